This design comes from an exercise in tuning for small area on the open sky130 flow, not from production work.
At most, simulation tests tie the RTL to the original design; equivalence was not proved.
Order is by start time. A run may have started before the one above it ended, and the first run may already hold edits.
Not every run is shown, and edits may drop behaviour that the tests do not exercise.
Function not checked in runs 3, 5, 6, 9, 15 and 16: the RTL went through the layout flow alone.
Power is estimated from default activity; no workload was simulated.

==> flow/run.sh <==
#!/bin/bash
# synth_recipe.tcl (not shown) runs the flow's synth.tcl, then flattens the netlist and writes it again
# the make line also repeats each setting of config.mk as NAME=value (left out here)
make -C /OpenROAD-flow-scripts/flow DESIGN_CONFIG=/design/flow/config.mk WORK_HOME=/design/flow/orfs CLKGATE_MAP_FILE= SYNTH_SCRIPT=/design/flow/synth_recipe.tcl finish
==> flow/config.mk <==
export PLATFORM = sky130hd
export DESIGN_NAME = crc_link_engine
export DESIGN_NICKNAME = crc_link_engine
export VERILOG_FILES = /design/flow/design.v
export SDC_FILE = /design/flow/constraint.sdc
export NUM_CORES = 4
export LEC_CHECK = 0
export CAP_MARGIN = 20
export CORE_MARGIN = 2
export CORE_UTILIZATION = 45
export PLACE_DENSITY = 0.6
export SLEW_MARGIN = 20
==> flow/constraint.sdc <==
create_clock -name core_clock -period 10.0 [get_ports {clk}]
set_input_delay 2.0000 -clock core_clock [delete_from_list [all_inputs] [get_ports {clk}]]
set_output_delay 2.0000 -clock core_clock [all_outputs]
set_load 0.01 [all_outputs]
==> flow/design.v <==
module crc_link_engine (
    input  wire        clk,
    input  wire        rst,           
    input  wire        host_wr,
    input  wire [15:0] host_addr,
    input  wire [7:0]  host_wdata,
    output reg  [7:0]  host_rdata,
    input  wire        rx_valid,
    input  wire [7:0]  rx_data,
    output reg         rx_ready,
    output wire        tx_valid,
    output reg  [7:0]  tx_data,
    input  wire        tx_ready,
    output wire        busy
);
    localparam RESP_BUF_SIZE = 247;
    localparam [3:0] S_IDLE      = 4'h0,
                     S_DRAIN     = 4'h1,
                     S_AWAIT_ACK = 4'h2,
                     S_RETRY     = 4'h3,
                     S_AWAIT_RSP = 4'h4,
                     S_SEND_RACK = 4'h5,
                     S_DRAIN_TR  = 4'h6,
                     S_DONE      = 4'h7,
                     S_FAILED    = 4'h8;
    localparam [7:0] R_NONE     = 8'h00,
                     R_OK       = 8'h01,
                     R_COMM     = 8'h02,
                     R_CORRUPT  = 8'h03,
                     R_SEQ      = 8'h04,
                     R_PAYLOAD  = 8'h05,
                     R_UNKNOWN  = 8'h06,
                     R_ABORTED  = 8'h07;
    localparam [7:0] C_CRC_INIT   = 8'h01,
                     C_CRC_UPDATE = 8'h02,
                     C_START      = 8'h10,
                     C_ABORT      = 8'h11;
    function [15:0] crc_step;
        input [15:0] c;
        input [7:0]  x;
        integer k;
        reg [15:0] v;
        begin
            v = c ^ {x, 8'h00};
            for (k = 0; k < 8; k = k + 1)
                v = v[15] ? ((v << 1) ^ 16'h1021) : (v << 1);
            crc_step = v;
        end
    endfunction
    function [15:0] crc_hdr;
        input [7:0] b0, b1, b2, b3;
        begin
            crc_hdr = crc_step(crc_step(crc_step(crc_step(16'hFFFF, b0), b1), b2), b3);
        end
    endfunction
    reg [3:0]  state;
    reg        retried;
    reg        rej;
    reg [7:0]  result;
    reg [7:0]  req_tc, req_iid, req_rc;
    reg        req_exp;
    reg [7:0]  x_tc, x_iid, x_rc;
    reg        x_exp;
    reg [7:0]  seq;
    reg [15:0] ctr;
    reg [7:0]  resp_seq;
    reg [7:0]  resp_len;
    reg [7:0]  resp_buf [0:RESP_BUF_SIZE-1];
    reg [15:0] crc_acc;
    reg [7:0]  crc_data;
    reg [8:0]  bcnt;             
    reg [7:0]  fb [0:9];         
    reg        rsp_body;         
    reg [15:0] pcrc;             
    reg        echo_ok;          
    reg [8:0]  dlen;             
    reg        tx_busy;
    reg        tx_is_ack;
    reg [4:0]  tx_idx;
    reg [7:0]  tx_seq, tx_tc, tx_iid, tx_rc;
    reg [15:0] tx_ctr;
    assign busy     = (state >= S_DRAIN) && (state <= S_DRAIN_TR);
    assign tx_valid = tx_busy;
    wire [7:0] status = {1'b0, rej, retried, busy, state};
    wire [15:0] buf_idx = host_addr - 16'h0100;
    always @(*) begin
        case (host_addr)
            16'h0001: host_rdata = status;
            16'h0002: host_rdata = result;
            16'h0003: host_rdata = req_tc;
            16'h0004: host_rdata = req_iid;
            16'h0005: host_rdata = req_rc;
            16'h0006: host_rdata = {7'b0, req_exp};
            16'h0007: host_rdata = seq;
            16'h0008: host_rdata = ctr[7:0];
            16'h0009: host_rdata = ctr[15:8];
            16'h000A: host_rdata = resp_seq;
            16'h000B: host_rdata = resp_len;
            16'h000C: host_rdata = crc_data;
            16'h000D: host_rdata = crc_acc[7:0];
            16'h000E: host_rdata = crc_acc[15:8];
            default: begin
                if (host_addr >= 16'h0100 && host_addr < 16'h0100 + RESP_BUF_SIZE &&
                    buf_idx < {8'h00, resp_len})
                    host_rdata = resp_buf[buf_idx[7:0]];
                else
                    host_rdata = 8'h00;
            end
        endcase
    end
    wire [15:0] req_hcrc = crc_hdr(8'h80, 8'h08, 8'h00, tx_seq);
    wire [15:0] req_pcrc =
        crc_step(crc_step(crc_step(crc_step(
        crc_step(crc_step(crc_step(crc_step(16'hFFFF,
            8'h80), tx_tc), 8'h01), 8'h00), tx_iid), tx_ctr[7:0]), tx_ctr[15:8]), tx_rc);
    wire [15:0] ack_hcrc = crc_hdr(8'h40, 8'h00, 8'h00, tx_seq);
    always @(*) begin
        if (tx_is_ack) begin
            case (tx_idx)
                5'd0: tx_data = 8'hAA;
                5'd1: tx_data = 8'h55;
                5'd2: tx_data = 8'h40;
                5'd3: tx_data = 8'h00;
                5'd4: tx_data = 8'h00;
                5'd5: tx_data = tx_seq;
                5'd6: tx_data = ack_hcrc[7:0];
                5'd7: tx_data = ack_hcrc[15:8];
                default: tx_data = 8'hFF;
            endcase
        end else begin
            case (tx_idx)
                5'd0:  tx_data = 8'hAA;
                5'd1:  tx_data = 8'h55;
                5'd2:  tx_data = 8'h80;
                5'd3:  tx_data = 8'h08;
                5'd4:  tx_data = 8'h00;
                5'd5:  tx_data = tx_seq;
                5'd6:  tx_data = req_hcrc[7:0];
                5'd7:  tx_data = req_hcrc[15:8];
                5'd8:  tx_data = 8'h80;
                5'd9:  tx_data = tx_tc;
                5'd10: tx_data = 8'h01;
                5'd11: tx_data = 8'h00;
                5'd12: tx_data = tx_iid;
                5'd13: tx_data = tx_ctr[7:0];
                5'd14: tx_data = tx_ctr[15:8];
                5'd15: tx_data = tx_rc;
                5'd16: tx_data = req_pcrc[7:0];
                default: tx_data = req_pcrc[15:8];
            endcase
        end
    end
    wire [15:0] rx_hcrc   = crc_hdr(fb[2], fb[3], fb[4], fb[5]);
    wire        ack_intact = fb[0] == 8'hAA && fb[1] == 8'h55 &&
                             fb[3] == 8'h00 && fb[4] == 8'h00 &&
                             {fb[7], fb[6]} == rx_hcrc &&
                             fb[8] == 8'hFF && fb[9] == 8'hFF;
    wire        ack_is_ack   = fb[2] == 8'h40;
    wire        ack_is_retry = fb[2] == 8'h04;
    wire        hdr_ok = fb[0] == 8'hAA && fb[1] == 8'h55 && fb[2] == 8'h80 &&
                         fb[4] == 8'h00 && {fb[7], fb[6]} == rx_hcrc;
    reg [7:0] echo_byte;
    wire [8:0] pidx = bcnt - 9'd8;           
    always @(*) begin
        case (pidx[2:0])
            3'd0: echo_byte = 8'h80;
            3'd1: echo_byte = x_tc;
            3'd2: echo_byte = 8'h00;
            3'd3: echo_byte = 8'h01;
            3'd4: echo_byte = x_iid;
            3'd5: echo_byte = ctr[7:0];
            3'd6: echo_byte = ctr[15:8];
            default: echo_byte = x_rc;
        endcase
    end
    wire [8:0] plen      = {1'b0, fb[3]};
    wire [8:0] frame_len = plen + 9'd10;
    wire cmd_wr  = host_wr && host_addr == 16'h0000;
    wire do_start = cmd_wr && host_wdata == C_START && !busy;
    wire do_abort = cmd_wr && host_wdata == C_ABORT && busy;
    always @(*) begin
        rx_ready = 1'b0;
        if (!do_abort) begin
            case (state)
                S_DRAIN, S_DRAIN_TR: rx_ready = 1'b1;
                S_AWAIT_ACK, S_RETRY: rx_ready = bcnt < 9'd10;
                S_AWAIT_RSP: rx_ready = rsp_body ? (bcnt < frame_len) : (bcnt < 9'd8);
                default: rx_ready = 1'b0;
            endcase
        end
    end
    wire take = rx_ready && rx_valid;
    integer i;
    task finish;
        input [7:0] r;
        begin
            result   <= r;
            if (r != R_OK) resp_len <= 8'h00;
            rsp_body <= 1'b0;
            bcnt     <= 9'd0;
            dlen     <= 9'd0;
            seq      <= seq + 8'd1;
            ctr      <= ctr + 16'd1;
            state    <= (r == R_OK) ? S_DONE : S_FAILED;
        end
    endtask
    task send;
        input       is_ack;
        input [7:0] s;
        begin
            tx_busy   <= 1'b1;
            tx_is_ack <= is_ack;
            tx_idx    <= 5'd0;
            tx_seq    <= s;
            tx_tc     <= x_tc;
            tx_iid    <= x_iid;
            tx_rc     <= x_rc;
            tx_ctr    <= ctr;
        end
    endtask
    always @(posedge clk) begin
        if (rst) begin
            state     <= S_IDLE;
            retried   <= 1'b0;
            rej       <= 1'b0;
            result    <= R_NONE;
            req_tc    <= 8'h00;
            req_iid   <= 8'h00;
            req_rc    <= 8'h00;
            req_exp   <= 1'b0;
            x_tc      <= 8'h00;
            x_iid     <= 8'h00;
            x_rc      <= 8'h00;
            x_exp     <= 1'b0;
            seq       <= 8'h00;
            ctr       <= 16'h0000;
            resp_seq  <= 8'h00;
            resp_len  <= 8'h00;
            for (i = 0; i < RESP_BUF_SIZE; i = i + 1) resp_buf[i] <= 8'h00;
            crc_acc   <= 16'hFFFF;
            crc_data  <= 8'h00;
            bcnt      <= 9'd0;
            for (i = 0; i < 10; i = i + 1) fb[i] <= 8'h00;
            rsp_body  <= 1'b0;
            pcrc      <= 16'hFFFF;
            echo_ok   <= 1'b1;
            dlen      <= 9'd0;
            tx_busy   <= 1'b0;
            tx_is_ack <= 1'b0;
            tx_idx    <= 5'd0;
            tx_seq    <= 8'h00;
            tx_tc     <= 8'h00;
            tx_iid    <= 8'h00;
            tx_rc     <= 8'h00;
            tx_ctr    <= 16'h0000;
        end else begin
            if (tx_busy && tx_ready) begin
                if ((tx_is_ack && tx_idx == 5'd9) || (!tx_is_ack && tx_idx == 5'd17))
                    tx_busy <= 1'b0;
                else
                    tx_idx <= tx_idx + 5'd1;
            end
            if (host_wr) begin
                case (host_addr)
                    16'h0003: req_tc  <= host_wdata;
                    16'h0004: req_iid <= host_wdata;
                    16'h0005: req_rc  <= host_wdata;
                    16'h0006: req_exp <= host_wdata[0];
                    16'h0007: if (!busy) seq <= host_wdata;
                    16'h0008: if (!busy) ctr[7:0] <= host_wdata;
                    16'h0009: if (!busy) ctr[15:8] <= host_wdata;
                    16'h000C: crc_data <= host_wdata;
                    16'h0000: begin
                        case (host_wdata)
                            C_CRC_INIT:   crc_acc <= 16'hFFFF;
                            C_CRC_UPDATE: crc_acc <= crc_step(crc_acc, crc_data);
                            C_START:      if (busy) rej <= 1'b1;
                            default: ;
                        endcase
                    end
                    default: ;
                endcase
            end
            if (do_start) begin
                x_tc     <= req_tc;
                x_iid    <= req_iid;
                x_rc     <= req_rc;
                x_exp    <= req_exp;
                retried  <= 1'b0;
                rej      <= 1'b0;
                result   <= R_NONE;
                resp_seq <= 8'h00;
                resp_len <= 8'h00;
                rsp_body <= 1'b0;
                bcnt     <= 9'd0;
                dlen     <= 9'd0;
                state    <= S_DRAIN;
            end else if (do_abort) begin
                finish(R_ABORTED);
            end else begin
                if (take && bcnt < 9'd10)
                    fb[bcnt[3:0]] <= rx_data;
                case (state)
                    S_DRAIN, S_DRAIN_TR: begin
                        if (take) begin
                            bcnt <= bcnt + 9'd1;
                            case (bcnt)
                                9'd0: if (rx_data != 8'hAA) finish(R_UNKNOWN);
                                9'd1: if (rx_data != 8'h55) finish(R_UNKNOWN);
                                9'd2: begin
                                    if (rx_data == 8'h40) dlen <= 9'd10;
                                    else if (rx_data != 8'h80 && rx_data != 8'h4E) finish(R_UNKNOWN);
                                end
                                9'd3: begin
                                    if (fb[2] == 8'h80) begin
                                        dlen <= {1'b0, rx_data} + 9'd10;
                                    end
                                end
                                9'd4: begin
                                    if (fb[2] == 8'h4E) begin
                                        if (fb[3] == 8'h00 && rx_data == 8'h53) dlen <= 9'd25;
                                        else finish(R_UNKNOWN);
                                    end
                                end
                                default: ;
                            endcase
                            if (bcnt >= 9'd4 && dlen != 9'd0 && bcnt + 9'd1 == dlen) begin
                                bcnt <= 9'd0;
                                dlen <= 9'd0;
                            end
                        end else if (!rx_valid && bcnt == 9'd0) begin
                            if (state == S_DRAIN) begin
                                if (!tx_busy) begin
                                    send(1'b0, seq);
                                    state <= S_AWAIT_ACK;
                                end
                            end else begin
                                finish(R_OK);
                            end
                        end
                    end
                    S_AWAIT_ACK, S_RETRY: begin
                        if (take) begin
                            bcnt <= bcnt + 9'd1;
                        end else if (bcnt == 9'd10) begin
                            if (!ack_intact) begin
                                finish(R_CORRUPT);
                            end else if (ack_is_ack) begin
                                if (fb[5] != seq) finish(R_SEQ);
                                else begin
                                    bcnt <= 9'd0;
                                    if (x_exp) begin
                                        rsp_body <= 1'b0;
                                        state    <= S_AWAIT_RSP;
                                    end else begin
                                        state    <= S_DRAIN_TR;
                                    end
                                end
                            end else if (ack_is_retry) begin
                                if (state == S_RETRY) begin
                                    finish(R_COMM);
                                end else if (!tx_busy) begin
                                    retried <= 1'b1;
                                    send(1'b0, seq);
                                    bcnt    <= 9'd0;
                                    state   <= S_RETRY;
                                end
                            end else begin
                                finish(R_CORRUPT);
                            end
                        end
                    end
                    S_AWAIT_RSP: begin
                        if (!rsp_body) begin
                            if (take) begin
                                bcnt <= bcnt + 9'd1;
                            end else if (bcnt == 9'd8) begin
                                if (!hdr_ok) finish(R_CORRUPT);
                                else begin
                                    rsp_body <= 1'b1;
                                    pcrc     <= 16'hFFFF;
                                    echo_ok  <= 1'b1;
                                end
                            end
                        end else begin
                            if (take) begin
                                bcnt <= bcnt + 9'd1;
                                if (pidx < plen) begin
                                    pcrc <= crc_step(pcrc, rx_data);
                                    if (pidx < 9'd8) begin
                                        if (rx_data != echo_byte) echo_ok <= 1'b0;
                                    end else begin
                                        resp_buf[pidx[7:0] - 8'd8] <= rx_data;
                                    end
                                end else if (pidx == plen) begin
                                    fb[8] <= rx_data;           
                                end else begin
                                    fb[9] <= rx_data;           
                                end
                            end else if (bcnt == frame_len) begin
                                if (plen < 9'd8 || !echo_ok) finish(R_PAYLOAD);
                                else if ({fb[9], fb[8]} != pcrc) finish(R_CORRUPT);
                                else begin
                                    resp_seq <= fb[5];
                                    resp_len <= fb[3] - 8'd8;
                                    rsp_body <= 1'b0;
                                    bcnt     <= 9'd0;
                                    state    <= S_SEND_RACK;
                                end
                            end
                        end
                    end
                    S_SEND_RACK: begin
                        if (!tx_busy) begin
                            send(1'b1, resp_seq);
                            state <= S_DRAIN_TR;
                        end
                    end
                    default: ;
                endcase
            end
        end
    end
endmodule
==> results.tsv, run 1 <==
stage	metric	value	unit
setup_path	cp_max_fo	50	
timing	hold_violations	0	
floorplan	dieArea	249000	um^2
setup_path	crit_family	multiplexers	
setup_path	crit_path_end_kind	output pin	
timing	setup_viol	0	
drt	detail-route-antenna-nets	0	
timing	fin_setup_tns	0	ns
floorplan	rows	181	
floorplan	die_width	499	um
timing	rsz0062_at_grt	false	
clock_tree	post_cts_resized	0	
setup_path	reg2reg_slack	3.35	ns
yosys	syn_inst	8318	
global_routing	track_usage	28.8	%
setup_path	critPathArrivalTime	6.74	ns
min_path	holdCritStartpoint	x_tc[3]	
yosys	synthAdderAreaFrac	0.510	%
global_routing	antenna_found_initial	20	
yosys	syn-num-nets	8400	
timing	max_freq	114	MHz
placed_design	routabilityCongestion	0.927	
floorplan	fp.dieH	499	um
clock_tree	clock_latency	0.91	ns
clock_tree	cts_hold_buf	0	
min_path	min-delay-path-class	reg -> reg	
setup_path	slowest_stage	clkdlybuf4s50_1	
setup_path	crit_chain	buf_8, buf_4, buf_12, mux4_2, mux4_2, mux4_2, mux2_2, a21oi_1, o221ai_1, clkdlybuf4s50_1	
setup_path	path_buf_inv	4	
setup_path	path_class	in -> out	
yosys	netlist.area_leader.share	57.9	%
drt	via_count	73400	
layout	fin_nets	8240	
clock_tree	clock_sinks	2342	
timing	tightest_slew	1.24	ns
placed_design	portBuffers	55	
timing	clock-skew-final	0.0794	ns
outcome	status	finished clean	
yosys	synth_compound_area_share	4.64	%
job	cap_violations	0	
yosys	synth_most_common_cell	nor2_1	
timing	post-route-min-period	8.74	ns
yosys	synthSimpleGateAreaFrac	11.6	%
global_routing	grt_pass1_vias	71500	
clock_tree	cts_tree	built	
yosys	synthMuxAreaShare	15.1	%
floorplan	initial_core_util	45.3	%
yosys	ys_seq_elements	2342	
drt	viasPerCell	6.35	
clock_tree	cts_setup_buffers	0	
global_routing	overflow	0	
drt	routedWlPerCell	31.5	um
placed_design	dpl.hpwl	229000	um
yosys	syn_area	110000	um^2
yosys	yosysUniqueCellTypes	92	
yosys	yosys-top-cells-count	nor2_1, edfxtp_1, mux4_2	
yosys	postSynthAreaPerCell	13.3	um^2
clock_tree	cts_root_buf	clkbuf_16	
layout	final_util	50.4	%
drt	dr.pass1.iters	8	
timing	final_max_slew_viol_count	0	
clock_tree	numCtsBuffers	238	
pwr	p_per_area	192	nW/um^2
pwr	p_leak	0.0390	uW
yosys	synth_comb_area_leader	multiplexers	
floorplan	core	244000	um^2
setup_path	crit_start	host_addr[0]	
clock_tree	clkTransAtPathRegs	0.06	ns
drt	drc_errors	0	
setup_path	crit_path_start_kind	input port	
layout	drive_above_1_share	17.6	%
setup_path	cp_common_cell	mux4_2	
pwr	ir_worst_vdd	0.000192	V
timing	fin_crit_sh	87.4	%
yosys	ys_async_sr_fraction	0	%
setup_path	critPathMaxStageDelay	0.60	ns
clock_tree	ctsLongestPathBuffers	3	
floorplan	ios	56	
yosys	synth_area_leaders	edfxtp_1, mux4_2, nor2_1	
setup_path	required	8.00	ns
global_routing	grt_max_degree	79	
clock_tree	h-tree-depth	4	
drt	drt_iter0_drc	11100	
yosys	synth-edff-count	2128	
yosys	synth_ff_type	edfxtp_1	
yosys	synth-seq-area-share	61.8	%
layout	area_delta_synth_final	11.3	%
yosys	synthXorXnorAreaFrac	3.49	%
yosys	yosys_warnings	1	
drt	postRouteWirelength	365000	um
global_routing	grt_pass1_wl	518000	um
setup_path	reg2reg_from	bcnt[3]	
timing	relSlewSlack	17.1	%
yosys	synth_top_area_cell	edfxtp_1	
==> cell usage in the layout, fill, tap and decap left out, drive strengths merged, types with 36 or more instances in the layout <==
cell	count
mux4	672
clkinv	120
inv	53
xnor3	36
mux2i	126
xor2	114
edfxtp	2128
nor3	54
ha	45
a221oi	40
and3	49
nand2	432
clkbuf	298
nand3	89
nor2	2242
dfxtp	214
xnor2	203
buf	336
and2	95
clkdlybuf4s50	39
o21ai	257
a21oi	171
a21o	101
==> where the power goes <==
part / internal [uW] / switching, uW / total, uW
registers: 11100 / 282 / 11400
logic: 1320 / 1910 / 3230
clock network: 4950 / 4000 / 8950
total: 17400 / 6180 / 23600
==> worst min-delay path: cells and delay by family, from the launching register on <==
family / cells / cell delay [ns]
flops: 1 / 0.32
simple gates: 1 / 0.06
compound gates: 1 / 0.05
==> cell families (layout without fill, tap and decap cells) <==
| family | Yosys count | count (layout) |
|---|---|---|
| buffers and inverters | 827 | 876 |
| flip-flops | 2342 | 2342 |
| other | 0 | 5 |
| multiplexers | 821 | 821 |
| AO/OA/AOI/OAI | 797 | 797 |
| adder cells (fa/ha/maj) | 45 | 45 |
| XOR/XNOR | 361 | 361 |
| AND/OR/NAND/NOR | 3125 | 3125 |
==> registers in the layout, indices dropped and copies added, names as in the netlist, 9 cells and up <==
| name | count |
|---|---|
| resp_buf | 2048 |
| fb | 80 |
| crc_acc | 16 |
| ctr | 16 |
| pcrc | 16 |
| tx_ctr | 16 |
| bcnt | 9 |
| dlen | 9 |
==> routing by layer <==
| layer | routed length [um] | global-route usage [%] |
|---|---|---|
| met5 | 159 | 0.251 |
| met4 | 15600 | 11.2 |
| met3 | 40500 | 6.48 |
| met2 | 169000 | 45.1 |
| met1 | 140000 | 39.2 |
==> final timing paths <==
| check | endpoint | cells after the start |
|---|---|---|
| worst max-delay path | host_rdata[1] | 10 |
| worst min-delay path | x_tc[3] | 2 |
| worst max register to register | resp_buf[74][0] | 12 |
| worst min register to register | x_tc[3] | 2 |
==> stage by stage <==
step,power (uW),cell area (um^2),hold slack (ns),std cells,setup WS [ns]
4_1_cts,23600,123000,0.472,11600,1.31
6_report,23600,123000,0.478,11600,1.26
2_1_floorplan,13700,110000,0.438,8318,2.70
3_5_place_dp,14800,115000,0.464,11100,1.33
5_1_grt,24200,123000,0.500,11600,1.14
3_3_place_gp,14700,115000,0.462,11100,1.25
==> cell type report <==
type	instances	area, um^2
inverter	49	189
fill	20600	121000
clock buffer	295	6260
tap	3202	4010
sequential	2342	68200
antenna	5	12.5
multi-input combinational	5149	39300
timing repair buffer	378	3470
clock inverter	154	1510
==> run 2, diff against run 1 <==
==> flow/design.v (replaced) <==
module crc_link_engine (
    input  wire        clk,
    input  wire        rst,           
    input  wire        host_wr,
    input  wire [15:0] host_addr,
    input  wire [7:0]  host_wdata,
    output reg  [7:0]  host_rdata,
    input  wire        rx_valid,
    input  wire [7:0]  rx_data,
    output reg         rx_ready,
    output wire        tx_valid,
    output reg  [7:0]  tx_data,
    input  wire        tx_ready,
    output wire        busy
);
    localparam NB = 247;              
    localparam [3:0] S_IDLE      = 4'h0,
                     S_DRAIN     = 4'h1,
                     S_AWAIT_ACK = 4'h2,
                     S_RETRY     = 4'h3,
                     S_AWAIT_RSP = 4'h4,
                     S_SEND_RACK = 4'h5,
                     S_DRAIN_TR  = 4'h6,
                     S_DONE      = 4'h7,
                     S_FAILED    = 4'h8;
    localparam [2:0] R_NONE     = 3'd0,
                     R_OK       = 3'd1,
                     R_COMM     = 3'd2,
                     R_CORRUPT  = 3'd3,
                     R_SEQ      = 3'd4,
                     R_PAYLOAD  = 3'd5,
                     R_UNKNOWN  = 3'd6,
                     R_ABORTED  = 3'd7;
    localparam [1:0] P_HDR = 2'd0, P_PAY = 2'd1, P_CRC = 2'd2, P_END = 2'd3;
    function [15:0] crc_step;
        input [15:0] c;
        input [7:0]  x;
        integer k;
        reg [15:0] v;
        begin
            v = c ^ {x, 8'h00};
            for (k = 0; k < 8; k = k + 1)
                v = v[15] ? ((v << 1) ^ 16'h1021) : (v << 1);
            crc_step = v;
        end
    endfunction
    reg [3:0]  state;
    reg        retried;
    reg        rej;
    reg [2:0]  result;
    reg [7:0]  req_tc, req_iid, req_rc;
    reg        req_exp;
    reg [7:0]  x_tc, x_iid, x_rc;
    reg        x_exp;
    reg [7:0]  seq;
    reg [15:0] ctr;
    reg [7:0]  resp_seq;
    reg [7:0]  resp_len;
    reg [15:0] crc_acc;
    reg [7:0]  crc_data;
    reg        tx_busy;           
    reg [1:0]  ph;
    reg [7:0]  cnt;
    reg [7:0]  flen;              
    reg [15:0] crc;
    reg        fc, fr, fs;        
    reg [7:0]  t_seq, t_tc, t_iid, t_rc;
    reg [15:0] t_ctr;
    reg [8*NB-1:0] ring;
    reg [7:0]      wp;            
    assign busy     = (state >= S_DRAIN) && (state <= S_DRAIN_TR);
    wire m_drain = (state == S_DRAIN) || (state == S_DRAIN_TR);
    wire m_ack   = (state == S_AWAIT_ACK) || (state == S_RETRY);
    wire m_rsp   = (state == S_AWAIT_RSP);
    wire [7:0] bidx = host_addr[7:0];
    wire       in_buf = (host_addr[15:8] == 8'h01) && (bidx < resp_len);
    wire [8:0] pd = {1'b0, wp} + {1'b1, ~bidx};        
    wire [7:0] pos = pd[8] ? (pd[7:0] - 8'd9) : pd[7:0];   
    reg [7:0] buf_rd;
    integer k;
    always @(*) begin
        buf_rd = 8'h00;
        for (k = 0; k < NB; k = k + 1)
            if (pos == k) buf_rd = buf_rd | ring[8*k +: 8];
    end
    always @(*) begin
        case (host_addr)
            16'h0001: host_rdata = {1'b0, rej, retried, busy, state};
            16'h0002: host_rdata = {5'b0, result};
            16'h0003: host_rdata = req_tc;
            16'h0004: host_rdata = req_iid;
            16'h0005: host_rdata = req_rc;
            16'h0006: host_rdata = {7'b0, req_exp};
            16'h0007: host_rdata = seq;
            16'h0008: host_rdata = ctr[7:0];
            16'h0009: host_rdata = ctr[15:8];
            16'h000A: host_rdata = resp_seq;
            16'h000B: host_rdata = resp_len;
            16'h000C: host_rdata = crc_data;
            16'h000D: host_rdata = crc_acc[7:0];
            16'h000E: host_rdata = crc_acc[15:8];
            default:  host_rdata = in_buf ? buf_rd : 8'h00;
        endcase
    end
    reg [7:0] fbyte;
    always @(*) begin
        case (ph)
            P_HDR: case (cnt[2:0])
                3'd0: fbyte = 8'hAA;
                3'd1: fbyte = 8'h55;
                3'd2: fbyte = (!tx_busy || flen[3]) ? 8'h80 : 8'h40;
                3'd3: fbyte = tx_busy ? flen : 8'h00;
                3'd4: fbyte = 8'h00;
                3'd5: fbyte = t_seq;
                3'd6: fbyte = crc[7:0];
                default: fbyte = crc[15:8];
            endcase
            P_PAY: case (cnt[2:0])
                3'd0: fbyte = 8'h80;
                3'd1: fbyte = t_tc;
                3'd2: fbyte = {7'b0, tx_busy};
                3'd3: fbyte = {7'b0, !tx_busy};
                3'd4: fbyte = t_iid;
                3'd5: fbyte = t_ctr[7:0];
                3'd6: fbyte = t_ctr[15:8];
                default: fbyte = t_rc;
            endcase
            default: fbyte = cnt[0] ? crc[15:8] : crc[7:0];
        endcase
    end
    always @(*) tx_data = fbyte;
    wire pay_end = (ph == P_PAY) && (cnt == flen);
    assign tx_valid = tx_busy && !pay_end;
    wire mis = rx_data != fbyte;
    wire cmd_wr   = host_wr && host_addr == 16'h0000;
    wire do_start = cmd_wr && host_wdata == 8'h10 && !busy;
    wire do_abort = cmd_wr && host_wdata == 8'h11 && busy;
    wire [7:0] slot   = cnt - 8'd8;
    wire       rsp_hbad = m_rsp && ph == P_PAY && fc;           
    wire       aligned  = (cnt[7:3] == 5'd0) || (slot == wp);
    always @(*) begin
        rx_ready = 1'b0;
        if (!do_abort && !tx_busy && (m_drain || m_ack || m_rsp) && ph != P_END && !pay_end) begin
            if (m_rsp && ph == P_PAY)
                rx_ready = !fc && aligned;
            else
                rx_ready = 1'b1;
        end
    end
    wire rx_take = rx_ready && rx_valid;
    wire tx_take = tx_valid && tx_ready;
    wire step    = tx_busy ? tx_take : rx_take;
    wire [7:0] xb = tx_busy ? tx_data : rx_data;
    wire ring_wr = rx_take && m_rsp && ph == P_PAY && cnt[7:3] != 5'd0;
    always @(posedge clk) begin
        ring <= {ring[8*(NB-1)-1:0], ring_wr ? rx_data : ring[8*NB-1 -: 8]};
    end
    wire b40 = rx_data == 8'h40;
    wire b80 = rx_data == 8'h80;
    wire b4e = rx_data == 8'h4E;
    wire b04 = rx_data == 8'h04;
    task finish;
        input [2:0] r;
        begin
            result <= r;
            if (r != R_OK) resp_len <= 8'h00;
            seq    <= seq + 8'd1;
            ctr    <= ctr + 16'd1;
            state  <= (r == R_OK) ? S_DONE : S_FAILED;
            if (!tx_busy) begin
                ph  <= P_HDR;
                cnt <= 8'd0;
            end
        end
    endtask
    task send_req;
        begin
            tx_busy <= 1'b1;
            flen    <= 8'd8;
            ph      <= P_HDR;
            cnt     <= 8'd0;
        end
    endtask
    always @(posedge clk) begin
        if (rst) begin
            state     <= S_IDLE;
            retried   <= 1'b0;
            rej       <= 1'b0;
            result    <= R_NONE;
            req_tc    <= 8'h00;
            req_iid   <= 8'h00;
            req_rc    <= 8'h00;
            req_exp   <= 1'b0;
            seq       <= 8'h00;
            ctr       <= 16'h0000;
            resp_seq  <= 8'h00;
            resp_len  <= 8'h00;
            crc_acc   <= 16'hFFFF;
            crc_data  <= 8'h00;
            tx_busy   <= 1'b0;
            ph        <= P_HDR;
            cnt       <= 8'd0;
            wp        <= 8'd0;
        end else begin
            wp <= (wp == NB - 1) ? 8'd0 : wp + 8'd1;
            if (host_wr) begin
                case (host_addr)
                    16'h0003: req_tc  <= host_wdata;
                    16'h0004: req_iid <= host_wdata;
                    16'h0005: req_rc  <= host_wdata;
                    16'h0006: req_exp <= host_wdata[0];
                    16'h0007: if (!busy) seq <= host_wdata;
                    16'h0008: if (!busy) ctr[7:0] <= host_wdata;
                    16'h0009: if (!busy) ctr[15:8] <= host_wdata;
                    16'h000C: crc_data <= host_wdata;
                    16'h0000: begin
                        case (host_wdata)
                            8'h01: crc_acc <= 16'hFFFF;
                            8'h02: crc_acc <= crc_step(crc_acc, crc_data);
                            8'h10: if (busy) rej <= 1'b1;
                            default: ;
                        endcase
                    end
                    default: ;
                endcase
            end
            if (step) begin
                if (ph == P_HDR && (cnt[2:0] == 3'd1 || cnt[2:0] == 3'd7))
                    crc <= 16'hFFFF;
                else if ((ph == P_HDR && cnt[2:0] >= 3'd2 && cnt[2:0] <= 3'd5) || ph == P_PAY)
                    crc <= crc_step(crc, xb);
                case (ph)
                    P_HDR: if (cnt[2:0] == 3'd7) begin ph <= P_PAY; cnt <= 8'd0; end
                           else cnt <= cnt + 8'd1;
                    P_PAY: cnt <= cnt + 8'd1;
                    default: begin
                        if (cnt[0] == 1'b0) cnt <= 8'd1;
                        else begin
                            cnt <= 8'd0;
                            if (tx_busy) begin
                                tx_busy <= 1'b0;
                                ph      <= P_HDR;
                            end else if (m_drain) ph <= P_HDR;
                            else ph <= P_END;
                        end
                    end
                endcase
            end else if (pay_end && !rsp_hbad) begin
                ph  <= P_CRC;
                cnt <= 8'd0;
            end
            if (rx_take) begin
                case (ph)
                    P_HDR: case (cnt[2:0])
                        3'd0: fc <= mis;
                        3'd2: begin
                            if (m_ack) begin
                                fr <= b04;
                                fc <= fc | !(b40 | b04);
                            end else if (m_rsp) begin
                                fc <= fc | mis;
                            end else begin
                                fr <= b4e;
                                fs <= b40;
                            end
                        end
                        3'd3: begin
                            if (m_rsp) begin
                                flen <= rx_data;
                                fs   <= rx_data[7:3] == 5'd0;        
                            end else begin
                                fc   <= fc | mis;
                                if (m_ack || fs) flen <= 8'd0;
                                else if (fr)     flen <= 8'd15;
                                else             flen <= rx_data;
                            end
                        end
                        3'd5: begin
                            if (m_ack) fs <= mis;
                            if (m_rsp) t_seq <= rx_data;
                        end
                        default: fc <= fc | mis;
                    endcase
                    P_PAY: if (cnt[7:3] == 5'd0) fs <= fs | mis;
                    default: fc <= fc | mis;
                endcase
            end
            if (do_start) begin
                x_tc     <= req_tc;
                x_iid    <= req_iid;
                x_rc     <= req_rc;
                x_exp    <= req_exp;
                retried  <= 1'b0;
                rej      <= 1'b0;
                result   <= R_NONE;
                resp_seq <= 8'h00;
                resp_len <= 8'h00;
                state    <= S_DRAIN;
            end else if (do_abort) begin
                finish(R_ABORTED);
            end else begin
                case (state)
                    S_DRAIN, S_DRAIN_TR: begin
                        if (rx_take && ph == P_HDR) begin
                            case (cnt[2:0])
                                3'd0, 3'd1: if (mis) finish(R_UNKNOWN);
                                3'd2: if (!(b40 | b80 | b4e)) finish(R_UNKNOWN);
                                3'd4: if (fr && (fc || rx_data != 8'h53)) finish(R_UNKNOWN);
                                default: ;
                            endcase
                        end else if (!tx_busy && ph == P_HDR && cnt == 8'd0 && !rx_valid) begin
                            if (state == S_DRAIN) begin
                                t_seq <= seq;
                                t_tc  <= x_tc;
                                t_iid <= x_iid;
                                t_rc  <= x_rc;
                                t_ctr <= ctr;
                                send_req;
                                state <= S_AWAIT_ACK;
                            end else begin
                                finish(R_OK);
                            end
                        end
                    end
                    S_AWAIT_ACK, S_RETRY: begin
                        if (ph == P_END) begin
                            if (fc) finish(R_CORRUPT);
                            else if (!fr) begin
                                if (fs) finish(R_SEQ);
                                else begin
                                    ph  <= P_HDR;
                                    cnt <= 8'd0;
                                    state <= x_exp ? S_AWAIT_RSP : S_DRAIN_TR;
                                end
                            end else if (state == S_RETRY) begin
                                finish(R_COMM);
                            end else begin
                                retried <= 1'b1;
                                send_req;
                                state   <= S_RETRY;
                            end
                        end
                    end
                    S_AWAIT_RSP: begin
                        if (rsp_hbad) finish(R_CORRUPT);
                        else if (ph == P_END) begin
                            if (fs) finish(R_PAYLOAD);
                            else if (fc) finish(R_CORRUPT);
                            else begin
                                resp_seq <= t_seq;
                                resp_len <= flen - 8'd8;
                                tx_busy  <= 1'b1;         
                                flen     <= 8'd0;
                                ph       <= P_HDR;
                                cnt      <= 8'd0;
                                state    <= S_SEND_RACK;
                            end
                        end
                    end
                    S_SEND_RACK: begin
                        if (!tx_busy) state <= S_DRAIN_TR;
                    end
                    default: ;
                endcase
            end
        end
    end
endmodule
==> run 2 against run 1 <==
Effect of this change:
- now fails the layout checks on setup timing
- die area down 37%
- first-iteration DRC count down 2.2%
- clock-buffer cell count unchanged
- global-route usage is 19 points higher
- critical path depth increased by 10
- wire length increased by 4.6%
- synthesized area is 38% lower
- largest cell class unchanged
- largest power group unchanged
- highest routed layer unchanged
==> results.tsv, run 2 <==
stage	metric	value	unit	change
timing	setup_viol	3		+3
drt	routedWlPerCell	43.6	um	+38%
yosys	ys_async_sr_fraction	0	%	unchanged
pwr	p_leak	0.0311	uW	-20%
pwr	p_per_area	245	nW/um^2	+27%
yosys	syn_inst	6032		-27%
setup_path	crit_path_end_kind	output pin		
yosys	synth_area_leaders	dfxtp_1, a22oi_1, edfxtp_1		
global_routing	track_usage	47.4	%	+19 points
setup_path	cp_max_fo	19		-62%
setup_path	reg2reg_from	cnt[2]		
outcome	so_faults	setup timing		
placed_design	portBuffers	55		unchanged
timing	max_freq	99.5	MHz	-13%
setup_path	critPathArrivalTime	8.05	ns	+1.31 ns
setup_path	rr_endpoint	ctr[0]		
timing	finalWorstSetupSlack	-0.0500	ns	-1.31 ns
drt	drt_iter0_drc	10900		-2.2%
global_routing	antenna_found_initial	49		+150%
setup_path	path_class	in -> out		
layout	area_delta_synth_final	23.4	%	
layout	largest-register	ring		
setup_path	worstSetupEndpoint	host_rdata[1]		
yosys	synth-seq-area-share	65.2	%	+3.5 points
setup_path	reg2reg_slack	4.20	ns	+0.85 ns
yosys	synth-edff-count	100		-95%
yosys	syn_area	68800	um^2	-38%
floorplan	core	152000	um^2	-38%
drt	detail-route-antenna-nets	0		unchanged
timing	fin_crit_sh	101	%	+13 points
layout	drive_above_1_share	17.8	%	+0.23 points
clock_tree	cts_hold_buf	0		unchanged
setup_path	crit_start	host_addr[0]		
global_routing	grt_pass1_wl	503000	um	-3.0%
drt	postRouteWirelength	382000	um	+4.6%
timing	clock-skew-final	0.0682	ns	-0.0111 ns
yosys	synth_ff_type	dfxtp_1		
layout	mostFrequentLayoutCells	dfxtp_1, buf_4, a22oi_1		
drt	viasPerCell	6.96		+9.6%
floorplan	rows	143		-21%
drt	dr.pass1.iters	7		-1
clock_tree	cts_root_buf	clkbuf_16		
timing	fin_setup_tns	-0.0755	ns	-0.0755 ns
timing	tightest_slew	1.26	ns	+0.0130 ns
clock_tree	clkTransAtPathRegs	0.06	ns	about the same
pwr	ir_worst_vdd	0.000199	V	+3.8%
yosys	netlist.area_leader.share	60.9	%	+3.0 points
yosys	ys_seq_elements	2193		-6.4%
yosys	yosys-top-cells-count	dfxtp_1, a22oi_1, nand2_1		
timing	final_max_slew_viol_count	0		unchanged
yosys	yosys_warnings	1		unchanged
layout	largest_reg_flops	1976		-3.5%
global_routing	grt_max_degree	41		-48%
placed_design	dpl.cell_count	8315		-25%
floorplan	fp.dieH	395	um	-21%
floorplan	ios	56		unchanged
clock_tree	clock_latency	0.88	ns	-0.03 ns
clock_tree	numCtsBuffers	206		-13%
drt	drc_errors	0		unchanged
outcome	status	failed layout checks		
yosys	syn-num-nets	6099		-27%
drt	via_count	60900		-17%
placed_design	dpl.hpwl	278000	um	+21%
yosys	synth_most_common_cell	dfxtp_1		
layout	instances_no_fill	8761		-24%
clock_tree	h-tree-depth	4		unchanged
setup_path	required	8.00	ns	about the same
yosys	synth_top_area_cell	dfxtp_1		
job	cap_violations	0		unchanged
min_path	min-delay-path-class	reg -> reg		
clock_tree	cts_tree	built		
floorplan	die_width	395	um	-21%
clock_tree	clock_sinks	2193		-6.4%
layout	final_util	55.9	%	+5.5 points
placed_design	routabilityCongestion	1.03		+12%
yosys	postSynthAreaPerCell	11.4	um^2	-14%
timing	hold_violations	0		unchanged
setup_path	rr_worst_depth	16		+4
clock_tree	ctsLongestPathBuffers	3		unchanged
timing	post-route-min-period	10.05	ns	+1.31 ns
layout	final_common_cell	dfxtp_1		
layout	fin_nets	6595		-20%
placed_design	dpl_worst_slack	-0.456	ns	-1.78 ns
setup_path	crit_path_start_kind	input port		
global_routing	grt_pass1_vias	56500		-21%
floorplan	dieArea	156000	um^2	-37%
global_routing	overflow	0		unchanged
yosys	yosysUniqueCellTypes	98		+6.5%
timing	relSlewSlack	16.3	%	-0.87 points
floorplan	initial_core_util	45.3	%	about the same
==> run 2: where the power goes <==
group | switching (uW) | internal [uW] | leakage [uW]
clock network | 3580 | 5100 | 0.00371
logic | 2250 | 848 | 0.00950
registers | 133 | 8870 | 0.0179
total | 5960 | 14800 | 0.0311
==> run 2: worst min path at each step <==
stage / from / to / slack [ns] / depth (start not counted)
floorplan: ring[1514] / ring[1522] / 0.32 / 0
global placement: ring[367] / ring[375] / 0.33 / 0
detailed placement: ring[1656] / ring[1664] / 0.33 / 0
CTS: ring[582] / ring[590] / 0.30 / 0
global route: ring[582] / ring[590] / 0.31 / 0
finish: ring[1342] / ring[1350] / 0.31 / 0
==> run 2: cells by family (layout without fill, tap and decap cells) <==
kind of cell	Yosys count	count (layout)	synth area share [%]
XOR/XNOR	109	109	1.39
other	0	27	0
AND/OR/NAND/NOR	1433	1433	10.0
multiplexers	123	123	1.82
AO/OA/AOI/OAI	1701	1701	18.3
buffers and inverters	443	1115	2.62
adder cells (fa/ha/maj)	30	30	0.556
flip-flops	2193	2193	65.2
==> run 2: what timing repair did <==
item | 4_1_cts | 5_1_grt
pin swaps | 4 | 15
setup endpoints to repair | 7 | 8
gates resized for setup | 22 | 49
setup buffers | 14 | 19
==> run 2: area by class of cell <==
class	instances	area, um^2
antenna	27	67.6
timing repair buffer	677	6520
inverter	54	203
multi-input combinational	3396	23200
sequential	2193	44900
clock inverter	89	1550
fill	12900	66900
tap	2030	2540
clock buffer	295	6020
==> run 2: per-stage QoR <==
step	hold slack [ns]	total power [uW]	instance area [um^2]
3_3_place_gp	0.327	12000	76600
3_5_place_dp	0.330	12000	76700
4_1_cts	0.299	20500	84500
6_report	0.310	20800	85000
2_1_floorplan	0.323	10300	68800
5_1_grt	0.311	21000	84900
==> run 2: worst max-delay path: stages <==
cell	delay (ns)
clkdlybuf4s50_1	0.55
inv_2	0.12
ha_1	0.27
fa_1	0.39
a21o_1	0.26
a221o_1	0.39
buf_4	0.19
nand4_1	0.14
and2_2	0.30
buf_4	0.18
o31ai_4	0.15
buf_12	0.25
a222oi_1	0.69
a2bb2oi_1	0.20
o211ai_1	0.10
or4_1	0.56
nor4_1	0.37
a32oi_1	0.22
buf_4	0.22
clkdlybuf4s50_1	0.46
==> run 2: routing by layer <==
metal  vias up  wire, um  part of all wire [%]  global-route usage [%]
met3      1519     53500                    14                    17.3
met4        38     32100                   8.4                    32.7
met5         -       336                 0.088                       0
li1      23700         -                     -                       -
met2      5595    151000                    40                    65.1
met1     30100    145000                    38                    61.5
==> run 3, diff against run 2 <==
--- a/flow/design.v
+++ b/flow/design.v
@@ -76,11 +76,42 @@
     wire       in_buf = (host_addr[15:8] == 8'h01) && (bidx < resp_len);
-    wire [8:0] pd = {1'b0, wp} + {1'b1, ~bidx};        
-    wire [7:0] pos = pd[8] ? (pd[7:0] - 8'd9) : pd[7:0];   
-    reg [7:0] buf_rd;
-    integer k;
+    wire [8:0] wq  = {1'b0, wp} + 9'd247;
+    wire [8:0] pa  = {1'b0, wp} + {1'b1, ~bidx};       
+    wire [8:0] pb  = wq + {1'b1, ~bidx};               
+    wire [7:0] pos = pa[8] ? pb[7:0] : pa[7:0];
+    reg  [15:0] dh, dl;
     always @(*) begin
-        buf_rd = 8'h00;
-        for (k = 0; k < NB; k = k + 1)
-            if (pos == k) buf_rd = buf_rd | ring[8*k +: 8];
+        dh = 16'd0; dl = 16'd0;
+        dh[pos[7:4]] = 1'b1;
+        dl[pos[3:0]] = 1'b1;
     end
+    wire [NB-1:0] sb;
+    wire [7:0]    buf_rd;
+    genvar gk, gb, gp;
+    generate
+        for (gk = 0; gk < NB; gk = gk + 1) begin : sel
+            cle_nand2 u (.a(dh[gk/16]), .b(dl[gk%16]), .y(sb[gk]));
+        end
+        for (gb = 0; gb < 8; gb = gb + 1) begin : rd
+            wire [123:0] y;
+            wire [30:0]  z1;
+            wire [7:0]   z2;
+            wire [1:0]   z3;
+            for (gp = 0; gp < 123; gp = gp + 1) begin : pr
+                cle_o22ai u (.a1(ring[16*gp + gb]), .a2(sb[2*gp]),
+                             .b1(ring[16*gp + 8 + gb]), .b2(sb[2*gp + 1]), .y(y[gp]));
+            end
+            cle_nor2 ul (.a(ring[8*(NB-1) + gb]), .b(sb[NB-1]), .y(y[123]));
+            for (gp = 0; gp < 31; gp = gp + 1) begin : l1
+                cle_or4 u (.a(y[4*gp]), .b(y[4*gp+1]), .c(y[4*gp+2]), .d(y[4*gp+3]), .y(z1[gp]));
+            end
+            for (gp = 0; gp < 7; gp = gp + 1) begin : l2
+                cle_or4 u (.a(z1[4*gp]), .b(z1[4*gp+1]), .c(z1[4*gp+2]), .d(z1[4*gp+3]), .y(z2[gp]));
+            end
+            cle_or3 l2l (.a(z1[28]), .b(z1[29]), .c(z1[30]), .y(z2[7]));
+            for (gp = 0; gp < 2; gp = gp + 1) begin : l3
+                cle_or4 u (.a(z2[4*gp]), .b(z2[4*gp+1]), .c(z2[4*gp+2]), .d(z2[4*gp+3]), .y(z3[gp]));
+            end
+            assign buf_rd[gb] = ~(z3[0] | z3[1]);
+        end
+    endgenerate
     always @(*) begin
@@ -368 +399,16 @@
 endmodule
+module cle_nand2 (input wire a, input wire b, output wire y);
+    assign y = ~(a & b);
+endmodule
+module cle_nor2 (input wire a, input wire b, output wire y);
+    assign y = ~(a | b);
+endmodule
+module cle_o22ai (input wire a1, input wire a2, input wire b1, input wire b2, output wire y);
+    assign y = ~((a1 | a2) & (b1 | b2));
+endmodule
+module cle_or4 (input wire a, input wire b, input wire c, input wire d, output wire y);
+    assign y = a | b | c | d;
+endmodule
+module cle_or3 (input wire a, input wire b, input wire c, output wire y);
+    assign y = a | b | c;
+endmodule
--- a/flow/config.mk
+++ b/flow/config.mk
@@ -9,4 +9,9 @@
 export CORE_MARGIN = 2
-export CORE_UTILIZATION = 45
-export PLACE_DENSITY = 0.6
+export CORE_UTILIZATION = 60
+export CTS_BUF_LIST = sky130_fd_sc_hd__clkbuf_8 sky130_fd_sc_hd__clkbuf_16
+export CTS_CLUSTER_DIAMETER = 100
+export CTS_CLUSTER_SIZE = 30
+export PLACE_DENSITY = 0.7
 export SLEW_MARGIN = 20
+export SYNTH_HIERARCHICAL = 1
+export SYNTH_MINIMUM_KEEP_SIZE = 0
==> run 3 against run 2 <==
Effect of this change:
- now clean on timing, DRC and antenna
- fmax up 2.1%
- clock skew decreased by 0.022 ns
- wire length down 52%
- final area down 13%
- non-clock buffer count is 70 lower
- die area decreased by 29%
- critical path depth rose by 11
- combinational power fell by 12%
- cell count decreased by 16%
- sequential share of layout area increased by 7.6 points
- core utilization increased by 14 points
- sequential cell count unchanged
- critical path type unchanged
- largest cell class unchanged
==> results.tsv, run 3 <==
stage	metric	value	unit	change
timing	rsz0062_at_grt	false		
floorplan	core	107000	um^2	-30%
yosys	yosys_warnings	7		+6
setup_path	crit_path_start_kind	input port		
timing	fin_setup_tns	0	ns	+0.0755 ns
timing	post-route-min-period	9.85	ns	-0.202 ns
placed_design	dpl.hpwl	133000	um	-52%
placed_design	routabilityCongestion	1.03		-0.26%
drt	drt_iter0_drc	5000		-54%
pwr	p_sw	4390	uW	-26%
clock_tree	ctsLongestPathBuffers	3		unchanged
clock_tree	h-tree-depth	3		-1
clock_tree	clock_latency	0.74	ns	-0.14 ns
layout	area_delta_synth_final	14.9	%	
placed_design	dpl.cell_count	7256		-13%
layout	largest_reg_flops	1976		unchanged
yosys	synth_area_leaders	dfxtp_1, o22ai_1, edfxtp_1		
min_path	min-delay-path-class	reg -> reg		
timing	clock-skew-final	0.0459	ns	-0.0224 ns
global_routing	track_usage	32.4	%	-15 points
yosys	synth_ff_type	dfxtp_1		
yosys	synth-edff-count	100		unchanged
clock_tree	clkTransAtPathRegs	0.11	ns	+0.05 ns
clock_tree	numCtsBuffers	84		-59%
layout	drive_above_1_share	16.1	%	-1.7 points
pwr	combinationalPowerShare	17.2	%	+2.3 points
setup_path	cp_max_fo	8		-11
drt	viasPerCell	6.32		-9.1%
pwr	p_clk_share	26.2	%	-16 points
clock_tree	cts_tree	built		
global_routing	antenna_found_initial	3		-94%
clock_tree	cts_hold_buf	0		unchanged
setup_path	critPathMaxStageDelay	0.59	ns	-0.10 ns
placed_design	dpl_cell_area	70900	um^2	-7.5%
pwr	power_frac_seq	56.6	%	+13 points
layout	instances_no_fill	7381		-16%
yosys	synth_top_area_cell	dfxtp_1		
timing	relSlewSlack	23.1	%	+6.8 points
timing	fin_crit_sh	98.5	%	-2.0 points
yosys	syn_area	64600	um^2	-6.1%
drt	highest_layer	met5		
setup_path	path_class	in -> out		
floorplan	rows	120		-16%
setup_path	crit_path_end_kind	output pin		
setup_path	slowest_stage	or4_4		
drt	met1_length	80400	um	-44%
yosys	postSynthAreaPerCell	12.0	um^2	+5.2%
job	cap_violations	0		unchanged
drt	dr.pass1.iters	10		+3
pwr	p_leak	0.0309	uW	-0.72%
global_routing	overflow	0		unchanged
setup_path	crit_start	host_addr[0]		
floorplan	die_width	332	um	-16%
pwr	p_per_area	214	nW/um^2	-13%
yosys	synth-seq-area-share	69.5	%	+4.2 points
timing	tightest_slew	1.15	ns	-0.109 ns
setup_path	rr_endpoint	seq[7]		
floorplan	fp.dieH	332	um	-16%
placed_design	portBuffers	55		unchanged
clock_tree	clock_sinks	2193		unchanged
drt	detail-route-antenna-nets	0		unchanged
setup_path	worstSetupEndpoint	host_rdata[3]		
drt	postRouteWirelength	185000	um	-52%
yosys	yosys-top-cells-count	dfxtp_1, o22ai_1, nand2_1		
drt	routedWlPerCell	25.0	um	-43%
drt	dr_wl_met3	15200	um	-72%
setup_path	reg2reg_slack	4.31	ns	+0.11 ns
layout	design_area	74300	um^2	-13%
yosys	yosysUniqueCellTypes	97		-1.0%
drt	via_count	46700		-23%
yosys	ys_async_sr_fraction	0	%	unchanged
global_routing	grt_pass1_vias	45300		-20%
setup_path	critPathArrivalTime	7.85	ns	-0.20 ns
layout	final_common_cell	dfxtp_1		
floorplan	ios	56		unchanged
setup_path	rr_worst_depth	15		-1
layout	fin_nets	6045		-8.3%
outcome	status	finished clean		
clock_tree	cts_root_buf	clkbuf_16		
pwr	p_sw_share	27.7	%	-1.0 points
timing	final_max_slew_viol_count	0		unchanged
pwr	intPower	11500	uW	-23%
global_routing	grt_pass1_wl	277000	um	-45%
timing	setup_viol	0		-3
drt	dr_wl_met2	82400	um	-46%
setup_path	required	8.00	ns	about the same
timing	max_freq	102	MHz	+2.1%
setup_path	cp_common_cell	buf_4		
yosys	syn-num-nets	5467		-10%
floorplan	dieArea	110000	um^2	-29%
timing	hold_violations	0		unchanged
yosys	netlist.area_leader.share	64.8	%	+4.0 points
layout	largest-register	ring		
drt	drc_errors	0		unchanged
floorplan	initial_core_util	60.4	%	+15 points
pwr	ir_worst_vdd	0.000168	V	-16%
global_routing	grt_max_degree	51		+24%
layout	mostFrequentLayoutCells	dfxtp_1, o22ai_1, buf_4		
yosys	ys_seq_elements	2193		unchanged
setup_path	reg2reg_from	cnt[2]		
yosys	synth_most_common_cell	dfxtp_1		
yosys	syn_inst	5385		-11%
[run 3: cell types whose count changed in the layout (fill, tap and decap cells not counted), sizes merged, moves of 101 or more]
| cell | change |
|---|---|
| a21oi | -101 |
| a22oi | -385 |
| a22o | -116 |
| o22ai | +908 |
| nor2 | -125 |
| nand3 | -245 |
| or4 | +311 |
| clkbuf | -210 |
[run 3: per-stage QoR]
stage          setup slack (ns)  hold WS (ns)  total power [uW]  utilization, %
2_1_floorplan             0.665         0.332             10400               -
3_3_place_gp              -1.51         0.332             11500            66.3
3_5_place_dp              -1.57         0.337             11500            66.3
4_1_cts                 0.00630         0.329             15700            69.3
5_1_grt                  0.0212         0.339             16300            69.5
6_report                  0.152         0.321             15900            69.5
[run 3: layout make-up]
type / count / area [um^2]
Tap cell: 1403 / 1760
Sequential cell: 2193 / 44900
Inverter: 68 / 255
Clock buffer: 84 / 2100
Clock inverter: 16 / 198
Fill cell: 7869 / 32600
Timing Repair Buffer: 607 / 5050
Multi-Input combinational cell: 3009 / 20000
Antenna cell: 1 / 2.50
[run 3: logic make-up (layout without fill, tap and decap cells)]
kind of cell,after synthesis,after routing,share of synthesized area (%)
fa+ha+maj,45,45,0.906
xor+xnor,115,115,1.56
compound gates,1471,1471,14.9
other cells,0,1,0
mux,86,86,1.36
simple gates,1291,1292,10.6
buf+inv,184,775,1.18
flops,2193,2193,69.5
[run 3: how the worst min path moves through the flow]
| stage | startpoint | endpoint | slack, ns | depth (start not counted) |
|---|---|---|---|---|
| floorplan | ring[1000] | ring[1008] | 0.33 | 0 |
| global placement | ring[1328] | ring[1336] | 0.33 | 0 |
| detailed placement | ring[1837] | ring[1845] | 0.34 | 0 |
| CTS | ring[35] | ring[43] | 0.33 | 0 |
| global route | ring[35] | ring[43] | 0.34 | 0 |
| finish | ring[35] | ring[43] | 0.32 | 0 |
[run 3: per-module statistics from Yosys (local to each module, per instance)]
module,flops+latches,times used,area [um^2]
cle_or4,0,320,7.51
crc_link_engine,2193,1,55100
cle_o22ai,0,984,6.26
cle_nor2,0,8,3.75
cle_nand2,0,247,3.75
cle_or3,0,8,6.26
[run 3: metal layers]
metal | vias to the layer above | track usage, %
li1 | 21500 | -
met1 | 22600 | 45.5
met2 | 2150 | 51.0
met3 | 445 | 5.69
met4 | 2 | 10.9
met5 | - | 0
[run 3: critical path, delay by kind of cell]
kind | cells | cell delay (ns)
buffers and inverters | 15 | 1.98
AND/OR/NAND/NOR | 8 | 2.18
adder cells (fa/ha/maj) | 2 | 0.57
XOR/XNOR | 1 | 0.13
AO/OA/AOI/OAI | 5 | 0.95
[run 3: power by group through the flow]
stage	registers [uW]	clock network (uW)	logic (uW)
3_5_place_dp	9170	0	2330
3_3_place_gp	9170	0	2310
2_1_floorplan	9100	0	1310
4_1_cts	8970	4190	2570
5_1_grt	8990	4480	2830
6_report	8990	4160	2720
[run 3: repair_timing]
| item | CTS | global route |
|---|---|---|
| cloned | 3 | 0 |
| endpoints found under the setup margin | 8 | 8 |
| resized for setup | 231 | 63 |
| setup buffers | 18 | 3 |
| pin swaps | 22 | 17 |
==> run 4, diff against run 3 <==
--- a/flow/design.v
+++ b/flow/design.v
@@ -76,6 +76,4 @@
     wire       in_buf = (host_addr[15:8] == 8'h01) && (bidx < resp_len);
-    wire [8:0] wq  = {1'b0, wp} + 9'd247;
-    wire [8:0] pa  = {1'b0, wp} + {1'b1, ~bidx};       
-    wire [8:0] pb  = wq + {1'b1, ~bidx};               
-    wire [7:0] pos = pa[8] ? pb[7:0] : pa[7:0];
+    wire [8:0] pd = {1'b0, wp} + {1'b1, ~bidx};        
+    wire [7:0] pos = pd[8] ? (pd[7:0] - 8'd9) : pd[7:0];   
     reg  [15:0] dh, dl;
--- a/flow/config.mk
+++ b/flow/config.mk
@@ -10,5 +10,3 @@
 export CORE_UTILIZATION = 60
-export CTS_BUF_LIST = sky130_fd_sc_hd__clkbuf_8 sky130_fd_sc_hd__clkbuf_16
-export CTS_CLUSTER_DIAMETER = 100
-export CTS_CLUSTER_SIZE = 30
+export CTS_BUF_LIST = sky130_fd_sc_hd__clkbuf_4 sky130_fd_sc_hd__clkbuf_8
 export PLACE_DENSITY = 0.7
==> run 4 against run 3 <==
Effect of this change:
- sequential power fell by 2%
- cell count rose by 2.7%
- total power rose by 13%
- non-clock buffer count fell by 85
- final area increased by 5.4%
- worst setup slack got worse by 0.020 ns
- critical path depth fell by 4
- global-route usage increased by 1.6 points
- die area shrank 2.0%
- clock-buffer cell count grew 429
- register-to-register slack lost 0.12 ns
- wire length is 1.4% higher
- highest routed layer unchanged
==> results.tsv, run 4 <==
stage	metric	value	unit	change
yosys	synthSimpleGateAreaFrac	10.2	%	-0.40 points
timing	setup_viol	0		unchanged
setup_path	path_class	in -> out		
global_routing	grt_pass1_wl	281000	um	+1.8%
drt	viasPerCell	6.24		-1.3%
pwr	intPower	13700	uW	+20%
global_routing	antenna_found_initial	8		+5
yosys	synth-edff-count	100		unchanged
layout	final_util	74.5	%	+5.1 points
placed_design	routabilityCongestion	0.966		-6.3%
yosys	synth_most_common_cell	dfxtp_1		
yosys	syn_area	63300	um^2	-2.0%
yosys	syn_inst	5206		-3.3%
floorplan	core	105000	um^2	-1.8%
placed_design	dpl.hpwl	131000	um	-1.3%
layout	fin_nets	6028		-0.28%
pwr	p_per_area	230	nW/um^2	+7.6%
layout	largest_reg_flops	1976		unchanged
yosys	yosys_warnings	7		unchanged
clock_tree	clkTransAtPathRegs	0.06	ns	-0.05 ns
yosys	yosys-top-cells-count	dfxtp_1, o22ai_1, nand2_1		
clock_tree	numCtsBuffers	332		+300%
pwr	power_frac_seq	49.0	%	-7.6 points
timing	clock-skew-final	0.0871	ns	+0.0412 ns
floorplan	initial_core_util	60.3	%	-0.10 points
yosys	synth_area_leaders	dfxtp_1, o22ai_1, edfxtp_1		
global_routing	grt_max_degree	45		-12%
pwr	p_sw_share	23.7	%	-4.0 points
setup_path	cp_max_fo	5		-3
clock_tree	cts_root_buf	clkbuf_8		
yosys	yosysUniqueCellTypes	90		-7.2%
yosys	synth_compound_area_share	14.4	%	-0.41 points
setup_path	crit_path_start_kind	input port		
yosys	ys_async_sr_fraction	0	%	unchanged
setup_path	critPathMaxStageDelay	0.65	ns	+0.06 ns
pwr	ir_worst_vdd	0.000185	V	+10%
drt	postRouteWirelength	187000	um	+1.4%
yosys	synth_top_area_cell	dfxtp_1		
yosys	netlist.area_leader.share	66.1	%	+1.3 points
drt	dr.pass1.iters	9		-1
layout	largest-register	ring		
global_routing	track_usage	34.0	%	+1.6 points
drt	routedWlPerCell	24.7	um	-1.3%
layout	area_delta_synth_final	23.5	%	
floorplan	rows	119		-0.83%
drt	drt_iter0_drc	5259		+5.2%
global_routing	grt_pass1_vias	46600		+2.9%
floorplan	fp.dieH	329	um	-0.98%
yosys	synth-seq-area-share	70.9	%	+1.4 points
pwr	p_sw	4260	uW	-3.1%
layout	mostFrequentLayoutCells	dfxtp_1, o22ai_1, clkbuf_8		
clock_tree	cts_tree	built		
timing	hold_violations	0		unchanged
min_path	min-delay-path-class	reg -> reg		
clock_tree	h-tree-depth	5		+2
outcome	status	finished clean		
timing	post-route-min-period	9.87	ns	+0.0196 ns
pwr	combinationalPowerShare	9.2	%	-8.0 points
floorplan	die_width	329	um	-0.98%
clock_tree	cts_hold_buf	0		unchanged
yosys	synth_ff_type	dfxtp_1		
placed_design	portBuffers	55		unchanged
setup_path	slowest_stage	or4_4		
setup_path	critPathArrivalTime	7.87	ns	+0.02 ns
timing	fin_crit_sh	98.7	%	+0.20 points
timing	tightest_slew	1.23	ns	+0.0795 ns
yosys	synth_comb_area_leader	compound AO/OA/AOI/OAI gates		
yosys	postSynthAreaPerCell	12.2	um^2	+1.4%
setup_path	required	8.00	ns	about the same
timing	final_max_slew_viol_count	0		unchanged
clock_tree	clock_sinks	2193		unchanged
setup_path	crit_path_end_kind	output pin		
clock_tree	clock_latency	0.96	ns	+0.22 ns
placed_design	dpl_cell_area	70400	um^2	-0.63%
floorplan	dieArea	108000	um^2	-2.0%
layout	final_common_cell	dfxtp_1		
yosys	ys_seq_elements	2193		unchanged
yosys	syn-num-nets	5275		-3.5%
drt	drc_errors	0		unchanged
drt	detail-route-antenna-nets	0		unchanged
global_routing	overflow	0		unchanged
layout	design_area	78300	um^2	+5.4%
timing	relSlewSlack	17.8	%	-5.3 points
clock_tree	ctsLongestPathBuffers	4		+1
layout	n_fill_cell	6977		-11%
drt	via_count	47300		+1.3%
floorplan	ios	56		unchanged
pwr	p_leak	0.0334	uW	+8.1%
pwr	p_clk_share	41.9	%	+16 points
yosys	synthMuxAreaShare	1.25	%	-0.11 points
yosys	synthAdderAreaFrac	0.644	%	-0.26 points
layout	drive_above_1_share	20.4	%	+4.3 points
setup_path	cp_common_cell	buf_6		
timing	max_freq	101	MHz	-0.20%
job	cap_violations	0		unchanged
yosys	synthXorXnorAreaFrac	1.51	%	-0.052 points
## run 4: changes by cell type in the layout (fill, tap and decap cells not counted), moves of 63 or more
cell / delta
buf_12: +112
buf_4: -198
clkbuf_16: -84
clkbuf_4: +93
clkbuf_8: +420
nand2_1: +64
nand2_2: -63
## run 4: cells by family (layout without fill, tap and decap cells)
logic type,count (synthesis),after routing
flip-flops,2193,2193
other,0,5
multiplexers,77,77
XOR/XNOR,109,109
adder cells (fa/ha/maj),32,32
AO/OA/AOI/OAI,1415,1415
AND/OR/NAND/NOR,1219,1219
buffers and inverters,161,1140
## run 4: what timing repair did
item / CTS / global route
pin swaps: 22 / 28
gates resized for setup: 170 / 70
endpoints found under the setup margin: 8 / 8
setup buffers: 10 / 9
## run 4: worst paths after layout
| path | startpoint | end | slack (ns) | cells after the start |
|---|---|---|---|---|
| min reg2reg | ring[1918] | ring[1926] | 0.28 | 0 |
| max | host_addr[0] | host_rdata[7] | 0.13 | 27 |
| min | ring[1918] | ring[1926] | 0.28 | 0 |
| max reg2reg | cnt[2] | cnt[0] | 4.19 | 13 |
## run 4: final cells by class
type / count / area, um^2 / area share [%]
tap: 1391 / 1740 / 2.22
antenna: 5 / 12.5 / 0.0160
clock buffer: 513 / 6480 / 8.28
clock inverter: 47 / 412 / 0.526
timing repair buffer: 522 / 5800 / 7.41
inverter: 58 / 218 / 0.278
sequential: 2193 / 44900 / 57.4
multi-input combinational: 2852 / 18700 / 23.9
## run 4: stage by stage
stage	total power (uW)	std cells	TNS [ns]	hold WS [ns]	setup slack, ns
5_1_grt	18500	7577	-0.0354	0.271	-0.0273
3_5_place_dp	10300	6997	-10.49	0.337	-1.49
6_report	18000	7581	0	0.282	0.132
3_3_place_gp	10300	6994	-10.41	0.332	-1.55
2_1_floorplan	9510	5206	0	0.332	0.278
4_1_cts	18000	7567	0	0.265	0.0129
## run 4: critical path, delay by kind of cell
kind	cells	cell delay, ns
simple gates	5	2.03
compound gates	9	1.60
fa+ha+maj	2	0.54
xor+xnor	1	0.16
buf+inv	10	1.51
## run 4: power groups by stage
| stage | clock network (uW) | logic (uW) | registers [uW] |
|---|---|---|---|
| 6_report | 7530 | 1650 | 8810 |
| 5_1_grt | 7980 | 1670 | 8810 |
| 4_1_cts | 7610 | 1540 | 8810 |
| 3_5_place_dp | 0 | 1340 | 9000 |
| 3_3_place_gp | 0 | 1320 | 9000 |
| 2_1_floorplan | 0 | 511 | 9000 |
## run 4: modules after synthesis (local to each module, per instance)
module	copies in the design	flops+latches	cells inside	area, um^2
crc_link_engine	1	2193	3639	53800
cle_or4	320	0	1	7.51
cle_o22ai	984	0	1	6.26
cle_or3	8	0	1	6.26
cle_nand2	247	0	1	3.75
cle_nor2	8	0	1	3.75
## run 4: routing by layer
layer | up-vias | global-route usage, % | routed length [um] | share of wire, %
met4 | 2 | 16.3 | 8370 | 4.5
met2 | 2337 | 53.0 | 85400 | 46
met3 | 502 | 6.02 | 14100 | 7.5
li1 | 21300 | - | - | -
met1 | 23100 | 46.1 | 79600 | 42
met5 | - | 0 | 34 | 0.018
==> run 5, diff against run 4 <==
--- a/flow/design.v
+++ b/flow/design.v
@@ -76,4 +76,6 @@
     wire       in_buf = (host_addr[15:8] == 8'h01) && (bidx < resp_len);
-    wire [8:0] pd = {1'b0, wp} + {1'b1, ~bidx};        
-    wire [7:0] pos = pd[8] ? (pd[7:0] - 8'd9) : pd[7:0];   
+    wire [8:0] wq  = {1'b0, wp} + 9'd247;
+    wire [8:0] pa  = {1'b0, wp} + {1'b1, ~bidx};       
+    wire [8:0] pb  = wq + {1'b1, ~bidx};               
+    wire [7:0] pos = pa[8] ? pb[7:0] : pa[7:0];
     reg  [15:0] dh, dl;
--- a/flow/config.mk
+++ b/flow/config.mk
@@ -10,3 +10,6 @@
 export CORE_UTILIZATION = 60
-export CTS_BUF_LIST = sky130_fd_sc_hd__clkbuf_4 sky130_fd_sc_hd__clkbuf_8
+export CTS_BUF_LIST = sky130_fd_sc_hd__clkbuf_8 sky130_fd_sc_hd__clkbuf_16
+export CTS_CLUSTER_DIAMETER = 100
+export CTS_CLUSTER_SIZE = 24
+export GPL_TIMING_DRIVEN = 0
 export PLACE_DENSITY = 0.7
==> run 5 against run 4 <==
Effect of this change:
- the layout now fails its checks (setup timing)
- final area decreased by 7.4%
- core utilization decreased by 6.7 points
- sequential cell count unchanged
- wire length decreased by 0.58%
- largest power group unchanged
- highest routed layer unchanged
==> results.tsv, run 5 <==
stage	metric	value	unit	change
layout	largest-register	ring		
timing	clock-skew-final	0.0428	ns	-0.0442 ns
layout	fin_nets	5760		-4.4%
setup_path	crit_path_start_kind	input port		
clock_tree	clock_sinks	2193		unchanged
layout	instances_no_fill	7100		-6.3%
layout	mostFrequentLayoutCells	dfxtp_1, o22ai_1, nand2_1		
floorplan	ios	56		unchanged
drt	via_count	45900		-3.0%
yosys	yosysUniqueCellTypes	97		+7.8%
pwr	ir_worst_vdd	0.000199	V	+7.6%
setup_path	rr_worst_depth	16		+3
yosys	yosys_warnings	7		unchanged
yosys	synth_area_leaders	dfxtp_1, o22ai_1, edfxtp_1		
clock_tree	clkTransAtPathRegs	0.10	ns	+0.04 ns
timing	rsz0062_at_grt	true		
setup_path	critPathMaxStageDelay	0.59	ns	-0.06 ns
yosys	synthSimpleGateAreaFrac	10.6	%	+0.40 points
clock_tree	cts_tree	built		
timing	final_max_slew_viol_count	0		unchanged
global_routing	antenna_found_initial	5		-3
yosys	ys_async_sr_fraction	0	%	unchanged
yosys	synth_compound_area_share	14.9	%	+0.41 points
timing	relSlewSlack	13.5	%	-4.3 points
drt	viasPerCell	6.46		+3.6%
timing	max_freq	99.9	MHz	-1.4%
setup_path	critPathArrivalTime	8.01	ns	+0.14 ns
layout	n_fill_cell	7917		+13%
global_routing	overflow	0		unchanged
drt	drc_errors	0		unchanged
clock_tree	ctsLongestPathBuffers	3		-1
pwr	p_leak	0.0301	uW	-9.8%
job	cap_violations	0		unchanged
yosys	syn_inst	5385		+3.4%
clock_tree	cts_root_buf	clkbuf_16		
timing	fin_crit_sh	100	%	+1.4 points
yosys	synth_most_common_cell	dfxtp_1		
drt	routedWlPerCell	26.3	um	+6.2%
yosys	synthMuxAreaShare	1.36	%	+0.11 points
pwr	p_total	16200	uW	-9.7%
clock_tree	cts_hold_buf	0		unchanged
yosys	synth_top_area_cell	dfxtp_1		
floorplan	initial_core_util	60.4	%	+0.10 points
drt	detail-route-antenna-nets	0		unchanged
global_routing	grt_max_degree	26		-42%
timing	tightest_slew	1.30	ns	+0.0695 ns
clock_tree	numCtsBuffers	102		-69%
floorplan	dieArea	110000	um^2	+2.0%
min_path	whs_path_depth	0		unchanged
global_routing	grt_pass1_vias	43700		-6.3%
yosys	postSynthAreaPerCell	12.0	um^2	-1.4%
layout	area_delta_synth_final	12.2	%	
global_routing	track_usage	32.2	%	-1.7 points
placed_design	routabilityCongestion	1.03		+7.1%
layout	largest_reg_flops	1976		unchanged
setup_path	crit_path_end_kind	output pin		
floorplan	rows	120		+0.84%
outcome	status	failed layout checks		
yosys	synthAdderAreaFrac	0.906	%	+0.26 points
floorplan	fp.dieH	332	um	+0.99%
drt	drt_iter0_drc	4720		-10%
yosys	yosys-top-cells-count	dfxtp_1, o22ai_1, nand2_1		
timing	hold_violations	0		unchanged
layout	final_common_cell	dfxtp_1		
yosys	synthXorXnorAreaFrac	1.56	%	+0.052 points
drt	postRouteWirelength	186000	um	-0.58%
yosys	ys_seq_elements	2193		unchanged
yosys	synth-seq-area-share	69.5	%	-1.4 points
setup_path	path_class	in -> out		
floorplan	core	107000	um^2	+1.8%
placed_design	portBuffers	48		-13%
min_path	min-delay-path-class	reg -> reg		
outcome	so_faults	setup timing		
yosys	synth_ff_type	dfxtp_1		
clock_tree	h-tree-depth	3		-2
global_routing	grt_pass1_wl	273000	um	-3.0%
setup_path	cp_common_cell	buf_4		
setup_path	required	8.00	ns	about the same
clock_tree	clock_latency	0.74	ns	-0.22 ns
drt	dr.pass1.iters	8		-1
pwr	p_per_area	224	nW/um^2	-2.5%
setup_path	reg2reg_slack	4.62	ns	+0.43 ns
floorplan	die_width	332	um	+0.99%
setup_path	slowest_stage	or4_4		
yosys	synth-edff-count	100		unchanged
timing	setup_viol	2		+2
yosys	synth_comb_area_leader	compound AO/OA/AOI/OAI gates		
placed_design	dpl.hpwl	131000	um	about the same
layout	drive_above_1_share	11.3	%	-9.1 points
timing	finalWorstSetupSlack	-0.00809	ns	-0.141 ns
yosys	syn-num-nets	5467		+3.6%
yosys	netlist.area_leader.share	64.8	%	-1.3 points
timing	post-route-min-period	10.01	ns	+0.141 ns
yosys	syn_area	64600	um^2	+2.0%
setup_path	cp_max_fo	8		+3
placed_design	dpl.cell_count	6886		-1.6%
[run 5: cell types whose count changed after synthesis, sizes merged, moves of 10 or more]
cell / change
inv: +10
or3: +11
mux2i: +10
xnor2: +11
a2111oi: +10
o22ai: +11
ha: +11
nor3: +17
o21ai: +16
buf: +10
o221ai: +13
nor2: +23
[run 5: critical path: cells and delay by family]
family,cells,cell delay [ns]
and+or+nand+nor,7,2.24
buffers and inverters,9,1.45
AOI/OAI and AO/OA,6,1.17
adders and majority gates,3,0.87
muxes,1,0.27
[run 5: final timing paths]
kind,end,startpoint
setup / recovery,host_rdata[0],host_addr[0]
hold / removal,ring[1969],ring[1961]
setup reg to reg,seq[0],cnt[2]
hold reg to reg,ring[1969],ring[1961]
[run 5: Yosys stat by module, one instance, submodules excluded]
module,times used,cell area (um^2),cells,flops+latches
cle_nand2,247,3.75,1,0
cle_or3,8,6.26,1,0
cle_nor2,8,3.75,1,0
cle_o22ai,984,6.26,1,0
cle_or4,320,7.51,1,0
crc_link_engine,1,55100,3818,2193
[run 5: layer usage]
| metal | track usage (%) | wire length (um) |
|---|---|---|
| met1 | 44.7 | 80300 |
| met2 | 49.8 | 83100 |
| met3 | 6.26 | 15100 |
| met4 | 13.1 | 7880 |
| met5 | 0 | 11 |
[run 5: repair_timing]
item	CTS	global route
pin swaps	35	28
gates cloned	1	4
endpoints found under the setup margin	8	8
setup buffers	58	28
resized for setup	241	211
[run 5: final cells by class]
| type | count | area [um^2] | share of cell area [%] |
|---|---|---|---|
| antenna | 3 | 7.51 | 0.0104 |
| buffer | 116 | 534 | 0.737 |
| clock buffer | 103 | 2580 | 3.56 |
| clock inverter | 17 | 138 | 0.190 |
| inverter | 68 | 262 | 0.361 |
| multi-input combinational | 3010 | 20600 | 28.4 |
| sequential | 2193 | 44900 | 61.9 |
| tap | 1403 | 1760 | 2.42 |
| timing repair buffer | 187 | 1730 | 2.38 |
[run 5: kinds of logic (layout without fill, tap and decap cells)]
logic type / Yosys count / in the layout
adder cells (fa/ha/maj): 45 / 45
flip-flops: 2193 / 2193
multiplexers: 86 / 86
AND/OR/NAND/NOR: 1291 / 1293
buffers and inverters: 184 / 491
XOR/XNOR: 115 / 115
AO/OA/AOI/OAI: 1471 / 1471
other: 0 / 3
[run 5: through the flow]
stage | hold WS, ns | area, um^2 | util (%) | setup slack, ns | setup TNS (ns)
global route | 0.336 | 72500 | 67.8 | -0.0839 | -0.341
finish | 0.336 | 72500 | 67.8 | -0.00809 | -0.0123
detailed placement | 0.337 | 67600 | 63.2 | -3.12 | -21.04
floorplan | 0.332 | 64600 | - | 0.665 | 0
CTS | 0.336 | 71300 | 66.7 | -0.00533 | -0.00533
global placement | 0.332 | 66900 | 62.5 | -5.67 | -45.21
[run 5: report_power, final]
group          switching [uW]  total (uW)  leakage, uW  internal [uW]
combinational            1850        2830       0.0109            981
clock                    2620        4480      0.00136           1860
sequential               77.0        8940       0.0178           8860
total                    4540       16200       0.0301          11700
==> run 6, diff against run 5 <==
--- a/flow/design.v
+++ b/flow/design.v
@@ -76,6 +76,20 @@
     wire       in_buf = (host_addr[15:8] == 8'h01) && (bidx < resp_len);
-    wire [8:0] wq  = {1'b0, wp} + 9'd247;
-    wire [8:0] pa  = {1'b0, wp} + {1'b1, ~bidx};       
-    wire [8:0] pb  = wq + {1'b1, ~bidx};               
-    wire [7:0] pos = pa[8] ? pb[7:0] : pa[7:0];
+    function [8:0] add8;               
+        input [7:0] x, y;
+        reg [7:0] g, p, g1, p1, g2, p2, g3;
+        begin
+            g  = x & y;
+            p  = x ^ y;
+            g1 = g | (p & {g[6:0], 1'b0});
+            p1 = p & {p[6:0], 1'b0};
+            g2 = g1 | (p1 & {g1[5:0], 2'b0});
+            p2 = p1 & {p1[5:0], 2'b0};
+            g3 = g2 | (p2 & {g2[3:0], 4'b0});
+            add8 = {g3[7], p ^ {g3[6:0], 1'b0}};
+        end
+    endfunction
+    wire [7:0] wm9 = wp - 8'd9;
+    wire [8:0] pa  = add8(wp, ~bidx);
+    wire [8:0] pb  = add8(wm9, ~bidx);
+    wire [7:0] pos = pa[8] ? pa[7:0] : pb[7:0];
     reg  [15:0] dh, dl;
==> run 6 against run 5 <==
Effect of this change:
- still fails the layout checks on setup timing
- synthesized cell count increased by 0.45%
- sequential share of layout area is 0.33 points lower
- sequential cell count unchanged
- cell count decreased by 0.34%
- clock power is essentially flat
- combinational power rose by 29%
- clock-buffer cell count decreased by 1
- register-to-register slack lost 0.30 ns
- via count down 0.25%
- worst setup slack got worse by 0.050 ns
- critical path type unchanged
- critical endpoint is now host_rdata[5]
- largest cell class unchanged
==> results.tsv, run 6 <==
stage	metric	value	unit	change
outcome	status	failed layout checks		
outcome	so_faults	setup timing		
clock_tree	h-tree-depth	3		unchanged
clock_tree	clkTransAtPathRegs	0.09	ns	about the same
floorplan	ios	56		unchanged
placed_design	dpl.hpwl	132000	um	+0.40%
yosys	yosys_warnings	7		unchanged
global_routing	grt_pass1_wl	275000	um	+0.87%
floorplan	initial_core_util	60.4	%	about the same
setup_path	required	8.00	ns	about the same
yosys	ys_async_sr_fraction	0	%	unchanged
setup_path	critPathArrivalTime	8.06	ns	+0.05 ns
timing	max_freq	99.4	MHz	-0.49%
clock_tree	cts_tree	built		
placed_design	dpl.cell_count	6896		+0.15%
drt	drt_iter0_drc	5147		+9.0%
layout	largest-register	ring		
yosys	synth_most_common_cell	dfxtp_1		
floorplan	rows	120		unchanged
global_routing	overflow	0		unchanged
pwr	p_per_area	235	nW/um^2	+4.9%
pwr	p_leak	0.0304	uW	+1.0%
timing	hold_violations	0		unchanged
drt	dr.pass1.iters	9		+1
yosys	netlist.area_leader.share	64.8	%	about the same
clock_tree	cts_hold_buf	0		unchanged
yosys	syn-num-nets	5486		+0.35%
timing	tightest_slew	1.20	ns	-0.100 ns
yosys	synth_area_leaders	dfxtp_1, o22ai_1, edfxtp_1		
drt	via_count	45800		-0.25%
yosys	yosys-top-cells-count	dfxtp_1, o22ai_1, nand2_1		
clock_tree	numCtsBuffers	102		unchanged
yosys	synth_top_area_cell	dfxtp_1		
layout	drive_above_1_share	11.8	%	+0.47 points
floorplan	core	107000	um^2	unchanged
layout	fin_nets	5733		-0.47%
layout	largest_reg_flops	1976		unchanged
min_path	min-delay-path-class	reg -> reg		
timing	finalWorstSetupSlack	-0.0577	ns	-0.0496 ns
global_routing	track_usage	32.6	%	+0.36 points
drt	detail-route-antenna-nets	0		unchanged
placed_design	routabilityCongestion	0.999		-3.5%
global_routing	grt_max_degree	26		unchanged
drt	drc_errors	0		unchanged
timing	post-route-min-period	10.06	ns	+0.0496 ns
timing	clock-skew-final	0.0587	ns	+0.0159 ns
drt	postRouteWirelength	188000	um	+0.64%
floorplan	fp.dieH	332	um	about the same
setup_path	crit_path_start_kind	input port		
global_routing	grt_pass1_vias	43600		-0.12%
timing	fin_setup_tns	-0.198	ns	-0.185 ns
drt	viasPerCell	6.47		about the same
clock_tree	clock_latency	0.76	ns	+0.02 ns
yosys	syn_area	64600	um^2	about the same
yosys	synth_ff_type	dfxtp_1		
global_routing	antenna_found_initial	8		+3
yosys	syn_inst	5409		+0.45%
clock_tree	cts_root_buf	clkbuf_16		
timing	final_max_slew_viol_count	0		unchanged
clock_tree	ctsLongestPathBuffers	3		unchanged
floorplan	dieArea	110000	um^2	about the same
yosys	yosysUniqueCellTypes	95		-2.1%
placed_design	dpl_worst_slack	-2.61	ns	+0.514 ns
clock_tree	clock_sinks	2193		unchanged
yosys	synth-edff-count	100		unchanged
yosys	ys_seq_elements	2193		unchanged
layout	final_common_cell	dfxtp_1		
yosys	synth-seq-area-share	69.5	%	about the same
setup_path	crit_path_end_kind	output pin		
job	cap_violations	0		unchanged
pwr	ir_worst_vdd	0.000179	V	-10%
setup_path	cp_max_fo	15		+7
layout	area_delta_synth_final	12.8	%	
floorplan	die_width	332	um	about the same
placed_design	portBuffers	43		-10%
layout	instances_no_fill	7076		-0.34%
timing	relSlewSlack	19.7	%	+6.2 points
drt	routedWlPerCell	26.5	um	+0.98%
timing	fin_crit_sh	101	%	+0.50 points
layout	mostFrequentLayoutCells	dfxtp_1, o22ai_1, or4_1		
yosys	postSynthAreaPerCell	11.9	um^2	-0.45%
timing	setup_viol	6		+4
timing	rsz0062_at_grt	true		
setup_path	path_class	in -> out		
-- run 6: cell types whose count changed after synthesis, sizes merged, moves of 10 or more --
cell     change
a2111oi     -12
a21oi       +21
a221oi      +10
and3        -13
clkbuf      +25
inv         -13
mux2        +17
mux2i       -18
nand2       -14
nand4       +12
nor3        -11
o211ai      +11
-- run 6: layout make-up --
cell class	instances	area (um^2)
fillers	7883	34000
inverters	56	218
clock buffers	102	2550
diodes	1	2.50
repair buffers	141	1580
clock inverters	18	205
multi-input cells	3024	21100
plain buffers	138	577
flip-flops and latches	2193	44900
well taps	1403	1760
-- run 6: worst max-delay path: stages --
cell	delay, ns
clkdlybuf4s18_2	0.42
inv_1	0.15
ha_1	0.36
o21a_1	0.14
o21a_1	0.20
o31a_1	0.36
o22ai_4	0.22
buf_12	0.19
mux2i_4	0.31
buf_6	0.14
nand3_4	0.14
xnor2_4	0.25
buf_4	0.16
nor3_2	0.08
buf_12	0.21
nand2_4	0.15
o22ai_1	0.09
or4_1	0.53
or4_4	0.61
or4_4	0.62
o311ai_4	0.48
buf_2	0.22
-- run 6: timing repair --
action | in CTS | in global routing
pin swaps | 34 | 23
endpoints found under the setup margin | 8 | 8
cloned | 2 | 3
gates resized for setup | 451 | 113
setup buffers | 36 | 16
-- run 6: where the power goes --
group          internal (uW)  total (uW)  switching [uW]
Sequential              8880        8990             106
Combinational           1270        3640            2370
Clock                   1860        4510            2650
Total                  12000       17100            5130
-- run 6: per-layer routing --
| layer | track usage (%) | wire (um) | vias up |
|---|---|---|---|
| met5 | 0 | 34 | - |
| met4 | 13.0 | 7890 | 4 |
| met3 | 4.98 | 14500 | 447 |
| met2 | 50.4 | 83200 | 2038 |
| met1 | 46.2 | 82000 | 22300 |
| li1 | - | - | 21000 |
-- run 6: logic make-up (layout without fill, tap and decap cells) --
logic type	count (synthesis)	after routing	synth area share, %
AOI/OAI and AO/OA	1514	1514	15.1
xor gates and xnor gates	123	123	1.71
adders and majority gates	40	40	0.798
buffers and inverters	194	455	1.19
DFF	2193	2193	69.5
muxes	85	85	1.38
other	0	1	0
and+or+nand+nor	1260	1262	10.3
-- run 6: stage by stage --
step,utilization (%),area [um^2],hold WS (ns),power (uW)
6_report,68.2,72900,0.321,17100
5_1_grt,68.2,72900,0.332,17600
4_1_cts,67.5,72200,0.317,16900
3_5_place_dp,63.2,67600,0.337,12100
3_3_place_gp,62.5,66800,0.332,12000
2_1_floorplan,-,64600,0.332,10700
-- run 6: final timing paths --
| check | startpoint | end | slack, ns | depth (start not counted) |
|---|---|---|---|---|
| setup / recovery | host_addr[3] | host_rdata[5] | -0.06 | 22 |
| hold reg to reg | ring[1871] | ring[1879] | 0.32 | 0 |
| hold / removal | ring[1871] | ring[1879] | 0.32 | 0 |
| setup reg to reg | cnt[0] | ctr[11] | 4.32 | 14 |
-- run 6: Yosys stat by module, one instance, submodules excluded --
module           area (um^2)  flops+latches  times used
cle_nand2               3.75              0         247
cle_or4                 7.51              0         320
cle_or3                 6.26              0           8
cle_o22ai               6.26              0         984
crc_link_engine        55100           2193           1
cle_nor2                3.75              0           8
==> run 7, diff against run 6 <==
--- a/flow/design.v
+++ b/flow/design.v
@@ -109,5 +109,5 @@
             wire [123:0] y;
-            wire [30:0]  z1;
-            wire [7:0]   z2;
-            wire [1:0]   z3;
+            wire [61:0]  z1;          
+            wire [15:0]  z2;          
+            wire [3:0]   z3;          
             for (gp = 0; gp < 123; gp = gp + 1) begin : pr
@@ -117,13 +117,13 @@
             cle_nor2 ul (.a(ring[8*(NB-1) + gb]), .b(sb[NB-1]), .y(y[123]));
-            for (gp = 0; gp < 31; gp = gp + 1) begin : l1
-                cle_or4 u (.a(y[4*gp]), .b(y[4*gp+1]), .c(y[4*gp+2]), .d(y[4*gp+3]), .y(z1[gp]));
+            for (gp = 0; gp < 62; gp = gp + 1) begin : l1
+                cle_nor2 u (.a(y[2*gp]), .b(y[2*gp+1]), .y(z1[gp]));
             end
-            for (gp = 0; gp < 7; gp = gp + 1) begin : l2
-                cle_or4 u (.a(z1[4*gp]), .b(z1[4*gp+1]), .c(z1[4*gp+2]), .d(z1[4*gp+3]), .y(z2[gp]));
+            for (gp = 0; gp < 15; gp = gp + 1) begin : l2
+                cle_nand4 u (.a(z1[4*gp]), .b(z1[4*gp+1]), .c(z1[4*gp+2]), .d(z1[4*gp+3]), .y(z2[gp]));
             end
-            cle_or3 l2l (.a(z1[28]), .b(z1[29]), .c(z1[30]), .y(z2[7]));
-            for (gp = 0; gp < 2; gp = gp + 1) begin : l3
-                cle_or4 u (.a(z2[4*gp]), .b(z2[4*gp+1]), .c(z2[4*gp+2]), .d(z2[4*gp+3]), .y(z3[gp]));
+            cle_nand2 l2l (.a(z1[60]), .b(z1[61]), .y(z2[15]));
+            for (gp = 0; gp < 4; gp = gp + 1) begin : l3
+                cle_nor4 u (.a(z2[4*gp]), .b(z2[4*gp+1]), .c(z2[4*gp+2]), .d(z2[4*gp+3]), .y(z3[gp]));
             end
-            assign buf_rd[gb] = ~(z3[0] | z3[1]);
+            assign buf_rd[gb] = &z3;
         end
@@ -422,7 +422,7 @@
 endmodule
-module cle_or4 (input wire a, input wire b, input wire c, input wire d, output wire y);
-    assign y = a | b | c | d;
+module cle_nand4 (input wire a, input wire b, input wire c, input wire d, output wire y);
+    assign y = ~(a & b & c & d);
 endmodule
-module cle_or3 (input wire a, input wire b, input wire c, output wire y);
-    assign y = a | b | c;
+module cle_nor4 (input wire a, input wire b, input wire c, input wire d, output wire y);
+    assign y = ~(a | b | c | d);
 endmodule
==> run 7 against run 6 <==
Effect of this change:
- the layout still fails its checks (setup timing)
- core utilization shrank 1.5 points
- synthesized cell count rose by 3.9%
- sequential power down 2%
- cell count is 2.5% higher
- via count down 2.0%
- clock-buffer cell count increased by 5
- combinational power is 53% lower
- worst setup slack gained 0.042 ns
- worst hold slack better by 0.017 ns
- total power shrank 12%
- first-iteration DRC count decreased by 14%
- largest power group unchanged
- highest routed layer is now met4
==> results.tsv, run 7 <==
stage	metric	value	unit	change
outcome	status	failed layout checks		
outcome	so_faults	setup timing		
clock_tree	numCtsBuffers	104		+2.0%
drt	drc_errors	0		unchanged
setup_path	path_class	in -> out		
floorplan	core	107000	um^2	-0.14%
layout	final_common_cell	dfxtp_1		
pwr	p_clk_share	30.3	%	+4.0 points
floorplan	initial_core_util	60.4	%	-0.071 points
clock_tree	cts_tree	built		
global_routing	antenna_found_initial	2		-6
drt	detail-route-antenna-nets	0		unchanged
yosys	yosys-top-cells-count	dfxtp_1, o22ai_1, nor2_1		
yosys	synth_top_area_cell	dfxtp_1		
drt	via_count	44900		-2.0%
global_routing	track_usage	30.9	%	-1.7 points
yosys	syn-num-nets	5697		+3.8%
placed_design	dpl_worst_slack	-2.95	ns	-0.336 ns
pwr	ir_worst_vdd	0.000192	V	+7.4%
timing	fin_crit_sh	100	%	-0.42 points
timing	setup_viol	1		-5
clock_tree	clkTransAtPathRegs	0.09	ns	about the same
drt	routedWlPerCell	24.1	um	-9.0%
timing	max_freq	99.8	MHz	+0.42%
pwr	p_total	15100	uW	-12%
setup_path	cp_max_fo	10		-5
floorplan	dieArea	110000	um^2	-0.25%
yosys	synth_most_common_cell	dfxtp_1		
global_routing	overflow	0		unchanged
timing	tightest_slew	1.12	ns	-0.0735 ns
timing	clock-skew-final	0.0278	ns	-0.0309 ns
timing	hold_violations	0		unchanged
setup_path	path_buf_inv	9		+2
global_routing	grt_pass1_wl	262000	um	-4.7%
global_routing	grt_max_degree	30		+15%
yosys	netlist.area_leader.share	65.0	%	+0.17 points
setup_path	slowest_stage	nand4_1		
layout	drive_above_1_share	7.56	%	-4.2 points
yosys	synth-edff-count	100		unchanged
clock_tree	clock_sinks	2193		unchanged
clock_tree	cts_hold_buf	0		unchanged
drt	drt_iter0_drc	4411		-14%
pwr	power_frac_seq	58.3	%	+5.9 points
clock_tree	cts_root_buf	clkbuf_16		
yosys	yosysUniqueCellTypes	82		-14%
setup_path	rr_worst_depth	16		+2
setup_path	crit_family	simple AND/OR/NAND/NOR gates		
placed_design	routabilityCongestion	0.990		-0.91%
pwr	combinationalPowerShare	11.4	%	-9.8 points
setup_path	crit_path_start_kind	input port		
yosys	synth_area_leaders	dfxtp_1, o22ai_1, edfxtp_1		
placed_design	dpl.hpwl	127000	um	-3.6%
global_routing	grt_pass1_vias	42800		-1.8%
clock_tree	h-tree-depth	3		unchanged
layout	largest-register	ring		
pwr	p_per_area	212	nW/um^2	-9.8%
layout	area_delta_synth_final	10.4	%	
yosys	synth-seq-area-share	69.7	%	+0.18 points
layout	final_util	66.7	%	-1.5 points
min_path	min-delay-path-class	reg -> reg		
yosys	syn_inst	5620		+3.9%
pwr	p_sw_share	25.5	%	-4.4 points
drt	dr.pass1.iters	7		-2
layout	n_fill_cell	8152		+3.4%
drt	postRouteWirelength	175000	um	-6.7%
clock_tree	ctsLongestPathBuffers	3		unchanged
job	cap_violations	0		unchanged
min_path	whs_path_depth	0		unchanged
yosys	synth_ff_type	dfxtp_1		
setup_path	critPathArrivalTime	8.02	ns	-0.04 ns
yosys	yosys_warnings	7		unchanged
floorplan	rows	120		unchanged
yosys	syn_area	64400	um^2	-0.26%
yosys	ys_seq_elements	2193		unchanged
timing	whs	0.338	ns	+0.0171 ns
yosys	ys_async_sr_fraction	0	%	unchanged
yosys	postSynthAreaPerCell	11.5	um^2	-4.0%
pwr	p_leak	0.0278	uW	-8.6%
floorplan	fp.dieH	332	um	-0.13%
layout	fin_nets	5905		+3.0%
timing	final_max_slew_viol_count	0		unchanged
layout	mostFrequentLayoutCells	dfxtp_1, o22ai_1, nor2_1		
timing	post-route-min-period	10.02	ns	-0.0419 ns
floorplan	die_width	332	um	-0.13%
setup_path	critPathMaxStageDelay	0.54	ns	-0.08 ns
timing	finalWorstSetupSlack	-0.0158	ns	+0.0419 ns
layout	largest_reg_flops	1976		unchanged
setup_path	cp_num_cells	29		+32%
layout	instances_no_fill	7255		+2.5%
placed_design	portBuffers	39		-9.3%
pwr	intPower	11300	uW	-6.4%
drt	viasPerCell	6.18		-4.4%
clock_tree	clock_latency	0.73	ns	-0.03 ns
pwr	p_sw	3850	uW	-25%
setup_path	required	8.00	ns	about the same
placed_design	dpl.cell_count	7104		+3.0%
setup_path	crit_path_end_kind	output pin		
timing	relSlewSlack	24.6	%	+4.9 points
floorplan	ios	56		unchanged
run 7: per-stage QoR:
| step | area (um^2) | TNS (ns) |
|---|---|---|
| after global routing | 71200 | -0.116 |
| after floorplan | 64400 | 0 |
| after global placement | 66600 | -56.24 |
| final | 71200 | -0.0158 |
| after CTS | 71000 | 0 |
| after detailed placement | 67300 | -21.62 |
run 7: power groups by stage:
stage	logic, uW	registers, uW	clock network, uW
floorplan	632	9000	0
global placement	1340	9000	0
detailed placement	1460	9000	0
CTS	1670	8800	4640
global route	1750	8800	4940
finish	1720	8800	4580
run 7: logic make-up (layout without fill, tap and decap cells):
family,Yosys count,count (layout),share of synthesized area (%)
buffers and inverters,168,398,1.02
XOR/XNOR,126,126,1.71
other,0,2,0
AO/OA/AOI/OAI,1431,1431,14.1
flip-flops,2193,2193,69.7
AND/OR/NAND/NOR,1568,1568,11.1
multiplexers,94,94,1.57
adder cells (fa/ha/maj),40,40,0.800
run 7: what timing repair did:
action / 4_1_cts / 5_1_grt
setup buffers: 14 / 8
resized for setup: 186 / 49
endpoints found under the setup margin: 8 / 8
gates cloned: 0 / 0
pin swaps: 61 / 17
run 7: worst paths after layout:
path	from	to	slack (ns)
max	host_addr[0]	host_rdata[5]	-0.02
min	ring[34]	ring[42]	0.34
max reg2reg	cnt[0]	fc	3.52
min reg2reg	ring[34]	ring[42]	0.34
run 7: cell type report:
cell class / instances / area, um^2 / share of cell area, %
diodes: 2 / 5.00 / 0.00703
multi-input cells: 3259 / 19800 / 27.9
flip-flops and latches: 2193 / 44900 / 63.1
clock inverters: 21 / 223 / 0.313
inverters: 54 / 214 / 0.301
well taps: 1403 / 1760 / 2.47
clock buffers: 107 / 2670 / 3.75
plain buffers: 113 / 488 / 0.686
repair buffers: 103 / 1070 / 1.50
run 7: modules after synthesis, one instance, submodules excluded:
module / times used / flip-flops and latches / cells / area [um^2]
crc_link_engine: 1 / 2193 / 3725 / 54300
cle_nand2: 255 / 0 / 1 / 3.75
cle_o22ai: 984 / 0 / 1 / 6.26
cle_nand4: 120 / 0 / 1 / 6.26
cle_nor4: 32 / 0 / 1 / 12.5
cle_nor2: 504 / 0 / 1 / 3.75
run 7: layer usage:
metal / vias to the layer above / part of all wire [%] / global-route usage, %
met5: - / 0 / 0
met4: 0 / 4.1 / 11.7
met3: 354 / 7.0 / 4.98
met2: 1642 / 45 / 48.3
met1: 21900 / 44 / 43.4
li1: 21000 / - / -
run 7: worst register-to-register path, stage by stage (launching register included):
cell and delay (ns):
dfxtp_1 0.38, clkbuf_1 0.43, buf_1 0.63, inv_1 0.25, ha_1 0.28, buf_6 0.15
nor4_1 0.56, buf_2 0.39, a221oi_1 0.14, o21ai_0 0.31, nor3b_1 0.71, xor2_1 0.21
nor4_4 0.69, nand2_2 0.30, buf_4 0.30, a211o_1 0.29, a22o_1 0.19
==> run 8, diff against run 7 <==
--- a/flow/config.mk
+++ b/flow/config.mk
@@ -13,3 +13,2 @@
 export CTS_CLUSTER_SIZE = 24
-export GPL_TIMING_DRIVEN = 0
 export PLACE_DENSITY = 0.7
==> run 8 against run 7 <==
Effect of this change:
- the run now finishes clean
- non-clock buffer count increased by 449
- core utilization increased by 3.8 points
- highest routed layer is now met5
- sequential cell count unchanged
- clock power decreased by 2%
- largest power group unchanged
==> results.tsv, run 8 <==
stage	metric	value	unit	change
setup_path	path_class	in -> out		
drt	postRouteWirelength	180000	um	+2.8%
yosys	synth_ff_type	dfxtp_1		
yosys	synth_most_common_cell	dfxtp_1		
timing	tightest_slew	1.07	ns	-0.0549 ns
layout	largest_reg_flops	1976		unchanged
yosys	ys_async_sr_fraction	0	%	unchanged
layout	final_util	70.5	%	+3.8 points
yosys	yosys_warnings	7		unchanged
placed_design	routabilityCongestion	1.00		+1.1%
drt	via_count	46700		+4.1%
drt	highest_layer	met5		
floorplan	initial_core_util	60.4	%	unchanged
yosys	synth-edff-count	100		unchanged
placed_design	portBuffers	55		+41%
drt	met1_length	79800	um	+3.4%
pwr	p_total	15300	uW	+1.1%
floorplan	ios	56		unchanged
setup_path	slowest_stage	nor4_4		
setup_path	critPathArrivalTime	7.88	ns	-0.14 ns
yosys	ys_seq_elements	2193		unchanged
yosys	synth-seq-area-share	69.7	%	unchanged
job	cap_violations	0		unchanged
drt	dr_wl_met3	13100	um	+7.1%
timing	max_freq	101	MHz	+1.4%
setup_path	cp_max_fo	13		+3
timing	hold_violations	0		unchanged
timing	post-route-min-period	9.88	ns	-0.134 ns
layout	instances_no_fill	7693		+6.0%
clock_tree	cts_hold_buf	0		unchanged
timing	fin_crit_sh	98.8	%	-1.3 points
global_routing	overflow	0		unchanged
timing	clock-skew-final	0.0230	ns	-0.00477 ns
clock_tree	clock_sinks	2193		unchanged
layout	largest-register	ring		
clock_tree	clkTransAtPathRegs	0.09	ns	about the same
global_routing	antenna_found_initial	6		+4
pwr	p_leak	0.0302	uW	+8.6%
floorplan	rows	120		unchanged
yosys	yosys-top-cells-count	dfxtp_1, o22ai_1, nor2_1		
drt	routedWlPerCell	23.4	um	-3.0%
timing	setup_viol	0		-1
clock_tree	cts_root_buf	clkbuf_16		
placed_design	dpl.cell_count	7564		+6.5%
global_routing	grt_max_degree	65		+120%
yosys	synth_area_leaders	dfxtp_1, o22ai_1, edfxtp_1		
outcome	status	finished clean		
setup_path	cp_common_cell	buf_4		
placed_design	dpl_cell_area	72000	um^2	+6.9%
setup_path	required	8.00	ns	about the same
layout	design_area	75300	um^2	+5.7%
setup_path	crit_path_end_kind	output pin		
setup_path	critPathMaxStageDelay	0.58	ns	+0.04 ns
drt	dr.pass1.iters	6		-1
yosys	syn_area	64400	um^2	unchanged
layout	fin_nets	6352		+7.6%
yosys	syn-num-nets	5697		unchanged
yosys	synth_top_area_cell	dfxtp_1		
layout	n_antenna_cell	0		-2
drt	dr_wl_met2	80100	um	+2.2%
pwr	ir_worst_vdd	0.000208	V	+8.3%
global_routing	track_usage	31.7	%	+0.78 points
placed_design	dpl.hpwl	130000	um	+2.8%
clock_tree	cts_tree	built		
timing	relSlewSlack	28.3	%	+3.7 points
yosys	syn_inst	5620		unchanged
floorplan	fp.dieH	332	um	unchanged
clock_tree	ctsLongestPathBuffers	3		unchanged
drt	viasPerCell	6.07		-1.8%
min_path	min-delay-path-class	reg -> reg		
layout	drive_above_1_share	14.2	%	+6.7 points
timing	final_max_slew_viol_count	0		unchanged
clock_tree	clock_latency	0.72	ns	about the same
yosys	netlist.area_leader.share	65.0	%	unchanged
layout	mostFrequentLayoutCells	dfxtp_1, o22ai_1, nor2_1		
setup_path	crit_path_start_kind	input port		
clock_tree	numCtsBuffers	101		-2.9%
drt	detail-route-antenna-nets	0		unchanged
global_routing	grt_pass1_vias	45600		+6.3%
floorplan	die_width	332	um	unchanged
floorplan	dieArea	110000	um^2	unchanged
layout	final_common_cell	dfxtp_1		
drt	drc_errors	0		unchanged
global_routing	grt_pass1_wl	271000	um	+3.4%
layout	area_delta_synth_final	16.8	%	
pwr	p_per_area	203	nW/um^2	-4.4%
yosys	postSynthAreaPerCell	11.5	um^2	unchanged
floorplan	core	107000	um^2	unchanged
drt	drt_iter0_drc	4995		+13%
yosys	yosysUniqueCellTypes	82		unchanged
clock_tree	h-tree-depth	3		unchanged
[run 8: cell counts after synthesis]
Identical to the previous run, type by type.
[run 8: cells by family (layout without fill, tap and decap cells)]
| family | Yosys count | count (layout) | share of synthesized area, % |
|---|---|---|---|
| DFF | 2193 | 2193 | 69.7 |
| and+or+nand+nor | 1568 | 1569 | 11.1 |
| AOI/OAI and AO/OA | 1431 | 1431 | 14.1 |
| buffers and inverters | 168 | 837 | 1.02 |
| xor gates and xnor gates | 126 | 126 | 1.71 |
| muxes | 94 | 94 | 1.57 |
| adders and majority gates | 40 | 40 | 0.800 |
[run 8: final timing paths]
kind,startpoint,to,slack [ns],depth (start not counted)
hold / removal,ring[1471],ring[1479],0.34,0
setup reg to reg,cnt[2],ctr[13],4.13,14
setup / recovery,host_addr[1],host_rdata[3],0.12,29
hold reg to reg,ring[1471],ring[1479],0.34,0
[run 8: area by class of cell]
class	instances	area, um^2
fill	7644	31500
clock buffer	103	2580
tap	1403	1760
clock inverter	15	135
multi-input combinational	3260	19500
inverter	54	204
sequential	2193	44900
timing repair buffer	665	6150
[run 8: layer usage]
layer	GRT usage (%)	up-vias
met1	44.9	22700
met5	0	-
li1	-	21900
met3	4.79	363
met4	11.4	2
met2	49.5	1819
[run 8: what timing repair did]
item	CTS	global route
endpoints found under the setup margin	8	8
setup buffers	6	3
pin swaps	17	34
cloned	0	1
resized for setup	40	62
[run 8: modules after synthesis, one instance, submodules excluded]
module	cell area, um^2	flip-flops and latches
cle_nor2	3.75	0
cle_nand4	6.26	0
crc_link_engine	54300	2193
cle_o22ai	6.26	0
cle_nor4	12.5	0
cle_nand2	3.75	0
[run 8: through the flow]
stage	setup slack [ns]	TNS, ns	hold slack [ns]
6_report	0.119	0	0.343
5_1_grt	-0.0334	-0.0481	0.349
4_1_cts	-0.0717	-0.115	0.335
3_5_place_dp	-1.26	-4.69	0.337
3_3_place_gp	-1.13	-4.37	0.333
2_1_floorplan	0.684	0	0.332
[run 8: worst max-delay path, delay by kind of cell]
family	cells	cell delay (ns)
xor+xnor	2	0.32
compound gates	6	1.10
simple gates	7	1.60
mux	1	0.33
buf+inv	12	2.20
fa+ha+maj	1	0.30
[run 8: where the power goes]
part           leakage [uW]  switching [uW]  internal (uW)  total (uW)
sequential           0.0179            11.6           8790        8800
combinational        0.0109            1210            782        1990
clock               0.00136            2620           1860        4480
==> run 9, diff against run 8 <==
--- a/flow/design.v
+++ b/flow/design.v
@@ -76,20 +76,8 @@
     wire       in_buf = (host_addr[15:8] == 8'h01) && (bidx < resp_len);
-    function [8:0] add8;               
-        input [7:0] x, y;
-        reg [7:0] g, p, g1, p1, g2, p2, g3;
-        begin
-            g  = x & y;
-            p  = x ^ y;
-            g1 = g | (p & {g[6:0], 1'b0});
-            p1 = p & {p[6:0], 1'b0};
-            g2 = g1 | (p1 & {g1[5:0], 2'b0});
-            p2 = p1 & {p1[5:0], 2'b0};
-            g3 = g2 | (p2 & {g2[3:0], 4'b0});
-            add8 = {g3[7], p ^ {g3[6:0], 1'b0}};
-        end
-    endfunction
     wire [7:0] wm9 = wp - 8'd9;
-    wire [8:0] pa  = add8(wp, ~bidx);
-    wire [8:0] pb  = add8(wm9, ~bidx);
-    wire [7:0] pos = pa[8] ? pa[7:0] : pb[7:0];
+    wire [7:0] pa, pb;
+    wire       ca, cb;
+    cle_addn ua (.x(wp),  .xn(~wp),  .n(bidx), .s(pa), .co(ca));
+    cle_addn ub (.x(wm9), .xn(~wm9), .n(bidx), .s(pb), .co(cb));
+    wire [7:0] pos = ca ? pa : pb;
     reg  [15:0] dh, dl;
@@ -428 +416,57 @@
 endmodule
+module cle_xnor2 (input wire a, input wire b, output wire y);
+    assign y = ~(a ^ b);
+endmodule
+module cle_xor2 (input wire a, input wire b, output wire y);
+    assign y = a ^ b;
+endmodule
+module cle_a21o (input wire a1, input wire a2, input wire b1, output wire y);
+    assign y = (a1 & a2) | b1;
+endmodule
+module cle_and2 (input wire a, input wire b, output wire y);
+    assign y = a & b;
+endmodule
+module cle_addn (input wire [7:0] x, input wire [7:0] xn, input wire [7:0] n,
+                 output wire [7:0] s, output wire co);
+    wire [7:0] g0, p0, g1, p1, g2, p2, g3;
+    genvar i;
+    generate
+        for (i = 0; i < 8; i = i + 1) begin : b
+            cle_nor2  ug (.a(xn[i]), .b(n[i]), .y(g0[i]));
+            cle_xnor2 up (.a(x[i]), .b(n[i]), .y(p0[i]));
+            if (i >= 1) begin : l1
+                cle_a21o ug1 (.a1(p0[i]), .a2(g0[i-1]), .b1(g0[i]), .y(g1[i]));
+                if (i >= 2) begin : lp1
+                    cle_and2 up1 (.a(p0[i]), .b(p0[i-1]), .y(p1[i]));
+                end else begin : np1
+                    assign p1[i] = 1'b0;
+                end
+            end else begin : n1
+                assign g1[i] = g0[i];
+                assign p1[i] = 1'b0;
+            end
+            if (i >= 2) begin : l2
+                cle_a21o ug2 (.a1(p1[i]), .a2(g1[i-2]), .b1(g1[i]), .y(g2[i]));
+                if (i >= 4) begin : lp2
+                    cle_and2 up2 (.a(p1[i]), .b(p1[i-2]), .y(p2[i]));
+                end else begin : np2
+                    assign p2[i] = 1'b0;
+                end
+            end else begin : n2
+                assign g2[i] = g1[i];
+                assign p2[i] = 1'b0;
+            end
+            if (i >= 4) begin : l3
+                cle_a21o ug3 (.a1(p2[i]), .a2(g2[i-4]), .b1(g2[i]), .y(g3[i]));
+            end else begin : n3
+                assign g3[i] = g2[i];
+            end
+            if (i >= 1) begin : ls
+                cle_xor2 us (.a(p0[i]), .b(g3[i-1]), .y(s[i]));
+            end else begin : ns
+                assign s[i] = p0[i];
+            end
+        end
+    endgenerate
+    assign co = g3[7];
+endmodule
--- a/flow/config.mk
+++ b/flow/config.mk
@@ -13,3 +13,5 @@
 export CTS_CLUSTER_SIZE = 24
+export GPL_TIMING_DRIVEN = 0
 export PLACE_DENSITY = 0.7
+export SETUP_SLACK_MARGIN = 0.2
 export SLEW_MARGIN = 20
==> run 9 against run 8 <==
Effect of this change:
- critical path depth fell by 9
- sequential power about the same
- final area fell by 5.2%
- via count down 0.70%
- combinational power shrank 8%
- synthesized area grew 1.1%
- global-route usage up 0.77 points
- clock skew increased by 0.0099 ns
- fmax rose by 2.6%
==> results.tsv, run 9 <==
stage	metric	value	unit	change
timing	tightest_slew	1.21	ns	+0.142 ns
timing	finalWorstSetupSlack	0.368	ns	+0.249 ns
setup_path	crit_path_start_kind	input port		
min_path	min-delay-path-class	reg -> reg		
pwr	combinationalPowerShare	12.1	%	-0.9 points
clock_tree	clkTransAtPathRegs	0.09	ns	about the same
global_routing	grt_pass1_wl	276000	um	+1.9%
global_routing	antenna_found_initial	5		-1
layout	largest-register	ring		
floorplan	ios	56		unchanged
timing	whs	0.329	ns	-0.0146 ns
timing	fin_crit_sh	96.3	%	-2.5 points
drt	detail-route-antenna-nets	0		unchanged
layout	largest_reg_flops	1976		unchanged
drt	drc_errors	0		unchanged
setup_path	crit_chain	clkdlybuf4s15_2, nor2_2, a21o_1, a21o_1, a21o_1, clkbuf_4, mux2i_1, nand3_2, xnor2_4, or2_2, nor2_4, buf_16, nand2_1, o22ai_1, nor2_1, nand4_1, nor4_4, nand4_1, o21ai_2, clkdlybuf4s50_1		
layout	fin_nets	5952		-6.3%
pwr	p_sw	3930	uW	+2.5%
global_routing	overflow	0		unchanged
timing	max_freq	104	MHz	+2.6%
clock_tree	cts_hold_buf	0		unchanged
placed_design	dpl_worst_slack	-1.36	ns	-0.0964 ns
yosys	syn-num-nets	5765		+1.2%
placed_design	routabilityCongestion	1.02		+1.4%
yosys	syn_inst	5705		+1.5%
clock_tree	h-tree-depth	3		unchanged
yosys	syn_area	65200	um^2	+1.1%
drt	drt_iter0_drc	4751		-4.9%
pwr	p_per_area	213	nW/um^2	+5.2%
drt	via_count	46400		-0.70%
global_routing	grt_max_degree	28		-57%
drt	postRouteWirelength	185000	um	+2.9%
layout	instances_no_fill	7314		-4.9%
pwr	p_leak	0.0278	uW	-7.8%
floorplan	fp.dieH	334	um	+0.56%
drt	met1_length	79800	um	about the same
timing	rsz0062_at_grt	false		
timing	hold_violations	0		unchanged
floorplan	dieArea	111000	um^2	+1.1%
placed_design	dpl.hpwl	135000	um	+3.3%
floorplan	initial_core_util	60.7	%	+0.35 points
clock_tree	clock_latency	0.74	ns	+0.02 ns
clock_tree	cts_tree	built		
pwr	p_clk_share	30.1	%	+0.8 points
pwr	p_sw_share	25.8	%	+0.69 points
layout	design_area	71300	um^2	-5.2%
setup_path	cp_max_fo	10		-3
clock_tree	numCtsBuffers	103		+2.0%
layout	area_delta_synth_final	9.46	%	
clock_tree	cts_root_buf	clkbuf_16		
global_routing	grt_pass1_vias	44400		-2.6%
setup_path	cp_common_cell	a21o_1		
timing	post-route-min-period	9.63	ns	-0.249 ns
setup_path	critPathMaxStageDelay	0.58	ns	about the same
setup_path	required	8.00	ns	about the same
placed_design	dpl_cell_area	68100	um^2	-5.4%
layout	mostFrequentLayoutCells	dfxtp_1, o22ai_1, nor2_1		
timing	final_max_slew_viol_count	0		unchanged
timing	setup_viol	0		unchanged
pwr	intPower	11300	uW	-1.2%
setup_path	crit_path_end_kind	output pin		
layout	drive_above_1_share	5.79	%	-8.4 points
global_routing	track_usage	32.4	%	+0.77 points
timing	clock-skew-final	0.0329	ns	+0.00985 ns
drt	dr_wl_met3	14500	um	+10%
outcome	status	finished clean		
drt	dr.pass1.iters	7		+1
drt	dr_wl_met2	83400	um	+4.1%
drt	viasPerCell	6.34		+4.4%
yosys	postSynthAreaPerCell	11.4	um^2	-0.36%
yosys	yosys_warnings	7		unchanged
job	cap_violations	0		unchanged
setup_path	slowest_stage	nor4_4		
drt	routedWlPerCell	25.3	um	+8.3%
drt	highest_layer	met5		
pwr	ir_worst_vdd	0.000205	V	-1.5%
floorplan	die_width	334	um	+0.56%
timing	relSlewSlack	18.8	%	-9.5 points
floorplan	rows	120		unchanged
placed_design	portBuffers	48		-13%
setup_path	path_class	in -> out		
placed_design	dpl.cell_count	7185		-5.0%
clock_tree	ctsLongestPathBuffers	3		unchanged
layout	final_common_cell	dfxtp_1		
clock_tree	clock_sinks	2193		unchanged
setup_path	critPathArrivalTime	7.63	ns	-0.25 ns
pwr	power_frac_seq	57.8	%	+0.2 points
floorplan	core	107000	um^2	+0.56%
## run 9: cell types whose count changed in the layout (fill, tap and decap cells not counted), moves of 27 or more
| cell | previous run | this run |
|---|---|---|
| a21o_1 | 13 | 45 |
| clkbuf_1 | 0 | 89 |
| buf_12 | 81 | 6 |
| buf_4 | 526 | 16 |
| nand3_1 | 73 | 100 |
| a21oi_1 | 134 | 101 |
| a221oi_1 | 8 | 36 |
| nor3_1 | 73 | 39 |
## run 9: routing by layer
metal  up-vias  global-route usage, %
met1     22600                   45.1
met5         -                      0
li1      21400                      -
met4        10                   12.9
met3       417                   5.17
met2      1952                   51.0
## run 9: repair_timing
action | CTS | global route
setup endpoints to repair | 8 | 8
pin swaps | 3 | 14
gates resized for setup | 54 | 32
setup buffers | 0 | 5
## run 9: path summary, 6_finish.rpt
kind         depth (start not counted)          from  slack (ns)            end
max                                 20  host_addr[0]        0.37  host_rdata[2]
min                                  0     ring[184]        0.33      ring[192]
max reg2reg                         14        cnt[0]        3.78    resp_len[0]
min reg2reg                          0     ring[184]        0.33      ring[192]
## run 9: worst max-delay path: cells and delay by family
kind | cells | cell delay, ns
XOR/XNOR | 1 | 0.36
multiplexers | 1 | 0.33
AO/OA/AOI/OAI | 5 | 1.02
buffers and inverters | 4 | 1.43
AND/OR/NAND/NOR | 9 | 2.46
## run 9: stage by stage
step	total power (uW)	util, %	setup TNS [ns]
2_1_floorplan	9760	-	0
3_3_place_gp	10500	62.8	-33.43
3_5_place_dp	10700	63.4	-8.06
4_1_cts	15200	66.3	0
5_1_grt	15600	66.5	0
6_report	15200	66.5	0
## run 9: layout make-up
cell class	instances	area, um^2
diodes	2	5.00
fillers	8100	36000
multi-input cells	3335	20100
inverters	56	210
well taps	1403	1760
flip-flops and latches	2193	44900
clock inverters	14	171
clock buffers	108	2680
plain buffers	121	512
repair buffers	82	1010
## run 9: power by group through the flow
stage | sequential (uW) | clock [uW] | combinational (uW)
5_1_grt | 8800 | 4950 | 1880
3_5_place_dp | 9000 | 0 | 1660
4_1_cts | 8800 | 4630 | 1760
2_1_floorplan | 9000 | 0 | 761
3_3_place_gp | 9000 | 0 | 1510
6_report | 8800 | 4590 | 1840
==> run 10, diff against run 9 <==
--- a/flow/design.v
+++ b/flow/design.v
@@ -56,3 +56,3 @@
     reg [15:0] ctr;
-    reg [7:0]  resp_seq;
+    reg        rsv;               
     reg [7:0]  resp_len;
@@ -129,3 +129,3 @@
             16'h0009: host_rdata = ctr[15:8];
-            16'h000A: host_rdata = resp_seq;
+            16'h000A: host_rdata = rsv ? t_seq : 8'h00;
             16'h000B: host_rdata = resp_len;
@@ -228,3 +228,3 @@
             ctr       <= 16'h0000;
-            resp_seq  <= 8'h00;
+            rsv       <= 1'b0;
             resp_len  <= 8'h00;
@@ -328,3 +328,3 @@
                 result   <= R_NONE;
-                resp_seq <= 8'h00;
+                rsv      <= 1'b0;
                 resp_len <= 8'h00;
@@ -382,3 +382,3 @@
                             else begin
-                                resp_seq <= t_seq;
+                                rsv      <= 1'b1;
                                 resp_len <= flen - 8'd8;
--- a/flow/config.mk
+++ b/flow/config.mk
@@ -15,3 +15,2 @@
 export PLACE_DENSITY = 0.7
-export SETUP_SLACK_MARGIN = 0.2
 export SLEW_MARGIN = 20
==> run 10 against run 9 <==
Effect of this change:
- the layout now fails its checks (setup timing)
- via count fell by 2.7%
- synthesized cell count fell by 1.2%
- sequential power rose by 3.3%
- sequential cell count fell by 7
- clock skew rose by 0.019 ns
- first-iteration DRC count rose by 3.8%
- sequential share of layout area rose by 0.49 points
==> results.tsv, run 10 <==
stage	metric	value	unit	change
outcome	status	failed layout checks		
outcome	so_faults	setup timing		
drt	routedWlPerCell	24.7	um	-2.6%
setup_path	crit_path_start_kind	input port		
pwr	p_per_area	246	nW/um^2	+15%
setup_path	path_buf_inv	4		unchanged
timing	relSlewSlack	20.9	%	+2.1 points
setup_path	critPathArrivalTime	8.09	ns	+0.46 ns
drt	detail-route-antenna-nets	0		unchanged
clock_tree	clock_latency	0.75	ns	about the same
floorplan	fp.dieH	332	um	-0.52%
min_path	holdCritStartpoint	ring[522]		
setup_path	cp_max_fo	10		unchanged
setup_path	slowest_stage	nor4_4		
setup_path	crit_family	simple AND/OR/NAND/NOR gates		
pwr	power_frac_seq	52.5	%	-5.3 points
setup_path	reg2reg_from	cnt[0]		
global_routing	grt_pass1_wl	264000	um	-4.2%
pwr	intPower	11900	uW	+5.8%
floorplan	rows	120		unchanged
clock_tree	h-tree-depth	3		unchanged
placed_design	dpl.hpwl	130000	um	-3.2%
min_path	whs_path_depth	0		unchanged
pwr	p_sw	5380	uW	+37%
pwr	ir_worst_vdd	0.000190	V	-7.2%
timing	post-route-min-period	10.09	ns	+0.457 ns
layout	largest-register	ring		
layout	drive_above_1_share	5.85	%	+0.059 points
timing	setup_viol	3		+3
timing	fin_crit_sh	101	%	+4.6 points
floorplan	initial_core_util	60.3	%	-0.38 points
timing	hold_violations	0		unchanged
clock_tree	clkTransAtPathRegs	0.09	ns	about the same
min_path	min-delay-path-class	reg -> reg		
timing	tightest_slew	1.19	ns	-0.0226 ns
setup_path	reg2reg_slack	4.23	ns	+0.45 ns
drt	viasPerCell	6.23		-1.7%
layout	mostFrequentLayoutCells	dfxtp_1, o22ai_1, nor2_1		
pwr	p_leak	0.0276	uW	-1.0%
pwr	p_sw_share	31.0	%	+5.2 points
clock_tree	clock_sinks	2186		-0.32%
pwr	combinationalPowerShare	21.5	%	+9.4 points
layout	n_fill_cell	8255		+1.9%
global_routing	track_usage	31.3	%	-1.1 points
floorplan	core	107000	um^2	-0.42%
layout	final_common_cell	dfxtp_1		
floorplan	ios	56		unchanged
yosys	syn_area	64500	um^2	-1.0%
clock_tree	ctsLongestPathBuffers	3		unchanged
drt	drt_iter0_drc	4933		+3.8%
timing	max_freq	99.1	MHz	-4.5%
placed_design	routabilityCongestion	0.997		-1.7%
global_routing	overflow	0		unchanged
timing	clock-skew-final	0.0520	ns	+0.0192 ns
clock_tree	numCtsBuffers	102		-0.97%
setup_path	critPathMaxStageDelay	0.68	ns	+0.10 ns
floorplan	die_width	332	um	-0.52%
layout	fin_nets	5875		-1.3%
drt	drc_errors	0		unchanged
timing	finalWorstSetupSlack	-0.0886	ns	-0.457 ns
drt	postRouteWirelength	179000	um	-3.6%
setup_path	rr_worst_depth	15		+1
setup_path	rr_endpoint	ctr[1]		
layout	area_delta_synth_final	9.42	%	about the same
drt	dr.pass1.iters	7		unchanged
setup_path	crit_path_end_kind	output pin		
placed_design	portBuffers	45		-6.3%
yosys	yosys_warnings	7		unchanged
placed_design	dpl_worst_slack	-1.77	ns	-0.412 ns
global_routing	grt_max_degree	26		-7.1%
job	cap_violations	0		unchanged
timing	rsz0062_at_grt	true		
layout	multi_input_area	19700	um^2	-2.2%
clock_tree	cts_tree	built		
pwr	p_clk_share	26.0	%	-4.1 points
drt	via_count	45100		-2.7%
yosys	postSynthAreaPerCell	11.4	um^2	+0.18%
clock_tree	cts_root_buf	clkbuf_16		
setup_path	required	8.00	ns	about the same
min_path	holdPathEnd	ring[530]		
setup_path	crit_chain	clkdlybuf4s15_2, xnor2_2, a21o_1, a21o_1, a21o_1, buf_4, mux2i_1, ha_1, o21ai_1, nand4_1, nor2_4, buf_16, nand2_1, o22ai_1, nor2_1, nand4_1, nor4_4, nand4_1, o21ai_1, clkdlybuf4s50_1		
layout	largest_reg_flops	1976		unchanged
yosys	syn-num-nets	5695		-1.2%
floorplan	dieArea	110000	um^2	-1.0%
global_routing	antenna_found_initial	6		+1
setup_path	path_class	in -> out		
timing	final_max_slew_viol_count	0		unchanged
global_routing	grt_pass1_vias	42700		-3.8%
yosys	syn_inst	5635		-1.2%
layout	regArea	44800	um^2	-0.31%
layout	final_util	66.0	%	-0.44 points
-- run 10: power by group through the flow --
stage	clock (uW)	sequential [uW]	combinational, uW
after floorplan	0	9170	1940
after global placement	0	9270	3290
after detailed placement	0	9270	3470
after CTS	4550	9070	3580
after global routing	4840	9090	3880
final	4500	9090	3730
-- run 10: repair_timing --
| action | 4_1_cts | 5_1_grt |
|---|---|---|
| endpoints found under the hold margin | 0 | 0 |
| hold buffers | 0 | 0 |
| resized for setup | 58 | 44 |
| setup endpoints to repair | 8 | 8 |
| setup buffers | 2 | 0 |
| pin swaps | 8 | 20 |
-- run 10: worst max-delay path by stage --
stage	from	to	slack (ns)	cells after the start
after floorplan	host_addr[2]	host_rdata[0]	2.25	16
after global placement	host_addr[2]	host_rdata[4]	-4.30	19
after detailed placement	host_addr[2]	host_rdata[7]	-1.77	20
after CTS	host_addr[0]	host_rdata[3]	0.02	20
after global routing	host_addr[4]	host_rdata[0]	-0.08	21
final	host_addr[1]	host_rdata[0]	-0.09	20
-- run 10: through the flow --
stage	TNS (ns)	hold WS [ns]	power, uW	instance area, um^2	std cells
detailed placement	-13.17	0.337	12700	67400	7112
CTS	0	0.319	17200	70400	7235
floorplan	0	0.332	11100	64500	5635
global placement	-33.95	0.332	12600	66700	7083
finish	-0.107	0.335	17300	70600	7242
global route	-0.334	0.334	17800	70600	7239
-- run 10: area by class of cell --
type                    count  area share (%)
diodes                      7          0.0248
plain buffers             103           0.619
clock buffers             103            3.65
clock inverters            18           0.261
inverters                  53           0.282
multi-input cells        3293            27.9
flip-flops and latches   2186            63.4
well taps                1403            2.49
repair buffers             76            1.39
-- run 10: metal layers --
layer  routed length [um]  track usage [%]  vias to the layer above
met5                   13                0                        -
li1                     -                -                    21000
met4                 5720             10.4                        2
met3                15500             5.11                      362
met2                76500             46.6                     1921
met1                80900             46.7                    21900
==> run 11, diff against run 10 <==
--- a/flow/config.mk
+++ b/flow/config.mk
@@ -15,2 +15,3 @@
 export PLACE_DENSITY = 0.7
+export SETUP_SLACK_MARGIN = 0.2
 export SLEW_MARGIN = 20
==> run 11 against run 10 <==
Effect of this change:
- now clean on timing, DRC and antenna
- wire length about the same
- core utilization increased by 0.20 points
- via count about the same
- synthesized cell count unchanged
- critical path type unchanged
==> results.tsv, run 11 <==
stage	metric	value	unit	change
layout	area_delta_synth_final	9.75	%	
clock_tree	cts_hold_buf	0		unchanged
layout	regArea	44800	um^2	unchanged
placed_design	portBuffers	45		unchanged
min_path	min-delay-path-class	reg -> reg		
setup_path	required	8.00	ns	about the same
setup_path	crit_start	host_addr[1]		
floorplan	ios	56		unchanged
global_routing	track_usage	31.4	%	about the same
global_routing	overflow	0		unchanged
yosys	yosys_warnings	7		unchanged
timing	final_max_slew_viol_count	0		unchanged
setup_path	cp_max_fo	10		unchanged
floorplan	dieArea	110000	um^2	unchanged
outcome	status	finished clean		
drt	detail-route-antenna-nets	0		unchanged
drt	drc_errors	0		unchanged
drt	postRouteWirelength	178000	um	about the same
pwr	intPower	12000	uW	about the same
pwr	p_clk_share	25.9	%	about the same
clock_tree	cts_tree	built		
clock_tree	numCtsBuffers	102		unchanged
global_routing	grt_pass1_vias	42700		-0.0070%
layout	multi_input_area	19900	um^2	+0.99%
timing	post-route-min-period	9.79	ns	-0.295 ns
pwr	ir_worst_vdd	0.000190	V	about the same
floorplan	core	107000	um^2	unchanged
timing	rsz0062_at_grt	true		
clock_tree	ctsLongestPathBuffers	3		unchanged
yosys	postSynthAreaPerCell	11.4	um^2	unchanged
floorplan	fp.dieH	332	um	unchanged
clock_tree	cts_root_buf	clkbuf_16		
yosys	syn_area	64500	um^2	unchanged
layout	largest_reg_flops	1976		unchanged
pwr	p_sw	5410	uW	+0.49%
floorplan	initial_core_util	60.3	%	unchanged
min_path	whs_path_depth	0		unchanged
yosys	syn_inst	5635		unchanged
timing	clock-skew-final	0.0476	ns	-0.00440 ns
drt	via_count	45100		-0.084%
setup_path	rr_worst_depth	15		unchanged
clock_tree	clock_latency	0.75	ns	about the same
layout	mostFrequentLayoutCells	dfxtp_1, o22ai_1, nor2_1		
global_routing	antenna_found_initial	9		+3
pwr	power_frac_seq	52.3	%	-0.2 points
setup_path	reg2reg_from	cnt[0]		
pwr	p_leak	0.0276	uW	+0.24%
pwr	p_per_area	245	nW/um^2	about the same
floorplan	rows	120		unchanged
timing	setup_viol	0		-3
placed_design	routabilityCongestion	0.997		unchanged
clock_tree	clock_sinks	2186		unchanged
drt	routedWlPerCell	24.6	um	about the same
floorplan	die_width	332	um	unchanged
global_routing	grt_pass1_wl	265000	um	about the same
timing	max_freq	102	MHz	+3.0%
timing	tightest_slew	1.19	ns	-0.000499 ns
global_routing	grt_max_degree	26		unchanged
setup_path	crit_path_end_kind	output pin		
timing	fin_crit_sh	97.9	%	-3.0 points
min_path	holdPathEnd	ring[1551]		
clock_tree	clkTransAtPathRegs	0.09	ns	about the same
layout	final_util	66.2	%	+0.20 points
pwr	combinationalPowerShare	21.7	%	+0.2 points
pwr	p_sw_share	31.1	%	+0.084 points
layout	drive_above_1_share	6.82	%	+0.98 points
layout	n_fill_cell	8237		-0.22%
timing	relSlewSlack	20.9	%	+0.033 points
job	cap_violations	0		unchanged
setup_path	critPathArrivalTime	7.79	ns	-0.30 ns
setup_path	crit_path_start_kind	input port		
yosys	syn-num-nets	5695		unchanged
drt	drt_iter0_drc	4911		-0.45%
drt	dr.pass1.iters	6		-1
pwr	p_total	17400	uW	+0.22%
timing	hold_violations	0		unchanged
layout	largest-register	ring		
setup_path	reg2reg_slack	4.27	ns	+0.04 ns
layout	final_common_cell	dfxtp_1		
clock_tree	h-tree-depth	3		unchanged
setup_path	path_class	in -> out		
drt	viasPerCell	6.23		about the same
placed_design	dpl.hpwl	130000	um	unchanged
min_path	holdCritStartpoint	ring[1543]		
setup_path	rr_endpoint	ctr[7]		
layout	fin_nets	5876		+0.017%
-- run 11: what timing repair did --
item / 4_1_cts / 5_1_grt
endpoints found under the setup margin: 8 / 8
resized for setup: 77 / 88
pin swaps: 18 / 21
setup buffers: 2 / 1
-- run 11: worst max-delay path, stage by stage --
cell and delay [ns]:
clkdlybuf4s15_2 0.35, xnor2_2 0.23, a21o_1 0.25, a21o_1 0.20
a21o_2 0.26, buf_4 0.21, mux2i_2 0.18, ha_1 0.27
xnor2_2 0.33, nand2b_2 0.33, nor2_4 0.17, buf_16 0.21
nand2_2 0.16, o22ai_1 0.12, nor2_1 0.23, nand4_1 0.29
nor4_4 0.70, nand4_1 0.30, o21ai_2 0.35, clkdlybuf4s50_1 0.61
-- run 11: worst max path at each step --
stage / end / slack (ns) / cells past startpoint
after detailed placement: host_rdata[7] / -1.77 / 20
after global routing: host_rdata[1] / 0.14 / 21
final: host_rdata[5] / 0.21 / 20
after CTS: host_rdata[1] / 0.13 / 21
after global placement: host_rdata[4] / -4.30 / 19
after floorplan: host_rdata[0] / 2.25 / 16
-- run 11: stage by stage --
step | setup WS, ns | setup TNS, ns | cells | hold slack (ns) | cell area [um^2]
2_1_floorplan | 2.25 | 0 | 5635 | 0.332 | 64500
3_3_place_gp | -4.30 | -33.95 | 7083 | 0.332 | 66700
3_5_place_dp | -1.77 | -13.17 | 7112 | 0.337 | 67400
4_1_cts | 0.131 | 0 | 7235 | 0.319 | 70500
5_1_grt | 0.142 | 0 | 7240 | 0.334 | 70800
6_report | 0.207 | 0 | 7242 | 0.332 | 70800
-- run 11: area by class of cell --
class | instances | area share [%]
antenna | 6 | 0.0212
buffer | 103 | 0.617
clock buffer | 103 | 3.64
clock inverter | 18 | 0.260
inverter | 53 | 0.281
multi-input combinational | 3293 | 28.1
sequential | 2186 | 63.2
tap | 1403 | 2.48
timing repair buffer | 77 | 1.42
-- run 11: power by group through the flow --
stage | registers [uW] | logic (uW) | clock network [uW]
final | 9090 | 3770 | 4510
after global routing | 9090 | 3920 | 4840
after CTS | 9070 | 3590 | 4550
after detailed placement | 9270 | 3470 | 0
after global placement | 9270 | 3290 | 0
after floorplan | 9170 | 1940 | 0
-- run 11: layer usage --
layer	GRT usage (%)	vias to the layer above	part of all wire (%)
li1	-	21000	-
met2	46.6	1915	43
met3	5.23	386	8.5
met5	0	-	0.057
met1	46.7	21800	45
met4	10.2	12	3.2
==> run 12, diff against run 11 <==
--- a/flow/config.mk
+++ b/flow/config.mk
@@ -11,4 +11,4 @@
 export CTS_BUF_LIST = sky130_fd_sc_hd__clkbuf_8 sky130_fd_sc_hd__clkbuf_16
-export CTS_CLUSTER_DIAMETER = 100
-export CTS_CLUSTER_SIZE = 24
+export CTS_CLUSTER_DIAMETER = 80
+export CTS_CLUSTER_SIZE = 32
 export GPL_TIMING_DRIVEN = 0
==> run 12 against run 11 <==
Effect of this change:
- core utilization down 0.46 points
- highest routed layer unchanged
- synthesized cell count did not move
- critical endpoint unchanged
- first-iteration DRC count is 2.2% higher
- register-to-register slack got worse by 0.06 ns
==> results.tsv, run 12 <==
stage	metric	value	unit	change
outcome	status	finished clean		
setup_path	reg2reg_from	cnt[0]		
timing	fin_crit_sh	98.4	%	+0.46 points
timing	setup_viol	0		unchanged
layout	final_common_cell	dfxtp_1		
clock_tree	clock_latency	0.73	ns	-0.02 ns
drt	via_count	45100		-0.0022%
min_path	min-delay-path-class	reg -> reg		
job	cap_violations	0		unchanged
floorplan	rows	120		unchanged
layout	mostFrequentLayoutCells	dfxtp_1, o22ai_1, nor2_1		
clock_tree	ctsLongestPathBuffers	3		unchanged
placed_design	portBuffers	45		unchanged
layout	drive_above_1_share	5.84	%	-0.98 points
placed_design	dpl.hpwl	130000	um	unchanged
timing	tightest_slew	1.18	ns	-0.00252 ns
floorplan	dieArea	110000	um^2	unchanged
pwr	p_leak	0.0274	uW	-0.84%
yosys	syn_area	64500	um^2	unchanged
min_path	holdPathEnd	ring[242]		
global_routing	track_usage	31.2	%	-0.15 points
clock_tree	cts_root_buf	clkbuf_16		
min_path	whs_path_depth	0		unchanged
yosys	syn-num-nets	5695		unchanged
layout	regArea	44800	um^2	unchanged
yosys	yosys_warnings	7		unchanged
clock_tree	cts_hold_buf	0		unchanged
placed_design	routabilityCongestion	0.997		unchanged
drt	dr.pass1.iters	8		+2
timing	rsz0062_at_grt	false		
drt	postRouteWirelength	178000	um	-0.30%
global_routing	overflow	0		unchanged
setup_path	rr_endpoint	seq[7]		
setup_path	cp_max_fo	10		unchanged
floorplan	initial_core_util	60.3	%	unchanged
timing	post-route-min-period	9.84	ns	+0.0459 ns
pwr	ir_worst_vdd	0.000230	V	+21%
layout	instances_no_fill	7228		-0.19%
timing	final_max_slew_viol_count	0		unchanged
setup_path	critPathArrivalTime	7.84	ns	+0.05 ns
layout	largest-register	ring		
placed_design	dpl_cell_area	67400	um^2	unchanged
setup_path	crit_path_start_kind	input port		
floorplan	ios	56		unchanged
layout	largest_reg_flops	1976		unchanged
layout	multi_input_area	19700	um^2	-0.76%
yosys	postSynthAreaPerCell	11.4	um^2	unchanged
drt	drt_iter0_drc	5021		+2.2%
global_routing	grt_pass1_vias	42300		-1.0%
drt	detail-route-antenna-nets	0		unchanged
floorplan	fp.dieH	332	um	unchanged
clock_tree	clkTransAtPathRegs	0.12	ns	+0.03 ns
min_path	holdCritStartpoint	ring[234]		
floorplan	core	107000	um^2	unchanged
floorplan	die_width	332	um	unchanged
setup_path	rr_worst_depth	15		unchanged
placed_design	dpl.cell_count	7112		unchanged
yosys	syn_inst	5635		unchanged
global_routing	grt_max_degree	34		+31%
setup_path	required	8.00	ns	about the same
clock_tree	h-tree-depth	3		unchanged
layout	design_area	70300	um^2	-0.70%
timing	max_freq	102	MHz	-0.47%
setup_path	crit_path_end_kind	output pin		
global_routing	grt_pass1_wl	263000	um	-0.52%
timing	hold_violations	0		unchanged
drt	viasPerCell	6.24		+0.19%
layout	area_delta_synth_final	8.98	%	
setup_path	path_class	in -> out		
drt	routedWlPerCell	24.6	um	-0.11%
layout	n_fill_cell	8303		+0.80%
timing	relSlewSlack	21.1	%	+0.17 points
global_routing	antenna_found_initial	9		unchanged
pwr	p_per_area	243	nW/um^2	-1.0%
clock_tree	numCtsBuffers	83		-19%
layout	fin_nets	5859		-0.29%
clock_tree	cts_tree	built		
drt	drc_errors	0		unchanged
clock_tree	clock_sinks	2186		unchanged
setup_path	reg2reg_slack	4.21	ns	-0.06 ns
timing	clock-skew-final	0.0464	ns	-0.00121 ns
run 12: final cells by class:
type | count | area share, %
antenna | 5 | 0.0178
buffer | 103 | 0.621
clock buffer | 85 | 3.03
clock inverter | 21 | 0.445
inverter | 53 | 0.283
multi-input combinational | 3293 | 28.0
sequential | 2186 | 63.7
tap | 1403 | 2.50
timing repair buffer | 79 | 1.40
run 12: repair_timing:
item / 4_1_cts / 5_1_grt
gates resized for setup: 84 / 35
setup buffers: 3 / 2
setup endpoints to repair: 8 / 8
pin swaps: 19 / 13
run 12: power breakdown:
part / internal [uW] / leakage [uW] / switching [uW] / total (uW)
clock network: 1610 / 0.00120 / 2610 / 4220
logic: 1190 / 0.00837 / 2560 / 3750
registers: 8900 / 0.0178 / 201 / 9100
total: 11700 / 0.0274 / 5370 / 17100
run 12: metal layers:
| layer | wire length, um | track usage [%] |
|---|---|---|
| met2 | 76500 | 46.5 |
| met3 | 14900 | 5.35 |
| met1 | 81000 | 46.7 |
| met4 | 5520 | 9.25 |
| met5 | 16 | 0 |
run 12: worst max-delay path, cell delays in order:
cell and delay (ns):
clkdlybuf4s15_2 0.34, xnor2_2 0.24, and2_1 0.18, and2_1 0.15, a21o_2 0.26, buf_4 0.21
mux2i_2 0.18, ha_1 0.27, xnor2_2 0.33, nand2b_4 0.28, nor2_4 0.13, buf_16 0.20
nand2_1 0.23, o22ai_1 0.14, nor2_1 0.23, nand4_1 0.30, nor4_4 0.71, nand4_1 0.28
o21ai_1 0.48, clkdlybuf4s50_1 0.64
run 12: worst max-delay path by stage:
stage	start	end	slack, ns
6_report	host_addr[7]	host_rdata[5]	0.16
2_1_floorplan	host_addr[2]	host_rdata[0]	2.25
3_3_place_gp	host_addr[2]	host_rdata[4]	-4.30
4_1_cts	host_addr[4]	host_rdata[1]	0.15
3_5_place_dp	host_addr[2]	host_rdata[7]	-1.77
5_1_grt	host_addr[7]	host_rdata[7]	0.20
run 12: per-stage QoR:
| step | hold WS (ns) | power (uW) | setup TNS [ns] | util, % | worst slack, ns |
|---|---|---|---|---|---|
| 6_report | 0.336 | 17100 | 0 | 65.8 | 0.161 |
| 5_1_grt | 0.344 | 17500 | 0 | 65.8 | 0.199 |
| 4_1_cts | 0.341 | 16900 | 0 | 65.7 | 0.148 |
| 3_5_place_dp | 0.337 | 12700 | -13.17 | 63.1 | -1.77 |
| 3_3_place_gp | 0.332 | 12600 | -33.95 | 62.4 | -4.30 |
| 2_1_floorplan | 0.332 | 11100 | 0 | - | 2.25 |
==> run 13, diff against run 12 <==
--- a/flow/design.v
+++ b/flow/design.v
@@ -82,8 +82,4 @@
     wire [7:0] pos = ca ? pa : pb;
-    reg  [15:0] dh, dl;
-    always @(*) begin
-        dh = 16'd0; dl = 16'd0;
-        dh[pos[7:4]] = 1'b1;
-        dl[pos[3:0]] = 1'b1;
-    end
+    wire [7:0]  posn = ~pos;
+    wire [15:0] q, dh, dl;
     wire [NB-1:0] sb;
@@ -92,2 +88,12 @@
     generate
+        for (gk = 0; gk < 4; gk = gk + 1) begin : pq
+            cle_nor2 u0 (.a(pos[2*gk+1]),  .b(pos[2*gk]),  .y(q[4*gk]));
+            cle_nor2 u1 (.a(pos[2*gk+1]),  .b(posn[2*gk]), .y(q[4*gk+1]));
+            cle_nor2 u2 (.a(posn[2*gk+1]), .b(pos[2*gk]),  .y(q[4*gk+2]));
+            cle_nor2 u3 (.a(posn[2*gk+1]), .b(posn[2*gk]), .y(q[4*gk+3]));
+        end
+        for (gk = 0; gk < 16; gk = gk + 1) begin : pd
+            cle_and2 ul (.a(q[gk%4]),     .b(q[4 + gk/4]),  .y(dl[gk]));
+            cle_and2 uh (.a(q[8 + gk%4]), .b(q[12 + gk/4]), .y(dh[gk]));
+        end
         for (gk = 0; gk < NB; gk = gk + 1) begin : sel
--- a/flow/config.mk
+++ b/flow/config.mk
@@ -11,4 +11,4 @@
 export CTS_BUF_LIST = sky130_fd_sc_hd__clkbuf_8 sky130_fd_sc_hd__clkbuf_16
-export CTS_CLUSTER_DIAMETER = 80
-export CTS_CLUSTER_SIZE = 32
+export CTS_CLUSTER_DIAMETER = 100
+export CTS_CLUSTER_SIZE = 24
 export GPL_TIMING_DRIVEN = 0
==> run 13 against run 12 <==
Effect of this change:
- still clean
- cell count decreased by 0.86%
- clock skew decreased by 0.014 ns
- wire length decreased by 6.1%
- final area decreased by 0.66%
- first-iteration DRC count decreased by 14%
- sequential cell count unchanged
- non-clock buffer count decreased by 4
- core utilization increased by 0.39 points
- sequential power decreased by 2.6%
- sequential share of layout area increased by 0.42 points
- fmax increased by 0.73%
- combinational power decreased by 47%
- critical path type unchanged
- largest cell class unchanged
==> results.tsv, run 13 <==
stage	metric	value	unit	change
layout	n_fill_cell	8076		-2.7%
placed_design	dpl_cell_area	66700	um^2	-1.1%
clock_tree	cts_tree	built		
clock_tree	h-tree-depth	3		unchanged
timing	setup_viol	0		unchanged
pwr	ir_worst_vdd	0.000167	V	-28%
floorplan	die_width	331	um	-0.40%
setup_path	crit_family	simple AND/OR/NAND/NOR gates		
clock_tree	cts_setup_buffers	0		-3
setup_path	crit_chain	clkdlybuf4s50_1, nor2_2, a21o_1, a21o_1, a21o_1, clkbuf_2, mux2i_1, nor2_1, and2_2, nand2_2, o22ai_1, nor2_1, nand4_1, nor4_4, nand4_1, o21ai_2, clkdlybuf4s50_1		
drt	via_count	43700		-3.2%
pwr	p_clk_share	29.5	%	+4.8 points
timing	hold_violations	0		unchanged
drt	drc_errors	0		unchanged
drt	detail-route-antenna-nets	0		unchanged
min_path	min-delay-path-class	reg -> reg		
layout	final_common_cell	dfxtp_1		
pwr	p_sw_share	26.4	%	-5.1 points
layout	instances_no_fill	7166		-0.86%
global_routing	grt_max_degree	26		-24%
setup_path	critPathMaxStageDelay	0.63	ns	-0.08 ns
floorplan	ios	56		unchanged
floorplan	dieArea	109000	um^2	-0.80%
yosys	syn_area	64000	um^2	-0.81%
pwr	intPower	11300	uW	-3.3%
drt	postRouteWirelength	167000	um	-6.1%
placed_design	portBuffers	41		-8.9%
global_routing	grt_pass1_wl	253000	um	-3.8%
layout	drive_above_1_share	5.18	%	-0.66 points
global_routing	antenna_found_initial	1		-8
setup_path	cp_common_cell	a21o_1		
pwr	combinationalPowerShare	12.9	%	-9.1 points
layout	regArea	44800	um^2	unchanged
yosys	syn-num-nets	5640		-0.97%
timing	fin_crit_sh	97.7	%	-0.71 points
yosys	syn_inst	5582		-0.94%
outcome	status	finished clean		
layout	area_delta_synth_final	9.15	%	
setup_path	critPathArrivalTime	7.77	ns	-0.07 ns
timing	max_freq	102	MHz	+0.73%
layout	mostFrequentLayoutCells	dfxtp_1, o22ai_1, nor2_1		
setup_path	crit_path_start_kind	input port		
clock_tree	clock_sinks	2186		unchanged
layout	multi_input_area	18900	um^2	-3.9%
layout	fin_nets	5814		-0.77%
clock_tree	clock_latency	0.76	ns	+0.03 ns
drt	drt_iter0_drc	4304		-14%
pwr	p_leak	0.0276	uW	+0.69%
setup_path	path_buf_inv	3		-1
yosys	postSynthAreaPerCell	11.5	um^2	+0.13%
global_routing	overflow	0		unchanged
layout	largest_reg_flops	1976		unchanged
pwr	p_per_area	220	nW/um^2	-9.3%
floorplan	fp.dieH	331	um	-0.40%
global_routing	track_usage	30.2	%	-1.0 points
floorplan	core	106000	um^2	-1.3%
layout	design_area	69800	um^2	-0.66%
clock_tree	numCtsBuffers	102		+23%
timing	rsz0062_at_grt	false		
timing	final_max_slew_viol_count	0		unchanged
placed_design	routabilityCongestion	0.987		-1.1%
yosys	yosys_warnings	7		unchanged
timing	clock-skew-final	0.0327	ns	-0.0137 ns
drt	viasPerCell	6.09		-2.4%
setup_path	required	8.00	ns	about the same
drt	dr.pass1.iters	9		+1
layout	largest-register	ring		
timing	whs	0.333	ns	-0.00310 ns
layout	n_antenna_cell	0		-5
timing	fin_setup_tns	0	ns	unchanged
placed_design	dpl.hpwl	121000	um	-7.5%
timing	tightest_slew	1.25	ns	+0.0702 ns
placed_design	dpl.cell_count	7043		-0.97%
job	cap_violations	0		unchanged
setup_path	slowest_stage	clkdlybuf4s50_1		
pwr	p_sw	4060	uW	-25%
timing	relSlewSlack	16.4	%	-4.7 points
pwr	power_frac_seq	57.6	%	+4.3 points
setup_path	cp_max_fo	16		+6
clock_tree	cts_root_buf	clkbuf_16		
floorplan	initial_core_util	60.6	%	+0.27 points
timing	post-route-min-period	9.77	ns	-0.0712 ns
global_routing	grt_pass1_vias	42100		-0.29%
pwr	p_total	15400	uW	-9.9%
clock_tree	ctsLongestPathBuffers	3		unchanged
setup_path	crit_path_end_kind	output pin		
floorplan	rows	119		-0.83%
clock_tree	clkTransAtPathRegs	0.09	ns	-0.03 ns
setup_path	path_class	in -> out		
drt	routedWlPerCell	23.3	um	-5.3%
clock_tree	cts_hold_buf	0		unchanged
run 13: cell type report:
type | count | area share (%)
inverter | 60 | 0.322
clock inverter | 18 | 0.249
multi-input combinational | 3228 | 27.1
clock buffer | 105 | 3.76
tap | 1391 | 2.49
sequential | 2186 | 64.1
timing repair buffer | 70 | 1.33
buffer | 108 | 0.631
run 13: path summary, 6_finish.rpt:
check | to | depth (start not counted) | start | slack, ns
setup / recovery | host_rdata[0] | 17 | host_addr[0] | 0.23
hold / removal | ring[824] | 0 | ring[816] | 0.33
setup reg to reg | ctr[3] | 15 | cnt[0] | 3.65
hold reg to reg | ring[824] | 0 | ring[816] | 0.33
run 13: routing by layer:
metal  part of all wire [%]  global-route usage [%]  vias to the layer above
met1                     45                    43.4                    21000
met4                    4.6                    12.1                        0
met3                    6.5                    4.16                      378
met5                      0                       0                        -
met2                     44                    46.4                     1562
li1                       -                       -                    20700
run 13: worst reg2reg max path, stage by stage (launching register included):
cell	delay, ns
dfxtp_1	0.41
clkbuf_1	0.31
buf_1	0.64
inv_1	0.24
ha_1	0.38
nor4_2	0.48
buf_2	0.35
a221oi_1	0.18
a222oi_1	0.73
xor2_1	0.23
a2111oi_4	0.66
a21boi_1	0.21
o21ai_1	0.62
nand2_1	0.41
o21ai_0	0.27
o22ai_1	0.11
run 13: through the flow:
step / utilization (%) / setup slack [ns]
floorplan: - / 3.12
global placement: 62.6 / -1.04
detailed placement: 63.2 / -0.512
CTS: 66.0 / 0.215
global route: 66.2 / 0.200
finish: 66.2 / 0.232
run 13: repair_timing:
item | in CTS | in global routing
setup endpoints to repair | 8 | 8
resized for setup | 38 | 45
hold endpoints to repair | 0 | 0
pin swaps | 10 | 10
run 13: power groups by stage:
stage | combinational, uW | sequential (uW) | clock [uW]
floorplan | 969 | 9020 | 0
global placement | 1740 | 9060 | 0
detailed placement | 1830 | 9060 | 0
CTS | 1910 | 8850 | 4600
global route | 2050 | 8860 | 4880
finish | 1980 | 8860 | 4530
==> run 14, diff against run 13 <==
--- a/flow/config.mk
+++ b/flow/config.mk
@@ -11,4 +11,4 @@
 export CTS_BUF_LIST = sky130_fd_sc_hd__clkbuf_8 sky130_fd_sc_hd__clkbuf_16
-export CTS_CLUSTER_DIAMETER = 100
-export CTS_CLUSTER_SIZE = 24
+export CTS_CLUSTER_DIAMETER = 80
+export CTS_CLUSTER_SIZE = 28
 export GPL_TIMING_DRIVEN = 0
==> run 14 against run 13 <==
Effect of this change:
- still clean on timing, DRC and antenna
- highest routed layer unchanged
- non-clock buffer count did not move
- first-iteration DRC count down 4.3%
- largest power group unchanged
- clock-buffer cell count shrank 8
- clock skew down 0.00098 ns
- total power shrank 0.90%
==> results.tsv, run 14 <==
stage	metric	value	unit	change
pwr	p_sw	4040	uW	-0.30%
layout	largest-register	ring		
layout	drive_above_1_share	5.20	%	+0.023 points
timing	relSlewSlack	20.5	%	+4.0 points
timing	max_freq	102	MHz	-0.12%
setup_path	critPathMaxStageDelay	0.64	ns	about the same
drt	postRouteWirelength	167000	um	about the same
drt	routedWlPerCell	23.3	um	about the same
clock_tree	cts_setup_buffers	0		unchanged
placed_design	routabilityCongestion	0.987		unchanged
pwr	ir_worst_vdd	0.000151	V	-9.4%
yosys	syn_area	64000	um^2	unchanged
clock_tree	clock_sinks	2186		unchanged
timing	rsz0062_at_grt	false		
floorplan	ios	56		unchanged
setup_path	path_class	in -> out		
placed_design	dpl_worst_slack	-0.512	ns	unchanged
setup_path	required	8.00	ns	about the same
pwr	combinationalPowerShare	13.0	%	about the same
yosys	postSynthAreaPerCell	11.5	um^2	unchanged
timing	finalWorstSetupSlack	0.221	ns	-0.0112 ns
global_routing	overflow	0		unchanged
setup_path	crit_family	simple AND/OR/NAND/NOR gates		
pwr	p_leak	0.0275	uW	-0.36%
placed_design	dpl.hpwl	121000	um	unchanged
drt	drc_errors	0		unchanged
clock_tree	cts_tree	built		
placed_design	portBuffers	41		unchanged
timing	final_max_slew_viol_count	0		unchanged
drt	viasPerCell	6.08		-0.20%
timing	hold_violations	0		unchanged
timing	fin_crit_sh	97.8	%	+0.11 points
setup_path	path_buf_inv	4		+1
min_path	min-delay-path-class	reg -> reg		
setup_path	crit_path_end_kind	output pin		
yosys	yosys_warnings	7		unchanged
pwr	p_per_area	219	nW/um^2	-0.67%
setup_path	crit_path_start_kind	input port		
layout	largest_reg_flops	1976		unchanged
pwr	p_total	15200	uW	-0.90%
floorplan	rows	119		unchanged
timing	tightest_slew	1.19	ns	-0.0607 ns
setup_path	cp_common_cell	a21o_1		
layout	mostFrequentLayoutCells	dfxtp_1, o22ai_1, nor2_1		
global_routing	grt_pass1_vias	42000		-0.21%
setup_path	slowest_stage	clkdlybuf4s50_1		
job	cap_violations	0		unchanged
clock_tree	ctsLongestPathBuffers	3		unchanged
drt	detail-route-antenna-nets	0		unchanged
global_routing	grt_max_degree	30		+15%
setup_path	crit_chain	clkdlybuf4s50_1, nor2_2, a21o_1, a21o_1, a21o_1, clkbuf_2, mux2i_1, nor2_1, and2_2, buf_16, nand2_1, o22ai_1, nor2_1, nand4_1, nor4_2, nand4_1, o21ai_2, clkdlybuf4s50_1		
drt	dr.pass1.iters	7		-2
outcome	status	finished clean		
yosys	syn-num-nets	5640		unchanged
timing	post-route-min-period	9.78	ns	+0.0112 ns
clock_tree	clkTransAtPathRegs	0.10	ns	about the same
floorplan	dieArea	109000	um^2	unchanged
pwr	power_frac_seq	58.2	%	+0.6 points
setup_path	reg2reg_slack	3.61	ns	-0.04 ns
pwr	intPower	11200	uW	-1.1%
yosys	syn_inst	5582		unchanged
drt	via_count	43500		-0.27%
floorplan	die_width	331	um	unchanged
clock_tree	numCtsBuffers	92		-9.8%
setup_path	critPathArrivalTime	7.78	ns	about the same
layout	n_fill_cell	8089		+0.16%
drt	drt_iter0_drc	4121		-4.3%
pwr	p_sw_share	26.5	%	+0.16 points
clock_tree	clock_latency	0.72	ns	-0.04 ns
clock_tree	h-tree-depth	3		unchanged
setup_path	cp_max_fo	10		-6
timing	clock-skew-final	0.0317	ns	-0.000982 ns
pwr	p_clk_share	28.9	%	-0.6 points
floorplan	core	106000	um^2	unchanged
global_routing	grt_pass1_wl	253000	um	about the same
layout	fin_nets	5804		-0.17%
clock_tree	cts_root_buf	clkbuf_16		
timing	setup_viol	0		unchanged
layout	area_delta_synth_final	8.89	%	
floorplan	fp.dieH	331	um	unchanged
global_routing	track_usage	30.2	%	-0.036 points
layout	final_common_cell	dfxtp_1		
global_routing	antenna_found_initial	1		unchanged
floorplan	initial_core_util	60.6	%	unchanged
run 14: stage by stage:
step                TNS (ns)  hold WS [ns]  cells  area, um^2  util (%)
finish                     0         0.334   7161       69700      66.0
global route               0         0.338   7160       69700      66.0
CTS                        0         0.333   7160       69500      65.9
detailed placement     -2.96         0.337   7043       66700      63.2
global placement       -7.40         0.332   7014       66100      62.6
floorplan                  0         0.332   5582       64000         -
run 14: worst register-to-register path, stage by stage (launching register included):
cell       delay [ns]
dfxtp_1          0.41
clkbuf_1         0.32
buf_1            0.65
inv_1            0.24
ha_1             0.37
nor4_2           0.47
buf_2            0.35
a221oi_1         0.19
a222oi_1         0.73
xor2_1           0.23
a2111oi_4        0.66
a21boi_1         0.21
o21ai_1          0.63
nand2_1          0.42
a21oi_1          0.23
o22ai_1          0.13
run 14: worst paths after layout:
path,startpoint,end,cells past startpoint
setup reg to reg,cnt[0],ctr[10],15
hold / removal,ring[200],ring[208],0
hold reg to reg,ring[200],ring[208],0
setup / recovery,host_addr[0],host_rdata[6],18
run 14: layout make-up:
type                    count  area (um^2)  area share, %
diodes                      1         2.50        0.00359
plain buffers             108          440          0.632
clock buffers              97         2420           3.47
clock inverters            20          230          0.330
inverters                  60          225          0.323
multi-input cells        3228        18900           27.2
flip-flops and latches   2186        44800           64.2
well taps                1391         1740           2.50
repair buffers             70          927           1.33
run 14: what timing repair did:
item	CTS	global route
pin swaps	8	9
hold endpoints to repair	0	0
gates resized for setup	35	49
hold buffers	0	0
setup endpoints to repair	8	8
run 14: power by group through the flow:
stage	clock (uW)	sequential (uW)	combinational [uW]
CTS	4460	8850	1900
global placement	0	9060	1740
global route	4750	8860	2040
finish	4400	8860	1980
floorplan	0	9020	969
detailed placement	0	9060	1830
run 14: layer usage:
layer / vias to the layer above / part of all wire (%) / GRT usage [%]
met2: 1487 / 44 / 46.7
met5: - / 0 / 0
met3: 354 / 6.4 / 3.94
li1: 20700 / - / -
met4: 0 / 4.2 / 12.0
met1: 21000 / 45 / 43.1
==> run 15, diff against run 14 <==
--- a/flow/design.v
+++ b/flow/design.v
@@ -103,5 +103,5 @@
             wire [123:0] y;
-            wire [61:0]  z1;          
-            wire [15:0]  z2;          
-            wire [3:0]   z3;          
+            wire [30:0]  z1;          
+            wire [7:0]   z2;          
+            wire [1:0]   z3;          
             for (gp = 0; gp < 123; gp = gp + 1) begin : pr
@@ -111,13 +111,13 @@
             cle_nor2 ul (.a(ring[8*(NB-1) + gb]), .b(sb[NB-1]), .y(y[123]));
-            for (gp = 0; gp < 62; gp = gp + 1) begin : l1
-                cle_nor2 u (.a(y[2*gp]), .b(y[2*gp+1]), .y(z1[gp]));
+            for (gp = 0; gp < 31; gp = gp + 1) begin : l1
+                cle_or4 u (.a(y[4*gp]), .b(y[4*gp+1]), .c(y[4*gp+2]), .d(y[4*gp+3]), .y(z1[gp]));
             end
-            for (gp = 0; gp < 15; gp = gp + 1) begin : l2
-                cle_nand4 u (.a(z1[4*gp]), .b(z1[4*gp+1]), .c(z1[4*gp+2]), .d(z1[4*gp+3]), .y(z2[gp]));
+            for (gp = 0; gp < 7; gp = gp + 1) begin : l2
+                cle_nor4 u (.a(z1[4*gp]), .b(z1[4*gp+1]), .c(z1[4*gp+2]), .d(z1[4*gp+3]), .y(z2[gp]));
             end
-            cle_nand2 l2l (.a(z1[60]), .b(z1[61]), .y(z2[15]));
-            for (gp = 0; gp < 4; gp = gp + 1) begin : l3
-                cle_nor4 u (.a(z2[4*gp]), .b(z2[4*gp+1]), .c(z2[4*gp+2]), .d(z2[4*gp+3]), .y(z3[gp]));
+            cle_nor3 l2l (.a(z1[28]), .b(z1[29]), .c(z1[30]), .y(z2[7]));
+            for (gp = 0; gp < 2; gp = gp + 1) begin : l3
+                cle_nand4 u (.a(z2[4*gp]), .b(z2[4*gp+1]), .c(z2[4*gp+2]), .d(z2[4*gp+3]), .y(z3[gp]));
             end
-            assign buf_rd[gb] = &z3;
+            assign buf_rd[gb] = ~(z3[0] | z3[1]);
         end
@@ -478 +478,7 @@
 endmodule
+module cle_or4 (input wire a, input wire b, input wire c, input wire d, output wire y);
+    assign y = a | b | c | d;
+endmodule
+module cle_nor3 (input wire a, input wire b, input wire c, output wire y);
+    assign y = ~(a | b | c);
+endmodule
--- a/flow/config.mk
+++ b/flow/config.mk
@@ -10,5 +10,5 @@
 export CORE_UTILIZATION = 60
-export CTS_BUF_LIST = sky130_fd_sc_hd__clkbuf_8 sky130_fd_sc_hd__clkbuf_16
-export CTS_CLUSTER_DIAMETER = 80
-export CTS_CLUSTER_SIZE = 28
+export CTS_BUF_LIST = sky130_fd_sc_hd__clkbuf_8
+export CTS_CLUSTER_DIAMETER = 60
+export CTS_CLUSTER_SIZE = 16
 export GPL_TIMING_DRIVEN = 0
==> run 15 against run 14 <==
Effect of this change:
- critical endpoint is now host_rdata[0]
- combinational power fell by 34%
- still clean
- wire length grew 9.4%
- die area increased by 1.3%
- first-iteration DRC count grew 17%
- global-route usage increased by 2.1 points
- critical path depth fell by 2
- non-clock buffer count increased by 17
- fmax shrank 0.53%
==> results.tsv, run 15 <==
stage	metric	value	unit	change
outcome	status	finished clean		
yosys	syn_area	64800	um^2	+1.3%
layout	final_common_cell	dfxtp_1		
floorplan	initial_core_util	60.5	%	-0.066 points
clock_tree	cts_tree	built		
placed_design	portBuffers	44		+7.3%
setup_path	crit_family	simple AND/OR/NAND/NOR gates		
min_path	min-delay-path-class	reg -> reg		
global_routing	grt_max_degree	28		-6.7%
layout	mostFrequentLayoutCells	dfxtp_1, o22ai_1, nand2_1		
floorplan	rows	120		+0.84%
pwr	p_total	14400	uW	-5.2%
layout	drive_above_1_share	8.75	%	+3.6 points
drt	postRouteWirelength	183000	um	+9.4%
yosys	postSynthAreaPerCell	12.0	um^2	+4.3%
clock_tree	numCtsBuffers	164		+78%
placed_design	dpl.hpwl	131000	um	+8.7%
global_routing	grt_pass1_vias	44400		+5.6%
timing	fin_setup_tns	0	ns	unchanged
clock_tree	clock_latency	0.93	ns	+0.21 ns
timing	clock-skew-final	0.0532	ns	+0.0215 ns
timing	setup_viol	0		unchanged
setup_path	critPathMaxStageDelay	0.67	ns	+0.03 ns
global_routing	overflow	0		unchanged
drt	dr.pass1.iters	9		+2
setup_path	path_class	in -> out		
timing	whs	0.323	ns	-0.0109 ns
job	cap_violations	0		unchanged
layout	area_delta_synth_final	9.18	%	
timing	rsz0062_at_grt	true		
drt	routedWlPerCell	25.7	um	+10%
pwr	p_leak	0.0288	uW	+4.9%
global_routing	grt_pass1_wl	273000	um	+7.9%
yosys	syn-num-nets	5478		-2.9%
clock_tree	clock_sinks	2186		unchanged
clock_tree	h-tree-depth	4		+1
floorplan	die_width	333	um	+0.64%
clock_tree	clkTransAtPathRegs	0.09	ns	about the same
layout	n_fill_cell	8257		+2.1%
setup_path	cp_max_fo	16		+6
pwr	ir_worst_vdd	0.000145	V	-4.1%
clock_tree	cts_hold_buf	0		unchanged
floorplan	fp.dieH	333	um	+0.64%
setup_path	critPathArrivalTime	7.83	ns	+0.05 ns
timing	post-route-min-period	9.83	ns	+0.0523 ns
setup_path	crit_chain	clkdlybuf4s15_2, xnor2_4, and2_1, a21o_1, a21o_1, clkbuf_4, mux2i_4, nor2_1, and2_2, nand2_2, o22ai_1, or4_1, nor4_4, nand4_1, o311ai_4, clkdlybuf4s50_1		
drt	viasPerCell	6.47		+6.5%
global_routing	antenna_found_initial	12		+11
placed_design	routabilityCongestion	1.04		+5.3%
clock_tree	cts_setup_buffers	0		unchanged
global_routing	track_usage	32.3	%	+2.1 points
setup_path	crit_path_start_kind	input port		
layout	largest-register	ring		
setup_path	path_buf_inv	3		-1
floorplan	ios	56		unchanged
timing	tightest_slew	1.20	ns	+0.00241 ns
layout	largest_reg_flops	1976		unchanged
drt	detail-route-antenna-nets	0		unchanged
layout	fin_nets	5710		-1.6%
timing	fin_crit_sh	98.3	%	+0.52 points
yosys	syn_inst	5420		-2.9%
floorplan	dieArea	111000	um^2	+1.3%
floorplan	core	107000	um^2	+1.4%
setup_path	slowest_stage	o311ai_4		
timing	relSlewSlack	20.3	%	-0.16 points
clock_tree	cts_root_buf	clkbuf_8		
drt	drt_iter0_drc	4833		+17%
timing	hold_violations	0		unchanged
pwr	p_per_area	204	nW/um^2	-6.7%
yosys	yosys_warnings	7		unchanged
timing	final_max_slew_viol_count	0		unchanged
setup_path	cp_common_cell	a21o_1		
drt	via_count	45900		+5.5%
clock_tree	ctsLongestPathBuffers	3		unchanged
setup_path	required	8.00	ns	about the same
timing	max_freq	102	MHz	-0.53%
setup_path	crit_path_end_kind	output pin		
drt	drc_errors	0		unchanged
[run 15: what timing repair did]
action / in CTS / in global routing
resized for setup: 89 / 85
pin swaps: 7 / 9
hold endpoints to repair: 0 / 0
setup endpoints to repair: 8 / 8
[run 15: final timing paths]
kind / startpoint / cells after the start / slack, ns / to
max: host_addr[2] / 16 / 0.17 / host_rdata[0]
max reg2reg: cnt[0] / 17 / 3.42 / ctr[6]
min reg2reg: ring[1837] / 0 / 0.32 / ring[1845]
min: ring[1837] / 0 / 0.32 / ring[1845]
[run 15: area by class of cell]
cell class	count	area, um^2	share of cell area (%)
inverter	70	263	0.371
buffer	129	515	0.728
antenna	2	5.00	0.00707
clock inverter	38	400	0.566
sequential	2186	44800	63.3
clock buffer	166	2280	3.23
multi-input combinational	3035	19900	28.2
timing repair buffer	66	835	1.18
tap	1403	1760	2.48
[run 15: report_power, final]
| part | switching (uW) | internal, uW | total (uW) | leakage, uW |
|---|---|---|---|---|
| registers | 9.20 | 8760 | 8770 | 0.0179 |
| logic | 905 | 397 | 1300 | 0.00956 |
| clock network | 2710 | 1650 | 4370 | 0.00140 |
[run 15: stage by stage]
stage	instance area [um^2]	setup slack, ns	cells	utilization [%]
after global routing	70800	0.185	7095	66.1
after CTS	70500	0.204	7093	65.9
after detailed placement	67500	-1.44	6889	63.0
after floorplan	64800	2.54	5420	-
after global placement	67000	-2.51	6867	62.6
final	70800	0.169	7095	66.1
[run 15: worst reg2reg max path, cell delays in order, from the launching register on]
cell and delay (ns):
dfxtp_1 0.39, clkbuf_1 0.44, clkbuf_1 0.65, inv_1 0.23
ha_1 0.36, nor4_2 0.63, clkbuf_1 0.47, a21oi_1 0.14
a22oi_1 0.27, a21boi_0 0.61, a221o_1 0.28, nand4b_1 0.20
clkbuf_1 0.51, clkbuf_1 0.53, o21ai_0 0.16, a21oi_1 0.20
a21boi_0 0.11, o221a_2 0.27
[run 15: per-layer routing]
layer | part of all wire (%) | vias to the layer above | global-route usage [%]
met5 | 0.044 | - | 0
met4 | 4.2 | 14 | 13.7
met3 | 9.2 | 503 | 7.01
met2 | 43 | 2188 | 48.0
met1 | 43 | 22300 | 45.6
li1 | - | 20900 | -
==> run 16, diff against run 15 <==
--- a/flow/config.mk
+++ b/flow/config.mk
@@ -10,5 +10,5 @@
 export CORE_UTILIZATION = 60
-export CTS_BUF_LIST = sky130_fd_sc_hd__clkbuf_8
-export CTS_CLUSTER_DIAMETER = 60
-export CTS_CLUSTER_SIZE = 16
+export CTS_BUF_LIST = sky130_fd_sc_hd__clkbuf_8 sky130_fd_sc_hd__clkbuf_16
+export CTS_CLUSTER_DIAMETER = 80
+export CTS_CLUSTER_SIZE = 28
 export GPL_TIMING_DRIVEN = 0
==> run 16 against run 15 <==
Effect of this change:
- critical endpoint is now host_rdata[4]
- clock-buffer cell count shrank 70
- clock skew down 0.014 ns
- first-iteration DRC count shrank 0.23%
- critical path depth increased by 1
- worst hold slack better by 0.0068 ns
- sequential cell count unchanged
- core utilization is 0.063 points higher
- sequential share of layout area shrank 0.060 points
- fmax grew 1.1%
- non-clock buffer count grew 1
- register-to-register slack lost 0.08 ns
- synthesized area unchanged
- still clean
==> results.tsv, run 16 <==
stage	metric	value	unit	change
clock_tree	cts_tree	built		
yosys	syn_inst	5420		unchanged
floorplan	initial_core_util	60.5	%	unchanged
timing	fin_crit_sh	97.3	%	-1.1 points
setup_path	slowest_stage	clkdlybuf4s50_1		
drt	postRouteWirelength	182000	um	-0.28%
setup_path	path_class	in -> out		
drt	dr.pass1.iters	9		unchanged
min_path	min-delay-path-class	reg -> reg		
drt	drt_iter0_drc	4822		-0.23%
setup_path	critPathArrivalTime	7.73	ns	-0.10 ns
layout	fin_nets	5640		-1.2%
global_routing	antenna_found_initial	4		-8
global_routing	track_usage	32.0	%	-0.28 points
clock_tree	clkTransAtPathRegs	0.10	ns	about the same
setup_path	crit_path_start_kind	input port		
yosys	postSynthAreaPerCell	12.0	um^2	unchanged
clock_tree	ctsLongestPathBuffers	3		unchanged
timing	whs	0.330	ns	+0.00676 ns
global_routing	grt_pass1_wl	271000	um	-0.56%
floorplan	core	107000	um^2	unchanged
drt	drc_errors	0		unchanged
placed_design	dpl.hpwl	131000	um	unchanged
min_path	holdCritStartpoint	ring[1848]		
timing	final_max_slew_viol_count	0		unchanged
layout	largest-register	ring		
drt	via_count	45400		-1.2%
pwr	ir_worst_vdd	0.000152	V	+5.1%
min_path	whs_path_depth	0		unchanged
setup_path	crit_chain	clkdlybuf4s15_2, xnor2_4, and2_1, a21o_1, a21o_1, clkbuf_4, mux2i_2, nor2_1, and2_2, buf_16, nand2_2, o22ai_1, or4_1, nor4_2, nand4_1, o311ai_4, clkdlybuf4s50_1		
setup_path	rr_endpoint	cnt[2]		
setup_path	reg2reg_from	cnt[0]		
timing	tightest_slew	1.19	ns	-0.00357 ns
drt	viasPerCell	6.48		about the same
timing	hold_violations	0		unchanged
floorplan	die_width	333	um	unchanged
setup_path	crit_family	simple AND/OR/NAND/NOR gates		
pwr	p_per_area	205	nW/um^2	+0.48%
yosys	syn-num-nets	5478		unchanged
layout	mostFrequentLayoutCells	dfxtp_1, o22ai_1, nand2_1		
placed_design	routabilityCongestion	1.04		unchanged
min_path	holdPathEnd	ring[1856]		
job	cap_violations	0		unchanged
drt	detail-route-antenna-nets	0		unchanged
floorplan	rows	120		unchanged
clock_tree	h-tree-depth	3		-1
clock_tree	numCtsBuffers	93		-43%
placed_design	portBuffers	44		unchanged
setup_path	cp_max_fo	12		-4
global_routing	overflow	0		unchanged
timing	max_freq	103	MHz	+1.1%
clock_tree	clock_sinks	2186		unchanged
layout	final_common_cell	dfxtp_1		
timing	rsz0062_at_grt	true		
drt	routedWlPerCell	26.0	um	+0.97%
setup_path	rr_worst_depth	16		-1
floorplan	fp.dieH	333	um	unchanged
timing	relSlewSlack	20.2	%	-0.056 points
setup_path	critPathMaxStageDelay	0.64	ns	-0.03 ns
timing	post-route-min-period	9.73	ns	-0.105 ns
pwr	p_total	14500	uW	+0.58%
layout	drive_above_1_share	7.73	%	-1.0 points
outcome	status	finished clean		
yosys	yosys_warnings	7		unchanged
floorplan	dieArea	111000	um^2	unchanged
timing	clock-skew-final	0.0387	ns	-0.0145 ns
floorplan	ios	56		unchanged
clock_tree	cts_root_buf	clkbuf_16		
global_routing	grt_pass1_vias	43700		-1.4%
setup_path	required	8.00	ns	about the same
setup_path	cp_common_cell	a21o_1		
timing	fin_setup_tns	0	ns	unchanged
setup_path	reg2reg_slack	3.34	ns	-0.08 ns
setup_path	crit_path_end_kind	output pin		
pwr	p_leak	0.0288	uW	-0.15%
timing	setup_viol	0		unchanged
clock_tree	cts_setup_buffers	0		unchanged
setup_path	path_buf_inv	4		+1
layout	largest_reg_flops	1976		unchanged
clock_tree	clock_latency	0.74	ns	-0.19 ns
layout	area_delta_synth_final	9.29	%	about the same
yosys	syn_area	64800	um^2	unchanged
global_routing	grt_max_degree	30		+7.1%
[run 16: cell count changes in the layout (fill, tap and decap cells not counted), sizes merged, moves of 4 or more]
| cell | change |
|---|---|
| clkinv | +7 |
| clkinvlp | -6 |
| clkbuf | -71 |
| bufinv | -4 |
| inv | -16 |
[run 16: per-stage QoR]
step	util [%]	instance area, um^2	setup WS [ns]	cells
after floorplan	-	64800	2.54	5420
after global placement	62.6	67000	-2.51	6867
after detailed placement	63.0	67500	-1.44	6889
after CTS	65.9	70600	0.227	7004
after global routing	66.2	70800	0.168	7006
final	66.2	70800	0.274	7007
[run 16: repair_timing]
item,in CTS,in global routing
gates cloned,0,0
setup endpoints to repair,8,8
pin swaps,8,7
hold buffers,0,0
gates resized for setup,102,91
[run 16: report_power, final]
group | leakage [uW] | total, uW | internal [uW] | switching (uW)
Clock | 0.00132 | 4450 | 1780 | 2660
Combinational | 0.00959 | 1300 | 394 | 909
Sequential | 0.0179 | 8770 | 8760 | 9.49
Total | 0.0288 | 14500 | 10900 | 3580
[run 16: routing by layer]
layer	share of wire (%)	wire, um	track usage, %
met5	0.026	47	0
met3	8.9	16200	6.06
met1	44	79700	45.8
met4	4.4	8060	13.4
met2	43	78100	47.7
[run 16: worst register-to-register path: cells and delay by family, from the launching register on]
kind,cells,cell delay (ns)
simple gates,4,1.07
flops,1,0.40
fa+ha+maj,1,0.37
buf+inv,5,2.22
compound gates,6,2.48
[run 16: how the worst max path moves through the flow]
stage                       startpoint       endpoint  slack (ns)  cells after the start
after floorplan           host_addr[2]  host_rdata[0]        2.54                     14
after global placement    host_addr[2]  host_rdata[0]       -2.51                     16
after detailed placement  host_addr[2]  host_rdata[0]       -1.44                     16
after CTS                 host_addr[4]  host_rdata[0]        0.23                     17
after global routing      host_addr[2]  host_rdata[6]        0.17                     18
final                     host_addr[2]  host_rdata[4]        0.27                     17
[run 16: cell type report]
class	instances	area (um^2)
clock inverter	19	313
sequential	2186	44800
inverter	70	263
fill	8217	36200
timing repair buffer	67	850
clock buffer	96	2390
antenna	2	5.00
tap	1403	1760
multi-input combinational	3035	20000
buffer	129	515
==> run 17, diff against run 16 <==
--- a/flow/design.v
+++ b/flow/design.v
@@ -103,5 +103,5 @@
             wire [123:0] y;
-            wire [30:0]  z1;          
-            wire [7:0]   z2;          
-            wire [1:0]   z3;          
+            wire [61:0]  z1;          
+            wire [15:0]  z2;          
+            wire [3:0]   z3;          
             for (gp = 0; gp < 123; gp = gp + 1) begin : pr
@@ -111,13 +111,13 @@
             cle_nor2 ul (.a(ring[8*(NB-1) + gb]), .b(sb[NB-1]), .y(y[123]));
-            for (gp = 0; gp < 31; gp = gp + 1) begin : l1
-                cle_or4 u (.a(y[4*gp]), .b(y[4*gp+1]), .c(y[4*gp+2]), .d(y[4*gp+3]), .y(z1[gp]));
+            for (gp = 0; gp < 62; gp = gp + 1) begin : l1
+                cle_nor2 u (.a(y[2*gp]), .b(y[2*gp+1]), .y(z1[gp]));
             end
-            for (gp = 0; gp < 7; gp = gp + 1) begin : l2
-                cle_nor4 u (.a(z1[4*gp]), .b(z1[4*gp+1]), .c(z1[4*gp+2]), .d(z1[4*gp+3]), .y(z2[gp]));
+            for (gp = 0; gp < 15; gp = gp + 1) begin : l2
+                cle_nand4 u (.a(z1[4*gp]), .b(z1[4*gp+1]), .c(z1[4*gp+2]), .d(z1[4*gp+3]), .y(z2[gp]));
             end
-            cle_nor3 l2l (.a(z1[28]), .b(z1[29]), .c(z1[30]), .y(z2[7]));
-            for (gp = 0; gp < 2; gp = gp + 1) begin : l3
-                cle_nand4 u (.a(z2[4*gp]), .b(z2[4*gp+1]), .c(z2[4*gp+2]), .d(z2[4*gp+3]), .y(z3[gp]));
+            cle_nand2 l2l (.a(z1[60]), .b(z1[61]), .y(z2[15]));
+            for (gp = 0; gp < 4; gp = gp + 1) begin : l3
+                cle_nor4 u (.a(z2[4*gp]), .b(z2[4*gp+1]), .c(z2[4*gp+2]), .d(z2[4*gp+3]), .y(z3[gp]));
             end
-            assign buf_rd[gb] = ~(z3[0] | z3[1]);
+            assign buf_rd[gb] = &z3;
         end
@@ -478,7 +478 @@
 endmodule
-module cle_or4 (input wire a, input wire b, input wire c, input wire d, output wire y);
-    assign y = a | b | c | d;
-endmodule
-module cle_nor3 (input wire a, input wire b, input wire c, output wire y);
-    assign y = ~(a | b | c);
-endmodule
--- a/flow/config.mk
+++ b/flow/config.mk
@@ -10,5 +10,5 @@
 export CORE_UTILIZATION = 60
-export CTS_BUF_LIST = sky130_fd_sc_hd__clkbuf_8 sky130_fd_sc_hd__clkbuf_16
-export CTS_CLUSTER_DIAMETER = 80
-export CTS_CLUSTER_SIZE = 28
+export CTS_BUF_LIST = sky130_fd_sc_hd__clkbuf_8
+export CTS_CLUSTER_DIAMETER = 60
+export CTS_CLUSTER_SIZE = 16
 export GPL_TIMING_DRIVEN = 0
==> run 17 against run 16 <==
Effect of this change:
- final area decreased by 1.7%
- total power grew 3.9%
- combinational power rose by 53%
- clock skew is 0.0082 ns higher
- clock power is 4.7% lower
- sequential cell count is the same
- core utilization shrank 0.18 points
- critical path type unchanged
- critical endpoint is now host_rdata[0]
- largest cell class unchanged
- largest power group unchanged
==> results.tsv, run 17 <==
stage	metric	value	unit	change
outcome	status	finished clean		
layout	largest_reg_flops	1976		unchanged
setup_path	path_class	in -> out		
drt	postRouteWirelength	167000	um	-8.2%
pwr	p_sw	4100	uW	+15%
clock_tree	clock_latency	0.90	ns	+0.16 ns
placed_design	portBuffers	41		-6.8%
floorplan	die_width	331	um	-0.64%
layout	final_util	66.0	%	-0.18 points
drt	dr_wl_met2	73700	um	-5.6%
yosys	yosys_warnings	7		unchanged
pwr	p_clk_share	28.1	%	-2.5 points
drt	drt_iter0_drc	4030		-16%
setup_path	crit_chain	clkdlybuf4s50_1, nor2_2, a21o_1, a21o_1, a21o_1, clkbuf_2, mux2i_1, nor2_1, and2_2, nand2_2, o22ai_1, nor2_1, nand4_1, nor4_4, nand4_1, o21ai_2, clkdlybuf4s50_1		
global_routing	grt_max_degree	26		-13%
layout	design_area	69700	um^2	-1.7%
setup_path	rr_worst_depth	15		-1
timing	rsz0062_at_grt	false		
global_routing	overflow	0		unchanged
floorplan	rows	119		-0.83%
setup_path	cp_common_cell	a21o_1		
setup_path	rr_endpoint	ctr[9]		
drt	via_count	43900		-3.3%
layout	n_fill_cell	8136		-0.99%
global_routing	grt_pass1_vias	42700		-2.5%
min_path	whs_path_depth	0		unchanged
clock_tree	cts_root_buf	clkbuf_8		
clock_tree	cts_tree	built		
global_routing	grt_pass1_wl	254000	um	-6.4%
setup_path	reg2reg_from	cnt[0]		
timing	setup_viol	0		unchanged
pwr	p_per_area	217	nW/um^2	+5.7%
layout	drive_above_1_share	6.51	%	-1.2 points
yosys	syn_area	64000	um^2	-1.3%
pwr	p_leak	0.0275	uW	-4.4%
floorplan	dieArea	109000	um^2	-1.3%
drt	drc_errors	0		unchanged
layout	mostFrequentLayoutCells	dfxtp_1, o22ai_1, nor2_1		
min_path	min-delay-path-class	reg -> reg		
setup_path	critPathArrivalTime	7.73	ns	about the same
pwr	combinationalPowerShare	13.2	%	+4.2 points
floorplan	ios	56		unchanged
timing	final_max_slew_viol_count	0		unchanged
timing	hold_violations	0		unchanged
drt	met1_length	75100	um	-5.8%
drt	dr_wl_met3	11400	um	-30%
min_path	holdCritStartpoint	ring[248]		
floorplan	initial_core_util	60.6	%	+0.066 points
setup_path	crit_path_end_kind	output pin		
layout	fin_nets	5874		+4.1%
setup_path	crit_path_start_kind	input port		
setup_path	required	8.00	ns	about the same
setup_path	slowest_stage	clkdlybuf4s50_1		
setup_path	path_buf_inv	3		-1
clock_tree	h-tree-depth	4		+1
pwr	p_total	15100	uW	+3.9%
setup_path	cp_max_fo	16		+4
timing	tightest_slew	1.17	ns	-0.0206 ns
job	cap_violations	0		unchanged
pwr	power_frac_seq	58.7	%	-1.7 points
clock_tree	clock_sinks	2186		unchanged
timing	post-route-min-period	9.73	ns	+0.00677 ns
yosys	syn-num-nets	5640		+3.0%
global_routing	track_usage	30.4	%	-1.6 points
placed_design	routabilityCongestion	0.987		-5.0%
timing	whs	0.339	ns	+0.00894 ns
setup_path	critPathMaxStageDelay	0.61	ns	-0.03 ns
drt	dr.pass1.iters	7		-2
yosys	syn_inst	5582		+3.0%
layout	largest-register	ring		
timing	fin_crit_sh	97.3	%	about the same
pwr	p_sw_share	27.2	%	+2.5 points
clock_tree	ctsLongestPathBuffers	3		unchanged
placed_design	dpl.hpwl	121000	um	-8.0%
timing	fin_setup_tns	0	ns	unchanged
setup_path	reg2reg_slack	3.70	ns	+0.36 ns
floorplan	core	106000	um^2	-1.4%
timing	clock-skew-final	0.0470	ns	+0.00825 ns
min_path	holdPathEnd	ring[256]		
drt	routedWlPerCell	23.1	um	-11%
global_routing	antenna_found_initial	2		-2
drt	viasPerCell	6.06		-6.5%
placed_design	dpl_cell_area	66700	um^2	-1.2%
pwr	ir_worst_vdd	0.000153	V	+0.57%
drt	highest_layer	met4		
yosys	postSynthAreaPerCell	11.5	um^2	-4.1%
drt	detail-route-antenna-nets	0		unchanged
layout	area_delta_synth_final	8.87	%	
setup_path	crit_family	simple AND/OR/NAND/NOR gates		
timing	relSlewSlack	21.9	%	+1.7 points
setup_path	cp_num_cells	17		unchanged
clock_tree	numCtsBuffers	162		+74%
timing	max_freq	103	MHz	about the same
floorplan	fp.dieH	331	um	-0.64%
clock_tree	clkTransAtPathRegs	0.10	ns	about the same
layout	final_common_cell	dfxtp_1		
pwr	intPower	11000	uW	+0.44%
==> run 17: final cells by class <==
cell class	instances	area, um^2	share of cell area [%]
multi-input combinational	3228	18900	27.2
inverter	60	225	0.323
tap	1391	1740	2.50
antenna	2	5.00	0.00718
clock inverter	34	313	0.449
timing repair buffer	70	927	1.33
sequential	2186	44800	64.3
clock buffer	167	2300	3.30
buffer	108	440	0.632
==> run 17: metrics by stage <==
step / setup slack (ns) / std cells
6_report: 0.267 / 7246
5_1_grt: 0.198 / 7245
4_1_cts: 0.216 / 7244
3_5_place_dp: -0.512 / 7043
3_3_place_gp: -1.04 / 7014
2_1_floorplan: 3.12 / 5582
==> run 17: what timing repair did <==
item | in CTS | in global routing
resized for setup | 41 | 43
endpoints found under the setup margin | 8 | 8
setup buffers | 0 | 0
hold buffers | 0 | 0
pin swaps | 12 | 10
==> run 17: power by group through the flow <==
stage / clock network, uW / logic (uW) / registers (uW)
5_1_grt: 4630 / 2050 / 8860
3_5_place_dp: 0 / 1830 / 9060
3_3_place_gp: 0 / 1740 / 9060
4_1_cts: 4310 / 1910 / 8850
6_report: 4240 / 1990 / 8860
2_1_floorplan: 0 / 969 / 9020
==> run 17: how the worst max path moves through the flow <==
stage / slack (ns) / to / startpoint
after floorplan: 3.12 / host_rdata[0] / host_addr[2]
after global placement: -1.04 / host_rdata[0] / host_addr[3]
after detailed placement: -0.51 / host_rdata[0] / host_addr[3]
after CTS: 0.22 / host_rdata[2] / host_addr[6]
after global routing: 0.20 / host_rdata[2] / host_addr[0]
final: 0.27 / host_rdata[0] / host_addr[0]
==> run 17: worst reg2reg max path: stages (launching register included) <==
cell and delay [ns]:
dfxtp_1 0.40, clkbuf_1 0.31, buf_1 0.66, inv_1 0.24, ha_1 0.38, nor4_2 0.48
buf_2 0.35, a221oi_1 0.19, a222oi_1 0.70, xor2_1 0.23, a2111oi_4 0.66, a21boi_1 0.21
o21ai_1 0.63, nand2_1 0.42, o211ai_1 0.27, o21ai_0 0.10
==> run 17: routing by layer <==
metal | vias up | global-route usage (%)
met1 | 21100 | 43.0
met5 | - | 0
met4 | 0 | 12.5
li1 | 20800 | -
met2 | 1604 | 46.6
met3 | 385 | 5.08
==> run 18, diff against run 17 <==
--- a/flow/config.mk
+++ b/flow/config.mk
@@ -15,3 +15,3 @@
 export PLACE_DENSITY = 0.7
-export SETUP_SLACK_MARGIN = 0.2
+export SETUP_SLACK_MARGIN = 0.1
 export SLEW_MARGIN = 20
==> run 18 against run 17 <==
Effect of this change:
- critical endpoint is now host_rdata[5]
- sequential share of layout area hardly changed
- critical path type unchanged
- final area hardly changed
- critical path depth stayed put
- core utilization hardly changed
- non-clock buffer count is 1 lower
- cell count hardly changed
- via count hardly changed
- sequential cell count stayed put
==> results.tsv, run 18 <==
stage	metric	value	unit	change
outcome	status	finished clean		
global_routing	track_usage	30.4	%	about the same
drt	drc_errors	0		unchanged
timing	rsz0062_at_grt	true		
pwr	p_clk_share	28.2	%	about the same
clock_tree	clkTransAtPathRegs	0.10	ns	about the same
yosys	syn_area	64000	um^2	unchanged
floorplan	rows	119		unchanged
layout	drive_above_1_share	6.41	%	-0.10 points
clock_tree	clock_sinks	2186		unchanged
clock_tree	cts_root_buf	clkbuf_8		
global_routing	grt_max_degree	26		unchanged
layout	largest-register	ring		
layout	n_fill_cell	8136		unchanged
pwr	intPower	11000	uW	about the same
pwr	p_sw	4090	uW	-0.13%
timing	fin_crit_sh	97.7	%	+0.38 points
clock_tree	numCtsBuffers	162		unchanged
yosys	syn-num-nets	5640		unchanged
drt	viasPerCell	6.05		about the same
setup_path	crit_path_start_kind	input port		
layout	area_delta_synth_final	8.82	%	about the same
setup_path	critPathArrivalTime	7.77	ns	+0.04 ns
timing	post-route-min-period	9.77	ns	+0.0381 ns
placed_design	dpl.hpwl	121000	um	unchanged
yosys	postSynthAreaPerCell	11.5	um^2	unchanged
placed_design	routabilityCongestion	0.987		unchanged
layout	final_common_cell	dfxtp_1		
timing	hold_violations	0		unchanged
floorplan	fp.dieH	331	um	unchanged
drt	postRouteWirelength	167000	um	about the same
clock_tree	h-tree-depth	4		unchanged
setup_path	required	8.00	ns	about the same
yosys	yosys_warnings	7		unchanged
min_path	holdCritStartpoint	ring[1094]		
layout	mostFrequentLayoutCells	dfxtp_1, o22ai_1, nor2_1		
setup_path	crit_start	host_addr[5]		
floorplan	dieArea	109000	um^2	unchanged
drt	via_count	43900		-0.087%
timing	relSlewSlack	19.5	%	-2.4 points
timing	clock-skew-final	0.0449	ns	-0.00209 ns
drt	dr.pass1.iters	8		+1
drt	detail-route-antenna-nets	0		unchanged
layout	fin_nets	5873		-0.017%
timing	setup_viol	0		unchanged
floorplan	core	106000	um^2	unchanged
timing	final_max_slew_viol_count	0		unchanged
pwr	ir_worst_vdd	0.000154	V	+0.70%
global_routing	grt_pass1_wl	254000	um	about the same
layout	largest_reg_flops	1976		unchanged
setup_path	crit_path_end_kind	output pin		
floorplan	ios	56		unchanged
clock_tree	cts_hold_buf	0		unchanged
drt	drt_iter0_drc	3864		-4.1%
clock_tree	clock_latency	0.90	ns	about the same
clock_tree	cts_tree	built		
setup_path	cp_max_fo	16		unchanged
setup_path	path_class	in -> out		
pwr	p_sw_share	27.2	%	about the same
drt	routedWlPerCell	23.1	um	about the same
pwr	combinationalPowerShare	13.1	%	about the same
placed_design	portBuffers	41		unchanged
floorplan	initial_core_util	60.6	%	unchanged
job	cap_violations	0		unchanged
global_routing	antenna_found_initial	3		+1
yosys	syn_inst	5582		unchanged
setup_path	reg2reg_from	cnt[0]		
clock_tree	ctsLongestPathBuffers	3		unchanged
global_routing	overflow	0		unchanged
timing	whs	0.339	ns	+0.000458 ns
floorplan	die_width	331	um	unchanged
pwr	p_per_area	217	nW/um^2	about the same
timing	finalWorstSetupSlack	0.229	ns	-0.0381 ns
pwr	p_leak	0.0275	uW	-0.12%
global_routing	grt_pass1_vias	42600		-0.047%
placed_design	dpl_worst_slack	-0.512	ns	unchanged
timing	max_freq	102	MHz	-0.39%
timing	tightest_slew	1.21	ns	+0.0362 ns
min_path	min-delay-path-class	reg -> reg		
pwr	power_frac_seq	58.7	%	about the same
-- run 18: changes by cell type in the layout (fill, tap and decap cells not counted), moves of 2 or more --
cell | previous run | this run
nor4_4 | 21 | 19
o21ai_0 | 70 | 72
dlygate4sd2_1 | 3 | 0
nor4_2 | 14 | 16
clkdlybuf4s50_1 | 34 | 38
o21ai_2 | 4 | 1
-- run 18: final timing paths --
path                    to  slack, ns  cells after the start
max          host_rdata[5]       0.23                     17
min reg2reg     ring[1102]       0.34                      0
min             ring[1102]       0.34                      0
max reg2reg         ctr[9]       3.66                     15
-- run 18: power groups by stage --
stage | Sequential [uW] | Clock, uW | Combinational (uW)
finish | 8860 | 4250 | 1970
global route | 8860 | 4630 | 2040
CTS | 8850 | 4310 | 1910
detailed placement | 9060 | 0 | 1830
global placement | 9060 | 0 | 1740
floorplan | 9020 | 0 | 969
-- run 18: what timing repair did --
item / in CTS / in global routing
resized for setup: 26 / 44
pin swaps: 7 / 4
setup buffers: 0 / 0
setup endpoints to repair: 8 / 8
-- run 18: layout make-up --
| class | instances | area [um^2] | share of cell area (%) |
|---|---|---|---|
| well taps | 1391 | 1740 | 2.50 |
| flip-flops and latches | 2186 | 44800 | 64.3 |
| clock inverters | 34 | 313 | 0.449 |
| clock buffers | 167 | 2300 | 3.30 |
| diodes | 2 | 5.00 | 0.00719 |
| inverters | 60 | 225 | 0.323 |
| multi-input cells | 3228 | 18900 | 27.2 |
| plain buffers | 107 | 435 | 0.625 |
| repair buffers | 70 | 928 | 1.33 |
-- run 18: worst max-delay path: stages --
cell	delay, ns
clkdlybuf4s50_1	0.81
xnor2_2	0.21
and2_1	0.21
and2_1	0.15
a21o_1	0.18
xor2_1	0.19
mux2i_1	0.33
nor2_1	0.19
and2_1	0.42
nand2_1	0.36
o22ai_1	0.15
nor2_1	0.17
nand4_1	0.30
nor4_4	0.56
nand4_1	0.43
o21ai_1	0.45
clkdlybuf4s50_1	0.61
-- run 18: layer usage --
metal	track usage [%]	routed length, um	part of all wire, %	up-vias
met5	0	0	0	-
met4	12.6	7180	4.3	0
met3	5.02	11300	6.8	406
met2	46.6	73400	44	1612
met1	43.0	75200	45	21100
li1	-	-	-	20800
-- run 18: metrics by stage --
stage               cell area [um^2]  utilization [%]  TNS, ns  cells  total power [uW]
floorplan                      64000                -        0   5582              9990
global placement               66100             62.6    -7.40   7014             10800
detailed placement             66700             63.2    -2.96   7043             10900
CTS                            69500             65.8        0   7243             15100
global route                   69600             66.0        0   7244             15500
finish                         69600             66.0        0   7245             15100

==> what the ideal ports hide <==
No port has a modelled driver above. Below, the same layouts with a new extraction and two added sets of constraints. Step 1, drivers: a clkbuf_16 drives clk and a buf_2 each remaining input, both assumed. Step 2 moves the port delays by t, midway between the first and last clock arrival at a register: inputs arrive t later, outputs are due t later. That takes back most of the time a late clock gives input paths. Three values: ideal ports, drivers, drivers and shift; two values: the first two.
run | t (ns) | slack for setup (ns) | worst hold slack (ns) | pins driven straight from the clock port
run 1 | 0.983 | 1.262 / 1.213 / 1.213 | 0.478 / 0.478 / 0.478 | 1
run 2 | 0.938 | -0.050 / -0.083 / -0.083 | 0.310 / 0.310 / 0.310 | 1
run 3 | 0.790 | 0.152 / 0.131 / 0.131 | 0.321 / 0.321 / 0.321 | 1
run 4 | 0.995 | 0.132 / 0.098 / 0.098 | 0.282 / 0.282 / 0.282 | 1
run 5 | 0.790 | -0.008 / -0.072 / -0.072 | 0.336 / 0.336 / 0.336 | 1
run 6 | 0.804 | -0.058 / -0.091 / -0.091 | 0.321 / 0.321 / 0.321 | 1
run 7 | 0.790 | -0.016 / -0.038 / -0.038 | 0.338 / 0.338 / 0.338 | 1
run 8 | 0.782 | 0.119 / 0.078 / 0.078 | 0.343 / 0.343 / 0.343 | 1
run 9 | 0.793 | 0.368 / 0.343 / 0.343 | 0.329 / 0.329 / 0.329 | 1
run 10 | 0.801 | -0.089 / -0.165 / -0.165 | 0.335 / 0.335 / 0.335 | 1
run 11 | 0.798 | 0.207 / 0.183 / 0.183 | 0.332 / 0.332 / 0.332 | 1
run 12 | 0.778 | 0.161 / 0.138 / 0.138 | 0.336 / 0.336 / 0.336 | 1
run 13 | 0.798 | 0.232 / 0.210 / 0.210 | 0.333 / 0.333 / 0.333 | 1
run 14 | 0.776 | 0.221 / 0.199 / 0.199 | 0.334 / 0.334 / 0.334 | 1
run 15 | 0.968 | 0.169 / 0.138 / 0.138 | 0.323 / 0.323 / 0.323 | 1
run 16 | 0.792 | 0.274 / 0.247 / 0.247 | 0.330 / 0.330 / 0.330 | 1
run 17 | 0.940 | 0.267 / 0.245 / 0.245 | 0.339 / 0.339 / 0.339 | 1
run 18 | 0.950 | 0.229 / 0.203 / 0.203 | 0.339 / 0.339 / 0.339 | 1
The setup slack of run 10, which loses most, moves by -0.076 ns with the drivers and by -0.076 ns with both steps.
